Background: an optimization exercise with open tools, aiming at small area, a short achievable clock period and few clock cycles per item. Do not read the settings as production practice. Where RTL was checked, it was by simulation tests only, not by an equivalence proof against the original. Order is by start time. A run may have started before the one above it ended, and the first run may already hold edits. Not every run is shown, and edits may drop behaviour that the tests do not exercise. The RTL of run 3 was laid out without a check of its function.

===== flow/design.v =====
module s8b_encoder (
    input  wire        clk,
    input  wire        rst,         
    input  wire        in_valid,
    output wire        in_ready,
    input  wire        in_flush,
    input  wire        in_pad,      
    input  wire [59:0] in_data,
    output wire        out_valid,
    input  wire        out_ready,
    output wire [63:0] out_word
);
    localparam NQ = 60;
    localparam [14*7-1:0] CNT_TAB = {7'd1, 7'd2, 7'd3, 7'd4, 7'd5, 7'd6, 7'd7,
                                     7'd8, 7'd10, 7'd12, 7'd15, 7'd20, 7'd30, 7'd60};
    localparam [14*7-1:0] WID_TAB = {7'd60, 7'd30, 7'd20, 7'd15, 7'd12, 7'd10, 7'd8,
                                     7'd7, 7'd6, 7'd5, 7'd4, 7'd3, 7'd2, 7'd1};
    localparam [1:0] S_ACC   = 2'd0,    
                     S_SEL   = 2'd1,    
                     S_SHIFT = 2'd2;    
    reg [59:0] q [0:NQ-1];
    reg [6:0]  cnt;
    reg [1:0]  state;
    reg        flushing;
    reg        pad_r;
    reg [6:0]  shift_left;
    reg [63:0] word_r;
    reg        word_valid;
    reg [13:0] ok;
    reg [63:0] cand [0:13];
    reg [63:0] sel_word;
    reg [6:0]  sel_k;
    reg        found;
    integer    i, j;
    reg [6:0]  c, w;
    always @* begin
        for (j = 0; j < 14; j = j + 1) begin
            c = CNT_TAB[j*7 +: 7];
            w = WID_TAB[j*7 +: 7];
            ok[j] = (cnt >= c) || (flushing && pad_r);
            cand[j] = {j[3:0] + 4'd2, 60'd0};
            for (i = 0; i < NQ; i = i + 1) begin
                if (i < c && i < cnt) begin
                    if ((q[i] >> w) != 60'd0)
                        ok[j] = 1'b0;
                    cand[j] = cand[j] | ({4'd0, q[i] & ((60'd1 << w) - 60'd1)} << (i * w));
                end
            end
        end
        found    = 1'b0;
        sel_word = 64'd0;
        sel_k    = 7'd0;
        for (j = 0; j < 14; j = j + 1) begin
            if (!found && ok[j]) begin
                found    = 1'b1;
                sel_word = cand[j];
                sel_k    = (cnt < CNT_TAB[j*7 +: 7]) ? cnt : CNT_TAB[j*7 +: 7];
            end
        end
    end
    assign in_ready  = (state == S_ACC);
    assign out_valid = word_valid;
    assign out_word  = word_r;
    wire push  = in_valid && in_ready && !in_flush;
    wire flush = in_valid && in_ready &&  in_flush;
    always @(posedge clk) begin
        if (rst) begin
            state      <= S_ACC;
            cnt        <= 7'd0;
            flushing   <= 1'b0;
            pad_r      <= 1'b0;
            shift_left <= 7'd0;
            word_valid <= 1'b0;
        end else begin
            if (word_valid && out_ready)
                word_valid <= 1'b0;
            case (state)
                S_ACC: begin
                    if (push) begin
                        q[cnt[5:0]] <= in_data;
                        cnt         <= cnt + 7'd1;
                        if (cnt == NQ - 1)
                            state <= S_SEL;
                    end else if (flush && cnt != 7'd0) begin
                        flushing <= 1'b1;
                        pad_r    <= in_pad;
                        state    <= S_SEL;
                    end
                end
                S_SEL: begin
                    if (!word_valid || out_ready) begin
                        word_r     <= sel_word;
                        word_valid <= 1'b1;
                        shift_left <= sel_k;
                        state      <= S_SHIFT;
                    end
                end
                S_SHIFT: begin
                    for (i = 0; i < NQ - 1; i = i + 1)
                        q[i] <= q[i + 1];
                    cnt        <= cnt - 7'd1;
                    shift_left <= shift_left - 7'd1;
                    if (shift_left == 7'd1) begin
                        if (flushing && cnt != 7'd1) begin
                            state <= S_SEL;
                        end else begin
                            flushing <= 1'b0;
                            state    <= S_ACC;
                        end
                    end
                end
                default: state <= S_ACC;
            endcase
        end
    end
endmodule

===== flow/run.sh =====
#!/bin/bash
# synth_recipe.tcl (not shown) runs the flow's synth.tcl, then flattens the netlist and writes it again
# the make line also repeats each setting of config.mk as NAME=value (left out here)
make -C /OpenROAD-flow-scripts/flow DESIGN_CONFIG=/design/flow/config.mk WORK_HOME=/design/flow/orfs CLKGATE_MAP_FILE= SYNTH_SCRIPT=/design/flow/synth_recipe.tcl finish

===== flow/config.mk =====
export PLATFORM = sky130hd
export DESIGN_NAME = s8b_encoder
export DESIGN_NICKNAME = s8b_encoder
export VERILOG_FILES = /design/flow/design.v
export SDC_FILE = /design/flow/constraint.sdc
export NUM_CORES = 4
export LEC_CHECK = 0
export CAP_MARGIN = 40
export CORE_MARGIN = 2
export CORE_UTILIZATION = 30
export SLEW_MARGIN = 40

===== flow/constraint.sdc =====
create_clock -name core_clock -period 8.0 [get_ports {clk}]
set_input_delay 1.6000 -clock core_clock [delete_from_list [all_inputs] [get_ports {clk}]]
set_output_delay 1.6000 -clock core_clock [all_outputs]
set_load 0.01 [all_outputs]

==> run_results.csv, run 1 <==
group,metric,value,unit
outcome,status,"complete, no violations",
synthesis,synth_top_area_frac,0.693,
place,port_buffers,131,
sta,tightest_slew,1.05,ns
sta,min_period_over_period,0.808,
finish,final_layout_size_suffix_gt1_frac,0.102,
routing,final_antenna_net_count,0,
synthesis,async_flop_share,0,
grt,first_global_vias,104000,
synthesis,synth_edf_count,3664,
routing,drc,0,
finish,n_fill_cell,50700,
finish,ff_latch_area,110000,um2
grt,grt_pass1_wl,807000,um
finish,final_cell_mix,"edfxtp_1 (3,664), a21o_1 (3,555), nor4_1 (871)",
sta,drv_slew,0,
worst_setup_path,cp_top_family,"simple AND/OR/NAND/NOR gates",
floorplanning,coreArea,528000,um2
worst_setup_path,path_class,"flip-flop to flip-flop",
synthesis,ys.flop_type,"edfxtp_1",
finish,multi_input_area,45900,um2
finish,layout.nets,11300,
clock_network,clkSinkCount,3683,
worst_setup_path,critPathArrivalTime,7.28,ns
grt,grt_max_degree,220,
worst_setup_path,critPathBufInv,2,
worst_setup_path,slowest_stage,"or3_2",
clock_network,clkLatencyLatePin,1.00,ns
synthesis,syn-cell-area,159000,um2
worst_setup_path,required,8.82,ns
sta,rsz0062_at_grt,"no",
sta,tns,0,ns
routing,wl_per_cell,31.1,um
routing,vias,106000,
synthesis,synthCells,11200,
worst_setup_path,path_cells,"buf_4, ha_1, nand3b_1, and3_1, o22a_1, nor3b_1, nand4_1, buf_4, or3_2, o31ai_1, nor3_1, o311a_1, o21ai_0",
synthesis,ys_seq_area_frac,0.695,
routing,dr.pass1.iters,9,
sta,report.final.hold_viol_count,0,
clock_network,clockRootBuffer,"clkbuf_16",
clock_network,cts_hold_buf,0,
floorplanning,die_w,732,um
synthesis,yosysWarnings,2,
synthesis,ys_seq_elements,3683,
floorplanning,pin_count,132,
floorplanning,num_rows,267,
sta,min_period,6.46,ns
floorplanning,start_util,0.301,
clock_network,clockBufferDepth,4,
clock_network,clk_pin_slew_worst_paths,0.07,ns
clock_network,cts_resized,0,
sta,fmax,0.155,GHz
synthesis,syn-num-nets,11300,
routing,routed_wl,577000,um
synthesis,synthTopCellsByArea,"edfxtp_1 (69%), a21o_1 (17%), nor4_1 (3.6%)",
synthesis,synth_cell_type_count,86,
place,hpwl,417000,um
floorplanning,die_area,535000,um2
place,place_congestion,1.02,
sta,setup_viol,0,
finish,synthToLayoutAreaGrowth,14.7,%
worst_setup_path,cpMostUsedCell,"buf_4",
worst_setup_path,crit_fanout,24,
min_path,hold_path.class,"flip-flop to flip-flop",
routing,drt_iter0_markers,13000,
flow_run,maxCapViolCount,0,
worst_setup_path,startpoint_type,"flip-flop",
synthesis,avgSynthCellArea,14.1,um2
synthesis,yosys.area.top_type,"edfxtp_1",
sta,fin_skew,0.0581,ns
finish,layout_commonest_cell,"edfxtp_1",
clock_network,cts_buffers,374,
clock_network,h-tree-depth,5,
grt,grt_usage,0.207,
grt,antenna_found_initial,30,
clock_network,cts_tree,"done",
worst_setup_path,crit_path_max_incr_delay,0.78,ns
sta,maxSlewHeadroom,0.301,
worst_setup_path,worst_setup_path_end_kind,"flip-flop",
floorplanning,die_h,732,um
routing,avgViaCountPerCell,5.72,
clock_network,post_cts_buffers,0,
grt,grt_overflow_total,0,
==> sequential cells by signal (all words and copies together) (netlist names) <==
name        flops
q            3600
word_r         64
cnt             7
shift_left      7
state           2
flushing        1
pad_r           1
word_valid      1
==> per-stage QoR <==
| stage | std cells | hold WS, ns | setup WS [ns] | utilization | area [um2] |
|---|---|---|---|---|---|
| after floorplan | 11200 | 0.439 | 0.566 | - | 159000 |
| after global placement | 17800 | 0.454 | 1.04 | 0.321 | 170000 |
| after detailed placement | 17800 | 0.477 | 1.77 | 0.322 | 170000 |
| after CTS | 18500 | 0.486 | 1.74 | 0.344 | 182000 |
| after global routing | 18500 | 0.508 | 1.50 | 0.345 | 182000 |
| final | 18500 | 0.506 | 1.54 | 0.345 | 182000 |
==> cells in the mapped netlist (35+ instances only) <==
master    count
clkbuf_1    894
nor3_1      104
a21o_1     3556
o22ai_1      64
and2_1      100
nand3_1     130
a21oi_1     175
a211oi_1     35
nand2_1     305
edfxtp_1   3664
a31oi_1      37
a22oi_1      37
o221ai_1     51
buf_1        82
nor4_1      904
nor2_1      190
o21ai_0     171
nand4_1     196
==> final cells by class <==
class | instances | area share
timing repair buffer | 556 | 0.0286
clock buffer | 457 | 0.0534
sequential | 3683 | 0.606
antenna | 26 | 0.000357
inverter | 33 | 0.000680
clock inverter | 235 | 0.0108
tap | 6994 | 0.0480
multi-input combinational | 6535 | 0.252
==> final timing paths <==
| kind | cells past startpoint | slack (ns) | endpoint | start |
|---|---|---|---|---|
| setup / recovery | 13 | 1.54 | word_r[43] | cnt[1] |
| hold / removal | 1 | 0.51 | shift_left[6] | shift_left[6] |
| setup reg to reg | 13 | 1.54 | word_r[43] | cnt[1] |
| hold reg to reg | 1 | 0.51 | shift_left[6] | shift_left[6] |
==> worst register-to-register path, stage by stage, from the launching register on <==
cell      delay, ns
dfxtp_1        0.63
buf_4          0.43
ha_1           0.47
nand3b_1       0.21
and3_1         0.61
o22a_1         0.47
nor3b_1        0.59
nand4_1        0.34
buf_4          0.29
or3_2          0.78
o31ai_1        0.50
nor3_1         0.18
o311a_1        0.55
o21ai_0        0.23
==> kinds of logic (layout without fill, tap and decap cells) <==
kind of cell    count (synthesis)  in the layout  share of synthesized area
compound gates               4386           4386                      0.203
xor+xnor                        6              6                   0.000331
fa+ha+maj                       8              8                   0.000630
buf+inv                      1024           1281                     0.0243
flops                        3683           3683                      0.695
mux                            15             15                   0.000977
other cells                     0             26                          0
simple gates                 2120           2120                     0.0751
==> per-layer routing <==
metal | global-route usage | share of wire
met1 | 0.268 | 0.41
met2 | 0.335 | 0.46
met3 | 0.0356 | 0.072
met4 | 0.104 | 0.059
met5 | 0 | 0.00012
Testbench counts, summed over its fixed seeds: cycles 57,942, items 25,283.
Power of run 1 is not shown: the default activity estimate is doubtful for this run.
==> run 2: changes to the inputs <==
==> flow/design.v (replaced) <==
module s8b_encoder (
    input  wire        clk,
    input  wire        rst,         
    input  wire        in_valid,
    output wire        in_ready,
    input  wire        in_flush,
    input  wire        in_pad,      
    input  wire [59:0] in_data,
    output wire        out_valid,
    input  wire        out_ready,
    output wire [63:0] out_word
);
    localparam NS = 59;             
    function integer cnt_of(input integer j);
        case (j)
            0: cnt_of = 60;  1: cnt_of = 30;  2: cnt_of = 20;  3: cnt_of = 15;
            4: cnt_of = 12;  5: cnt_of = 10;  6: cnt_of = 8;   7: cnt_of = 7;
            8: cnt_of = 6;   9: cnt_of = 5;   10: cnt_of = 4;  11: cnt_of = 3;
            12: cnt_of = 2;  13: cnt_of = 1;  default: cnt_of = 0;
        endcase
    endfunction
    function integer wid_of(input integer j);
        case (j)
            0: wid_of = 1;   1: wid_of = 2;   2: wid_of = 3;   3: wid_of = 4;
            4: wid_of = 5;   5: wid_of = 6;   6: wid_of = 7;   7: wid_of = 8;
            8: wid_of = 10;  9: wid_of = 12;  10: wid_of = 15; 11: wid_of = 20;
            12: wid_of = 30; default: wid_of = 60;
        endcase
    endfunction
    function integer cap_of(input integer i);
        integer jj;
        begin
            cap_of = 0;
            for (jj = 0; jj < 14; jj = jj + 1)
                if (cnt_of(jj) >= i + 2 && wid_of(jj) > cap_of)
                    cap_of = wid_of(jj);
        end
    endfunction
    function [3:0] jc_of(input [6:0] k);
        integer jj;
        begin
            jc_of = 4'd14;
            for (jj = 13; jj >= 0; jj = jj - 1)
                if (cnt_of(jj) <= k)
                    jc_of = jj;
        end
    endfunction
    function [5:0] rem_of(input [5:0] k);
        integer jj;
        reg hit;
        begin
            rem_of = 6'd0;
            hit = 1'b0;
            for (jj = 0; jj < 14; jj = jj + 1)
                if (!hit && cnt_of(jj) <= k) begin
                    hit = 1'b1;
                    rem_of = k - cnt_of(jj);
                end
        end
    endfunction
    function [3:0] cls_of(input [59:0] x);
        integer jj;
        begin
            cls_of = 4'd13;
            for (jj = 12; jj >= 0; jj = jj - 1)
                if ((x >> wid_of(jj)) == 60'd0)
                    cls_of = jj;
        end
    endfunction
    reg        pend, c_flush, c_pad;
    reg [3:0]  c_cls;
    reg [59:0] c_v;
    reg        s_full, s_flush, s_pad;
    reg [3:0]  s_cls;
    reg [59:0] s_v;
    assign in_ready = !s_full;
    wire accept = in_valid && !s_full;
    wire [3:0] in_cls = cls_of(in_data);
    reg [29:0] slot [0:NS-1];       
    reg [5:0]  n;
    reg [3:0]  js;
    reg [63:0] word_r;
    reg        word_valid;
    assign out_valid = word_valid;
    assign out_word  = word_r;
    wire step = pend && (!word_valid || out_ready);
    wire [3:0] jcn   = jc_of({1'b0, n});
    wire [3:0] jcn1  = jc_of({1'b0, n} + 7'd1);
    wire [5:0] rem   = rem_of(n);
    wire       empty = (n == 6'd0);
    wire       case_a = !c_flush && !empty && (c_cls >= jcn);
    wire [3:0] jb     = (js > c_cls) ? js : c_cls;
    wire       emit_b = !c_flush && !case_a && (jb >= jcn1);
    wire       app    = !c_flush && !case_a && !emit_b;
    wire       strict = c_flush && !c_pad && !empty;
    wire       padf   = c_flush && c_pad && !empty;
    wire       shift  = case_a || strict;            
    wire       emit   = shift || emit_b || padf;
    wire [3:0] j      = shift ? jcn : (padf ? js : jb);
    wire       consume = c_flush ? (c_pad || empty || rem == 6'd0) : !case_a;
    reg [5:0]  n_next;
    always @* begin
        if (shift)
            n_next = rem;
        else if (app)
            n_next = n + 6'd1;
        else
            n_next = 6'd0;
    end
    reg [59:0] pay;
    reg [59:0] last;
    integer f, jj, b;
    always @* begin
        pay = 60'd0;
        for (jj = 0; jj < 14; jj = jj + 1) begin
            if (j == jj) begin
                for (f = 0; f < cnt_of(jj); f = f + 1) begin
                    if (f == cnt_of(jj) - 1) begin
                        last = emit_b ? c_v : ((f < NS) ? {30'd0, slot[f]} : 60'd0);
                        for (b = 0; b < wid_of(jj); b = b + 1)
                            pay[f * wid_of(jj) + b] = last[b];
                    end else begin
                        for (b = 0; b < wid_of(jj) && b < cap_of(f); b = b + 1)
                            pay[f * wid_of(jj) + b] = slot[f][b];
                    end
                end
            end
        end
    end
    integer i, k;
    reg [29:0] nxt;
    always @(posedge clk) begin
        if (rst) begin
            pend       <= 1'b0;
            s_full     <= 1'b0;
            n          <= 6'd0;
            js         <= 4'd0;
            word_valid <= 1'b0;
            for (i = 0; i < NS; i = i + 1)
                slot[i] <= 30'd0;
        end else begin
            if (!pend || (step && consume)) begin
                if (s_full) begin
                    pend    <= 1'b1;
                    c_v     <= s_v;
                    c_cls   <= s_cls;
                    c_flush <= s_flush;
                    c_pad   <= s_pad;
                    s_full  <= 1'b0;
                end else begin
                    pend    <= accept;
                    c_v     <= in_data;
                    c_cls   <= in_cls;
                    c_flush <= in_flush;
                    c_pad   <= in_pad;
                end
            end else if (accept) begin
                s_full  <= 1'b1;
                s_v     <= in_data;
                s_cls   <= in_cls;
                s_flush <= in_flush;
                s_pad   <= in_pad;
            end
            if (word_valid && out_ready)
                word_valid <= 1'b0;
            if (step) begin
                n  <= n_next;
                js <= (n_next == 6'd0) ? 4'd0 : j;
                if (emit) begin
                    word_r     <= {j + 4'd2, pay};
                    word_valid <= 1'b1;
                end
                for (i = 0; i < NS; i = i + 1) begin
                    if (emit_b || padf)
                        slot[i] <= 30'd0;
                    else if (shift) begin
                        nxt = 30'd0;
                        for (k = 1; k < 7; k = k + 1)
                            if (jcn == k && i < cnt_of(k - 1) - cnt_of(k) - 1)
                                for (b = 0; b < wid_of(k - 1); b = b + 1)
                                    nxt[b] = slot[i + cnt_of(k)][b];
                        slot[i] <= nxt;
                    end else if (app && n == i)
                        slot[i] <= c_v[29:0] & ((30'd1 << cap_of(i)) - 30'd1);
                end
            end
        end
    end
endmodule
==> run 2 against run 1 <==
Net effect: first-iteration DRC count is 63% lower; final area decreased by 83%; fmax fell by 14%; register-to-register slack worse by 1.1 ns.
==> run_results.csv, run 2 <==
group,metric,value,unit
clock_network,cts_buffers,47,
clock_network,cts_resized,0,
synthesis,synthXorXnorAreaFrac,0.00536,
place,place_congestion,1.08,
sta,min_period,7.53,ns
sta,worst_slack,0.468,ns
synthesis,ys.flop_type,"dfxtp_1",
synthesis,muxShareOfSynthArea,0.0646,
worst_setup_path,reg2reg_depth,19,
worst_setup_path,critPathArrivalTime,7.87,ns
synthesis,synth_most_common_cell,"nand2_1",
synthesis,synth_top_area_frac,0.225,
sta,report.final.hold_viol_count,0,
finish,synthToLayoutAreaGrowth,17.4,%
grt,first_global_vias,26500,
clock_network,cts_hold_buf,0,
routing,drc,0,
grt,grt_util_met3,0.0760,
worst_setup_path,r2r_start,"n[3]",
worst_setup_path,required,8.33,ns
finish,final_cell_mix,"nand2_1 (406), a21oi_1 (363), nor2_1 (283)",
synthesis,syn-num-nets,3235,
routing,dr.pass1.iters,8,
sta,maxSlewHeadroom,0.341,
synthesis,async_flop_share,0,
finish,layout_commonest_cell,"nand2_1",
sta,rsz0062_at_grt,"no",
grt,grt_pass1_wl,204000,um
synthesis,avgSynthCellArea,8.34,um2
grt,top_usage_layer,"met2",
min_path,hold_path.class,"flip-flop to flip-flop",
place,place_ws,0.848,ns
grt,antenna_found_initial,3,
sta,fmax,0.133,GHz
clock_network,clockRootBuffer,"clkbuf_16",
synthesis,yosys.area.top_type,"edfxtp_1",
clock_network,clockBufferDepth,3,
finish,layout.nets,3287,
synthesis,synthTopCellsByArea,"edfxtp_1 (23%), dfxtp_1 (16%), a21oi_1 (6.9%)",
sta,drv_slew,0,
sta,min_period_over_period,0.942,
place,port_buffers,131,
clock_network,clkSinkCount,410,
clock_network,clk_pin_slew_worst_paths,0.06,ns
routing,wl_per_cell,33.0,um
synthesis,synth-adder-area-share,0.0166,
finish,largest_reg_flops,201,
worst_setup_path,crit_end,"word_r[19]",
sta,tns,0,ns
synthesis,yosys.area_share.simple,0.191,
finish,n_fill_cell,8854,
floorplanning,num_rows,108,
routing,vias,28700,
grt,met1_usage,0.428,
sta,tightest_slew,0.985,ns
floorplanning,coreArea,86600,um2
grt,grtUsageMet2,0.455,
floorplanning,pin_count,132,
worst_setup_path,crit_fanout,36,
synthesis,ys_seq_elements,410,
synthesis,synthCells,3135,
outcome,status,"complete, no violations",
worst_setup_path,worst_setup_path_end_kind,"flip-flop",
floorplanning,die_area,89600,um2
finish,regMostFlops,"slot",
routing,avgViaCountPerCell,6.56,
floorplanning,die_w,299,um
synthesis,synth_comb_area_leader,"compound AO/OA/AOI/OAI gates",
grt,grt_overflow_total,0,
worst_setup_path,r2r-end,"word_r[19]",
worst_setup_path,path_class,"flip-flop to flip-flop",
worst_setup_path,r2r_slack,0.47,ns
grt,grt_max_degree,95,
floorplanning,die_h,299,um
place,hpwl,106000,um
clock_network,post_cts_buffers,0,
routing,final_antenna_net_count,0,
routing,drt_iter0_markers,4830,
finish,biggestRegsByFlops,"slot x201, word_r x64",
clock_network,h-tree-depth,2,
sta,setup_viol,0,
clock_network,cts_tree,"done",
synthesis,synth_compound_area_frac,0.279,
synthesis,yosysWarnings,2,
worst_setup_path,startpoint_type,"flip-flop",
finish,final_layout_size_suffix_gt1_frac,0.129,
floorplanning,start_util,0.302,
worst_setup_path,crit_path_start,"n[3]",
synthesis,ys_seq_area_frac,0.389,
grt,grt_usage,0.311,
synthesis,synth_edf_count,196,
routing,routed_wl,144000,um
sta,fin_skew,0.0585,ns
clock_network,clkLatencyLatePin,0.64,ns
synthesis,synth_cell_type_count,105,
flow_run,maxCapViolCount,0,
synthesis,syn-cell-area,26200,um2
synthesis,yosys-top-cells-count,"nand2_1 (407), a21oi_1 (363), nor2_1 (286), dfxtp_1 (214), edfxtp_1 (196)",
## run 2: cell types whose count changed after synthesis, moves of 73 or more
| cell | delta |
|---|---|
| a21o_1 | -3545 |
| edfxtp_1 | -3468 |
| nor4_1 | -876 |
| clkbuf_1 | -749 |
| dfxtp_1 | +195 |
| a21oi_1 | +188 |
| nand4_1 | -180 |
| nand2_1 | +102 |
| nor2_1 | +96 |
| and2_1 | -85 |
| mux2_2 | +85 |
| buf_2 | +73 |
## run 2: final cells by class
class	count	area, um2	area share
antenna	1	2.50	0.0000815
clock buffer	57	1280	0.0416
clock inverter	27	284	0.00925
inverter	30	119	0.00387
multi-input combinational	2403	14700	0.478
sequential	410	10200	0.331
tap	1155	1450	0.0470
timing repair buffer	295	2730	0.0888
## run 2: cell families (layout without fill, tap and decap cells)
kind of cell,after synthesis,after routing
buffers and inverters,322,409
adder cells (fa/ha/maj),35,35
multiplexers,154,154
other,0,1
AO/OA/AOI/OAI,1108,1108
flip-flops,410,410
XOR/XNOR,16,16
AND/OR/NAND/NOR,1090,1090
## run 2: through the flow
stage               hold WS [ns]   util  instances  area [um2]
floorplan                  0.448      -       3135       26200
global placement           0.456  0.335       4289       29000
detailed placement         0.465  0.336       4293       29100
CTS                        0.473  0.354       4377       30700
global route               0.499  0.355       4377       30700
finish                     0.475  0.355       4378       30700
## run 2: worst min-delay path by stage
stage,start,to,slack [ns],depth (start not counted)
3_5_place_dp,slot[0][6],slot[0][6],0.46,2
5_1_grt,slot[0][9],slot[0][9],0.50,2
4_1_cts,slot[0][6],slot[0][6],0.47,2
3_3_place_gp,slot[0][6],slot[0][6],0.46,2
6_report,slot[0][6],slot[0][6],0.48,2
2_1_floorplan,slot[0][18],slot[0][18],0.45,2
## run 2: worst max-delay path, cell delays in order (launching register included)
cell and delay, ns:
dfxtp_1 0.55, inv_1 0.38, ha_1 0.70, a21boi_0 0.35, o21ai_2 0.32, a21oi_1 0.08
nor4_1 0.68, inv_1 0.11, ha_1 0.29, nand2b_1 0.17, a2111oi_4 0.46, o31ai_1 0.19
nand2_2 0.33, mux2_4 0.38, inv_6 0.34, buf_12 0.23, nand3_1 0.46, buf_4 0.38
o21ai_0 0.59, a21oi_1 0.23
## run 2: metal layers
| metal | routed length (um) | vias to the layer above | part of all wire |
|---|---|---|---|
| li1 | - | 12000 | - |
| met3 | 17800 | 498 | 0.12 |
| met2 | 60200 | 2224 | 0.42 |
| met4 | 8500 | 6 | 0.059 |
| met5 | 34 | - | 0.00024 |
| met1 | 57900 | 14000 | 0.40 |
Testbench counts for the RTL of run 2, summed over its fixed seeds: cycles 26,120, items 25,283.
Power of run 2 is not shown: the default activity estimate is doubtful for this run.
==> run 3: changes to the inputs <==
--- a/flow/design.v
+++ b/flow/design.v
@@ -11,6 +11,7 @@
     output wire [63:0] out_word
 );
     localparam NS = 59;             
+    localparam K  = 59;            
     function integer cnt_of(input integer j);
         case (j)
             0: cnt_of = 60;  1: cnt_of = 30;  2: cnt_of = 20;  3: cnt_of = 15;
@@ -24,7 +25,7 @@
             0: wid_of = 1;   1: wid_of = 2;   2: wid_of = 3;   3: wid_of = 4;
             4: wid_of = 5;   5: wid_of = 6;   6: wid_of = 7;   7: wid_of = 8;
             8: wid_of = 10;  9: wid_of = 12;  10: wid_of = 15; 11: wid_of = 20;
-            12: wid_of = 30; default: wid_of = 60;
+            12: wid_of = 30; 13: wid_of = 60; default: wid_of = 0;
         endcase
     endfunction
     function integer cap_of(input integer i);
@@ -76,11 +77,11 @@
     assign in_ready = !s_full;
     wire accept = in_valid && !s_full;
     wire [3:0] in_cls = cls_of(in_data);
-    reg [29:0] slot [0:NS-1];       
-    reg [5:0]  n;
-    reg [3:0]  js;
-    reg [63:0] word_r;
-    reg        word_valid;
+    reg [K-1:0] qs;                 
+    reg [5:0]   n;
+    reg [3:0]   js;
+    reg [63:0]  word_r;
+    reg         word_valid;
     assign out_valid = word_valid;
     assign out_word  = word_r;
     wire step = pend && (!word_valid || out_ready);
@@ -107,28 +108,297 @@
         else
             n_next = 6'd0;
     end
-    reg [59:0] pay;
-    reg [59:0] last;
-    integer f, jj, b;
-    always @* begin
-        pay = 60'd0;
-        for (jj = 0; jj < 14; jj = jj + 1) begin
-            if (j == jj) begin
-                for (f = 0; f < cnt_of(jj); f = f + 1) begin
-                    if (f == cnt_of(jj) - 1) begin
-                        last = emit_b ? c_v : ((f < NS) ? {30'd0, slot[f]} : 60'd0);
-                        for (b = 0; b < wid_of(jj); b = b + 1)
-                            pay[f * wid_of(jj) + b] = last[b];
-                    end else begin
-                        for (b = 0; b < wid_of(jj) && b < cap_of(f); b = b + 1)
-                            pay[f * wid_of(jj) + b] = slot[f][b];
-                    end
-                end
-            end
+    wire [13:0] sel_lo, sel_hi;
+    genvar gj;
+    generate
+        for (gj = 0; gj < 14; gj = gj + 1) begin : g_sel
+            assign sel_lo[gj] = (j == gj);
+            assign sel_hi[gj] = (j == gj) && !shift;
         end
-    end
-    integer i, k;
-    reg [29:0] nxt;
+    endgenerate
+    wire [59:0] pay;
+    assign pay[0] = (((sel_lo[13] & emit_b)) & c_v[0]) | ((sel_hi[0] | sel_lo[1] | sel_lo[2] | sel_lo[3] | sel_lo[4] | sel_lo[5] | sel_lo[6] | sel_lo[7] | sel_lo[8] | sel_lo[9] | sel_lo[10] | sel_lo[11] | sel_lo[12] | (sel_lo[13] & shift)) & qs[0]);
+    assign pay[1] = (((sel_lo[13] & emit_b)) & c_v[1]) | ((sel_hi[1] | sel_lo[2] | sel_lo[3] | sel_lo[4] | sel_lo[5] | sel_lo[6] | sel_lo[7] | sel_lo[8] | sel_lo[9] | sel_lo[10] | sel_lo[11] | sel_lo[12] | (sel_lo[13] & shift)) & qs[1]) | ((sel_hi[0]) & qs[8]);
+    assign pay[2] = (((sel_lo[13] & emit_b)) & c_v[2]) | ((sel_hi[0]) & qs[20]) | ((sel_hi[2] | sel_lo[3] | sel_lo[4] | sel_lo[5] | sel_lo[6] | sel_lo[7] | sel_lo[8] | sel_lo[9] | sel_lo[10] | sel_lo[11] | sel_lo[12] | (sel_lo[13] & shift)) & qs[2]) | ((sel_lo[1]) & qs[8]);
+    assign pay[3] = (((sel_lo[13] & emit_b)) & c_v[3]) | ((sel_hi[1]) & qs[21]) | ((sel_hi[3] | sel_lo[4] | sel_lo[5] | sel_lo[6] | sel_lo[7] | sel_lo[8] | sel_lo[9] | sel_lo[10] | sel_lo[11] | sel_lo[12] | (sel_lo[13] & shift)) & qs[3]) | ((sel_lo[2]) & qs[8]) | ((sel_hi[0]) & qs[9]);
+    assign pay[4] = (((sel_lo[13] & emit_b)) & c_v[4]) | ((sel_lo[1]) & qs[20]) | ((sel_lo[2]) & qs[21]) | ((sel_hi[0]) & qs[28]) | ((sel_hi[4] | sel_lo[5] | sel_lo[6] | sel_lo[7] | sel_lo[8] | sel_lo[9] | sel_lo[10] | sel_lo[11] | sel_lo[12] | (sel_lo[13] & shift)) & qs[4]) | ((sel_lo[3]) & qs[8]);
+    assign pay[5] = (((sel_lo[13] & emit_b)) & c_v[5]) | ((sel_lo[3]) & qs[21]) | ((sel_hi[2]) & qs[22]) | ((sel_hi[0]) & qs[30]) | ((sel_hi[1]) & qs[41]) | ((sel_hi[5] | sel_lo[6] | sel_lo[7] | sel_lo[8] | sel_lo[9] | sel_lo[10] | sel_lo[11] | sel_lo[12] | (sel_lo[13] & shift)) & qs[5]) | ((sel_lo[4]) & qs[8]);
+    assign pay[6] = (((sel_lo[13] & emit_b)) & c_v[6]) | ((sel_hi[0]) & qs[12]) | ((sel_lo[2]) & qs[20]) | ((sel_lo[4]) & qs[21]) | ((sel_lo[3]) & qs[22]) | ((sel_hi[6] | sel_lo[7] | sel_lo[8] | sel_lo[9] | sel_lo[10] | sel_lo[11] | sel_lo[12] | (sel_lo[13] & shift)) & qs[6]) | ((sel_lo[5]) & qs[8]) | ((sel_lo[1]) & qs[9]);
+    assign pay[7] = (((sel_lo[13] & emit_b)) & c_v[7]) | ((sel_hi[1]) & qs[13]) | ((sel_hi[3]) & qs[18]) | ((sel_lo[5]) & qs[21]) | ((sel_lo[4]) & qs[22]) | ((sel_lo[2]) & qs[41]) | ((sel_hi[0] | sel_hi[7] | sel_lo[8] | sel_lo[9] | sel_lo[10] | sel_lo[11] | sel_lo[12] | (sel_lo[13] & shift)) & qs[7]) | ((sel_lo[6]) & qs[8]);
+    assign pay[8] = (((sel_lo[13] & emit_b)) & c_v[8]) | ((sel_hi[8] | sel_lo[9] | sel_lo[10] | sel_lo[11] | sel_lo[12] | (sel_lo[13] & shift)) & qs[12]) | ((sel_lo[4]) & qs[18]) | ((sel_lo[3]) & qs[20]) | ((sel_lo[6]) & qs[21]) | ((sel_lo[5]) & qs[22]) | ((sel_lo[1]) & qs[28]) | ((sel_hi[2]) & qs[32]) | ((sel_hi[0]) & qs[48]) | ((sel_lo[7]) & qs[8]);
+    assign pay[9] = (((sel_lo[13] & emit_b)) & c_v[9]) | ((sel_hi[8] | sel_lo[9] | sel_lo[10] | sel_lo[11] | sel_lo[12] | (sel_lo[13] & shift)) & qs[10]) | ((sel_lo[5]) & qs[18]) | ((sel_hi[4]) & qs[19]) | ((sel_lo[7]) & qs[21]) | ((sel_lo[6]) & qs[22]) | ((sel_hi[1]) & qs[25]) | ((sel_lo[3]) & qs[41]) | ((sel_hi[0]) & qs[54]) | ((sel_lo[2]) & qs[9]);
+    assign pay[10] = (((sel_lo[13] & emit_b)) & c_v[10]) | ((sel_hi[0]) & qs[10]) | ((sel_lo[2]) & qs[13]) | ((sel_hi[9] | sel_lo[10] | sel_lo[11] | sel_lo[12] | (sel_lo[13] & shift)) & qs[17]) | ((sel_lo[6]) & qs[18]) | ((sel_lo[5]) & qs[19]) | ((sel_lo[4]) & qs[20]) | ((sel_lo[7]) & qs[22]) | ((sel_lo[1]) & qs[30]) | ((sel_lo[3]) & qs[32]) | ((sel_lo[8]) & qs[8]);
+    assign pay[11] = (((sel_lo[13] & emit_b)) & c_v[11]) | ((sel_hi[0] | sel_hi[5]) & qs[11]) | ((sel_hi[3]) & qs[15]) | ((sel_lo[7]) & qs[18]) | ((sel_lo[6]) & qs[19]) | ((sel_lo[8]) & qs[21]) | ((sel_hi[9] | sel_lo[10] | sel_lo[11] | sel_lo[12] | (sel_lo[13] & shift)) & qs[25]) | ((sel_hi[1]) & qs[26]) | ((sel_hi[2]) & qs[38]) | ((sel_lo[4]) & qs[41]);
+    assign pay[12] = (((sel_lo[13] & emit_b)) & c_v[12]) | ((sel_lo[6]) & qs[11]) | ((sel_lo[1]) & qs[12]) | ((sel_lo[7]) & qs[19]) | ((sel_lo[5]) & qs[20]) | ((sel_lo[8]) & qs[22]) | ((sel_hi[0]) & qs[24]) | ((sel_lo[2]) & qs[28]) | ((sel_lo[4]) & qs[32]) | ((sel_lo[9]) & qs[8]) | ((sel_lo[3] | sel_hi[10] | sel_lo[11] | sel_lo[12] | (sel_lo[13] & shift)) & qs[9]);
+    assign pay[13] = (((sel_lo[13] & emit_b)) & c_v[13]) | ((sel_lo[7]) & qs[11]) | ((sel_lo[3] | sel_hi[10] | sel_lo[11] | sel_lo[12] | (sel_lo[13] & shift)) & qs[13]) | ((sel_lo[4]) & qs[15]) | ((sel_hi[6]) & qs[16]) | ((sel_lo[8]) & qs[18]) | ((sel_lo[9]) & qs[21]) | ((sel_lo[2]) & qs[25]) | ((sel_hi[1]) & qs[31]) | ((sel_lo[5]) & qs[41]) | ((sel_hi[0]) & qs[52]);
+    assign pay[14] = (((sel_lo[13] & emit_b)) & c_v[14]) | ((sel_hi[0] | sel_hi[10] | sel_lo[11] | sel_lo[12] | (sel_lo[13] & shift)) & qs[14]) | ((sel_lo[7]) & qs[16]) | ((sel_lo[8]) & qs[19]) | ((sel_lo[6]) & qs[20]) | ((sel_lo[9]) & qs[22]) | ((sel_hi[4]) & qs[24]) | ((sel_lo[5]) & qs[32]) | ((sel_lo[3]) & qs[38]) | ((sel_hi[2]) & qs[50]) | ((sel_lo[1]) & qs[7]);
+    assign pay[15] = (((sel_lo[13] & emit_b)) & c_v[15]) | ((sel_lo[8]) & qs[11]) | ((sel_lo[5]) & qs[15]) | ((sel_lo[9]) & qs[18]) | ((sel_hi[7]) & qs[27]) | ((sel_hi[11] | sel_lo[12] | (sel_lo[13] & shift)) & qs[28]) | ((sel_lo[2]) & qs[30]) | ((sel_hi[3]) & qs[33]) | ((sel_hi[1]) & qs[36]) | ((sel_lo[6]) & qs[41]) | ((sel_hi[0]) & qs[45]) | ((sel_lo[10]) & qs[8]) | ((sel_lo[4]) & qs[9]);
+    assign pay[16] = (((sel_lo[13] & emit_b)) & c_v[16]) | ((sel_lo[4]) & qs[13]) | ((sel_hi[0] | sel_lo[8]) & qs[16]) | ((sel_lo[9]) & qs[19]) | ((sel_lo[7] | sel_hi[11] | sel_lo[12] | (sel_lo[13] & shift)) & qs[20]) | ((sel_lo[10]) & qs[21]) | ((sel_lo[5]) & qs[24]) | ((sel_lo[2]) & qs[26]) | ((sel_lo[3]) & qs[28]) | ((sel_lo[6]) & qs[32]) | ((sel_lo[1]) & qs[48]);
+    assign pay[17] = (((sel_lo[13] & emit_b)) & c_v[17]) | ((sel_lo[9]) & qs[11]) | ((sel_lo[6]) & qs[15]) | ((sel_hi[0]) & qs[17]) | ((sel_lo[10]) & qs[22]) | ((sel_hi[11] | sel_lo[12] | (sel_lo[13] & shift)) & qs[24]) | ((sel_lo[3]) & qs[25]) | ((sel_lo[8]) & qs[27]) | ((sel_hi[5]) & qs[29]) | ((sel_hi[2]) & qs[37]) | ((sel_lo[4]) & qs[38]) | ((sel_lo[7]) & qs[41]) | ((sel_hi[1]) & qs[49]);
+    assign pay[18] = (((sel_lo[13] & emit_b)) & c_v[18]) | ((sel_lo[2]) & qs[12]) | ((sel_hi[11] | sel_lo[12] | (sel_lo[13] & shift)) & qs[15]) | ((sel_lo[9]) & qs[16]) | ((sel_hi[0] | sel_lo[10]) & qs[18]) | ((sel_hi[8]) & qs[23]) | ((sel_lo[6]) & qs[24]) | ((sel_lo[7]) & qs[32]) | ((sel_lo[4]) & qs[33]) | ((sel_lo[3]) & qs[50]) | ((sel_lo[1]) & qs[54]) | ((sel_lo[5]) & qs[9]);
+    assign pay[19] = (((sel_lo[13] & emit_b)) & c_v[19]) | ((sel_lo[5]) & qs[13]) | ((sel_lo[7]) & qs[15]) | ((sel_hi[0] | sel_lo[10]) & qs[19]) | ((sel_lo[9]) & qs[27]) | ((sel_lo[6] | sel_hi[11] | sel_lo[12] | (sel_lo[13] & shift)) & qs[29]) | ((sel_lo[2]) & qs[31]) | ((sel_hi[3]) & qs[35]) | ((sel_hi[8]) & qs[39]) | ((sel_hi[4]) & qs[40]) | ((sel_hi[1]) & qs[55]);
+    assign pay[20] = (((sel_lo[13] & emit_b)) & c_v[20]) | ((sel_lo[1]) & qs[10]) | ((sel_lo[10]) & qs[11]) | ((sel_hi[12] | (sel_lo[13] & shift)) & qs[19]) | ((sel_lo[8]) & qs[20]) | ((sel_lo[9]) & qs[23]) | ((sel_lo[7]) & qs[24]) | ((sel_lo[4]) & qs[28]) | ((sel_lo[3]) & qs[30]) | ((sel_lo[5]) & qs[38]) | ((sel_hi[0]) & qs[40]) | ((sel_hi[2]) & qs[44]) | ((sel_hi[6]) & qs[46]) | ((sel_lo[11]) & qs[8]);
+    assign pay[21] = (((sel_lo[13] & emit_b)) & c_v[21]) | ((sel_lo[10]) & qs[16]) | ((sel_lo[11] | sel_hi[12] | (sel_lo[13] & shift)) & qs[21]) | ((sel_lo[4]) & qs[25]) | ((sel_lo[3]) & qs[26]) | ((sel_lo[7]) & qs[29]) | ((sel_lo[5]) & qs[33]) | ((sel_lo[9]) & qs[39]) | ((sel_lo[8]) & qs[41]) | ((sel_hi[0]) & qs[42]) | ((sel_hi[1]) & qs[5]) | ((sel_lo[2]) & qs[7]) | ((sel_lo[6]) & qs[9]);
+    assign pay[22] = (((sel_lo[13] & emit_b)) & c_v[22]) | ((sel_lo[1]) & qs[11]) | ((sel_lo[6]) & qs[13]) | ((sel_hi[0] | sel_lo[11] | sel_hi[12] | (sel_lo[13] & shift)) & qs[22]) | ((sel_lo[10]) & qs[27]) | ((sel_hi[9]) & qs[30]) | ((sel_lo[8]) & qs[32]) | ((sel_lo[2]) & qs[36]) | ((sel_lo[3]) & qs[37]) | ((sel_lo[5]) & qs[40]) | ((sel_lo[7]) & qs[46]) | ((sel_lo[4]) & qs[50]);
+    assign pay[23] = (((sel_lo[13] & emit_b)) & c_v[23]) | ((sel_hi[5]) & qs[14]) | ((sel_lo[8]) & qs[15]) | ((sel_lo[11]) & qs[18]) | ((sel_hi[3] | sel_lo[10] | sel_hi[12] | (sel_lo[13] & shift)) & qs[23]) | ((sel_hi[9]) & qs[26]) | ((sel_hi[7]) & qs[31]) | ((sel_hi[1]) & qs[34]) | ((sel_lo[4]) & qs[35]) | ((sel_lo[6]) & qs[38]) | ((sel_hi[0]) & qs[46]) | ((sel_hi[2]) & qs[51]);
+    assign pay[24] = (((sel_lo[13] & emit_b)) & c_v[24]) | ((sel_lo[3]) & qs[12]) | ((sel_hi[12] | (sel_lo[13] & shift)) & qs[18]) | ((sel_lo[11]) & qs[19]) | ((sel_lo[9]) & qs[20]) | ((sel_lo[1] | sel_lo[8]) & qs[24]) | ((sel_lo[5]) & qs[28]) | ((sel_hi[0]) & qs[2]) | ((sel_lo[6]) & qs[33]) | ((sel_lo[10]) & qs[39]) | ((sel_lo[2]) & qs[48]) | ((sel_hi[4]) & qs[52]) | ((sel_lo[7]) & qs[9]);
+    assign pay[25] = (((sel_lo[13] & emit_b)) & c_v[25]) | ((sel_lo[11]) & qs[11]) | ((sel_lo[7]) & qs[13]) | ((sel_hi[12] | (sel_lo[13] & shift)) & qs[16]) | ((sel_lo[5]) & qs[25]) | ((sel_lo[8]) & qs[29]) | ((sel_lo[4] | sel_lo[10]) & qs[30]) | ((sel_lo[3]) & qs[31]) | ((sel_lo[6]) & qs[40]) | ((sel_lo[9]) & qs[41]) | ((sel_lo[2]) & qs[49]) | ((sel_hi[1]) & qs[4]) | ((sel_hi[0]) & qs[50]);
+    assign pay[26] = (((sel_lo[13] & emit_b)) & c_v[26]) | ((sel_lo[6]) & qs[14]) | ((sel_lo[11]) & qs[16]) | ((sel_lo[4] | sel_lo[10] | sel_hi[12] | (sel_lo[13] & shift)) & qs[26]) | ((sel_lo[9]) & qs[32]) | ((sel_lo[7]) & qs[38]) | ((sel_hi[2]) & qs[42]) | ((sel_lo[3]) & qs[44]) | ((sel_lo[8]) & qs[46]) | ((sel_lo[5]) & qs[50]) | ((sel_lo[1]) & qs[52]) | ((sel_hi[0]) & qs[6]);
+    assign pay[27] = (((sel_lo[13] & emit_b)) & c_v[27]) | ((sel_lo[9]) & qs[15]) | ((sel_hi[0] | sel_lo[11] | sel_hi[12] | (sel_lo[13] & shift)) & qs[27]) | ((sel_lo[8]) & qs[31]) | ((sel_lo[7]) & qs[33]) | ((sel_lo[5]) & qs[35]) | ((sel_hi[6]) & qs[36]) | ((sel_lo[4]) & qs[37]) | ((sel_hi[10]) & qs[42]) | ((sel_hi[3]) & qs[45]) | ((sel_hi[1]) & qs[53]) | ((sel_lo[2]) & qs[54]);
+    assign pay[28] = (((sel_lo[13] & emit_b)) & c_v[28]) | ((sel_lo[1]) & qs[14]) | ((sel_lo[4] | sel_lo[11]) & qs[23]) | ((sel_lo[9]) & qs[24]) | ((sel_lo[6]) & qs[28]) | ((sel_lo[7]) & qs[40]) | ((sel_hi[10]) & qs[43]) | ((sel_hi[8]) & qs[48]) | ((sel_lo[5]) & qs[52]) | ((sel_lo[2]) & qs[55]) | ((sel_hi[0]) & qs[56]) | ((sel_lo[3]) & qs[7]) | ((sel_hi[12] | (sel_lo[13] & shift)) & qs[8]);
+    assign pay[29] = (((sel_lo[13] & emit_b)) & c_v[29]) | ((sel_hi[12] | (sel_lo[13] & shift)) & qs[11]) | ((sel_lo[7]) & qs[14]) | ((sel_lo[6]) & qs[25]) | ((sel_hi[0] | sel_hi[2] | sel_lo[9]) & qs[29]) | ((sel_hi[4] | sel_hi[10]) & qs[34]) | ((sel_lo[3]) & qs[36]) | ((sel_lo[11]) & qs[39]) | ((sel_hi[1]) & qs[43]) | ((sel_hi[8]) & qs[49]) | ((sel_hi[5]) & qs[53]);
+    assign pay[30] = (((sel_lo[12] & emit_b)) & c_v[0]) | (((sel_lo[13] & emit_b)) & c_v[30]) | ((sel_lo[2]) & qs[10]) | ((sel_lo[4]) & qs[12]) | ((sel_hi[0]) & qs[15]) | ((sel_lo[10]) & qs[20]) | ((sel_lo[5] | sel_lo[11]) & qs[30]) | ((sel_lo[7]) & qs[36]) | ((sel_lo[1]) & qs[45]) | ((sel_lo[9]) & qs[46]) | ((sel_lo[6]) & qs[50]) | ((sel_lo[3]) & qs[51]) | (((sel_lo[12] & shift)) & qs[8]) | ((sel_lo[8]) & qs[9]);
+    assign pay[31] = (((sel_lo[12] & emit_b)) & c_v[1]) | (((sel_lo[13] & emit_b)) & c_v[31]) | ((sel_lo[8]) & qs[13]) | ((sel_hi[1]) & qs[15]) | (((sel_lo[12] & shift)) & qs[21]) | ((sel_lo[5] | sel_lo[11]) & qs[26]) | ((sel_hi[0] | sel_lo[4] | sel_lo[9]) & qs[31]) | ((sel_lo[6]) & qs[35]) | ((sel_lo[10]) & qs[41]) | ((sel_hi[7]) & qs[43]) | ((sel_lo[2]) & qs[5]) | ((sel_hi[3]) & qs[6]);
+    assign pay[32] = (((sel_lo[12] & emit_b)) & c_v[2]) | (((sel_lo[13] & emit_b)) & c_v[32]) | ((sel_lo[1]) & qs[16]) | (((sel_lo[12] & shift)) & qs[22]) | ((sel_hi[2]) & qs[27]) | ((sel_lo[7]) & qs[28]) | ((sel_hi[0] | sel_lo[10]) & qs[32]) | ((sel_lo[5]) & qs[37]) | ((sel_lo[8]) & qs[38]) | ((sel_lo[11]) & qs[42]) | ((sel_lo[4]) & qs[44]) | ((sel_lo[3] | sel_lo[9]) & qs[48]) | ((sel_lo[6]) & qs[52]);
+    assign pay[33] = (((sel_lo[13] & emit_b)) & c_v[33]) | (((sel_lo[12] & emit_b)) & c_v[3]) | ((sel_lo[2]) & qs[11]) | ((sel_lo[10]) & qs[15]) | (((sel_lo[12] & shift)) & qs[18]) | ((sel_lo[5]) & qs[23]) | ((sel_lo[7]) & qs[25]) | ((sel_hi[0] | sel_hi[1] | sel_lo[8]) & qs[33]) | ((sel_lo[11]) & qs[43]) | ((sel_lo[4]) & qs[45]) | ((sel_lo[3] | sel_lo[9]) & qs[49]) | ((sel_lo[6]) & qs[53]);
+    assign pay[34] = (((sel_lo[13] & emit_b)) & c_v[34]) | (((sel_lo[12] & emit_b)) & c_v[4]) | ((sel_lo[1] | sel_hi[4]) & qs[17]) | (((sel_lo[12] & shift)) & qs[19]) | ((sel_lo[10]) & qs[24]) | ((sel_hi[0] | sel_lo[2] | sel_lo[5] | sel_lo[11]) & qs[34]) | ((sel_lo[8]) & qs[40]) | ((sel_lo[3]) & qs[42]) | ((sel_lo[7] | sel_hi[9]) & qs[50]) | ((sel_hi[6]) & qs[54]);
+    assign pay[35] = (((sel_lo[13] & emit_b)) & c_v[35]) | (((sel_lo[12] & emit_b)) & c_v[5]) | (((sel_lo[12] & shift)) & qs[11]) | ((sel_lo[8]) & qs[14]) | ((sel_lo[10]) & qs[29]) | ((sel_lo[6]) & qs[30]) | ((sel_hi[0] | sel_hi[1] | sel_lo[7] | sel_hi[9] | sel_hi[11]) & qs[35]) | ((sel_hi[3]) & qs[43]) | ((sel_hi[2]) & qs[46]) | ((sel_hi[5]) & qs[55]) | ((sel_lo[4]) & qs[7]);
+    assign pay[36] = (((sel_lo[13] & emit_b)) & c_v[36]) | (((sel_lo[12] & emit_b)) & c_v[6]) | ((sel_lo[5]) & qs[12]) | (((sel_lo[12] & shift)) & qs[16]) | ((sel_lo[1]) & qs[18]) | ((sel_lo[2]) & qs[24]) | ((sel_lo[6]) & qs[26]) | ((sel_hi[0] | sel_lo[4] | sel_lo[8]) & qs[36]) | ((sel_lo[10] | sel_hi[11]) & qs[46]) | ((sel_lo[7]) & qs[52]) | ((sel_lo[3]) & qs[54]) | ((sel_lo[9]) & qs[9]);
+    assign pay[37] = (((sel_lo[13] & emit_b)) & c_v[37]) | (((sel_lo[12] & emit_b)) & c_v[7]) | ((sel_lo[9]) & qs[13]) | (((sel_lo[12] & shift)) & qs[27]) | ((sel_lo[5] | sel_lo[10]) & qs[31]) | ((sel_hi[0] | sel_lo[6] | sel_hi[11]) & qs[37]) | ((sel_hi[1]) & qs[3]) | ((sel_lo[8]) & qs[43]) | ((sel_lo[2]) & qs[4]) | ((sel_lo[4]) & qs[51]) | ((sel_lo[7]) & qs[53]) | ((sel_lo[3]) & qs[55]);
+    assign pay[38] = (((sel_lo[13] & emit_b)) & c_v[38]) | (((sel_lo[12] & emit_b)) & c_v[8]) | ((sel_lo[1]) & qs[19]) | ((sel_lo[6] | (sel_lo[12] & shift)) & qs[23]) | ((sel_lo[3]) & qs[29]) | ((sel_hi[0] | sel_lo[9]) & qs[38]) | ((sel_hi[2]) & qs[40]) | ((sel_lo[5] | sel_hi[8]) & qs[44]) | ((sel_lo[10] | sel_hi[11]) & qs[48]) | ((sel_lo[7]) & qs[54]) | ((sel_lo[4]) & qs[6]);
+    assign pay[39] = (((sel_lo[13] & emit_b)) & c_v[39]) | (((sel_lo[12] & emit_b)) & c_v[9]) | ((sel_lo[9]) & qs[33]) | ((sel_lo[6]) & qs[34]) | ((sel_hi[0] | sel_hi[1] | sel_hi[3] | (sel_lo[12] & shift)) & qs[39]) | ((sel_lo[5] | sel_hi[8]) & qs[45]) | ((sel_hi[4]) & qs[46]) | ((sel_hi[7]) & qs[47]) | ((sel_lo[10] | sel_hi[11]) & qs[49]) | ((sel_lo[2]) & qs[52]);
+    assign pay[40] = (((sel_lo[11] & emit_b)) & c_v[0]) | (((sel_lo[12] & emit_b)) & c_v[10]) | (((sel_lo[13] & emit_b)) & c_v[40]) | ((sel_lo[3]) & qs[10]) | ((sel_lo[5]) & qs[17]) | (((sel_lo[11] & shift)) & qs[20]) | ((sel_lo[8]) & qs[28]) | ((sel_lo[7] | (sel_lo[12] & shift)) & qs[30]) | ((sel_lo[1] | sel_lo[9]) & qs[40]) | ((sel_lo[4]) & qs[48]) | ((sel_hi[0]) & qs[4]) | ((sel_lo[10]) & qs[50]) | ((sel_lo[2]) & qs[53]) | ((sel_lo[6]) & qs[55]);
+    assign pay[41] = (((sel_lo[12] & emit_b)) & c_v[11]) | (((sel_lo[11] & emit_b)) & c_v[1]) | (((sel_lo[13] & emit_b)) & c_v[41]) | ((sel_lo[9]) & qs[14]) | ((sel_hi[2]) & qs[19]) | ((sel_lo[8]) & qs[25]) | ((sel_lo[7] | (sel_lo[12] & shift)) & qs[26]) | ((sel_lo[10]) & qs[35]) | ((sel_hi[1]) & qs[38]) | ((sel_hi[0] | (sel_lo[11] & shift)) & qs[41]) | ((sel_hi[5]) & qs[47]) | ((sel_lo[4]) & qs[49]) | ((sel_hi[6]) & qs[56]) | ((sel_lo[3]) & qs[5]);
+    assign pay[42] = (((sel_lo[12] & emit_b)) & c_v[12]) | (((sel_lo[11] & emit_b)) & c_v[2]) | (((sel_lo[13] & emit_b)) & c_v[42]) | ((sel_lo[6]) & qs[12]) | ((sel_lo[2]) & qs[14]) | ((sel_lo[3]) & qs[27]) | (((sel_lo[11] & shift)) & qs[32]) | ((sel_lo[9]) & qs[36]) | ((sel_lo[7]) & qs[37]) | ((sel_lo[1] | sel_lo[4] | (sel_lo[12] & shift)) & qs[42]) | ((sel_lo[8]) & qs[50]) | ((sel_hi[10]) & qs[52]) | ((sel_hi[0]) & qs[5]) | ((sel_lo[5]) & qs[7]);
+    assign pay[43] = (((sel_lo[12] & emit_b)) & c_v[13]) | (((sel_lo[11] & emit_b)) & c_v[3]) | (((sel_lo[13] & emit_b)) & c_v[43]) | ((sel_hi[3]) & qs[14]) | (((sel_lo[11] & shift)) & qs[15]) | ((sel_hi[1] | sel_lo[7]) & qs[23]) | ((sel_lo[6]) & qs[31]) | ((sel_lo[8]) & qs[35]) | ((sel_lo[5]) & qs[36]) | ((sel_hi[0] | sel_lo[2] | sel_lo[4] | sel_lo[9] | (sel_lo[12] & shift)) & qs[43]) | ((sel_hi[10]) & qs[53]);
+    assign pay[44] = (((sel_lo[12] & emit_b)) & c_v[14]) | (((sel_lo[13] & emit_b)) & c_v[44]) | (((sel_lo[11] & emit_b)) & c_v[4]) | ((sel_lo[3]) & qs[11]) | ((sel_hi[4]) & qs[16]) | ((sel_lo[1]) & qs[22]) | (((sel_lo[11] & shift)) & qs[24]) | ((sel_lo[7] | (sel_lo[12] & shift)) & qs[34]) | ((sel_hi[0] | sel_lo[6] | sel_lo[9] | sel_hi[10]) & qs[44]) | ((sel_lo[5]) & qs[51]) | ((sel_lo[8]) & qs[52]) | ((sel_hi[2]) & qs[58]);
+    assign pay[45] = (((sel_lo[10] & emit_b)) & c_v[0]) | (((sel_lo[12] & emit_b)) & c_v[15]) | (((sel_lo[13] & emit_b)) & c_v[45]) | (((sel_lo[11] & emit_b)) & c_v[5]) | (((sel_lo[11] & shift)) & qs[29]) | ((sel_lo[3]) & qs[34]) | (((sel_lo[12] & shift)) & qs[35]) | ((sel_hi[0]) & qs[3]) | ((sel_hi[1]) & qs[44]) | ((sel_lo[2] | sel_lo[6] | sel_lo[9]) & qs[45]) | ((sel_lo[8]) & qs[53]) | ((sel_lo[4]) & qs[54]) | ((sel_lo[7]) & qs[55]) | ((sel_lo[5]) & qs[6]) | (((sel_lo[10] & shift)) & qs[9]);
+    assign pay[46] = (((sel_lo[12] & emit_b)) & c_v[16]) | (((sel_lo[10] & emit_b)) & c_v[1]) | (((sel_lo[13] & emit_b)) & c_v[46]) | (((sel_lo[11] & emit_b)) & c_v[6]) | (((sel_lo[10] & shift)) & qs[13]) | ((sel_lo[2]) & qs[15]) | ((sel_lo[6]) & qs[17]) | ((sel_hi[0]) & qs[1]) | ((sel_lo[1] | sel_lo[3] | sel_lo[5] | (sel_lo[11] & shift) | (sel_lo[12] & shift)) & qs[46]) | ((sel_lo[8]) & qs[54]) | ((sel_lo[4] | sel_hi[9]) & qs[55]) | ((sel_lo[7]) & qs[56]);
+    assign pay[47] = (((sel_lo[12] & emit_b)) & c_v[17]) | (((sel_lo[10] & emit_b)) & c_v[2]) | (((sel_lo[13] & emit_b)) & c_v[47]) | (((sel_lo[11] & emit_b)) & c_v[7]) | ((sel_lo[4]) & qs[29]) | (((sel_lo[11] & shift)) & qs[31]) | (((sel_lo[12] & shift)) & qs[37]) | (((sel_lo[10] & shift)) & qs[38]) | ((sel_hi[0] | sel_hi[1] | sel_hi[2] | sel_lo[6] | sel_lo[8]) & qs[47]) | ((sel_hi[5]) & qs[54]) | ((sel_hi[9]) & qs[56]) | ((sel_hi[7]) & qs[57]) | ((sel_hi[3]) & qs[58]);
+    assign pay[48] = (((sel_lo[7] & emit_b) | (sel_lo[9] & emit_b)) & c_v[0]) | (((sel_lo[12] & emit_b)) & c_v[18]) | (((sel_lo[10] & emit_b)) & c_v[3]) | (((sel_lo[13] & emit_b)) & c_v[48]) | (((sel_lo[11] & emit_b)) & c_v[8]) | (((sel_lo[7] & shift)) & qs[12]) | ((sel_lo[2]) & qs[16]) | ((sel_lo[3]) & qs[24]) | ((sel_hi[0]) & qs[26]) | (((sel_lo[9] & shift)) & qs[28]) | ((sel_lo[1]) & qs[2]) | (((sel_lo[10] & shift)) & qs[33]) | ((sel_lo[4]) & qs[39]) | ((sel_lo[5] | sel_hi[6] | (sel_lo[11] & shift) | (sel_lo[12] & shift)) & qs[48]) | ((sel_hi[8]) & qs[56]);
+    assign pay[49] = (((sel_lo[6] & emit_b)) & c_v[0]) | (((sel_lo[12] & emit_b)) & c_v[19]) | (((sel_lo[7] & emit_b) | (sel_lo[9] & emit_b)) & c_v[1]) | (((sel_lo[13] & emit_b)) & c_v[49]) | (((sel_lo[10] & emit_b)) & c_v[4]) | (((sel_lo[11] & emit_b)) & c_v[9]) | (((sel_lo[9] & shift)) & qs[25]) | (((sel_lo[7] & shift)) & qs[31]) | ((sel_lo[2]) & qs[33]) | ((sel_hi[1]) & qs[37]) | (((sel_lo[10] & shift)) & qs[40]) | ((sel_hi[0] | sel_lo[5] | (sel_lo[11] & shift) | (sel_lo[12] & shift)) & qs[49]) | ((sel_lo[3]) & qs[4]) | ((sel_hi[8]) & qs[57]) | ((sel_hi[4]) & qs[58]) | (((sel_lo[6] & shift)) & qs[7]);
+    assign pay[50] = (((sel_lo[8] & emit_b)) & c_v[0]) | (((sel_lo[11] & emit_b)) & c_v[10]) | (((sel_lo[6] & emit_b)) & c_v[1]) | (((sel_lo[12] & emit_b)) & c_v[20]) | (((sel_lo[7] & emit_b) | (sel_lo[9] & emit_b)) & c_v[2]) | (((sel_lo[13] & emit_b)) & c_v[50]) | (((sel_lo[10] & emit_b)) & c_v[5]) | ((sel_lo[4]) & qs[10]) | (((sel_lo[10] & shift)) & qs[14]) | ((sel_hi[0]) & qs[21]) | (((sel_lo[8] & shift)) & qs[30]) | (((sel_lo[6] & shift)) & qs[36]) | ((sel_lo[3]) & qs[40]) | ((sel_lo[5]) & qs[42]) | (((sel_lo[7] & shift)) & qs[44]) | ((sel_lo[1] | (sel_lo[9] & shift) | (sel_lo[11] & shift)) & qs[50]) | ((sel_hi[2]) & qs[6]);
+    assign pay[51] = (((sel_lo[11] & emit_b)) & c_v[11]) | (((sel_lo[8] & emit_b)) & c_v[1]) | (((sel_lo[12] & emit_b)) & c_v[21]) | (((sel_lo[6] & emit_b)) & c_v[2]) | (((sel_lo[7] & emit_b) | (sel_lo[9] & emit_b)) & c_v[3]) | (((sel_lo[13] & emit_b)) & c_v[51]) | (((sel_lo[10] & emit_b)) & c_v[6]) | ((sel_hi[3]) & qs[16]) | ((sel_lo[2]) & qs[17]) | (((sel_lo[8] & shift)) & qs[26]) | (((sel_lo[9] & shift) | (sel_lo[11] & shift)) & qs[35]) | (((sel_lo[10] & shift)) & qs[36]) | ((sel_lo[5]) & qs[43]) | (((sel_lo[7] & shift)) & qs[45]) | ((sel_hi[0] | sel_hi[1] | (sel_lo[6] & shift)) & qs[51]) | ((sel_lo[4]) & qs[5]);
+    assign pay[52] = (((sel_lo[11] & emit_b)) & c_v[12]) | (((sel_lo[12] & emit_b)) & c_v[22]) | (((sel_lo[8] & emit_b)) & c_v[2]) | (((sel_lo[6] & emit_b)) & c_v[3]) | (((sel_lo[7] & emit_b) | (sel_lo[9] & emit_b)) & c_v[4]) | (((sel_lo[13] & emit_b)) & c_v[52]) | (((sel_lo[10] & emit_b)) & c_v[7]) | ((sel_lo[5]) & qs[16]) | (((sel_lo[7] & shift)) & qs[17]) | ((sel_hi[0]) & qs[25]) | ((sel_lo[4]) & qs[27]) | ((sel_lo[2]) & qs[35]) | (((sel_lo[8] & shift)) & qs[37]) | (((sel_lo[10] & shift)) & qs[43]) | ((sel_lo[3] | (sel_lo[9] & shift) | (sel_lo[11] & shift)) & qs[52]) | ((sel_lo[1] | (sel_lo[6] & shift)) & qs[6]);
+    assign pay[53] = (((sel_lo[11] & emit_b)) & c_v[13]) | (((sel_lo[12] & emit_b)) & c_v[23]) | (((sel_lo[8] & emit_b)) & c_v[3]) | (((sel_lo[6] & emit_b)) & c_v[4]) | (((sel_lo[13] & emit_b)) & c_v[53]) | (((sel_lo[7] & emit_b) | (sel_lo[9] & emit_b)) & c_v[5]) | (((sel_lo[10] & emit_b)) & c_v[8]) | ((sel_hi[5]) & qs[10]) | ((sel_lo[4]) & qs[14]) | ((sel_hi[2] | (sel_lo[8] & shift)) & qs[23]) | ((sel_hi[1]) & qs[29]) | (((sel_lo[10] & shift)) & qs[44]) | (((sel_lo[6] & shift)) & qs[46]) | (((sel_lo[7] & shift)) & qs[47]) | ((sel_hi[0] | sel_lo[3] | (sel_lo[9] & shift) | (sel_lo[11] & shift)) & qs[53]);
+    assign pay[54] = (((sel_lo[5] & emit_b)) & c_v[0]) | (((sel_lo[11] & emit_b)) & c_v[14]) | (((sel_lo[12] & emit_b)) & c_v[24]) | (((sel_lo[8] & emit_b)) & c_v[4]) | (((sel_lo[13] & emit_b)) & c_v[54]) | (((sel_lo[6] & emit_b)) & c_v[5]) | (((sel_lo[7] & emit_b) | (sel_lo[9] & emit_b)) & c_v[6]) | (((sel_lo[10] & emit_b)) & c_v[9]) | ((sel_hi[4]) & qs[11]) | ((sel_lo[2]) & qs[18]) | ((sel_lo[3]) & qs[19]) | ((sel_hi[0]) & qs[23]) | ((sel_lo[1]) & qs[27]) | (((sel_lo[8] & shift)) & qs[34]) | (((sel_lo[11] & shift)) & qs[44]) | (((sel_lo[10] & shift)) & qs[45]) | (((sel_lo[7] & shift)) & qs[48]) | (((sel_lo[5] & shift) | (sel_lo[6] & shift) | (sel_lo[9] & shift)) & qs[54]);
+    assign pay[55] = (((sel_lo[4] & emit_b)) & c_v[0]) | (((sel_lo[10] & emit_b)) & c_v[10]) | (((sel_lo[11] & emit_b)) & c_v[15]) | (((sel_lo[5] & emit_b)) & c_v[1]) | (((sel_lo[12] & emit_b)) & c_v[25]) | (((sel_lo[13] & emit_b)) & c_v[55]) | (((sel_lo[8] & emit_b)) & c_v[5]) | (((sel_lo[6] & emit_b)) & c_v[6]) | (((sel_lo[7] & emit_b) | (sel_lo[9] & emit_b)) & c_v[7]) | (((sel_lo[4] & shift)) & qs[11]) | ((sel_hi[3]) & qs[17]) | ((sel_hi[1]) & qs[32]) | ((sel_lo[2]) & qs[3]) | (((sel_lo[9] & shift)) & qs[47]) | ((sel_hi[0] | (sel_lo[5] & shift) | (sel_lo[8] & shift) | (sel_lo[10] & shift)) & qs[55]);
+    assign pay[56] = (((sel_lo[3] & emit_b)) & c_v[0]) | (((sel_lo[10] & emit_b)) & c_v[11]) | (((sel_lo[11] & emit_b)) & c_v[16]) | (((sel_lo[4] & emit_b)) & c_v[1]) | (((sel_lo[12] & emit_b)) & c_v[26]) | (((sel_lo[5] & emit_b)) & c_v[2]) | (((sel_lo[13] & emit_b)) & c_v[56]) | (((sel_lo[8] & emit_b)) & c_v[6]) | (((sel_lo[9] & emit_b)) & c_v[8]) | ((sel_hi[0]) & qs[13]) | (((sel_lo[3] & shift)) & qs[14]) | (((sel_lo[5] & shift)) & qs[29]) | (((sel_lo[4] & shift)) & qs[34]) | ((sel_lo[1] | sel_hi[2] | (sel_lo[8] & shift) | (sel_lo[9] & shift) | (sel_lo[10] & shift)) & qs[56]);
+    assign pay[57] = (((sel_lo[2] & emit_b)) & c_v[0]) | (((sel_lo[10] & emit_b)) & c_v[12]) | (((sel_lo[11] & emit_b)) & c_v[17]) | (((sel_lo[3] & emit_b)) & c_v[1]) | (((sel_lo[12] & emit_b)) & c_v[27]) | (((sel_lo[4] & emit_b)) & c_v[2]) | (((sel_lo[5] & emit_b)) & c_v[3]) | (((sel_lo[13] & emit_b)) & c_v[57]) | (((sel_lo[8] & emit_b)) & c_v[7]) | (((sel_lo[9] & emit_b)) & c_v[9]) | (((sel_lo[2] & shift)) & qs[19]) | (((sel_lo[5] & shift)) & qs[39]) | (((sel_lo[3] & shift)) & qs[43]) | (((sel_lo[4] & shift)) & qs[46]) | ((sel_hi[0] | sel_hi[1] | (sel_lo[8] & shift) | (sel_lo[9] & shift)) & qs[57]);
+    assign pay[58] = (((sel_lo[1] & emit_b)) & c_v[0]) | (((sel_lo[9] & emit_b)) & c_v[10]) | (((sel_lo[10] & emit_b)) & c_v[13]) | (((sel_lo[11] & emit_b)) & c_v[18]) | (((sel_lo[2] & emit_b)) & c_v[1]) | (((sel_lo[12] & emit_b)) & c_v[28]) | (((sel_lo[3] & emit_b)) & c_v[2]) | (((sel_lo[4] & emit_b)) & c_v[3]) | (((sel_lo[5] & emit_b)) & c_v[4]) | (((sel_lo[13] & emit_b)) & c_v[58]) | (((sel_lo[8] & emit_b)) & c_v[8]) | (((sel_lo[1] & shift)) & qs[29]) | (((sel_lo[2] & shift)) & qs[39]) | ((sel_hi[0] | (sel_lo[3] & shift) | (sel_lo[4] & shift) | (sel_lo[5] & shift)) & qs[58]);
+    assign pay[59] = (((sel_lo[0] & emit_b)) & c_v[0]) | (((sel_lo[9] & emit_b)) & c_v[11]) | (((sel_lo[10] & emit_b)) & c_v[14]) | (((sel_lo[11] & emit_b)) & c_v[19]) | (((sel_lo[1] & emit_b)) & c_v[1]) | (((sel_lo[12] & emit_b)) & c_v[29]) | (((sel_lo[2] & emit_b)) & c_v[2]) | (((sel_lo[3] & emit_b)) & c_v[3]) | (((sel_lo[4] & emit_b)) & c_v[4]) | (((sel_lo[13] & emit_b)) & c_v[59]) | (((sel_lo[5] & emit_b)) & c_v[5]) | (((sel_lo[8] & emit_b)) & c_v[9]);
+    wire [6:1]  jc_is;
+    generate
+        for (gj = 1; gj < 7; gj = gj + 1) begin : g_jc
+            assign jc_is[gj] = (jcn == gj);
+        end
+    endgenerate
+    wire [K-1:0] moved;
+    assign moved[0] = (jc_is[1] & qs[15]) | (jc_is[2] & qs[40]) | (jc_is[3] & qs[45]) | (jc_is[4] & qs[24]) | (jc_is[5] & qs[10]) | (jc_is[6] & qs[48]);
+    assign moved[1] = (jc_is[2] & qs[38]) | (jc_is[3] & qs[15]) | (jc_is[4] & qs[4]) | (jc_is[5] & qs[5]) | (jc_is[6] & qs[49]);
+    assign moved[2] = (jc_is[1] & qs[23]) | (jc_is[3] & qs[47]) | (jc_is[4] & qs[40]) | (jc_is[5] & qs[27]) | (jc_is[6] & qs[42]);
+    assign moved[3] = (jc_is[4] & qs[16]) | (jc_is[5] & qs[14]) | (jc_is[6] & qs[43]);
+    assign moved[4] = (jc_is[5] & qs[11]) | (jc_is[6] & qs[16]);
+    assign moved[5] = (jc_is[6] & qs[10]);
+    assign moved[6] = (jc_is[1] & qs[13]);
+    assign moved[7] = (jc_is[1] & qs[37]) | (jc_is[2] & qs[27]);
+    assign moved[8] = (jc_is[1] & qs[31]) | (jc_is[2] & qs[42]) | (jc_is[3] & qs[16]) | (jc_is[4] & qs[52]);
+    assign moved[9] = (jc_is[1] & qs[33]) | (jc_is[2] & qs[46]) | (jc_is[3] & qs[18]);
+    assign moved[10] = (jc_is[1] & qs[4]);
+    assign moved[11] = (jc_is[1] & qs[41]);
+    assign moved[12] = (jc_is[1] & qs[36]) | (jc_is[2] & qs[6]);
+    assign moved[13] = (jc_is[2] & qs[47]) | (jc_is[3] & qs[3]);
+    assign moved[14] = (jc_is[1] & qs[44]);
+    assign moved[15] = 1'b0;
+    assign moved[16] = (jc_is[1] & qs[1]);
+    assign moved[17] = (jc_is[1] & qs[47]);
+    assign moved[18] = (jc_is[1] & qs[26]) | (jc_is[4] & qs[17]);
+    assign moved[19] = (jc_is[1] & qs[49]);
+    assign moved[20] = (jc_is[1] & qs[32]) | (jc_is[2] & qs[22]) | (jc_is[3] & qs[17]);
+    assign moved[21] = (jc_is[2] & qs[23]) | (jc_is[3] & qs[33]) | (jc_is[4] & qs[53]);
+    assign moved[22] = (jc_is[1] & qs[25]) | (jc_is[3] & qs[6]) | (jc_is[4] & qs[19]);
+    assign moved[23] = 1'b0;
+    assign moved[24] = (jc_is[1] & qs[5]);
+    assign moved[25] = (jc_is[2] & qs[37]);
+    assign moved[26] = (jc_is[2] & qs[51]);
+    assign moved[27] = (jc_is[1] & qs[57]);
+    assign moved[28] = (jc_is[1] & qs[34]) | (jc_is[2] & qs[2]);
+    assign moved[29] = 1'b0;
+    assign moved[30] = (jc_is[1] & qs[35]) | (jc_is[2] & qs[50]);
+    assign moved[31] = (jc_is[2] & qs[29]);
+    assign moved[32] = (jc_is[3] & qs[23]);
+    assign moved[33] = 1'b0;
+    assign moved[34] = 1'b0;
+    assign moved[35] = 1'b0;
+    assign moved[36] = (jc_is[2] & qs[32]);
+    assign moved[37] = 1'b0;
+    assign moved[38] = (jc_is[3] & qs[56]);
+    assign moved[39] = 1'b0;
+    assign moved[40] = (jc_is[1] & qs[21]);
+    assign moved[41] = (jc_is[2] & qs[44]) | (jc_is[3] & qs[35]);
+    assign moved[42] = (jc_is[1] & qs[51]);
+    assign moved[43] = 1'b0;
+    assign moved[44] = 1'b0;
+    assign moved[45] = (jc_is[1] & qs[3]);
+    assign moved[46] = (jc_is[1] & qs[53]);
+    assign moved[47] = 1'b0;
+    assign moved[48] = (jc_is[1] & qs[38]) | (jc_is[2] & qs[56]);
+    assign moved[49] = (jc_is[2] & qs[57]);
+    assign moved[50] = (jc_is[1] & qs[55]);
+    assign moved[51] = 1'b0;
+    assign moved[52] = (jc_is[1] & qs[43]);
+    assign moved[53] = 1'b0;
+    assign moved[54] = (jc_is[1] & qs[39]);
+    assign moved[55] = 1'b0;
+    assign moved[56] = (jc_is[1] & qs[58]);
+    assign moved[57] = 1'b0;
+    assign moved[58] = 1'b0;
+    wire [NS-1:0] at_n;
+    generate
+        for (gj = 0; gj < NS; gj = gj + 1) begin : g_atn
+            assign at_n[gj] = (n == gj);
+        end
+    endgenerate
+    wire [29:0] thr;
+    assign thr[0] = (jb >= 4'd0);
+    assign thr[1] = (jb >= 4'd1);
+    assign thr[2] = (jb >= 4'd2);
+    assign thr[3] = (jb >= 4'd3);
+    assign thr[4] = (jb >= 4'd4);
+    assign thr[5] = (jb >= 4'd5);
+    assign thr[6] = (jb >= 4'd6);
+    assign thr[7] = (jb >= 4'd7);
+    assign thr[8] = (jb >= 4'd8);
+    assign thr[9] = (jb >= 4'd8);
+    assign thr[10] = (jb >= 4'd9);
+    assign thr[11] = (jb >= 4'd9);
+    assign thr[12] = (jb >= 4'd10);
+    assign thr[13] = (jb >= 4'd10);
+    assign thr[14] = (jb >= 4'd10);
+    assign thr[15] = (jb >= 4'd11);
+    assign thr[16] = (jb >= 4'd11);
+    assign thr[17] = (jb >= 4'd11);
+    assign thr[18] = (jb >= 4'd11);
+    assign thr[19] = (jb >= 4'd11);
+    assign thr[20] = (jb >= 4'd12);
+    assign thr[21] = (jb >= 4'd12);
+    assign thr[22] = (jb >= 4'd12);
+    assign thr[23] = (jb >= 4'd12);
+    assign thr[24] = (jb >= 4'd12);
+    assign thr[25] = (jb >= 4'd12);
+    assign thr[26] = (jb >= 4'd12);
+    assign thr[27] = (jb >= 4'd12);
+    assign thr[28] = (jb >= 4'd12);
+    assign thr[29] = (jb >= 4'd12);
+    wire [K-1:0] app_we, app_d;
+    assign app_we[0] = (at_n[0] & thr[0]);
+    assign app_d[0] = (at_n[0] & thr[0] & c_v[0]);
+    assign app_we[1] = (at_n[0] & thr[1]) | (at_n[46] & thr[0]);
+    assign app_d[1] = (at_n[0] & thr[1] & c_v[1]) | (at_n[46] & thr[0] & c_v[0]);
+    assign app_we[2] = (at_n[0] & thr[2]) | (at_n[24] & thr[0]);
+    assign app_d[2] = (at_n[0] & thr[2] & c_v[2]) | (at_n[24] & thr[0] & c_v[0]);
+    assign app_we[3] = (at_n[0] & thr[3]) | (at_n[18] & thr[1]) | (at_n[45] & thr[0]);
+    assign app_d[3] = (at_n[0] & thr[3] & c_v[3]) | (at_n[18] & thr[1] & c_v[1]) | (at_n[45] & thr[0] & c_v[0]);
+    assign app_we[4] = (at_n[0] & thr[4]) | (at_n[12] & thr[1]) | (at_n[40] & thr[0]);
+    assign app_d[4] = (at_n[0] & thr[4] & c_v[4]) | (at_n[12] & thr[1] & c_v[1]) | (at_n[40] & thr[0] & c_v[0]);
+    assign app_we[5] = (at_n[0] & thr[5]) | (at_n[10] & thr[1]) | (at_n[42] & thr[0]);
+    assign app_d[5] = (at_n[0] & thr[5] & c_v[5]) | (at_n[10] & thr[1] & c_v[1]) | (at_n[42] & thr[0] & c_v[0]);
+    assign app_we[6] = (at_n[0] & thr[6]) | (at_n[7] & thr[3]) | (at_n[16] & thr[2]) | (at_n[26] & thr[0]);
+    assign app_d[6] = (at_n[0] & thr[6] & c_v[6]) | (at_n[7] & thr[3] & c_v[3]) | (at_n[16] & thr[2] & c_v[2]) | (at_n[26] & thr[0] & c_v[0]);
+    assign app_we[7] = (at_n[0] & thr[7]) | (at_n[7] & thr[0]);
+    assign app_d[7] = (at_n[0] & thr[7] & c_v[7]) | (at_n[7] & thr[0] & c_v[0]);
+    assign app_we[8] = (at_n[0] & thr[28]) | (at_n[1] & thr[0]);
+    assign app_d[8] = (at_n[0] & thr[28] & c_v[28]) | (at_n[1] & thr[0] & c_v[0]);
+    assign app_we[9] = (at_n[0] & thr[12]) | (at_n[3] & thr[0]);
+    assign app_d[9] = (at_n[0] & thr[12] & c_v[12]) | (at_n[3] & thr[0] & c_v[0]);
+    assign app_we[10] = (at_n[0] & thr[9]) | (at_n[8] & thr[5]) | (at_n[10] & thr[0]);
+    assign app_d[10] = (at_n[0] & thr[9] & c_v[9]) | (at_n[8] & thr[5] & c_v[5]) | (at_n[10] & thr[0] & c_v[0]);
+    assign app_we[11] = (at_n[0] & thr[29]) | (at_n[1] & thr[5]) | (at_n[10] & thr[4]) | (at_n[11] & thr[0]);
+    assign app_d[11] = (at_n[0] & thr[29] & c_v[29]) | (at_n[1] & thr[5] & c_v[5]) | (at_n[10] & thr[4] & c_v[4]) | (at_n[11] & thr[0] & c_v[0]);
+    assign app_we[12] = (at_n[0] & thr[8]) | (at_n[6] & thr[0]);
+    assign app_d[12] = (at_n[0] & thr[8] & c_v[8]) | (at_n[6] & thr[0] & c_v[0]);
+    assign app_we[13] = (at_n[0] & thr[13]) | (at_n[3] & thr[1]) | (at_n[56] & thr[0]);
+    assign app_d[13] = (at_n[0] & thr[13] & c_v[13]) | (at_n[3] & thr[1] & c_v[1]) | (at_n[56] & thr[0] & c_v[0]);
+    assign app_we[14] = (at_n[0] & thr[14]) | (at_n[3] & thr[5]) | (at_n[10] & thr[3]) | (at_n[14] & thr[0]);
+    assign app_d[14] = (at_n[0] & thr[14] & c_v[14]) | (at_n[3] & thr[5] & c_v[5]) | (at_n[10] & thr[3] & c_v[3]) | (at_n[14] & thr[0] & c_v[0]);
+    assign app_we[15] = (at_n[0] & thr[18]) | (at_n[2] & thr[3]) | (at_n[15] & thr[1]) | (at_n[30] & thr[0]);
+    assign app_d[15] = (at_n[0] & thr[18] & c_v[18]) | (at_n[2] & thr[3] & c_v[3]) | (at_n[15] & thr[1] & c_v[1]) | (at_n[30] & thr[0] & c_v[0]);
+    assign app_we[16] = (at_n[0] & thr[25]) | (at_n[1] & thr[6]) | (at_n[8] & thr[4]) | (at_n[12] & thr[3]) | (at_n[16] & thr[0]);
+    assign app_d[16] = (at_n[0] & thr[25] & c_v[25]) | (at_n[1] & thr[6] & c_v[6]) | (at_n[8] & thr[4] & c_v[4]) | (at_n[12] & thr[3] & c_v[3]) | (at_n[16] & thr[0] & c_v[0]);
+    assign app_we[17] = (at_n[0] & thr[10]) | (at_n[6] & thr[4]) | (at_n[13] & thr[3]) | (at_n[17] & thr[0]);
+    assign app_d[17] = (at_n[0] & thr[10] & c_v[10]) | (at_n[6] & thr[4] & c_v[4]) | (at_n[13] & thr[3] & c_v[3]) | (at_n[17] & thr[0] & c_v[0]);
+    assign app_we[18] = (at_n[0] & thr[24]) | (at_n[1] & thr[3]) | (at_n[18] & thr[0]);
+    assign app_d[18] = (at_n[0] & thr[24] & c_v[24]) | (at_n[1] & thr[3] & c_v[3]) | (at_n[18] & thr[0] & c_v[0]);
+    assign app_we[19] = (at_n[0] & thr[20]) | (at_n[1] & thr[4]) | (at_n[13] & thr[2]) | (at_n[19] & thr[0]);
+    assign app_d[19] = (at_n[0] & thr[20] & c_v[20]) | (at_n[1] & thr[4] & c_v[4]) | (at_n[13] & thr[2] & c_v[2]) | (at_n[19] & thr[0] & c_v[0]);
+    assign app_we[20] = (at_n[0] & thr[16]) | (at_n[2] & thr[0]);
+    assign app_d[20] = (at_n[0] & thr[16] & c_v[16]) | (at_n[2] & thr[0] & c_v[0]);
+    assign app_we[21] = (at_n[0] & thr[21]) | (at_n[1] & thr[1]) | (at_n[50] & thr[0]);
+    assign app_d[21] = (at_n[0] & thr[21] & c_v[21]) | (at_n[1] & thr[1] & c_v[1]) | (at_n[50] & thr[0] & c_v[0]);
+    assign app_we[22] = (at_n[0] & thr[22]) | (at_n[1] & thr[2]) | (at_n[22] & thr[0]);
+    assign app_d[22] = (at_n[0] & thr[22] & c_v[22]) | (at_n[1] & thr[2] & c_v[2]) | (at_n[22] & thr[0] & c_v[0]);
+    assign app_we[23] = (at_n[0] & thr[23]) | (at_n[1] & thr[8]) | (at_n[5] & thr[3]) | (at_n[17] & thr[2]) | (at_n[21] & thr[1]) | (at_n[54] & thr[0]);
+    assign app_d[23] = (at_n[0] & thr[23] & c_v[23]) | (at_n[1] & thr[8] & c_v[8]) | (at_n[5] & thr[3] & c_v[3]) | (at_n[17] & thr[2] & c_v[2]) | (at_n[21] & thr[1] & c_v[1]) | (at_n[54] & thr[0] & c_v[0]);
+    assign app_we[24] = (at_n[0] & thr[17]) | (at_n[2] & thr[4]) | (at_n[12] & thr[0]);
+    assign app_d[24] = (at_n[0] & thr[17] & c_v[17]) | (at_n[2] & thr[4] & c_v[4]) | (at_n[12] & thr[0] & c_v[0]);
+    assign app_we[25] = (at_n[0] & thr[11]) | (at_n[4] & thr[1]) | (at_n[52] & thr[0]);
+    assign app_d[25] = (at_n[0] & thr[11] & c_v[11]) | (at_n[4] & thr[1] & c_v[1]) | (at_n[52] & thr[0] & c_v[0]);
+    assign app_we[26] = (at_n[0] & thr[26]) | (at_n[1] & thr[11]) | (at_n[5] & thr[1]) | (at_n[48] & thr[0]);
+    assign app_d[26] = (at_n[0] & thr[26] & c_v[26]) | (at_n[1] & thr[11] & c_v[11]) | (at_n[5] & thr[1] & c_v[1]) | (at_n[48] & thr[0] & c_v[0]);
+    assign app_we[27] = (at_n[0] & thr[27]) | (at_n[1] & thr[7]) | (at_n[10] & thr[2]) | (at_n[27] & thr[0]);
+    assign app_d[27] = (at_n[0] & thr[27] & c_v[27]) | (at_n[1] & thr[7] & c_v[7]) | (at_n[10] & thr[2] & c_v[2]) | (at_n[27] & thr[0] & c_v[0]);
+    assign app_we[28] = (at_n[0] & thr[15]) | (at_n[4] & thr[0]);
+    assign app_d[28] = (at_n[0] & thr[15] & c_v[15]) | (at_n[4] & thr[0] & c_v[0]);
+    assign app_we[29] = (at_n[0] & thr[19]) | (at_n[2] & thr[5]) | (at_n[9] & thr[2]) | (at_n[26] & thr[1]) | (at_n[29] & thr[0]);
+    assign app_d[29] = (at_n[0] & thr[19] & c_v[19]) | (at_n[2] & thr[5] & c_v[5]) | (at_n[9] & thr[2] & c_v[2]) | (at_n[26] & thr[1] & c_v[1]) | (at_n[29] & thr[0] & c_v[0]);
+    assign app_we[30] = (at_n[1] & thr[10]) | (at_n[5] & thr[0]);
+    assign app_d[30] = (at_n[1] & thr[10] & c_v[10]) | (at_n[5] & thr[0] & c_v[0]);
+    assign app_we[31] = (at_n[2] & thr[7]) | (at_n[6] & thr[1]) | (at_n[31] & thr[0]);
+    assign app_d[31] = (at_n[2] & thr[7] & c_v[7]) | (at_n[6] & thr[1] & c_v[1]) | (at_n[31] & thr[0] & c_v[0]);
+    assign app_we[32] = (at_n[2] & thr[2]) | (at_n[27] & thr[1]) | (at_n[32] & thr[0]);
+    assign app_d[32] = (at_n[2] & thr[2] & c_v[2]) | (at_n[27] & thr[1] & c_v[1]) | (at_n[32] & thr[0] & c_v[0]);
+    assign app_we[33] = (at_n[3] & thr[3]) | (at_n[16] & thr[1]) | (at_n[33] & thr[0]);
+    assign app_d[33] = (at_n[3] & thr[3] & c_v[3]) | (at_n[16] & thr[1] & c_v[1]) | (at_n[33] & thr[0] & c_v[0]);
+    assign app_we[34] = (at_n[1] & thr[14]) | (at_n[5] & thr[4]) | (at_n[11] & thr[1]) | (at_n[34] & thr[0]);
+    assign app_d[34] = (at_n[1] & thr[14] & c_v[14]) | (at_n[5] & thr[4] & c_v[4]) | (at_n[11] & thr[1] & c_v[1]) | (at_n[34] & thr[0] & c_v[0]);
+    assign app_we[35] = (at_n[1] & thr[15]) | (at_n[2] & thr[11]) | (at_n[4] & thr[3]) | (at_n[17] & thr[1]) | (at_n[35] & thr[0]);
+    assign app_d[35] = (at_n[1] & thr[15] & c_v[15]) | (at_n[2] & thr[11] & c_v[11]) | (at_n[4] & thr[3] & c_v[3]) | (at_n[17] & thr[1] & c_v[1]) | (at_n[35] & thr[0] & c_v[0]);
+    assign app_we[36] = (at_n[3] & thr[6]) | (at_n[7] & thr[1]) | (at_n[36] & thr[0]);
+    assign app_d[36] = (at_n[3] & thr[6] & c_v[6]) | (at_n[7] & thr[1] & c_v[1]) | (at_n[36] & thr[0] & c_v[0]);
+    assign app_we[37] = (at_n[1] & thr[17]) | (at_n[5] & thr[2]) | (at_n[24] & thr[1]) | (at_n[37] & thr[0]);
+    assign app_d[37] = (at_n[1] & thr[17] & c_v[17]) | (at_n[5] & thr[2] & c_v[2]) | (at_n[24] & thr[1] & c_v[1]) | (at_n[37] & thr[0] & c_v[0]);
+    assign app_we[38] = (at_n[3] & thr[2]) | (at_n[20] & thr[1]) | (at_n[38] & thr[0]);
+    assign app_d[38] = (at_n[3] & thr[2] & c_v[2]) | (at_n[20] & thr[1] & c_v[1]) | (at_n[38] & thr[0] & c_v[0]);
+    assign app_we[39] = (at_n[1] & thr[9]) | (at_n[9] & thr[3]) | (at_n[19] & thr[1]) | (at_n[39] & thr[0]);
+    assign app_d[39] = (at_n[1] & thr[9] & c_v[9]) | (at_n[9] & thr[3] & c_v[3]) | (at_n[19] & thr[1] & c_v[1]) | (at_n[39] & thr[0] & c_v[0]);
+    assign app_we[40] = (at_n[3] & thr[4]) | (at_n[12] & thr[2]) | (at_n[20] & thr[0]);
+    assign app_d[40] = (at_n[3] & thr[4] & c_v[4]) | (at_n[12] & thr[2] & c_v[2]) | (at_n[20] & thr[0] & c_v[0]);
+    assign app_we[41] = (at_n[2] & thr[1]) | (at_n[41] & thr[0]);
+    assign app_d[41] = (at_n[2] & thr[1] & c_v[1]) | (at_n[41] & thr[0] & c_v[0]);
+    assign app_we[42] = (at_n[1] & thr[12]) | (at_n[8] & thr[2]) | (at_n[21] & thr[0]);
+    assign app_d[42] = (at_n[1] & thr[12] & c_v[12]) | (at_n[8] & thr[2] & c_v[2]) | (at_n[21] & thr[0] & c_v[0]);
+    assign app_we[43] = (at_n[1] & thr[13]) | (at_n[3] & thr[7]) | (at_n[8] & thr[3]) | (at_n[14] & thr[1]) | (at_n[43] & thr[0]);
+    assign app_d[43] = (at_n[1] & thr[13] & c_v[13]) | (at_n[3] & thr[7] & c_v[7]) | (at_n[8] & thr[3] & c_v[3]) | (at_n[14] & thr[1] & c_v[1]) | (at_n[43] & thr[0] & c_v[0]);
+    assign app_we[44] = (at_n[2] & thr[14]) | (at_n[3] & thr[8]) | (at_n[6] & thr[2]) | (at_n[22] & thr[1]) | (at_n[44] & thr[0]);
+    assign app_d[44] = (at_n[2] & thr[14] & c_v[14]) | (at_n[3] & thr[8] & c_v[8]) | (at_n[6] & thr[2] & c_v[2]) | (at_n[22] & thr[1] & c_v[1]) | (at_n[44] & thr[0] & c_v[0]);
+    assign app_we[45] = (at_n[3] & thr[9]) | (at_n[6] & thr[3]) | (at_n[15] & thr[0]);
+    assign app_d[45] = (at_n[3] & thr[9] & c_v[9]) | (at_n[6] & thr[3] & c_v[3]) | (at_n[15] & thr[0] & c_v[0]);
+    assign app_we[46] = (at_n[1] & thr[16]) | (at_n[2] & thr[6]) | (at_n[7] & thr[4]) | (at_n[11] & thr[2]) | (at_n[23] & thr[0]);
+    assign app_d[46] = (at_n[1] & thr[16] & c_v[16]) | (at_n[2] & thr[6] & c_v[6]) | (at_n[7] & thr[4] & c_v[4]) | (at_n[11] & thr[2] & c_v[2]) | (at_n[23] & thr[0] & c_v[0]);
+    assign app_we[47] = (at_n[4] & thr[7]) | (at_n[6] & thr[5]) | (at_n[15] & thr[2]) | (at_n[23] & thr[1]) | (at_n[47] & thr[0]);
+    assign app_d[47] = (at_n[4] & thr[7] & c_v[7]) | (at_n[6] & thr[5] & c_v[5]) | (at_n[15] & thr[2] & c_v[2]) | (at_n[23] & thr[1] & c_v[1]) | (at_n[47] & thr[0] & c_v[0]);
+    assign app_we[48] = (at_n[1] & thr[18]) | (at_n[2] & thr[8]) | (at_n[6] & thr[6]) | (at_n[8] & thr[0]);
+    assign app_d[48] = (at_n[1] & thr[18] & c_v[18]) | (at_n[2] & thr[8] & c_v[8]) | (at_n[6] & thr[6] & c_v[6]) | (at_n[8] & thr[0] & c_v[0]);
+    assign app_we[49] = (at_n[1] & thr[19]) | (at_n[2] & thr[9]) | (at_n[8] & thr[1]) | (at_n[49] & thr[0]);
+    assign app_d[49] = (at_n[1] & thr[19] & c_v[19]) | (at_n[2] & thr[9] & c_v[9]) | (at_n[8] & thr[1] & c_v[1]) | (at_n[49] & thr[0] & c_v[0]);
+    assign app_we[50] = (at_n[2] & thr[10]) | (at_n[4] & thr[2]) | (at_n[25] & thr[0]);
+    assign app_d[50] = (at_n[2] & thr[10] & c_v[10]) | (at_n[4] & thr[2] & c_v[2]) | (at_n[25] & thr[0] & c_v[0]);
+    assign app_we[51] = (at_n[7] & thr[2]) | (at_n[25] & thr[1]) | (at_n[51] & thr[0]);
+    assign app_d[51] = (at_n[7] & thr[2] & c_v[2]) | (at_n[25] & thr[1] & c_v[1]) | (at_n[51] & thr[0] & c_v[0]);
+    assign app_we[52] = (at_n[2] & thr[12]) | (at_n[4] & thr[4]) | (at_n[13] & thr[0]);
+    assign app_d[52] = (at_n[2] & thr[12] & c_v[12]) | (at_n[4] & thr[4] & c_v[4]) | (at_n[13] & thr[0] & c_v[0]);
+    assign app_we[53] = (at_n[2] & thr[13]) | (at_n[4] & thr[5]) | (at_n[13] & thr[1]) | (at_n[53] & thr[0]);
+    assign app_d[53] = (at_n[2] & thr[13] & c_v[13]) | (at_n[4] & thr[5] & c_v[5]) | (at_n[13] & thr[1] & c_v[1]) | (at_n[53] & thr[0] & c_v[0]);
+    assign app_we[54] = (at_n[4] & thr[6]) | (at_n[7] & thr[5]) | (at_n[9] & thr[0]);
+    assign app_d[54] = (at_n[4] & thr[6] & c_v[6]) | (at_n[7] & thr[5] & c_v[5]) | (at_n[9] & thr[0] & c_v[0]);
+    assign app_we[55] = (at_n[3] & thr[10]) | (at_n[5] & thr[5]) | (at_n[9] & thr[1]) | (at_n[55] & thr[0]);
+    assign app_d[55] = (at_n[3] & thr[10] & c_v[10]) | (at_n[5] & thr[5] & c_v[5]) | (at_n[9] & thr[1] & c_v[1]) | (at_n[55] & thr[0] & c_v[0]);
+    assign app_we[56] = (at_n[3] & thr[11]) | (at_n[4] & thr[8]) | (at_n[5] & thr[6]) | (at_n[18] & thr[2]) | (at_n[28] & thr[0]);
+    assign app_d[56] = (at_n[3] & thr[11] & c_v[11]) | (at_n[4] & thr[8] & c_v[8]) | (at_n[5] & thr[6] & c_v[6]) | (at_n[18] & thr[2] & c_v[2]) | (at_n[28] & thr[0] & c_v[0]);
+    assign app_we[57] = (at_n[4] & thr[9]) | (at_n[5] & thr[7]) | (at_n[28] & thr[1]) | (at_n[57] & thr[0]);
+    assign app_d[57] = (at_n[4] & thr[9] & c_v[9]) | (at_n[5] & thr[7] & c_v[7]) | (at_n[28] & thr[1] & c_v[1]) | (at_n[57] & thr[0] & c_v[0]);
+    assign app_we[58] = (at_n[9] & thr[4]) | (at_n[11] & thr[3]) | (at_n[14] & thr[2]) | (at_n[58] & thr[0]);
+    assign app_d[58] = (at_n[9] & thr[4] & c_v[4]) | (at_n[11] & thr[3] & c_v[3]) | (at_n[14] & thr[2] & c_v[2]) | (at_n[58] & thr[0] & c_v[0]);
     always @(posedge clk) begin
         if (rst) begin
             pend       <= 1'b0;
@@ -136,8 +406,7 @@
             n          <= 6'd0;
             js         <= 4'd0;
             word_valid <= 1'b0;
-            for (i = 0; i < NS; i = i + 1)
-                slot[i] <= 30'd0;
+            qs         <= {K{1'b0}};
         end else begin
             if (!pend || (step && consume)) begin
                 if (s_full) begin
@@ -170,19 +439,12 @@
                     word_r     <= {j + 4'd2, pay};
                     word_valid <= 1'b1;
                 end
-                for (i = 0; i < NS; i = i + 1) begin
-                    if (emit_b || padf)
-                        slot[i] <= 30'd0;
-                    else if (shift) begin
-                        nxt = 30'd0;
-                        for (k = 1; k < 7; k = k + 1)
-                            if (jcn == k && i < cnt_of(k - 1) - cnt_of(k) - 1)
-                                for (b = 0; b < wid_of(k - 1); b = b + 1)
-                                    nxt[b] = slot[i + cnt_of(k)][b];
-                        slot[i] <= nxt;
-                    end else if (app && n == i)
-                        slot[i] <= c_v[29:0] & ((30'd1 << cap_of(i)) - 30'd1);
-                end
+                if (emit_b || padf)
+                    qs <= {K{1'b0}};
+                else if (shift)
+                    qs <= moved;
+                else if (app)
+                    qs <= (qs & ~app_we) | app_d;
             end
         end
     end
--- a/flow/config.mk
+++ b/flow/config.mk
@@ -5,7 +5,9 @@
 export SDC_FILE = /design/flow/constraint.sdc
 export NUM_CORES = 4
 export LEC_CHECK = 0
+export ABC_CLOCK_PERIOD_IN_PS = 3000
 export CAP_MARGIN = 40
 export CORE_MARGIN = 2
-export CORE_UTILIZATION = 30
+export CORE_UTILIZATION = 45
+export SETUP_SLACK_MARGIN = 5
 export SLEW_MARGIN = 40
==> run 3 against run 2 <==
Net effect: the flow now stops in 5_1_grt; synthesized cell count shrank 20%; area after synthesis decreased by 18%.
==> run_results.csv, run 3 <==
group,metric,value,unit
synthesis,avgSynthCellArea,8.58,um2
place,port_buffers,131,
grt,grt_overflow_total,2,
place,place_ws,1.29,ns
place,dp_cells,3103,
place,place_congestion,1.12,
floorplanning,start_util,0.453,
outcome,error_line,"[ERROR GRT-0232] Routing congestion too high. Check the congestion heatmap in the GUI.",
synthesis,syn-cell-area,21600,um2
synthesis,synthCells,2512,
clock_network,h-tree-depth,2,
synthesis,ys.flop_type,"edfxtp_1",
clock_network,clkSinkCount,268,
clock_network,cts_buffers,34,
floorplanning,die_w,223,um
grt,grt_usage,0.580,
synthesis,ys_seq_elements,268,
synthesis,synth_edf_count,196,
outcome,stop_stage,"5_1_grt",
floorplanning,pin_count,132,
outcome,status,"did not finish",
place,hpwl,86600,um
synthesis,syn-num-nets,2612,
synthesis,ys_seq_area_frac,0.340,
clock_network,cts_hold_buf,0,
synthesis,synth_top_area_frac,0.273,
synthesis,synth_cell_type_count,108,
floorplanning,die_h,223,um
clock_network,clockBufferDepth,3,
synthesis,yosys.area.top_type,"edfxtp_1",
floorplanning,num_rows,80,
synthesis,synthTopCellsByArea,"edfxtp_1 (27%), dfxtp_1 (6.7%), nand2_1 (4.6%)",
synthesis,yosysWarnings,1,
synthesis,yosys-top-cells-count,"nand2_1 (265), edfxtp_1 (196), clkbuf_1 (193), a21oi_1 (172), o21ai_0 (149)",
clock_network,clockRootBuffer,"clkbuf_16",
synthesis,async_flop_share,0,
grt,grt_max_degree,61,
synthesis,synth_most_common_cell,"nand2_1",
-- run 3: cell count changes after synthesis, sizes merged, moves of 50 or more --
cell,before,now
nor2,294,148
buf,145,85
nand3,163,88
a222oi,15,65
a21oi,365,173
nand2,410,265
dfxtp,214,72
-- run 3: cell families after synthesis --
kind of cell | synth area share
DFF | 0.340
buffers and inverters | 0.0601
AOI/OAI and AO/OA | 0.341
muxes | 0.0445
adders and majority gates | 0.0197
and+or+nand+nor | 0.188
xor gates and xnor gates | 0.00650
-- run 3: how the worst max path moves through the flow --
stage                     start         end  cells after the start
after floorplan            n[4]    s_cls[0]                     19
after global placement     n[1]  word_r[15]                     23
after detailed placement   n[1]  word_r[15]                     23
after CTS                  n[1]  word_r[38]                     24
-- run 3: timing repair --
item | CTS
pin swaps | 164
setup endpoints to repair | 406
setup buffers | 228
cloned | 28
resized for setup | 470
-- run 3: routing by layer --
metal | global-route usage | overflow
met5 | 0.176 | 0
met4 | 0.452 | 0
met3 | 0.386 | 0
met2 | 0.758 | 1
met1 | 0.641 | 1
-- run 3: stage by stage --
step / util / area [um2]
4_1_cts: 0.612 / 29100
2_1_floorplan: - / 21800
3_5_place_dp: 0.502 / 23900
3_3_place_gp: 0.498 / 23700
==> run 4: too many edits to list; what changed since run 3 <==
flow/design.v: 451 -> 586 lines; modules unchanged: 0
  s8b_encoder: edited, 451 -> 586 lines, shown in part
==> module s8b_encoder, changes in run 4, first 55 of 663 lines <==
@@ -28,258 +28,380 @@
             12: wid_of = 30; 13: wid_of = 60; default: wid_of = 0;
         endcase
     endfunction
-    function integer cap_of(input integer i);
+    function [14:1] cls_rg(input [59:0] x);
         integer jj;
         begin
-            cap_of = 0;
-            for (jj = 0; jj < 14; jj = jj + 1)
-                if (cnt_of(jj) >= i + 2 && wid_of(jj) > cap_of)
-                    cap_of = wid_of(jj);
+            for (jj = 1; jj < 13; jj = jj + 1)
+                cls_rg[jj] = ((x >> wid_of(jj - 1)) & ~({60{1'b1}} << (wid_of(jj) - wid_of(jj - 1)))) != 60'd0;
+            cls_rg[13] = |x[44:30];
+            cls_rg[14] = |x[59:45];
         end
     endfunction
-    function [3:0] jc_of(input [6:0] k);
-        integer jj;
-        begin
-            jc_of = 4'd14;
-            for (jj = 13; jj >= 0; jj = jj - 1)
-                if (cnt_of(jj) <= k)
-                    jc_of = jj;
-        end
-    endfunction
-    function [5:0] rem_of(input [5:0] k);
-        integer jj;
-        reg hit;
-        begin
-            rem_of = 6'd0;
-            hit = 1'b0;
-            for (jj = 0; jj < 14; jj = jj + 1)
-                if (!hit && cnt_of(jj) <= k) begin
-                    hit = 1'b1;
-                    rem_of = k - cnt_of(jj);
-                end
-        end
-    endfunction
-    function [3:0] cls_of(input [59:0] x);
-        integer jj;
-        begin
-            cls_of = 4'd13;
-            for (jj = 12; jj >= 0; jj = jj - 1)
-                if ((x >> wid_of(jj)) == 60'd0)
-                    cls_of = jj;
-        end
-    endfunction
-    reg        pend, c_flush, c_pad;
-    reg [3:0]  c_cls;
-    reg [59:0] c_v;
-    reg        s_full, s_flush, s_pad;
-    reg [3:0]  s_cls;
-    reg [59:0] s_v;
--- a/flow/config.mk
+++ b/flow/config.mk
@@ -5,9 +5,8 @@
 export SDC_FILE = /design/flow/constraint.sdc
 export NUM_CORES = 4
 export LEC_CHECK = 0
-export ABC_CLOCK_PERIOD_IN_PS = 3000
 export CAP_MARGIN = 40
 export CORE_MARGIN = 2
-export CORE_UTILIZATION = 45
+export CORE_UTILIZATION = 35
 export SETUP_SLACK_MARGIN = 5
 export SLEW_MARGIN = 40
==> run 4 against run 3 <==
Net effect: the flow again stops in 5_1_grt; area after synthesis is 1.9% higher; synthesized cell count is 2.9% higher.
==> run_results.csv, run 4 <==
group,metric,value,unit
outcome,status,"did not finish",
outcome,stop_stage,"5_1_grt",
outcome,error_line,"[ERROR GRT-0232] Routing congestion too high. Check the congestion heatmap in the GUI.",
synthesis,syn-cell-area,22000,um2
synthesis,yosys.area.top_type,"edfxtp_1",
grt,grt_max_degree,70,
synthesis,synth_most_common_cell,"nand2_1",
floorplanning,pin_count,132,
grt,grt_usage,0.473,
synthesis,synthTopCellsByArea,"edfxtp_1 (28%), dfxtp_1 (11%), a22oi_1 (5.2%)",
clock_network,clockBufferDepth,3,
synthesis,async_flop_share,0,
synthesis,ys_seq_elements,326,
synthesis,synth_cell_type_count,80,
synthesis,yosysWarnings,1,
clock_network,cts_buffers,40,
clock_network,h-tree-depth,2,
clock_network,clkSinkCount,326,
clock_network,clockRootBuffer,"clkbuf_16",
clock_network,cts_hold_buf,0,
floorplanning,start_util,0.355,
place,dpl_cell_area,24200,um2
synthesis,synth_top_area_frac,0.276,
synthesis,ys_seq_area_frac,0.389,
synthesis,synth_edf_count,202,
synthesis,yosys-top-cells-count,"nand2_1 (300), clkbuf_1 (250), nor2_1 (216), edfxtp_1 (202), o21ai_0 (172)",
synthesis,avgSynthCellArea,8.50,um2
floorplanning,num_rows,91,
floorplanning,die_w,255,um
synthesis,synthCells,2584,
floorplanning,die_h,255,um
place,place_congestion,1.05,
place,place_ws,3.51,ns
place,hpwl,89300,um
synthesis,ys.flop_type,"edfxtp_1",
place,port_buffers,131,
grt,grt_overflow_total,2,
synthesis,syn-num-nets,2650,
## run 4: worst max path at each step
| stage | start | endpoint |
|---|---|---|
| CTS | c_v[6] | word_r[39] |
| detailed placement | out_ready | qs[25] |
| global placement | c_v[2] | word_r[18] |
| floorplan | out_ready | s_flush |
## run 4: through the flow
stage,util,hold WS [ns],cells
floorplan,-,0.429,2584
global placement,0.388,0.458,3342
detailed placement,0.391,0.453,3350
CTS,0.470,0.463,3626
## run 4: repair_timing
item / in CTS
pin swaps: 118
setup buffers: 156
gates resized for setup: 375
endpoints found under the setup margin: 448
cloned: 47
## run 4: cells by family after synthesis
group,after synthesis,share of synthesized area
compound gates,957,0.316
xor+xnor,1,0.000399
buf+inv,345,0.0635
flops,326,0.389
mux,73,0.0372
simple gates,882,0.193
## run 4: metal layers
metal | GRT overflow | track usage
met4 | 0 | 0.339
met2 | 2 | 0.624
met1 | 0 | 0.553
met3 | 0 | 0.280
met5 | 0 | 0.113
Testbench counts for the RTL of run 4, summed over its fixed seeds: cycles 26,120, items 25,283.
==> run 5: changes to the inputs <==
--- a/flow/design.v
+++ b/flow/design.v
@@ -40,11 +40,6 @@
     reg         pend, c_flush, c_pad;
     reg [14:1]  c_rg;
     reg [59:0]  c_v;
-    reg         s_full, s_flush, s_pad;
-    reg [14:1]  s_rg;
-    reg [59:0]  s_v;
-    assign in_ready = !s_full;
-    wire        accept = in_valid && !s_full;
     wire [14:1] in_rg  = cls_rg(in_data);
     reg [K-1:0] qs;                 
     reg [5:0]   n;
@@ -371,161 +366,71 @@
     assign moved[57] = 1'b0;
     assign moved[58] = 1'b0;
     wire [NS-1:0] at_n = n_is[NS-1:0];
-    wire [29:0] thr;
-    assign thr[0] = jb_ge[0];
-    assign thr[1] = jb_ge[1];
-    assign thr[2] = jb_ge[2];
-    assign thr[3] = jb_ge[3];
-    assign thr[4] = jb_ge[4];
-    assign thr[5] = jb_ge[5];
-    assign thr[6] = jb_ge[6];
-    assign thr[7] = jb_ge[7];
-    assign thr[8] = jb_ge[8];
-    assign thr[9] = jb_ge[8];
-    assign thr[10] = jb_ge[9];
-    assign thr[11] = jb_ge[9];
-    assign thr[12] = jb_ge[10];
-    assign thr[13] = jb_ge[10];
-    assign thr[14] = jb_ge[10];
-    assign thr[15] = jb_ge[11];
-    assign thr[16] = jb_ge[11];
-    assign thr[17] = jb_ge[11];
-    assign thr[18] = jb_ge[11];
-    assign thr[19] = jb_ge[11];
-    assign thr[20] = jb_ge[12];
-    assign thr[21] = jb_ge[12];
-    assign thr[22] = jb_ge[12];
-    assign thr[23] = jb_ge[12];
-    assign thr[24] = jb_ge[12];
-    assign thr[25] = jb_ge[12];
-    assign thr[26] = jb_ge[12];
-    assign thr[27] = jb_ge[12];
-    assign thr[28] = jb_ge[12];
-    assign thr[29] = jb_ge[12];
-    wire [K-1:0] app_we, app_d;
-    assign app_we[0] = (at_n[0] & thr[0]);
-    assign app_d[0] = (at_n[0] & thr[0] & c_v[0]);
-    assign app_we[1] = (at_n[0] & thr[1]) | (at_n[46] & thr[0]);
-    assign app_d[1] = (at_n[0] & thr[1] & c_v[1]) | (at_n[46] & thr[0] & c_v[0]);
-    assign app_we[2] = (at_n[0] & thr[2]) | (at_n[24] & thr[0]);
-    assign app_d[2] = (at_n[0] & thr[2] & c_v[2]) | (at_n[24] & thr[0] & c_v[0]);
-    assign app_we[3] = (at_n[0] & thr[3]) | (at_n[18] & thr[1]) | (at_n[45] & thr[0]);
-    assign app_d[3] = (at_n[0] & thr[3] & c_v[3]) | (at_n[18] & thr[1] & c_v[1]) | (at_n[45] & thr[0] & c_v[0]);
-    assign app_we[4] = (at_n[0] & thr[4]) | (at_n[12] & thr[1]) | (at_n[40] & thr[0]);
-    assign app_d[4] = (at_n[0] & thr[4] & c_v[4]) | (at_n[12] & thr[1] & c_v[1]) | (at_n[40] & thr[0] & c_v[0]);
-    assign app_we[5] = (at_n[0] & thr[5]) | (at_n[10] & thr[1]) | (at_n[42] & thr[0]);
-    assign app_d[5] = (at_n[0] & thr[5] & c_v[5]) | (at_n[10] & thr[1] & c_v[1]) | (at_n[42] & thr[0] & c_v[0]);
-    assign app_we[6] = (at_n[0] & thr[6]) | (at_n[7] & thr[3]) | (at_n[16] & thr[2]) | (at_n[26] & thr[0]);
-    assign app_d[6] = (at_n[0] & thr[6] & c_v[6]) | (at_n[7] & thr[3] & c_v[3]) | (at_n[16] & thr[2] & c_v[2]) | (at_n[26] & thr[0] & c_v[0]);
-    assign app_we[7] = (at_n[0] & thr[7]) | (at_n[7] & thr[0]);
-    assign app_d[7] = (at_n[0] & thr[7] & c_v[7]) | (at_n[7] & thr[0] & c_v[0]);
-    assign app_we[8] = (at_n[0] & thr[28]) | (at_n[1] & thr[0]);
-    assign app_d[8] = (at_n[0] & thr[28] & c_v[28]) | (at_n[1] & thr[0] & c_v[0]);
-    assign app_we[9] = (at_n[0] & thr[12]) | (at_n[3] & thr[0]);
-    assign app_d[9] = (at_n[0] & thr[12] & c_v[12]) | (at_n[3] & thr[0] & c_v[0]);
-    assign app_we[10] = (at_n[0] & thr[9]) | (at_n[8] & thr[5]) | (at_n[10] & thr[0]);
-    assign app_d[10] = (at_n[0] & thr[9] & c_v[9]) | (at_n[8] & thr[5] & c_v[5]) | (at_n[10] & thr[0] & c_v[0]);
-    assign app_we[11] = (at_n[0] & thr[29]) | (at_n[1] & thr[5]) | (at_n[10] & thr[4]) | (at_n[11] & thr[0]);
-    assign app_d[11] = (at_n[0] & thr[29] & c_v[29]) | (at_n[1] & thr[5] & c_v[5]) | (at_n[10] & thr[4] & c_v[4]) | (at_n[11] & thr[0] & c_v[0]);
-    assign app_we[12] = (at_n[0] & thr[8]) | (at_n[6] & thr[0]);
-    assign app_d[12] = (at_n[0] & thr[8] & c_v[8]) | (at_n[6] & thr[0] & c_v[0]);
-    assign app_we[13] = (at_n[0] & thr[13]) | (at_n[3] & thr[1]) | (at_n[56] & thr[0]);
-    assign app_d[13] = (at_n[0] & thr[13] & c_v[13]) | (at_n[3] & thr[1] & c_v[1]) | (at_n[56] & thr[0] & c_v[0]);
-    assign app_we[14] = (at_n[0] & thr[14]) | (at_n[3] & thr[5]) | (at_n[10] & thr[3]) | (at_n[14] & thr[0]);
-    assign app_d[14] = (at_n[0] & thr[14] & c_v[14]) | (at_n[3] & thr[5] & c_v[5]) | (at_n[10] & thr[3] & c_v[3]) | (at_n[14] & thr[0] & c_v[0]);
-    assign app_we[15] = (at_n[0] & thr[18]) | (at_n[2] & thr[3]) | (at_n[15] & thr[1]) | (at_n[30] & thr[0]);
-    assign app_d[15] = (at_n[0] & thr[18] & c_v[18]) | (at_n[2] & thr[3] & c_v[3]) | (at_n[15] & thr[1] & c_v[1]) | (at_n[30] & thr[0] & c_v[0]);
-    assign app_we[16] = (at_n[0] & thr[25]) | (at_n[1] & thr[6]) | (at_n[8] & thr[4]) | (at_n[12] & thr[3]) | (at_n[16] & thr[0]);
-    assign app_d[16] = (at_n[0] & thr[25] & c_v[25]) | (at_n[1] & thr[6] & c_v[6]) | (at_n[8] & thr[4] & c_v[4]) | (at_n[12] & thr[3] & c_v[3]) | (at_n[16] & thr[0] & c_v[0]);
-    assign app_we[17] = (at_n[0] & thr[10]) | (at_n[6] & thr[4]) | (at_n[13] & thr[3]) | (at_n[17] & thr[0]);
-    assign app_d[17] = (at_n[0] & thr[10] & c_v[10]) | (at_n[6] & thr[4] & c_v[4]) | (at_n[13] & thr[3] & c_v[3]) | (at_n[17] & thr[0] & c_v[0]);
-    assign app_we[18] = (at_n[0] & thr[24]) | (at_n[1] & thr[3]) | (at_n[18] & thr[0]);
-    assign app_d[18] = (at_n[0] & thr[24] & c_v[24]) | (at_n[1] & thr[3] & c_v[3]) | (at_n[18] & thr[0] & c_v[0]);
-    assign app_we[19] = (at_n[0] & thr[20]) | (at_n[1] & thr[4]) | (at_n[13] & thr[2]) | (at_n[19] & thr[0]);
-    assign app_d[19] = (at_n[0] & thr[20] & c_v[20]) | (at_n[1] & thr[4] & c_v[4]) | (at_n[13] & thr[2] & c_v[2]) | (at_n[19] & thr[0] & c_v[0]);
-    assign app_we[20] = (at_n[0] & thr[16]) | (at_n[2] & thr[0]);
-    assign app_d[20] = (at_n[0] & thr[16] & c_v[16]) | (at_n[2] & thr[0] & c_v[0]);
-    assign app_we[21] = (at_n[0] & thr[21]) | (at_n[1] & thr[1]) | (at_n[50] & thr[0]);
-    assign app_d[21] = (at_n[0] & thr[21] & c_v[21]) | (at_n[1] & thr[1] & c_v[1]) | (at_n[50] & thr[0] & c_v[0]);
-    assign app_we[22] = (at_n[0] & thr[22]) | (at_n[1] & thr[2]) | (at_n[22] & thr[0]);
-    assign app_d[22] = (at_n[0] & thr[22] & c_v[22]) | (at_n[1] & thr[2] & c_v[2]) | (at_n[22] & thr[0] & c_v[0]);
-    assign app_we[23] = (at_n[0] & thr[23]) | (at_n[1] & thr[8]) | (at_n[5] & thr[3]) | (at_n[17] & thr[2]) | (at_n[21] & thr[1]) | (at_n[54] & thr[0]);
-    assign app_d[23] = (at_n[0] & thr[23] & c_v[23]) | (at_n[1] & thr[8] & c_v[8]) | (at_n[5] & thr[3] & c_v[3]) | (at_n[17] & thr[2] & c_v[2]) | (at_n[21] & thr[1] & c_v[1]) | (at_n[54] & thr[0] & c_v[0]);
-    assign app_we[24] = (at_n[0] & thr[17]) | (at_n[2] & thr[4]) | (at_n[12] & thr[0]);
-    assign app_d[24] = (at_n[0] & thr[17] & c_v[17]) | (at_n[2] & thr[4] & c_v[4]) | (at_n[12] & thr[0] & c_v[0]);
-    assign app_we[25] = (at_n[0] & thr[11]) | (at_n[4] & thr[1]) | (at_n[52] & thr[0]);
-    assign app_d[25] = (at_n[0] & thr[11] & c_v[11]) | (at_n[4] & thr[1] & c_v[1]) | (at_n[52] & thr[0] & c_v[0]);
-    assign app_we[26] = (at_n[0] & thr[26]) | (at_n[1] & thr[11]) | (at_n[5] & thr[1]) | (at_n[48] & thr[0]);
-    assign app_d[26] = (at_n[0] & thr[26] & c_v[26]) | (at_n[1] & thr[11] & c_v[11]) | (at_n[5] & thr[1] & c_v[1]) | (at_n[48] & thr[0] & c_v[0]);
-    assign app_we[27] = (at_n[0] & thr[27]) | (at_n[1] & thr[7]) | (at_n[10] & thr[2]) | (at_n[27] & thr[0]);
-    assign app_d[27] = (at_n[0] & thr[27] & c_v[27]) | (at_n[1] & thr[7] & c_v[7]) | (at_n[10] & thr[2] & c_v[2]) | (at_n[27] & thr[0] & c_v[0]);
-    assign app_we[28] = (at_n[0] & thr[15]) | (at_n[4] & thr[0]);
-    assign app_d[28] = (at_n[0] & thr[15] & c_v[15]) | (at_n[4] & thr[0] & c_v[0]);
-    assign app_we[29] = (at_n[0] & thr[19]) | (at_n[2] & thr[5]) | (at_n[9] & thr[2]) | (at_n[26] & thr[1]) | (at_n[29] & thr[0]);
-    assign app_d[29] = (at_n[0] & thr[19] & c_v[19]) | (at_n[2] & thr[5] & c_v[5]) | (at_n[9] & thr[2] & c_v[2]) | (at_n[26] & thr[1] & c_v[1]) | (at_n[29] & thr[0] & c_v[0]);
-    assign app_we[30] = (at_n[1] & thr[10]) | (at_n[5] & thr[0]);
-    assign app_d[30] = (at_n[1] & thr[10] & c_v[10]) | (at_n[5] & thr[0] & c_v[0]);
-    assign app_we[31] = (at_n[2] & thr[7]) | (at_n[6] & thr[1]) | (at_n[31] & thr[0]);
-    assign app_d[31] = (at_n[2] & thr[7] & c_v[7]) | (at_n[6] & thr[1] & c_v[1]) | (at_n[31] & thr[0] & c_v[0]);
-    assign app_we[32] = (at_n[2] & thr[2]) | (at_n[27] & thr[1]) | (at_n[32] & thr[0]);
-    assign app_d[32] = (at_n[2] & thr[2] & c_v[2]) | (at_n[27] & thr[1] & c_v[1]) | (at_n[32] & thr[0] & c_v[0]);
-    assign app_we[33] = (at_n[3] & thr[3]) | (at_n[16] & thr[1]) | (at_n[33] & thr[0]);
-    assign app_d[33] = (at_n[3] & thr[3] & c_v[3]) | (at_n[16] & thr[1] & c_v[1]) | (at_n[33] & thr[0] & c_v[0]);
-    assign app_we[34] = (at_n[1] & thr[14]) | (at_n[5] & thr[4]) | (at_n[11] & thr[1]) | (at_n[34] & thr[0]);
-    assign app_d[34] = (at_n[1] & thr[14] & c_v[14]) | (at_n[5] & thr[4] & c_v[4]) | (at_n[11] & thr[1] & c_v[1]) | (at_n[34] & thr[0] & c_v[0]);
-    assign app_we[35] = (at_n[1] & thr[15]) | (at_n[2] & thr[11]) | (at_n[4] & thr[3]) | (at_n[17] & thr[1]) | (at_n[35] & thr[0]);
-    assign app_d[35] = (at_n[1] & thr[15] & c_v[15]) | (at_n[2] & thr[11] & c_v[11]) | (at_n[4] & thr[3] & c_v[3]) | (at_n[17] & thr[1] & c_v[1]) | (at_n[35] & thr[0] & c_v[0]);
-    assign app_we[36] = (at_n[3] & thr[6]) | (at_n[7] & thr[1]) | (at_n[36] & thr[0]);
-    assign app_d[36] = (at_n[3] & thr[6] & c_v[6]) | (at_n[7] & thr[1] & c_v[1]) | (at_n[36] & thr[0] & c_v[0]);
-    assign app_we[37] = (at_n[1] & thr[17]) | (at_n[5] & thr[2]) | (at_n[24] & thr[1]) | (at_n[37] & thr[0]);
-    assign app_d[37] = (at_n[1] & thr[17] & c_v[17]) | (at_n[5] & thr[2] & c_v[2]) | (at_n[24] & thr[1] & c_v[1]) | (at_n[37] & thr[0] & c_v[0]);
-    assign app_we[38] = (at_n[3] & thr[2]) | (at_n[20] & thr[1]) | (at_n[38] & thr[0]);
-    assign app_d[38] = (at_n[3] & thr[2] & c_v[2]) | (at_n[20] & thr[1] & c_v[1]) | (at_n[38] & thr[0] & c_v[0]);
-    assign app_we[39] = (at_n[1] & thr[9]) | (at_n[9] & thr[3]) | (at_n[19] & thr[1]) | (at_n[39] & thr[0]);
-    assign app_d[39] = (at_n[1] & thr[9] & c_v[9]) | (at_n[9] & thr[3] & c_v[3]) | (at_n[19] & thr[1] & c_v[1]) | (at_n[39] & thr[0] & c_v[0]);
-    assign app_we[40] = (at_n[3] & thr[4]) | (at_n[12] & thr[2]) | (at_n[20] & thr[0]);
-    assign app_d[40] = (at_n[3] & thr[4] & c_v[4]) | (at_n[12] & thr[2] & c_v[2]) | (at_n[20] & thr[0] & c_v[0]);
-    assign app_we[41] = (at_n[2] & thr[1]) | (at_n[41] & thr[0]);
-    assign app_d[41] = (at_n[2] & thr[1] & c_v[1]) | (at_n[41] & thr[0] & c_v[0]);
-    assign app_we[42] = (at_n[1] & thr[12]) | (at_n[8] & thr[2]) | (at_n[21] & thr[0]);
-    assign app_d[42] = (at_n[1] & thr[12] & c_v[12]) | (at_n[8] & thr[2] & c_v[2]) | (at_n[21] & thr[0] & c_v[0]);
-    assign app_we[43] = (at_n[1] & thr[13]) | (at_n[3] & thr[7]) | (at_n[8] & thr[3]) | (at_n[14] & thr[1]) | (at_n[43] & thr[0]);
-    assign app_d[43] = (at_n[1] & thr[13] & c_v[13]) | (at_n[3] & thr[7] & c_v[7]) | (at_n[8] & thr[3] & c_v[3]) | (at_n[14] & thr[1] & c_v[1]) | (at_n[43] & thr[0] & c_v[0]);
-    assign app_we[44] = (at_n[2] & thr[14]) | (at_n[3] & thr[8]) | (at_n[6] & thr[2]) | (at_n[22] & thr[1]) | (at_n[44] & thr[0]);
-    assign app_d[44] = (at_n[2] & thr[14] & c_v[14]) | (at_n[3] & thr[8] & c_v[8]) | (at_n[6] & thr[2] & c_v[2]) | (at_n[22] & thr[1] & c_v[1]) | (at_n[44] & thr[0] & c_v[0]);
-    assign app_we[45] = (at_n[3] & thr[9]) | (at_n[6] & thr[3]) | (at_n[15] & thr[0]);
-    assign app_d[45] = (at_n[3] & thr[9] & c_v[9]) | (at_n[6] & thr[3] & c_v[3]) | (at_n[15] & thr[0] & c_v[0]);
-    assign app_we[46] = (at_n[1] & thr[16]) | (at_n[2] & thr[6]) | (at_n[7] & thr[4]) | (at_n[11] & thr[2]) | (at_n[23] & thr[0]);
-    assign app_d[46] = (at_n[1] & thr[16] & c_v[16]) | (at_n[2] & thr[6] & c_v[6]) | (at_n[7] & thr[4] & c_v[4]) | (at_n[11] & thr[2] & c_v[2]) | (at_n[23] & thr[0] & c_v[0]);
-    assign app_we[47] = (at_n[4] & thr[7]) | (at_n[6] & thr[5]) | (at_n[15] & thr[2]) | (at_n[23] & thr[1]) | (at_n[47] & thr[0]);
-    assign app_d[47] = (at_n[4] & thr[7] & c_v[7]) | (at_n[6] & thr[5] & c_v[5]) | (at_n[15] & thr[2] & c_v[2]) | (at_n[23] & thr[1] & c_v[1]) | (at_n[47] & thr[0] & c_v[0]);
-    assign app_we[48] = (at_n[1] & thr[18]) | (at_n[2] & thr[8]) | (at_n[6] & thr[6]) | (at_n[8] & thr[0]);
-    assign app_d[48] = (at_n[1] & thr[18] & c_v[18]) | (at_n[2] & thr[8] & c_v[8]) | (at_n[6] & thr[6] & c_v[6]) | (at_n[8] & thr[0] & c_v[0]);
-    assign app_we[49] = (at_n[1] & thr[19]) | (at_n[2] & thr[9]) | (at_n[8] & thr[1]) | (at_n[49] & thr[0]);
-    assign app_d[49] = (at_n[1] & thr[19] & c_v[19]) | (at_n[2] & thr[9] & c_v[9]) | (at_n[8] & thr[1] & c_v[1]) | (at_n[49] & thr[0] & c_v[0]);
-    assign app_we[50] = (at_n[2] & thr[10]) | (at_n[4] & thr[2]) | (at_n[25] & thr[0]);
-    assign app_d[50] = (at_n[2] & thr[10] & c_v[10]) | (at_n[4] & thr[2] & c_v[2]) | (at_n[25] & thr[0] & c_v[0]);
-    assign app_we[51] = (at_n[7] & thr[2]) | (at_n[25] & thr[1]) | (at_n[51] & thr[0]);
-    assign app_d[51] = (at_n[7] & thr[2] & c_v[2]) | (at_n[25] & thr[1] & c_v[1]) | (at_n[51] & thr[0] & c_v[0]);
-    assign app_we[52] = (at_n[2] & thr[12]) | (at_n[4] & thr[4]) | (at_n[13] & thr[0]);
-    assign app_d[52] = (at_n[2] & thr[12] & c_v[12]) | (at_n[4] & thr[4] & c_v[4]) | (at_n[13] & thr[0] & c_v[0]);
-    assign app_we[53] = (at_n[2] & thr[13]) | (at_n[4] & thr[5]) | (at_n[13] & thr[1]) | (at_n[53] & thr[0]);
-    assign app_d[53] = (at_n[2] & thr[13] & c_v[13]) | (at_n[4] & thr[5] & c_v[5]) | (at_n[13] & thr[1] & c_v[1]) | (at_n[53] & thr[0] & c_v[0]);
-    assign app_we[54] = (at_n[4] & thr[6]) | (at_n[7] & thr[5]) | (at_n[9] & thr[0]);
-    assign app_d[54] = (at_n[4] & thr[6] & c_v[6]) | (at_n[7] & thr[5] & c_v[5]) | (at_n[9] & thr[0] & c_v[0]);
-    assign app_we[55] = (at_n[3] & thr[10]) | (at_n[5] & thr[5]) | (at_n[9] & thr[1]) | (at_n[55] & thr[0]);
-    assign app_d[55] = (at_n[3] & thr[10] & c_v[10]) | (at_n[5] & thr[5] & c_v[5]) | (at_n[9] & thr[1] & c_v[1]) | (at_n[55] & thr[0] & c_v[0]);
-    assign app_we[56] = (at_n[3] & thr[11]) | (at_n[4] & thr[8]) | (at_n[5] & thr[6]) | (at_n[18] & thr[2]) | (at_n[28] & thr[0]);
-    assign app_d[56] = (at_n[3] & thr[11] & c_v[11]) | (at_n[4] & thr[8] & c_v[8]) | (at_n[5] & thr[6] & c_v[6]) | (at_n[18] & thr[2] & c_v[2]) | (at_n[28] & thr[0] & c_v[0]);
-    assign app_we[57] = (at_n[4] & thr[9]) | (at_n[5] & thr[7]) | (at_n[28] & thr[1]) | (at_n[57] & thr[0]);
-    assign app_d[57] = (at_n[4] & thr[9] & c_v[9]) | (at_n[5] & thr[7] & c_v[7]) | (at_n[28] & thr[1] & c_v[1]) | (at_n[57] & thr[0] & c_v[0]);
-    assign app_we[58] = (at_n[9] & thr[4]) | (at_n[11] & thr[3]) | (at_n[14] & thr[2]) | (at_n[58] & thr[0]);
-    assign app_d[58] = (at_n[9] & thr[4] & c_v[4]) | (at_n[11] & thr[3] & c_v[3]) | (at_n[14] & thr[2] & c_v[2]) | (at_n[58] & thr[0] & c_v[0]);
+    wire [K-1:0] app_d;
+    assign app_d[0] = (at_n[0] & c_v[0]);
+    assign app_d[1] = (at_n[0] & c_v[1]) | (at_n[46] & c_v[0]);
+    assign app_d[2] = (at_n[0] & c_v[2]) | (at_n[24] & c_v[0]);
+    assign app_d[3] = (at_n[0] & c_v[3]) | (at_n[18] & c_v[1]) | (at_n[45] & c_v[0]);
+    assign app_d[4] = (at_n[0] & c_v[4]) | (at_n[12] & c_v[1]) | (at_n[40] & c_v[0]);
+    assign app_d[5] = (at_n[0] & c_v[5]) | (at_n[10] & c_v[1]) | (at_n[42] & c_v[0]);
+    assign app_d[6] = (at_n[0] & c_v[6]) | (at_n[7] & c_v[3]) | (at_n[16] & c_v[2]) | (at_n[26] & c_v[0]);
+    assign app_d[7] = (at_n[0] & c_v[7]) | (at_n[7] & c_v[0]);
+    assign app_d[8] = (at_n[0] & c_v[28]) | (at_n[1] & c_v[0]);
+    assign app_d[9] = (at_n[0] & c_v[12]) | (at_n[3] & c_v[0]);
+    assign app_d[10] = (at_n[0] & c_v[9]) | (at_n[8] & c_v[5]) | (at_n[10] & c_v[0]);
+    assign app_d[11] = (at_n[0] & c_v[29]) | (at_n[1] & c_v[5]) | (at_n[10] & c_v[4]) | (at_n[11] & c_v[0]);
+    assign app_d[12] = (at_n[0] & c_v[8]) | (at_n[6] & c_v[0]);
+    assign app_d[13] = (at_n[0] & c_v[13]) | (at_n[3] & c_v[1]) | (at_n[56] & c_v[0]);
+    assign app_d[14] = (at_n[0] & c_v[14]) | (at_n[3] & c_v[5]) | (at_n[10] & c_v[3]) | (at_n[14] & c_v[0]);
+    assign app_d[15] = (at_n[0] & c_v[18]) | (at_n[2] & c_v[3]) | (at_n[15] & c_v[1]) | (at_n[30] & c_v[0]);
+    assign app_d[16] = (at_n[0] & c_v[25]) | (at_n[1] & c_v[6]) | (at_n[8] & c_v[4]) | (at_n[12] & c_v[3]) | (at_n[16] & c_v[0]);
+    assign app_d[17] = (at_n[0] & c_v[10]) | (at_n[6] & c_v[4]) | (at_n[13] & c_v[3]) | (at_n[17] & c_v[0]);
+    assign app_d[18] = (at_n[0] & c_v[24]) | (at_n[1] & c_v[3]) | (at_n[18] & c_v[0]);
+    assign app_d[19] = (at_n[0] & c_v[20]) | (at_n[1] & c_v[4]) | (at_n[13] & c_v[2]) | (at_n[19] & c_v[0]);
+    assign app_d[20] = (at_n[0] & c_v[16]) | (at_n[2] & c_v[0]);
+    assign app_d[21] = (at_n[0] & c_v[21]) | (at_n[1] & c_v[1]) | (at_n[50] & c_v[0]);
+    assign app_d[22] = (at_n[0] & c_v[22]) | (at_n[1] & c_v[2]) | (at_n[22] & c_v[0]);
+    assign app_d[23] = (at_n[0] & c_v[23]) | (at_n[1] & c_v[8]) | (at_n[5] & c_v[3]) | (at_n[17] & c_v[2]) | (at_n[21] & c_v[1]) | (at_n[54] & c_v[0]);
+    assign app_d[24] = (at_n[0] & c_v[17]) | (at_n[2] & c_v[4]) | (at_n[12] & c_v[0]);
+    assign app_d[25] = (at_n[0] & c_v[11]) | (at_n[4] & c_v[1]) | (at_n[52] & c_v[0]);
+    assign app_d[26] = (at_n[0] & c_v[26]) | (at_n[1] & c_v[11]) | (at_n[5] & c_v[1]) | (at_n[48] & c_v[0]);
+    assign app_d[27] = (at_n[0] & c_v[27]) | (at_n[1] & c_v[7]) | (at_n[10] & c_v[2]) | (at_n[27] & c_v[0]);
+    assign app_d[28] = (at_n[0] & c_v[15]) | (at_n[4] & c_v[0]);
+    assign app_d[29] = (at_n[0] & c_v[19]) | (at_n[2] & c_v[5]) | (at_n[9] & c_v[2]) | (at_n[26] & c_v[1]) | (at_n[29] & c_v[0]);
+    assign app_d[30] = (at_n[1] & c_v[10]) | (at_n[5] & c_v[0]);
+    assign app_d[31] = (at_n[2] & c_v[7]) | (at_n[6] & c_v[1]) | (at_n[31] & c_v[0]);
+    assign app_d[32] = (at_n[2] & c_v[2]) | (at_n[27] & c_v[1]) | (at_n[32] & c_v[0]);
+    assign app_d[33] = (at_n[3] & c_v[3]) | (at_n[16] & c_v[1]) | (at_n[33] & c_v[0]);
+    assign app_d[34] = (at_n[1] & c_v[14]) | (at_n[5] & c_v[4]) | (at_n[11] & c_v[1]) | (at_n[34] & c_v[0]);
+    assign app_d[35] = (at_n[1] & c_v[15]) | (at_n[2] & c_v[11]) | (at_n[4] & c_v[3]) | (at_n[17] & c_v[1]) | (at_n[35] & c_v[0]);
+    assign app_d[36] = (at_n[3] & c_v[6]) | (at_n[7] & c_v[1]) | (at_n[36] & c_v[0]);
+    assign app_d[37] = (at_n[1] & c_v[17]) | (at_n[5] & c_v[2]) | (at_n[24] & c_v[1]) | (at_n[37] & c_v[0]);
+    assign app_d[38] = (at_n[3] & c_v[2]) | (at_n[20] & c_v[1]) | (at_n[38] & c_v[0]);
+    assign app_d[39] = (at_n[1] & c_v[9]) | (at_n[9] & c_v[3]) | (at_n[19] & c_v[1]) | (at_n[39] & c_v[0]);
+    assign app_d[40] = (at_n[3] & c_v[4]) | (at_n[12] & c_v[2]) | (at_n[20] & c_v[0]);
+    assign app_d[41] = (at_n[2] & c_v[1]) | (at_n[41] & c_v[0]);
+    assign app_d[42] = (at_n[1] & c_v[12]) | (at_n[8] & c_v[2]) | (at_n[21] & c_v[0]);
+    assign app_d[43] = (at_n[1] & c_v[13]) | (at_n[3] & c_v[7]) | (at_n[8] & c_v[3]) | (at_n[14] & c_v[1]) | (at_n[43] & c_v[0]);
+    assign app_d[44] = (at_n[2] & c_v[14]) | (at_n[3] & c_v[8]) | (at_n[6] & c_v[2]) | (at_n[22] & c_v[1]) | (at_n[44] & c_v[0]);
+    assign app_d[45] = (at_n[3] & c_v[9]) | (at_n[6] & c_v[3]) | (at_n[15] & c_v[0]);
+    assign app_d[46] = (at_n[1] & c_v[16]) | (at_n[2] & c_v[6]) | (at_n[7] & c_v[4]) | (at_n[11] & c_v[2]) | (at_n[23] & c_v[0]);
+    assign app_d[47] = (at_n[4] & c_v[7]) | (at_n[6] & c_v[5]) | (at_n[15] & c_v[2]) | (at_n[23] & c_v[1]) | (at_n[47] & c_v[0]);
+    assign app_d[48] = (at_n[1] & c_v[18]) | (at_n[2] & c_v[8]) | (at_n[6] & c_v[6]) | (at_n[8] & c_v[0]);
+    assign app_d[49] = (at_n[1] & c_v[19]) | (at_n[2] & c_v[9]) | (at_n[8] & c_v[1]) | (at_n[49] & c_v[0]);
+    assign app_d[50] = (at_n[2] & c_v[10]) | (at_n[4] & c_v[2]) | (at_n[25] & c_v[0]);
+    assign app_d[51] = (at_n[7] & c_v[2]) | (at_n[25] & c_v[1]) | (at_n[51] & c_v[0]);
+    assign app_d[52] = (at_n[2] & c_v[12]) | (at_n[4] & c_v[4]) | (at_n[13] & c_v[0]);
+    assign app_d[53] = (at_n[2] & c_v[13]) | (at_n[4] & c_v[5]) | (at_n[13] & c_v[1]) | (at_n[53] & c_v[0]);
+    assign app_d[54] = (at_n[4] & c_v[6]) | (at_n[7] & c_v[5]) | (at_n[9] & c_v[0]);
+    assign app_d[55] = (at_n[3] & c_v[10]) | (at_n[5] & c_v[5]) | (at_n[9] & c_v[1]) | (at_n[55] & c_v[0]);
+    assign app_d[56] = (at_n[3] & c_v[11]) | (at_n[4] & c_v[8]) | (at_n[5] & c_v[6]) | (at_n[18] & c_v[2]) | (at_n[28] & c_v[0]);
+    assign app_d[57] = (at_n[4] & c_v[9]) | (at_n[5] & c_v[7]) | (at_n[28] & c_v[1]) | (at_n[57] & c_v[0]);
+    assign app_d[58] = (at_n[9] & c_v[4]) | (at_n[11] & c_v[3]) | (at_n[14] & c_v[2]) | (at_n[58] & c_v[0]);
     wire load_c = !pend || (step && consume);
+    assign in_ready = load_c;
     always @(posedge clk) begin
         if (rst) begin
             pend       <= 1'b0;
-            s_full     <= 1'b0;
             n          <= 6'd0;
             js_ge      <= 13'd0;
             jcn_oh     <= 14'd0;
@@ -538,26 +443,11 @@
             qs         <= {K{1'b0}};
         end else begin
             if (load_c) begin
-                if (s_full) begin
-                    pend    <= 1'b1;
-                    c_v     <= s_v;
-                    c_rg    <= s_rg;
-                    c_flush <= s_flush;
-                    c_pad   <= s_pad;
-                    s_full  <= 1'b0;
-                end else begin
-                    pend    <= accept;
-                    c_v     <= in_data;
-                    c_rg    <= in_rg;
-                    c_flush <= in_flush;
-                    c_pad   <= in_pad;
-                end
-            end else if (accept) begin
-                s_full  <= 1'b1;
-                s_v     <= in_data;
-                s_rg    <= in_rg;
-                s_flush <= in_flush;
-                s_pad   <= in_pad;
+                pend    <= in_valid;
+                c_v     <= in_data;
+                c_rg    <= in_rg;
+                c_flush <= in_flush;
+                c_pad   <= in_pad;
             end
             if (word_valid && out_ready)
                 word_valid <= 1'b0;
@@ -579,7 +469,7 @@
                 else if (shift)
                     qs <= moved;
                 else if (app)
-                    qs <= (qs & ~app_we) | app_d;
+                    qs <= qs | app_d;
             end
         end
     end
--- a/flow/config.mk
+++ b/flow/config.mk
@@ -7,6 +7,6 @@
 export LEC_CHECK = 0
 export CAP_MARGIN = 40
 export CORE_MARGIN = 2
-export CORE_UTILIZATION = 35
+export CORE_UTILIZATION = 30
 export SETUP_SLACK_MARGIN = 5
 export SLEW_MARGIN = 40
==> run 5 against run 4 <==
Net effect: the run now finishes clean; synthesized cell count is 17% lower; area after synthesis is 20% lower.
==> run_results.csv, run 5 <==
group,metric,value,unit
outcome,status,"complete, no violations",
synthesis,yosys-top-cells-count,"nor2_1 (229), clkbuf_1 (202), nand2_1 (166), a22oi_1 (162), a21oi_1 (149)",
routing,avgViaCountPerCell,7.47,
sta,rsz0062_at_grt,"yes",
grt,antenna_found_initial,4,
finish,largest_reg_flops,64,
finish,layout.nets,2268,
place,place_congestion,1.01,
floorplanning,die_area,60300,um2
sta,min_period,3.80,ns
worst_setup_path,r2r_start,"c_rg[8]",
routing,vias,22400,
routing,final_antenna_net_count,0,
routing,highest_layer,"met5",
synthesis,ys_seq_elements,256,
grt,grt_overflow_total,0,
synthesis,synthCells,2132,
synthesis,synth_top_area_frac,0.228,
finish,utilization,0.387,
place,port_buffers,131,
synthesis,yosysWarnings,1,
worst_setup_path,required,6.40,ns
grt,grt_usage,0.357,
routing,dr_wl_met2,44000,um
finish,layout_commonest_cell,"nor2_1",
sta,fmax,0.263,GHz
grt,grt_max_degree,70,
synthesis,avgSynthCellArea,8.22,um2
floorplanning,start_util,0.304,
clock_network,clkLatencyLatePin,0.58,ns
worst_setup_path,cpMostUsedCell,"a22o_4",
routing,wl_per_cell,38.6,um
routing,dr.pass1.iters,22,
sta,tightest_slew,1.07,ns
worst_setup_path,crit_path_start,"c_v[5]",
synthesis,synth_edf_count,133,
sta,min_period_over_period,0.475,
synthesis,syn-num-nets,2198,
clock_network,clk_pin_slew_worst_paths,0.06,ns
worst_setup_path,worst_setup_path_end_kind,"output pin",
worst_setup_path,slowest_stage,"edfxtp_1",
clock_network,cts_buffers,34,
routing,met1_length,42000,um
routing,wl_met3,19600,um
clock_network,cts_tree,"done",
finish,final_cell_mix,"nor2_1 (221), a22oi_1 (162), nand2_1 (160)",
grt,grt_pass1_wl,155000,um
synthesis,synth_cell_type_count,78,
floorplanning,die_w,246,um
clock_network,clkSinkCount,256,
finish,final_layout_size_suffix_gt1_frac,0.178,
sta,tns,0,ns
routing,drt_iter0_markers,5515,
finish,biggestRegsByFlops,"word_r x64, c_v x60, qs x59",
worst_setup_path,path_class,"flip-flop to output pin",
routing,routed_wl,116000,um
clock_network,h-tree-depth,2,
worst_setup_path,crit_path_max_incr_delay,0.43,ns
min_path,hold_path.class,"flip-flop to flip-flop",
worst_setup_path,path_cells,"buf_12, a22o_4, nor2_4, nand4b_4, a22o_4, o21ai_4, buf_6",
floorplanning,coreArea,57700,um2
clock_network,clockBufferDepth,3,
flow_run,maxCapViolCount,0,
synthesis,ys.flop_type,"edfxtp_1",
sta,report.final.hold_viol_count,0,
synthesis,synth_most_common_cell,"nor2_1",
synthesis,async_flop_share,0,
worst_setup_path,crit_fanout,2,
worst_setup_path,critPathArrivalTime,2.20,ns
synthesis,synthTopCellsByArea,"edfxtp_1 (23%), dfxtp_1 (14%), a22oi_1 (6.9%)",
finish,synthToLayoutAreaGrowth,27.3,%
sta,fin_skew,0.0223,ns
floorplanning,num_rows,88,
worst_setup_path,reg2reg_depth,11,
clock_network,clockRootBuffer,"clkbuf_16",
sta,setup_viol,0,
sta,maxSlewHeadroom,0.284,
grt,first_global_vias,20100,
worst_setup_path,r2r_slack,4.37,ns
worst_setup_path,crit_end,"in_ready",
finish,regMostFlops,"word_r",
floorplanning,die_h,246,um
synthesis,syn-cell-area,17500,um2
synthesis,yosys.area.top_type,"edfxtp_1",
floorplanning,pin_count,132,
sta,drv_slew,0,
worst_setup_path,r2r-end,"word_r[19]",
synthesis,ys_seq_area_frac,0.369,
worst_setup_path,startpoint_type,"flip-flop",
place,hpwl,70500,um
routing,drc,0,
run 5: cell count changes after synthesis, sizes merged, moves of 22 or more:
cell / before / now
clkbuf: 250 / 202
edfxtp: 202 / 133
mux2: 69 / 0
nand2: 300 / 166
nand3: 71 / 45
o211ai: 26 / 4
o21ai: 175 / 90
o2bb2ai: 0 / 24
run 5: logic make-up after synthesis:
group	share of synthesized area
buffers and inverters	0.0716
AOI/OAI and AO/OA	0.345
and+or+nand+nor	0.213
DFF	0.369
muxes	0.00171
run 5: cell type report:
type                            count  area [um2]
Antenna cell                        9        22.5
Clock buffer                       46         987
Clock inverter                     16         149
Fill cell                        5912       35400
Inverter                           17        63.8
Multi-Input combinational cell   1587       10700
Sequential cell                   256        6470
Tap cell                          765         957
Timing Repair Buffer              306        3000
run 5: metal layers:
layer | vias to the layer above | global-route usage
met3 | 715 | 0.169
met4 | 12 | 0.225
met1 | 10800 | 0.449
li1 | 8604 | -
met5 | - | 0.0155
met2 | 2299 | 0.484
run 5: per-stage QoR:
step / hold slack (ns) / cells / instance area, um2 / setup slack [ns]
floorplan: 0.429 / 2132 / 17600 / 4.44
global placement: 0.479 / 2816 / 19200 / 3.06
detailed placement: 0.481 / 2821 / 19400 / 3.06
CTS: 0.490 / 2926 / 21200 / 4.22
global route: 0.512 / 2995 / 22300 / 4.14
finish: 0.489 / 3002 / 22300 / 4.20
run 5: timing repair:
item,CTS,global route
endpoints found under the hold margin,0,0
setup buffers,32,52
hold buffers,0,0
gates resized for setup,144,91
pin swaps,10,29
cloned,11,13
endpoints found under the setup margin,367,173
run 5: worst min path at each step:
stage	startpoint	end	slack (ns)	cells past startpoint
2_1_floorplan	jcn1_le[13]	jcn1_le[13]	0.43	1
4_1_cts	jcn1_oh[0]	jcn1_oh[0]	0.49	2
6_report	jcn1_oh[0]	jcn1_oh[0]	0.49	2
3_3_place_gp	jcn1_oh[0]	jcn1_oh[0]	0.48	2
5_1_grt	jcn1_oh[0]	jcn1_oh[0]	0.51	2
3_5_place_dp	jcn1_oh[0]	jcn1_oh[0]	0.48	2
run 5: worst max-delay path: cells and delay by family, from the launching register on:
| family | cells | cell delay [ns] |
|---|---|---|
| buf+inv | 2 | 0.28 |
| flops | 1 | 0.43 |
| compound gates | 3 | 0.67 |
| simple gates | 2 | 0.25 |
Testbench counts for the RTL of run 5, summed over its fixed seeds: cycles 26,120, items 25,283.
Power of run 5 is not shown: the default activity estimate is doubtful for this run.
==> run 6: changes to the inputs <==
--- a/flow/design.v
+++ b/flow/design.v
@@ -40,12 +40,12 @@
     reg         pend, c_flush, c_pad;
     reg [14:1]  c_rg;
     reg [59:0]  c_v;
-    wire [14:1] in_rg  = cls_rg(in_data);
+    reg         cons_r, rdy_a;
+    wire [14:1] in_rg = cls_rg(in_data);
     reg [K-1:0] qs;                 
     reg [5:0]   n;
     reg [13:1]  js_ge;              
-    reg [13:0]  jcn_oh;             
-    reg [13:0]  jcn1_oh;            
+    reg         jcn1_z;             
     reg [13:1]  jcn_le;             
     reg [13:1]  jcn1_le;            
     reg         rem_zero;           
@@ -62,6 +62,8 @@
             assign c_ge[gk] = |c_rg[14:gk];
         end
     endgenerate
+    wire [13:0] jcn_oh  = {jcn_le & ~{jcn_le[12:1], 1'b0}, 1'b0};
+    wire [13:0] jcn1_oh = {jcn1_le & ~{jcn1_le[12:1], 1'b0}, jcn1_z};
     wire [14:1] rg_le  = {jcn_le[13], jcn_le};
     wire [14:1] rg_le1 = {jcn1_le[13], jcn1_le};
     wire [14:0] jb_ge  = {1'b0, js_ge | c_ge, 1'b1};
@@ -76,7 +78,6 @@
     wire        padf   = c_flush && c_pad && !empty;
     wire        shift  = case_a || strict;           
     wire        emit   = shift || emit_b || padf;
-    wire        consume = c_flush ? (c_pad || empty || rem_zero) : !case_a;
     wire [13:0] sel_a  = {14{shift}} & jcn_oh;                
     wire [13:0] sel_p  = {14{c_flush && c_pad}} & js_oh;      
     wire [13:0] sel_b  = {14{!c_flush && !case_a}} & jb_oh;   
@@ -98,9 +99,8 @@
         end
     endgenerate
     wire [5:0]  n_s, n_a;
-    wire [13:0] jc_s, jc_a, jc1_s, jc1_a;
     wire        remz_s, remz_a;
-    wire [13:1] jcn_ge;
+    wire [13:1] jcn_ge = {~jcn_le[12:1], 1'b1};    
     wire [13:1] jl_s, jl_a, j1l_s, j1l_a;
     assign n_s[0] = n_is[9] | n_is[11] | n_is[13] | n_is[16] | n_is[18] | n_is[21] | n_is[23] | n_is[25] | n_is[27] | n_is[29] | n_is[31] | n_is[33] | n_is[35] | n_is[37] | n_is[39] | n_is[41] | n_is[43] | n_is[45] | n_is[47] | n_is[49] | n_is[51] | n_is[53] | n_is[55] | n_is[57] | n_is[59];
     assign n_s[1] = n_is[14] | n_is[17] | n_is[18] | n_is[22] | n_is[23] | n_is[26] | n_is[27] | n_is[32] | n_is[33] | n_is[36] | n_is[37] | n_is[40] | n_is[41] | n_is[44] | n_is[45] | n_is[48] | n_is[49] | n_is[52] | n_is[53] | n_is[56] | n_is[57];
@@ -114,77 +114,8 @@
     assign n_a[3] = n_is[7] | n_is[8] | n_is[9] | n_is[10] | n_is[11] | n_is[12] | n_is[13] | n_is[14] | n_is[23] | n_is[24] | n_is[25] | n_is[26] | n_is[27] | n_is[28] | n_is[29] | n_is[30] | n_is[39] | n_is[40] | n_is[41] | n_is[42] | n_is[43] | n_is[44] | n_is[45] | n_is[46] | n_is[55] | n_is[56] | n_is[57] | n_is[58] | n_is[59];
     assign n_a[4] = n_is[15] | n_is[16] | n_is[17] | n_is[18] | n_is[19] | n_is[20] | n_is[21] | n_is[22] | n_is[23] | n_is[24] | n_is[25] | n_is[26] | n_is[27] | n_is[28] | n_is[29] | n_is[30] | n_is[47] | n_is[48] | n_is[49] | n_is[50] | n_is[51] | n_is[52] | n_is[53] | n_is[54] | n_is[55] | n_is[56] | n_is[57] | n_is[58] | n_is[59];
     assign n_a[5] = n_is[31] | n_is[32] | n_is[33] | n_is[34] | n_is[35] | n_is[36] | n_is[37] | n_is[38] | n_is[39] | n_is[40] | n_is[41] | n_is[42] | n_is[43] | n_is[44] | n_is[45] | n_is[46] | n_is[47] | n_is[48] | n_is[49] | n_is[50] | n_is[51] | n_is[52] | n_is[53] | n_is[54] | n_is[55] | n_is[56] | n_is[57] | n_is[58] | n_is[59];
-    assign jc_s[0] = 1'b0;
-    assign jc_s[1] = 1'b0;
-    assign jc_s[2] = n_is[50] | n_is[51] | n_is[52] | n_is[53] | n_is[54] | n_is[55] | n_is[56] | n_is[57] | n_is[58] | n_is[59];
-    assign jc_s[3] = n_is[45] | n_is[46] | n_is[47] | n_is[48] | n_is[49];
-    assign jc_s[4] = n_is[42] | n_is[43] | n_is[44];
-    assign jc_s[5] = n_is[40] | n_is[41];
-    assign jc_s[6] = n_is[28] | n_is[29] | n_is[38] | n_is[39];
-    assign jc_s[7] = n_is[27] | n_is[37];
-    assign jc_s[8] = n_is[26] | n_is[36];
-    assign jc_s[9] = n_is[25] | n_is[35];
-    assign jc_s[10] = n_is[19] | n_is[24] | n_is[34];
-    assign jc_s[11] = n_is[18] | n_is[23] | n_is[33];
-    assign jc_s[12] = n_is[14] | n_is[17] | n_is[22] | n_is[32];
-    assign jc_s[13] = n_is[9] | n_is[11] | n_is[13] | n_is[16] | n_is[21] | n_is[31];
-    assign jc_a[0] = n_is[59];
-    assign jc_a[1] = n_is[29] | n_is[30] | n_is[31] | n_is[32] | n_is[33] | n_is[34] | n_is[35] | n_is[36] | n_is[37] | n_is[38] | n_is[39] | n_is[40] | n_is[41] | n_is[42] | n_is[43] | n_is[44] | n_is[45] | n_is[46] | n_is[47] | n_is[48] | n_is[49] | n_is[50] | n_is[51] | n_is[52] | n_is[53] | n_is[54] | n_is[55] | n_is[56] | n_is[57] | n_is[58];
-    assign jc_a[2] = n_is[19] | n_is[20] | n_is[21] | n_is[22] | n_is[23] | n_is[24] | n_is[25] | n_is[26] | n_is[27] | n_is[28];
-    assign jc_a[3] = n_is[14] | n_is[15] | n_is[16] | n_is[17] | n_is[18];
-    assign jc_a[4] = n_is[11] | n_is[12] | n_is[13];
-    assign jc_a[5] = n_is[9] | n_is[10];
-    assign jc_a[6] = n_is[7] | n_is[8];
-    assign jc_a[7] = n_is[6];
-    assign jc_a[8] = n_is[5];
-    assign jc_a[9] = n_is[4];
-    assign jc_a[10] = n_is[3];
-    assign jc_a[11] = n_is[2];
-    assign jc_a[12] = n_is[1];
-    assign jc_a[13] = n_is[0];
-    assign jc1_s[0] = 1'b0;
-    assign jc1_s[1] = n_is[59];
-    assign jc1_s[2] = n_is[49] | n_is[50] | n_is[51] | n_is[52] | n_is[53] | n_is[54] | n_is[55] | n_is[56] | n_is[57] | n_is[58];
-    assign jc1_s[3] = n_is[44] | n_is[45] | n_is[46] | n_is[47] | n_is[48];
-    assign jc1_s[4] = n_is[41] | n_is[42] | n_is[43];
-    assign jc1_s[5] = n_is[29] | n_is[39] | n_is[40];
-    assign jc1_s[6] = n_is[27] | n_is[28] | n_is[37] | n_is[38];
-    assign jc1_s[7] = n_is[26] | n_is[36];
-    assign jc1_s[8] = n_is[25] | n_is[35];
-    assign jc1_s[9] = n_is[19] | n_is[24] | n_is[34];
-    assign jc1_s[10] = n_is[18] | n_is[23] | n_is[33];
-    assign jc1_s[11] = n_is[14] | n_is[17] | n_is[22] | n_is[32];
-    assign jc1_s[12] = n_is[9] | n_is[11] | n_is[13] | n_is[16] | n_is[21] | n_is[31];
-    assign jc1_s[13] = n_is[0] | n_is[1] | n_is[2] | n_is[3] | n_is[4] | n_is[5] | n_is[6] | n_is[7] | n_is[8] | n_is[10] | n_is[12] | n_is[15] | n_is[20] | n_is[30];
-    assign jc1_a[0] = n_is[58] | n_is[59];
-    assign jc1_a[1] = n_is[28] | n_is[29] | n_is[30] | n_is[31] | n_is[32] | n_is[33] | n_is[34] | n_is[35] | n_is[36] | n_is[37] | n_is[38] | n_is[39] | n_is[40] | n_is[41] | n_is[42] | n_is[43] | n_is[44] | n_is[45] | n_is[46] | n_is[47] | n_is[48] | n_is[49] | n_is[50] | n_is[51] | n_is[52] | n_is[53] | n_is[54] | n_is[55] | n_is[56] | n_is[57];
-    assign jc1_a[2] = n_is[18] | n_is[19] | n_is[20] | n_is[21] | n_is[22] | n_is[23] | n_is[24] | n_is[25] | n_is[26] | n_is[27];
-    assign jc1_a[3] = n_is[13] | n_is[14] | n_is[15] | n_is[16] | n_is[17];
-    assign jc1_a[4] = n_is[10] | n_is[11] | n_is[12];
-    assign jc1_a[5] = n_is[8] | n_is[9];
-    assign jc1_a[6] = n_is[6] | n_is[7];
-    assign jc1_a[7] = n_is[5];
-    assign jc1_a[8] = n_is[4];
-    assign jc1_a[9] = n_is[3];
-    assign jc1_a[10] = n_is[2];
-    assign jc1_a[11] = n_is[1];
-    assign jc1_a[12] = n_is[0];
-    assign jc1_a[13] = 1'b0;
     assign remz_s = n_is[0] | n_is[1] | n_is[2] | n_is[3] | n_is[4] | n_is[5] | n_is[6] | n_is[7] | n_is[8] | n_is[9] | n_is[10] | n_is[11] | n_is[12] | n_is[13] | n_is[14] | n_is[15] | n_is[16] | n_is[17] | n_is[18] | n_is[19] | n_is[20] | n_is[21] | n_is[22] | n_is[23] | n_is[24] | n_is[25] | n_is[26] | n_is[27] | n_is[28] | n_is[30] | n_is[31] | n_is[32] | n_is[33] | n_is[34] | n_is[35] | n_is[36] | n_is[37] | n_is[38] | n_is[40] | n_is[42] | n_is[45] | n_is[50];
     assign remz_a = n_is[0] | n_is[1] | n_is[2] | n_is[3] | n_is[4] | n_is[5] | n_is[6] | n_is[7] | n_is[9] | n_is[11] | n_is[14] | n_is[19] | n_is[29] | n_is[59];
-    assign jcn_ge[1] = n_is[1] | n_is[2] | n_is[3] | n_is[4] | n_is[5] | n_is[6] | n_is[7] | n_is[8] | n_is[9] | n_is[10] | n_is[11] | n_is[12] | n_is[13] | n_is[14] | n_is[15] | n_is[16] | n_is[17] | n_is[18] | n_is[19] | n_is[20] | n_is[21] | n_is[22] | n_is[23] | n_is[24] | n_is[25] | n_is[26] | n_is[27] | n_is[28] | n_is[29] | n_is[30] | n_is[31] | n_is[32] | n_is[33] | n_is[34] | n_is[35] | n_is[36] | n_is[37] | n_is[38] | n_is[39] | n_is[40] | n_is[41] | n_is[42] | n_is[43] | n_is[44] | n_is[45] | n_is[46] | n_is[47] | n_is[48] | n_is[49] | n_is[50] | n_is[51] | n_is[52] | n_is[53] | n_is[54] | n_is[55] | n_is[56] | n_is[57] | n_is[58] | n_is[59];
-    assign jcn_ge[2] = n_is[1] | n_is[2] | n_is[3] | n_is[4] | n_is[5] | n_is[6] | n_is[7] | n_is[8] | n_is[9] | n_is[10] | n_is[11] | n_is[12] | n_is[13] | n_is[14] | n_is[15] | n_is[16] | n_is[17] | n_is[18] | n_is[19] | n_is[20] | n_is[21] | n_is[22] | n_is[23] | n_is[24] | n_is[25] | n_is[26] | n_is[27] | n_is[28] | n_is[29];
-    assign jcn_ge[3] = n_is[1] | n_is[2] | n_is[3] | n_is[4] | n_is[5] | n_is[6] | n_is[7] | n_is[8] | n_is[9] | n_is[10] | n_is[11] | n_is[12] | n_is[13] | n_is[14] | n_is[15] | n_is[16] | n_is[17] | n_is[18] | n_is[19];
-    assign jcn_ge[4] = n_is[1] | n_is[2] | n_is[3] | n_is[4] | n_is[5] | n_is[6] | n_is[7] | n_is[8] | n_is[9] | n_is[10] | n_is[11] | n_is[12] | n_is[13] | n_is[14];
-    assign jcn_ge[5] = n_is[1] | n_is[2] | n_is[3] | n_is[4] | n_is[5] | n_is[6] | n_is[7] | n_is[8] | n_is[9] | n_is[10] | n_is[11];
-    assign jcn_ge[6] = n_is[1] | n_is[2] | n_is[3] | n_is[4] | n_is[5] | n_is[6] | n_is[7] | n_is[8] | n_is[9];
-    assign jcn_ge[7] = n_is[1] | n_is[2] | n_is[3] | n_is[4] | n_is[5] | n_is[6] | n_is[7];
-    assign jcn_ge[8] = n_is[1] | n_is[2] | n_is[3] | n_is[4] | n_is[5] | n_is[6];
-    assign jcn_ge[9] = n_is[1] | n_is[2] | n_is[3] | n_is[4] | n_is[5];
-    assign jcn_ge[10] = n_is[1] | n_is[2] | n_is[3] | n_is[4];
-    assign jcn_ge[11] = n_is[1] | n_is[2] | n_is[3];
-    assign jcn_ge[12] = n_is[1] | n_is[2];
-    assign jcn_ge[13] = n_is[1];
     assign jl_s[1] = 1'b0;
     assign jl_s[2] = n_is[50] | n_is[51] | n_is[52] | n_is[53] | n_is[54] | n_is[55] | n_is[56] | n_is[57] | n_is[58] | n_is[59];
     assign jl_s[3] = n_is[45] | n_is[46] | n_is[47] | n_is[48] | n_is[49] | n_is[50] | n_is[51] | n_is[52] | n_is[53] | n_is[54] | n_is[55] | n_is[56] | n_is[57] | n_is[58] | n_is[59];
@@ -238,8 +169,6 @@
     assign j1l_a[12] = n_is[0] | n_is[1] | n_is[2] | n_is[3] | n_is[4] | n_is[5] | n_is[6] | n_is[7] | n_is[8] | n_is[9] | n_is[10] | n_is[11] | n_is[12] | n_is[13] | n_is[14] | n_is[15] | n_is[16] | n_is[17] | n_is[18] | n_is[19] | n_is[20] | n_is[21] | n_is[22] | n_is[23] | n_is[24] | n_is[25] | n_is[26] | n_is[27] | n_is[28] | n_is[29] | n_is[30] | n_is[31] | n_is[32] | n_is[33] | n_is[34] | n_is[35] | n_is[36] | n_is[37] | n_is[38] | n_is[39] | n_is[40] | n_is[41] | n_is[42] | n_is[43] | n_is[44] | n_is[45] | n_is[46] | n_is[47] | n_is[48] | n_is[49] | n_is[50] | n_is[51] | n_is[52] | n_is[53] | n_is[54] | n_is[55] | n_is[56] | n_is[57] | n_is[58] | n_is[59];
     assign j1l_a[13] = n_is[0] | n_is[1] | n_is[2] | n_is[3] | n_is[4] | n_is[5] | n_is[6] | n_is[7] | n_is[8] | n_is[9] | n_is[10] | n_is[11] | n_is[12] | n_is[13] | n_is[14] | n_is[15] | n_is[16] | n_is[17] | n_is[18] | n_is[19] | n_is[20] | n_is[21] | n_is[22] | n_is[23] | n_is[24] | n_is[25] | n_is[26] | n_is[27] | n_is[28] | n_is[29] | n_is[30] | n_is[31] | n_is[32] | n_is[33] | n_is[34] | n_is[35] | n_is[36] | n_is[37] | n_is[38] | n_is[39] | n_is[40] | n_is[41] | n_is[42] | n_is[43] | n_is[44] | n_is[45] | n_is[46] | n_is[47] | n_is[48] | n_is[49] | n_is[50] | n_is[51] | n_is[52] | n_is[53] | n_is[54] | n_is[55] | n_is[56] | n_is[57] | n_is[58] | n_is[59];
     wire [5:0]  n_next    = shift ? n_s    : (app ? n_a    : 6'd0);
-    wire [13:0] jcn_next  = shift ? jc_s   : (app ? jc_a   : 14'd0);
-    wire [13:0] jcn1_next = shift ? jc1_s  : (app ? jc1_a  : 14'd1 << 13);
     wire        remz_next = shift ? remz_s : (app ? remz_a : 1'b1);
     wire        empty_next = shift ? rem_zero : !app;
     wire [13:1] js_next = shift ? (rem_zero ? 13'd0 : jcn_ge) :
@@ -426,15 +355,27 @@
     assign app_d[56] = (at_n[3] & c_v[11]) | (at_n[4] & c_v[8]) | (at_n[5] & c_v[6]) | (at_n[18] & c_v[2]) | (at_n[28] & c_v[0]);
     assign app_d[57] = (at_n[4] & c_v[9]) | (at_n[5] & c_v[7]) | (at_n[28] & c_v[1]) | (at_n[57] & c_v[0]);
     assign app_d[58] = (at_n[9] & c_v[4]) | (at_n[11] & c_v[3]) | (at_n[14] & c_v[2]) | (at_n[58] & c_v[0]);
-    wire load_c = !pend || (step && consume);
+    wire load_c = rdy_a || (cons_r && out_ready);
     assign in_ready = load_c;
+    wire        c_flush_n = load_c ? in_flush : c_flush;
+    wire        c_pad_n   = load_c ? in_pad : c_pad;
+    wire        pend_n    = load_c ? in_valid : pend;
+    wire [14:1] c_rg_n    = load_c ? in_rg : c_rg;
+    wire [13:1] jl_step   = shift ? jl_s : (app ? jl_a : 13'd0);
+    wire [13:1] jl_n      = step ? jl_step : jcn_le;
+    wire        empty_n   = step ? empty_next : empty;
+    wire        remz_n    = step ? remz_next : rem_zero;
+    wire        wv_n      = (word_valid && !out_ready) || (step && emit);
+    wire        case_a_n  = |(c_rg_n & {jl_n[13], jl_n});
+    wire        cons_n    = c_flush_n ? (c_pad_n || empty_n || remz_n) : !case_a_n;
     always @(posedge clk) begin
         if (rst) begin
             pend       <= 1'b0;
+            cons_r     <= 1'b0;
+            rdy_a      <= 1'b1;
             n          <= 6'd0;
             js_ge      <= 13'd0;
-            jcn_oh     <= 14'd0;
-            jcn1_oh    <= 14'd1 << 13;
+            jcn1_z     <= 1'b0;
             jcn_le     <= 13'd0;
             jcn1_le    <= 13'd1 << 12;
             rem_zero   <= 1'b1;
@@ -449,21 +390,21 @@
                 c_flush <= in_flush;
                 c_pad   <= in_pad;
             end
+            cons_r <= cons_n;
+            rdy_a  <= !pend_n || (cons_n && !wv_n);
             if (word_valid && out_ready)
                 word_valid <= 1'b0;
             if (step) begin
                 n        <= n_next;
-                jcn_oh   <= jcn_next;
-                jcn1_oh  <= jcn1_next;
-                jcn_le   <= shift ? jl_s  : (app ? jl_a  : 13'd0);
+                jcn1_z   <= app && n_is[58];
+                jcn_le   <= jl_step;
                 jcn1_le  <= shift ? j1l_s : (app ? j1l_a : 13'd1 << 12);
                 rem_zero <= remz_next;
                 empty    <= empty_next;
                 js_ge    <= js_next;
-                if (emit) begin
-                    word_r     <= {sel_code, pay};
+                word_r <= {sel_code, pay};      
+                if (emit)
                     word_valid <= 1'b1;
-                end
                 if (emit_b || padf)
                     qs <= {K{1'b0}};
                 else if (shift)
--- a/flow/config.mk
+++ b/flow/config.mk
@@ -6,7 +6,10 @@
 export NUM_CORES = 4
 export LEC_CHECK = 0
 export CAP_MARGIN = 40
+export CELL_PAD_IN_SITES_DETAIL_PLACEMENT = 1
 export CORE_MARGIN = 2
 export CORE_UTILIZATION = 30
-export SETUP_SLACK_MARGIN = 5
+export GPL_ROUTABILITY_DRIVEN = 1
+export PLACE_DENSITY = 0.5
+export SETUP_SLACK_MARGIN = 4.4
 export SLEW_MARGIN = 40
==> run 6 against run 5 <==
Net effect: largest cell class unchanged; highest routed layer unchanged; register-to-register slack is essentially flat; die area shrank 2.5%; area after synthesis shrank 2.5%; wire length shrank 11%; non-clock buffer count shrank 46; count of clock-buffer cells in the layout shrank 9; critical path depth shrank 3; sequential share of layout area grew 1.8 points; global-route usage shrank 2.4 points; setup slack gained 0.12 ns.
==> run_results.csv, run 6 <==
group,metric,value,unit
synthesis,synth_edf_count,140,
finish,biggestRegsByFlops,"word_r x64, c_v x60, qs x59",
worst_setup_path,path_cells,"buf_8, a21oi_4, inv_8, buf_6",
place,hpwl,67200,um
sta,drv_slew,0,
synthesis,synth_most_common_cell,"nand2_1",
clock_network,cts_hold_buf,0,
floorplanning,die_h,243,um
finish,final_cell_mix,"nand2_1 (214), a21oi_1 (149), a22oi_1 (144)",
flow_run,maxCapViolCount,0,
finish,largest_reg_flops,64,
place,place_congestion,0.951,
synthesis,synth_top_area_frac,0.246,
grt,grt_pass1_wl,147000,um
floorplanning,coreArea,56300,um2
synthesis,ys_seq_elements,251,
grt,grt_usage,0.333,
sta,fmax,0.272,GHz
synthesis,yosys.area.top_type,"edfxtp_1",
clock_network,clockBufferDepth,3,
synthesis,yosys-top-cells-count,"nand2_1 (217), clkbuf_1 (207), a21oi_1 (155), a22oi_1 (145), edfxtp_1 (140)",
synthesis,synthTopCellsByArea,"edfxtp_1 (25%), dfxtp_1 (13%), a222oi_1 (6.6%)",
synthesis,synthCells,2059,
routing,routed_wl,103000,um
clock_network,h-tree-depth,1,
synthesis,synth_cell_type_count,73,
worst_setup_path,r2r_slack,4.36,ns
sta,report.final.hold_viol_count,0,
clock_network,clkSinkCount,251,
worst_setup_path,cp_num_cells,4,
grt,antenna_found_initial,4,
sta,min_period,3.68,ns
worst_setup_path,crit_fanout,4,
finish,synthToLayoutAreaGrowth,22.5,%
floorplanning,start_util,0.303,
clock_network,cts_tree,"done",
sta,setup_viol,0,
routing,avgViaCountPerCell,7.27,
finish,layout_commonest_cell,"nand2_1",
clock_network,clkLatencyLatePin,0.61,ns
worst_setup_path,crit_end,"in_ready",
synthesis,syn-cell-area,17100,um2
finish,regMostFlops,"word_r",
routing,drc,0,
synthesis,yosysWarnings,1,
finish,n_fill_cell,6586,
grt,first_global_vias,20200,
worst_setup_path,worst_setup_path_end_kind,"output pin",
clock_network,cts_buffers,29,
sta,maxSlewHeadroom,0.312,
synthesis,ys_seq_area_frac,0.376,
synthesis,avgSynthCellArea,8.29,um2
synthesis,syn-num-nets,2125,
worst_setup_path,critPathArrivalTime,2.08,ns
grt,grt_max_degree,61,
worst_setup_path,r2r_start,"c_rg[3]",
routing,wl_per_cell,35.7,um
outcome,status,"complete, no violations",
worst_setup_path,crit_path_start,"out_ready",
routing,vias,20900,
worst_setup_path,path_class,"primary input to output pin",
synthesis,async_flop_share,0,
floorplanning,die_w,243,um
synthesis,ys.flop_type,"edfxtp_1",
min_path,hold_path.class,"flip-flop to flip-flop",
worst_setup_path,slowest_stage,"a21oi_4",
floorplanning,pin_count,132,
sta,min_period_over_period,0.460,
sta,tns,0,ns
floorplanning,die_area,58800,um2
worst_setup_path,r2r-end,"word_r[0]",
sta,rsz0062_at_grt,"yes",
sta,fin_skew,0.0220,ns
sta,tightest_slew,1.03,ns
finish,layout.nets,2157,
finish,final_layout_size_suffix_gt1_frac,0.142,
clock_network,clk_pin_slew_worst_paths,0.07,ns
worst_setup_path,reg2reg_depth,9,
place,port_buffers,131,
worst_setup_path,required,6.40,ns
routing,final_antenna_net_count,0,
grt,grt_overflow_total,0,
worst_setup_path,startpoint_type,"primary input",
worst_setup_path,crit_path_max_incr_delay,0.22,ns
routing,drt_iter0_markers,4228,
routing,dr.pass1.iters,14,
worst_setup_path,cp_top_family,"buffers and inverters",
floorplanning,num_rows,87,
clock_network,clockRootBuffer,"clkbuf_16",
worst_setup_path,critPathBufInv,3,
==> run 6: cells by family (layout without fill, tap and decap cells) <==
group           after synthesis  count (layout)  synth area share
buf+inv                     288             342            0.0660
compound gates              823             823             0.353
mux                           8               8           0.00476
flops                       251             251             0.376
other cells                   0               2                 0
simple gates                689             690             0.200
==> run 6: how the worst min path moves through the flow <==
| stage | start | to | cells after the start |
|---|---|---|---|
| detailed placement | jcn1_z | jcn1_z | 2 |
| finish | jcn1_z | jcn1_z | 2 |
| floorplan | jcn1_z | jcn1_z | 2 |
| CTS | qs[0] | qs[0] | 2 |
| global placement | qs[0] | qs[0] | 2 |
| global route | jcn1_z | jcn1_z | 2 |
==> run 6: worst min-delay path, cell delays in order (launching register included) <==
cell     delay (ns)
dfxtp_1        0.36
nand2_1        0.08
a21oi_1        0.05
==> run 6: metal layers <==
layer	part of all wire	track usage	wire length, um	vias to the layer above
met4	0.080	0.194	8190	4
met1	0.37	0.423	38200	10200
li1	-	-	-	8255
met2	0.41	0.480	41700	1813
met3	0.14	0.127	14500	570
met5	0.00023	0	24	-
==> run 6: cell type report <==
type	count	area (um2)	share of cell area
Antenna cell	2	5.00	0.000239
Clock buffer	37	776	0.0371
Clock inverter	17	236	0.0113
Inverter	27	110	0.00527
Multi-Input combinational cell	1521	9990	0.478
Sequential cell	251	6450	0.308
Tap cell	756	946	0.0452
Timing Repair Buffer	260	2390	0.114
Timing Repair inverter	1	6.26	0.000299
==> run 6: timing repair <==
item	in CTS	in global routing
endpoints found under the setup margin	137	39
cloned	3	0
pin swaps	29	15
setup buffers	40	14
gates resized for setup	89	25
==> run 6: through the flow <==
| stage | instances | cell area [um2] | hold slack, ns | util | setup WS, ns |
|---|---|---|---|---|---|
| after floorplan | 2059 | 17200 | 0.432 | - | 4.18 |
| after global placement | 2754 | 18900 | 0.512 | 0.336 | 3.01 |
| after detailed placement | 2755 | 19000 | 0.515 | 0.338 | 2.97 |
| after CTS | 2852 | 20600 | 0.533 | 0.366 | 4.28 |
| after global routing | 2870 | 20900 | 0.542 | 0.371 | 4.30 |
| final | 2872 | 20900 | 0.535 | 0.372 | 4.32 |
Testbench counts for the RTL of run 6, summed over its fixed seeds: cycles 26,120, items 25,283.
Power of run 6 is not shown: the default activity estimate is doubtful for this run.

[static timing again, ports no longer ideal]
In the flow no input, the clock included, has a driving cell. The finished layouts below were timed again as built, in two steps. Step 1: set_driving_cell puts a clkbuf_16 on clk and a buf_2 on each other input, an assumption about the parent block. Step 2 times the ports against the registers' clock, not the clock port: input delays grow and output delays shrink by t, the midpoint of the rising clock arrivals with the driver on. Slacks: ideal / step 1 / step 2; pairs: ideal / step 1.
run | shift t [ns] | slack for setup (ns) | latest minus earliest clock arrival (ns) | worst slew at a driven data input, ns | pins driven straight from the clock port
run 1 | 1.098 | 1.540 / 1.540 / 1.540 | 0.059 / 0.060 | 0.11 | 1
run 2 | 0.679 | 0.468 / 0.468 / 0.468 | 0.058 / 0.058 | 0.05 | 1
run 5 | 0.633 | 4.198 / 4.132 / 4.226 | 0.023 / 0.022 | 0.05 | 1
run 6 | 0.657 | 4.318 / 4.279 / 3.904 | 0.024 / 0.023 | 0.05 | 1
After both steps every run listed still meets setup and hold. For run 6, which loses most, drivers alone change the setup slack by -0.039 ns; drivers and shift together by -0.414 ns.
